Context: an optimization exercise on an open-source flow, tuned for small area, a short achievable clock period and few clock cycles. The choices shown serve that exercise and are no tape-out recipe.
Where RTL was checked, it was by simulation tests only, not by an equivalence proof against the original.
Runs are listed by start time; runs that overlapped did not see each other's results, and the first one shown may already differ from the original design.
Not every run is shown, and edits may drop behaviour that the tests do not exercise.
No functional check of the RTL was part of runs 2 to 4, 7 to 9, 14 and 15.
Power and IR drop assume default switching activity.

==> design/flow/design.v <==
module framecore_rx (
    input  wire        clk,
    input  wire        rst,             
    input  wire        cfg_scheme,      
    input  wire [32:0] cfg_gen,
    input  wire [7:0]  cfg_tag_start,
    input  wire [7:0]  cfg_tag_stop,
    input  wire [7:0]  cfg_tag_esc,
    input  wire        in_valid,
    output wire        in_ready,
    input  wire [7:0]  in_data,
    output wire        out_valid,
    input  wire        out_ready,
    output wire        out_is_res,      
    output wire [7:0]  out_data,
    output wire [3:0]  out_result,
    output wire [31:0] out_rem,
    output wire [6:0]  out_len
);
    localparam MAXB = 68;               
    localparam R_FRAME = 4'd2;
    localparam R_EMPTY = 4'd3;
    localparam R_CDLM  = 4'd4;
    localparam R_ICF   = 4'd5;
    localparam R_OVER  = 4'd7;
    localparam S_SEEK    = 4'd0;    
    localparam S_SEEKESC = 4'd1;    
    localparam S_BODY    = 4'd2;    
    localparam S_BESC    = 4'd3;    
    localparam S_DIV     = 4'd4;    
    localparam S_CHECK   = 4'd5;    
    localparam S_EMIT    = 4'd6;    
    localparam S_RES     = 4'd7;    
    reg  [3:0]  state;
    reg  [7:0]  buf_mem [0:MAXB-1];
    reg  [6:0]  cnt;                
    reg  [6:0]  idx;                
    reg  [7:0]  cur;
    reg  [2:0]  bitn;
    reg  [32:0] rem;
    reg         par;
    reg  [3:0]  res;
    reg  [31:0] res_rem;
    reg  [6:0]  res_len;
    function [5:0] degree(input [32:0] g);
        integer i;
        begin
            degree = 6'd0;
            for (i = 0; i < 33; i = i + 1)
                if (g[i]) degree = i[5:0];
        end
    endfunction
    function [32:0] div_step(input [32:0] r, input b, input [32:0] g, input [5:0] d);
        reg [32:0] t;
        begin
            t = {r[31:0], b};
            if (t[d]) t = t ^ g;
            div_step = t;
        end
    endfunction
    wire [5:0] d        = degree(cfg_gen);
    wire [5:0] d_plus7  = d + 6'd7;
    wire [2:0] code_len = cfg_scheme ? 3'd1 : d_plus7[5:3];
    wire       bad      = cfg_scheme ? par : (rem != 33'd0);
    wire take = in_valid && in_ready;
    assign in_ready = (state == S_SEEK) || (state == S_SEEKESC) ||
                      (state == S_BODY) || (state == S_BESC);
    assign out_valid  = (state == S_EMIT) || (state == S_RES);
    assign out_is_res = (state == S_RES);
    assign out_data   = (state == S_EMIT) ? buf_mem[idx] : 8'd0;
    assign out_result = (state == S_RES) ? res : 4'd0;
    assign out_rem    = (state == S_RES) ? res_rem : 32'd0;
    assign out_len    = (state == S_RES) ? res_len : 7'd0;
    wire o_fire = out_valid && out_ready;
    task append(input [7:0] b);
        begin
            if (cnt == MAXB) begin
                res     <= R_OVER;
                res_rem <= 32'd0;
                res_len <= 7'd0;
                state   <= S_RES;
            end else begin
                buf_mem[cnt] <= b;
                cnt  <= cnt + 7'd1;
                cur  <= b;
                par  <= par ^ (^b);
                bitn <= 3'd0;
                state <= cfg_scheme ? S_BODY : S_DIV;
            end
        end
    endtask
    always @(posedge clk) begin
        if (rst) begin
            state   <= S_SEEK;
            cnt     <= 7'd0;
            idx     <= 7'd0;
            cur     <= 8'd0;
            bitn    <= 3'd0;
            rem     <= 33'd0;
            par     <= 1'b0;
            res     <= 4'd0;
            res_rem <= 32'd0;
            res_len <= 7'd0;
        end else begin
            case (state)
                S_SEEK: if (take) begin
                    if (in_data == cfg_tag_start) begin
                        cnt   <= 7'd0;
                        rem   <= 33'd0;
                        par   <= 1'b0;
                        state <= S_BODY;
                    end else if (in_data == cfg_tag_esc)
                        state <= S_SEEKESC;
                end
                S_SEEKESC: if (take) state <= S_SEEK;
                S_BODY: if (take) begin
                    if (in_data == cfg_tag_esc)
                        state <= S_BESC;
                    else if (in_data == cfg_tag_stop)
                        state <= S_CHECK;
                    else if (in_data == cfg_tag_start) begin
                        cnt <= 7'd0;
                        rem <= 33'd0;
                        par <= 1'b0;
                    end else
                        append(in_data);
                end
                S_BESC: if (take) append(in_data);
                S_DIV: begin
                    rem  <= div_step(rem, cur[3'd7 - bitn], cfg_gen, d);
                    bitn <= bitn + 3'd1;
                    if (bitn == 3'd7) state <= S_BODY;
                end
                S_CHECK: begin
                    idx     <= 7'd0;
                    res_len <= 7'd0;
                    res_rem <= cfg_scheme ? {31'd0, par} : rem[31:0];
                    if (cnt == 7'd0) begin
                        res   <= R_EMPTY;
                        state <= S_RES;
                    end else if (cnt < {4'd0, code_len}) begin
                        res   <= R_CDLM;
                        state <= S_RES;
                    end else if (bad) begin
                        res   <= R_ICF;
                        state <= S_RES;
                    end else begin
                        res     <= R_FRAME;
                        res_len <= cnt - {4'd0, code_len};
                        state   <= (cnt == {4'd0, code_len}) ? S_RES : S_EMIT;
                    end
                end
                S_EMIT: if (o_fire) begin
                    idx <= idx + 7'd1;
                    if (idx + 7'd1 == res_len) state <= S_RES;
                end
                S_RES: if (o_fire) state <= S_SEEK;
                default: state <= S_SEEK;
            endcase
        end
    end
endmodule
==> design/flow/run.sh <==
#!/bin/bash
# synth_recipe.tcl (not shown) runs the flow's synth.tcl, then flattens the netlist and writes it again
# the make line also repeats each setting of config.mk as NAME=value (left out here)
make -C /OpenROAD-flow-scripts/flow DESIGN_CONFIG=/design/flow/config.mk WORK_HOME=/design/flow/orfs CLKGATE_MAP_FILE= SYNTH_SCRIPT=/design/flow/synth_recipe.tcl finish
==> design/flow/config.mk <==
export PLATFORM = sky130hd
export DESIGN_NAME = framecore_rx
export DESIGN_NICKNAME = framecore_rx
export VERILOG_FILES = /design/flow/design.v
export SDC_FILE = /design/flow/constraint.sdc
export NUM_CORES = 4
export LEC_CHECK = 0
export CAP_MARGIN = 20
export CORE_MARGIN = 2
export CORE_UTILIZATION = 40
export SLEW_MARGIN = 20
==> design/flow/constraint.sdc <==
create_clock -name core_clock -period 5.0 [get_ports {clk}]
set_input_delay 1.0000 -clock core_clock [delete_from_list [all_inputs] [get_ports {clk}]]
set_output_delay 1.0000 -clock core_clock [all_outputs]
set_load 0.01 [all_outputs]
==> flow_summary.toml, run 1 <==
[cts]
clock_path_buffers = 3
cts_resized = 1
root_buffer = "clkbuf_16"
clk_pin_slew_ns = 0.06
cts_setup_buffers = 0
cts_tree = "done"
clkLatencyLatePin_ns = 0.62
cts_buffers = 70
htree_levels = 3
cts_num_sinks = 655
cts_hold_buf = 0

[power_and_ir_drop]
p_per_area_nw_per_um2 = 346
leakage_uw = 0.0100
peakVddDrop_mv = 0.233
finalPower_uw = 11400

[yosys]
synth-xor-area-share = 0.0143
syn_area_per_cell_um2 = 15.4
synth_edf_count = 544
netlist_area_um2 = 28100
synth_top_cells_by_count = "edfxtp_1 (544), nor2_1 (187), mux4_2 (179)"
synth-async-reset-ratio = 0
synthSimpleGateAreaFrac = 0.0934
synth_top_cell_by_area = "edfxtp_1"
synth_seq_area_share = 0.661
synth_top_area_frac = 0.581
synth-main-ff-cell = "edfxtp_1"
synth-compound-area-share = 0.0578
synthDistinctLibCells = 64
yosys-top-cells-area = "edfxtp_1 (58%), mux4_2 (14%), dfxtp_1 (7.9%), nor2_1 (2.5%), a21oi_1 (1.7%)"
yosys.area_share.adder = 0.00428
syn_nets = 1908
synth-seq-cells = 655
ys_warn_count = 1
synth_mux_area_frac = 0.152
synth_comb_area_leader = "multiplexers"
yosysMostFrequentCell = "edfxtp_1"
synthCells = 1829

[drt]
vias = 16827
drc = 0
drt-pass1-iter-count = 6
dr.first_iter.drc_count = 1739
wl_per_cell_um = 24.6
wirelength_mm = 72.9
postRouteAntennaNets = 0
viasPerCell = 5.66

[hold_path]
hold-path-endpoint = "res[0]"
hp-class = "reg -> reg"
whs_path_depth = 2
min-delay-start = "res[0]"

[layout]
drive_gt1_frac = 0.182
areaGrowthSynthToFinish_pct = 17.0
final_area_um2 = 32900
instances_no_fill = 2971
final_util = 0.471
nets = 2053

[grt]
grt_pass1_vias = 16539
grt_start_max_net_pins = 71
antenna_found_initial = 6
grt_first_pass_wirelength_mm = 108
grt.total_usage = 0.202
grt.overflow.total = 0

[timing]
fmax_mhz = 208
worst_pin_slew_ns = 0.924
slew_viol_final = 0
fin_setup_tns_ns = 0
rsz0062_at_grt = "false"
slew_headroom = 0.382
hold_violations = 0
fin_skew_ns = 0.0247
period_needed_ns = 4.81
period_share = 0.961
setup-violations-final = 0

[critical_path]
end_kind = "output port"
r2r-end = "buf_mem[56][4]"
crit_top_cell = "mux4_2"
critPathSlowestCell = "dfxtp_4"
arrival_ns = 3.81
cp_data_required_time_ns = 4.00
critPathMaxStageDelay_ns = 0.65
cp-start-kind = "register"
regToRegStartpoint = "state[1]"
r2r_setup_slack_ns = 1.46
r2r_cells = 5
crit_path_max_fanout = 25
criticalPathCategory = "reg -> out"
path_cells = "buf_4 -> mux4_2 -> mux4_2 -> mux4_2 -> mux2i_1 -> nor2_1 -> clkdlybuf4s50_1"

[place]
place_area_um2 = 30600
dp_hpwl_mm = 47.3
dp_cells = 2841
gp_congestion = 0.878
port_buffers = 122

[die]
row_count = 97
core_um2 = 69800
dieArea_um2 = 72400
die_y_um = 269
floorplan.initialDensity = 0.403
num_io_pins = 124
fp.dieW_um = 269

[outcome]
status = "finished clean"

[job]
maxCapViolations = 0
==> per-layer routing <==
metal / GRT usage / up-vias / wire length, µm
met1: 0.282 / 8677 / 31500
met3: 0.0371 / 114 / 4250
li1: - / 7463 / -
met2: 0.330 / 569 / 35600
met4: 0.0483 / 4 / 1640
met5: 0 / - / 27
==> report_power, final <==
group	internal, µW	total [µW]	switching [µW]
combinational	136	380	244
clock	2880	5080	2200
sequential	5910	5920	13.6
total	8920	11400	2460
==> cell type report <==
| type | instances | area [µm²] |
|---|---|---|
| timing repair buffer | 184 | 1770 |
| multi-input combinational | 1047 | 9080 |
| clock inverter | 46 | 413 |
| antenna | 1 | 2.50 |
| clock buffer | 82 | 1810 |
| sequential | 655 | 18600 |
| tap | 940 | 1180 |
| inverter | 16 | 60.1 |
| fill | 6008 | 36900 |
==> critical path: cells and delay by family (launching register included) <==
| family | cells | cell delay (ns) |
|---|---|---|
| muxes | 4 | 1.56 |
| DFF | 1 | 0.65 |
| and+or+nand+nor | 1 | 0.07 |
| buffers and inverters | 2 | 0.88 |
==> metrics by stage <==
step	worst slack, ns	hold WS, ns
5_1_grt	0.0327	0.500
4_1_cts	0.131	0.478
6_report	0.195	0.477
2_1_floorplan	0.728	0.427
3_5_place_dp	0.131	0.464
3_3_place_gp	0.129	0.470
==> worst max path at each step <==
stage,from,to,slack [ns],cells after the start
after floorplan,cfg_gen[19],res_len[2],0.73,17
after global placement,cfg_gen[22],res_len[2],0.13,18
after detailed placement,cfg_gen[22],res_len[2],0.13,18
after CTS,register,out_data[4],0.13,7
after global routing,register,out_data[3],0.03,7
final,register,out_data[5],0.19,7
==> kinds of logic (layout without fill, tap and decap cells) <==
logic type      Yosys count  in the layout
mux                     203            203
fa+ha+maj                 9              9
compound gates          248            248
other cells               1              2
flops                   655            655
simple gates            540            540
buf+inv                 127            328
xor+xnor                 46             46
==> sequential cells by signal, summed over array words and instances (netlist names), named ones only <==
name	flops
bitn	3
buf_mem	544
cnt	7
cur	8
idx	7
par	1
rem	33
res	3
res_len	7
res_rem	32
state	3
==> layout by cell type, fill, tap and decap left out, types with 26 or more instances in the layout <==
master,instances
a21oi_1,94
a22oi_1,34
and2_1,50
buf_4,52
clkbuf_16,70
clkdlybuf4s50_1,113
dfxtp_1,108
edfxtp_1,544
mux4_2,179
nand2_1,80
nand2b_1,34
nand3_1,75
nor2_1,185
nor2b_1,33
o211ai_1,36
o21ai_0,26
xor2_1,32
Testbench counts, summed over its fixed seeds: cycles 47,903.
==> run 2, diff against run 1 <==
==> design/flow/design.v (replaced) <==
module framecore_rx (
    input  wire        clk,
    input  wire        rst,             
    input  wire        cfg_scheme,      
    input  wire [32:0] cfg_gen,
    input  wire [7:0]  cfg_tag_start,
    input  wire [7:0]  cfg_tag_stop,
    input  wire [7:0]  cfg_tag_esc,
    input  wire        in_valid,
    output wire        in_ready,
    input  wire [7:0]  in_data,
    output wire        out_valid,
    input  wire        out_ready,
    output wire        out_is_res,      
    output wire [7:0]  out_data,
    output wire [3:0]  out_result,
    output wire [31:0] out_rem,
    output wire [6:0]  out_len
);
    localparam MAXB = 68;               
    localparam NBUF = 67;               
    localparam R_FRAME = 3'd2;
    localparam R_EMPTY = 3'd3;
    localparam R_CDLM  = 3'd4;
    localparam R_ICF   = 3'd5;
    localparam R_OVER  = 3'd7;
    localparam A_SEEK    = 2'd0;
    localparam A_SEEKESC = 2'd1;
    localparam A_BODY    = 2'd2;
    localparam A_BESC    = 2'd3;
    localparam K_APP   = 2'd0;
    localparam K_BEGIN = 2'd1;
    localparam K_STOP  = 2'd2;
    localparam K_OVER  = 2'd3;
    reg  [32:0] g;
    reg  [4:0]  kk;
    wire        g_ok = g[32];
    wire [31:0] gk   = g[31:0];
    wire [5:0]  lsum = 6'd39 - {1'b0, kk};
    wire [2:0]  code_len = lsum[5:3];           
    always @(posedge clk) begin
        if (rst) begin
            g  <= cfg_scheme ? {2'b11, 31'd0} : cfg_gen;
            kk <= cfg_scheme ? 5'd31 : 5'd0;
        end else if (!g[32]) begin
            g  <= {g[31:0], 1'b0};
            kk <= kk + 5'd1;
        end
    end
    reg  [1:0]  a_st;
    reg  [6:0]  a_cnt;                  
    reg         act_v;
    reg  [1:0]  act_k;
    reg  [7:0]  act_b;
    reg  [6:0]  wptr, bstart, rptr;
    reg  [6:0]  bcnt;                   
    reg  [31:0] crc;
    reg         sp_ok;                  
    reg         q_v;
    reg  [2:0]  q_res;
    reg  [6:0]  q_len;
    reg  [6:0]  q_pay;                  
    reg  [31:0] q_rem;
    reg  [4:0]  q_sh;                   
    reg         q_shown;
    reg         o_v, o_res;
    reg  [7:0]  o_data;
    reg  [7:0]  mem [0:NBUF-1];
    wire bfull = (bcnt >= NBUF);
    wire b_go  = act_v && g_ok && (
                   (act_k == K_APP)   ? (sp_ok || bfull) :
                   (act_k == K_BEGIN) ? 1'b1 : !q_v);
    assign in_ready = !act_v || b_go;
    wire take = in_valid && in_ready;
    wire is_start = (in_data == cfg_tag_start);
    wire is_stop  = (in_data == cfg_tag_stop);
    wire is_esc   = (in_data == cfg_tag_esc);
    always @(posedge clk) begin
        if (rst) begin
            a_st  <= A_SEEK;
            a_cnt <= 7'd0;
            act_v <= 1'b0;
        end else begin
            if (b_go) act_v <= 1'b0;
            if (take) begin
                act_b <= in_data;
                case (a_st)
                    A_SEEK: begin
                        if (is_start) begin
                            a_st  <= A_BODY;
                            a_cnt <= 7'd0;
                            act_v <= 1'b1;
                            act_k <= K_BEGIN;
                        end else if (is_esc)
                            a_st <= A_SEEKESC;
                    end
                    A_SEEKESC: a_st <= A_SEEK;
                    default: begin
                        if (a_st == A_BODY && is_esc)
                            a_st <= A_BESC;
                        else if (a_st == A_BODY && is_stop) begin
                            a_st  <= A_SEEK;
                            act_v <= 1'b1;
                            act_k <= K_STOP;
                        end else if (a_st == A_BODY && is_start) begin
                            a_cnt <= 7'd0;
                            act_v <= 1'b1;
                            act_k <= K_BEGIN;
                        end else if (a_cnt == MAXB) begin
                            a_st  <= A_SEEK;
                            act_v <= 1'b1;
                            act_k <= K_OVER;
                        end else begin
                            a_st  <= A_BODY;
                            a_cnt <= a_cnt + 7'd1;
                            act_v <= 1'b1;
                            act_k <= K_APP;
                        end
                    end
                endcase
            end
        end
    end
    function [31:0] crc_byte(input [31:0] r, input [7:0] b, input [31:0] gg, input [31:0] e);
        integer i;
        reg [31:0] t;
        reg        top;
        begin
            t = r;
            for (i = 7; i >= 0; i = i - 1) begin
                top = t[31];
                t = {t[30:0], 1'b0} ^ (b[i] ? e : 32'd0) ^ (top ? gg : 32'd0);
            end
            crc_byte = t;
        end
    endfunction
    wire [31:0] inj  = 32'd1 << kk;
    wire [31:0] crc_n = crc_byte(crc, act_b, gk, inj);
    function [6:0] inc67(input [6:0] p);
        inc67 = (p == NBUF - 1) ? 7'd0 : p + 7'd1;
    endfunction
    wire        short_b = (bcnt < {4'd0, code_len});
    wire        crc_bad = (crc != 32'd0);
    wire [6:0]  pay     = bcnt - {4'd0, code_len};
    wire [7:0]  nb_sum  = {1'b0, bstart} + {1'b0, pay};
    wire [6:0]  nb      = (nb_sum >= NBUF) ? nb_sum[6:0] - NBUF : nb_sum[6:0];
    wire        good    = (bcnt != 7'd0) && !short_b && !crc_bad;
    wire q_load = b_go && (act_k == K_STOP || act_k == K_OVER);
    wire q_fire = o_v && o_res && out_ready;
    wire o_free = !o_v || out_ready;
    wire rd     = o_free && q_v && (q_pay != 7'd0);
    wire wr     = b_go && act_k == K_APP && !bfull;
    wire [7:0]  occ = {1'b0, q_pay} + {1'b0, bcnt};
    always @(posedge clk) begin
        if (wr) mem[wptr] <= act_b;
    end
    always @(posedge clk) begin
        if (rst) begin
            wptr   <= 7'd0;
            bstart <= 7'd0;
            bcnt   <= 7'd0;
            crc    <= 32'd0;
            sp_ok  <= 1'b1;
        end else begin
            sp_ok <= (occ < NBUF - 1);
            if (b_go) begin
                case (act_k)
                    K_APP: begin
                        bcnt <= bcnt + 7'd1;
                        crc  <= crc_n;
                        if (!bfull) wptr <= inc67(wptr);
                    end
                    K_BEGIN: begin
                        bcnt <= 7'd0;
                        crc  <= 32'd0;
                        wptr <= bstart;
                    end
                    default: begin
                        bcnt <= 7'd0;
                        if (act_k == K_STOP && good) begin
                            wptr   <= nb;
                            bstart <= nb;
                        end else
                            wptr <= bstart;
                    end
                endcase
            end
        end
    end
    always @(posedge clk) begin
        if (rst) begin
            q_v     <= 1'b0;
            q_pay   <= 7'd0;
            q_sh    <= 5'd0;
            q_shown <= 1'b0;
            rptr    <= 7'd0;
            o_v     <= 1'b0;
            o_res   <= 1'b0;
        end else begin
            if (q_load) begin
                q_v     <= 1'b1;
                q_shown <= 1'b0;
                q_rem   <= crc;
                q_len   <= pay;
                if (act_k == K_OVER) begin
                    q_res <= R_OVER;
                    q_pay <= 7'd0;
                    q_sh  <= 5'd0;
                end else if (bcnt == 7'd0) begin
                    q_res <= R_EMPTY;
                    q_pay <= 7'd0;
                    q_sh  <= 5'd0;
                end else if (short_b) begin
                    q_res <= R_CDLM;
                    q_pay <= 7'd0;
                    q_sh  <= 5'd0;
                end else if (crc_bad) begin
                    q_res <= R_ICF;
                    q_pay <= 7'd0;
                    q_sh  <= kk;
                end else begin
                    q_res <= R_FRAME;
                    q_pay <= pay;
                    q_sh  <= 5'd0;
                end
            end else begin
                if (q_sh != 5'd0) begin
                    q_rem <= {1'b0, q_rem[31:1]};
                    q_sh  <= q_sh - 5'd1;
                end
                if (rd) begin
                    q_pay <= q_pay - 7'd1;
                    rptr  <= inc67(rptr);
                end
                if (q_fire) q_v <= 1'b0;
            end
            if (o_free) begin
                if (rd) begin
                    o_v    <= 1'b1;
                    o_res  <= 1'b0;
                    o_data <= mem[rptr];
                end else if (q_v && !q_shown && q_sh == 5'd0) begin
                    o_v     <= 1'b1;
                    o_res   <= 1'b1;
                    q_shown <= 1'b1;
                end else
                    o_v <= 1'b0;
            end
        end
    end
    assign out_valid  = o_v;
    assign out_is_res = o_res;
    assign out_data   = o_data;
    assign out_result = {1'b0, q_res};
    assign out_rem    = q_rem;
    assign out_len    = q_len;
endmodule
==> run 2 against run 1 <==
Against the previous run: register-to-register slack worse by 1.1 ns; clock skew fell by 0.010 ns; power up 30%; cell count up 47%; clock power up 15%; count of clock-buffer cells in the layout grew 20; design area is 31% higher; setup slack better by 0.13 ns; still clean; core utilization down 0.78 points; global-route usage is 0.73 points higher; sequential share of layout area decreased by 8.2 points; non-clock buffer count increased by 80.
==> flow_summary.toml, run 2 <==
[outcome]
status = "finished clean"

[critical_path]
crit_top_cell = "xnor3_1"
cp-start-kind = "register"
critPathMaxStageDelay_ns = 0.45
regToRegStartpoint = "kk[0]"
path_cells = "ha_1 -> ha_2 -> nand4_2 -> xnor3_2 -> xor2_2 -> mux2i_1 -> a21o_1 -> and2_2 -> xnor3_1 -> or3_1 -> buf_4 -> nand4_1 -> xnor3_1 -> and4_1 -> o31ai_2"
crit_path_max_fanout = 32
r2r_cells = 15
r2r_setup_slack_ns = 0.33
end_kind = "register"
r2r-end = "crc[19]"
arrival_ns = 5.23
cp_data_required_time_ns = 5.55
critPathSlowestCell = "xnor3_1"
criticalPathCategory = "reg -> reg"

[timing]
fin_setup_tns_ns = 0
setup_slack_ns = 0.327
worst_pin_slew_ns = 1.03
period_share = 0.935
period_needed_ns = 4.67
hold_violations = 0
fin_skew_ns = 0.0147
slew_headroom = 0.311
rsz0062_at_grt = "false"
fmax_mhz = 214
setup-violations-final = 0
slew_viol_final = 0

[layout]
final_cell_mix = "edfxtp_1 (633), nand2_1 (452), xnor2_1 (267)"
antennaDiodeCount = 0
instances_no_fill = 4364
regArea_um2 = 20800
drive_gt1_frac = 0.155
areaGrowthSynthToFinish_pct = 15.3
final_common_cell = "edfxtp_1"
fill_cells = 8219
largest_register_ffs = 536
nets = 3154
multiInputGateArea_um2 = 15600

[die]
floorplan.initialDensity = 0.402
row_count = 112
num_io_pins = 124
die_y_um = 309
dieArea_um2 = 95800
core_um2 = 92900
fp.dieW_um = 309

[yosys]
synthDistinctLibCells = 77
synth-main-ff-cell = "edfxtp_1"
synth_edf_count = 633
synth-seq-cells = 721
synth_top_cells_by_count = "edfxtp_1 (633), nand2_1 (453), xnor2_1 (268)"
yosys.area_share.adder = 0.0137
yosys-top-cells-area = "edfxtp_1 (51%), mux4_2 (9.9%), xnor2_1 (6.3%), dfxtp_1 (4.7%), nand2_1 (4.6%)"
ys_warn_count = 1
synth_seq_area_share = 0.556
synthCells = 2918
synth_top_area_frac = 0.509
syn_area_per_cell_um2 = 12.8
syn_nets = 3027
netlist_area_um2 = 37300
synthSimpleGateAreaFrac = 0.112
synth-compound-area-share = 0.0726
synth_comb_area_leader = "simple AND/OR/NAND/NOR gates"
yosysMostFrequentCell = "edfxtp_1"
synth_top_cell_by_area = "edfxtp_1"
synth_mux_area_frac = 0.109
synth-xor-area-share = 0.109
synth-async-reset-ratio = 0

[power_and_ir_drop]
seq_power_share = 0.464
leakage_uw = 0.0140
p_per_area_nw_per_um2 = 345
power_frac_comb = 0.141
p_switching_uw = 3770
switching_share = 0.254
intPower_uw = 11100
peakVddDrop_mv = 0.247
clkPwrFrac = 0.395

[grt]
antenna_found_initial = 1
grt.overflow.total = 0
grt_pass1_vias = 24239
grt_start_max_net_pins = 68
grt.total_usage = 0.209
grt_first_pass_wirelength_mm = 152

[hold_path]
hold-path-endpoint = "a_cnt[6]"
whs_path_depth = 2
hp-class = "reg -> reg"
min-delay-start = "a_cnt[6]"

[place]
dp_hpwl_mm = 68.4
dp_cells = 4217
port_buffers = 122
place_ws_ns = 0.172
gp_congestion = 0.888

[drt]
wirelength_mm = 101
viasPerCell = 5.63
drc = 0
vias = 24557
postRouteAntennaNets = 0
drt-pass1-iter-count = 6
wl_per_cell_um = 23.1
dr.first_iter.drc_count = 2489

[cts]
clk_pin_slew_ns = 0.06
cts_tree = "done"
htree_levels = 3
cts_buffers = 79
clock_path_buffers = 3
clkLatencyLatePin_ns = 0.64
cts_num_sinks = 721
root_buffer = "clkbuf_16"

[job]
maxCapViolations = 0
## run 2: routing by layer
metal / part of all wire / GRT usage
met3: 0.063 / 0.0309
met2: 0.48 / 0.346
met5: 0 / 0
met1: 0.43 / 0.288
met4: 0.025 / 0.0572
## run 2: worst max path at each step
stage | start | endpoint | slack, ns | cells after the start
2_1_floorplan | kk[3] | wptr[3] | 0.24 | 23
3_3_place_gp | kk[0] | crc[22] | 0.33 | 15
3_5_place_dp | kk[0] | crc[19] | 0.17 | 15
4_1_cts | kk[0] | crc[27] | 0.14 | 15
5_1_grt | kk[0] | crc[25] | 0.03 | 16
6_report | kk[0] | crc[19] | 0.33 | 15
## run 2: what timing repair did
action,CTS,global route
setup buffers,0,0
resized for setup,0,6
setup endpoints to repair,0,34
hold buffers,0,0
## run 2: cells by family after synthesis
| logic type | Yosys count |
|---|---|
| AND/OR/NAND/NOR | 915 |
| flip-flops | 721 |
| XOR/XNOR | 400 |
| AO/OA/AOI/OAI | 388 |
| buffers and inverters | 256 |
| multiplexers | 198 |
| adder cells (fa/ha/maj) | 39 |
| other | 1 |
## run 2: power groups by stage
stage | sequential, µW | clock, µW | combinational [µW]
finish | 6880 | 5860 | 2100
global route | 6900 | 6190 | 2260
CTS | 6880 | 5970 | 2090
detailed placement | 7000 | 0 | 2070
global placement | 7000 | 0 | 2020
floorplan | 6980 | 0 | 1420
## run 2: final cells by class
class	instances	area share
well taps	1254	0.0365
clock inverters	44	0.0123
inverters	38	0.00331
multi-input cells	1941	0.362
repair buffers	264	0.0543
flip-flops and latches	721	0.483
clock buffers	102	0.0487
## run 2: critical path, delay by kind of cell, from the launching register on
family	cells	cell delay [ns]
buf+inv	1	0.26
mux	1	0.30
flops	1	0.44
xor+xnor	4	1.54
fa+ha+maj	2	0.55
simple gates	5	1.10
compound gates	2	0.36
## run 2: metrics by stage
step | total power (µW) | util | area [µm²] | hold slack, ns
after floorplan | 8390 | - | 37300 | 0.454
after global placement | 9020 | 0.435 | 40400 | 0.467
after detailed placement | 9070 | 0.435 | 40400 | 0.481
after CTS | 14900 | 0.463 | 43000 | 0.490
after global routing | 15300 | 0.463 | 43000 | 0.533
final | 14800 | 0.463 | 43000 | 0.486
==> run 3, diff against run 2 <==
==> design/flow/design.v (replaced) <==
module framecore_rx (
    input  wire        clk,
    input  wire        rst,             
    input  wire        cfg_scheme,      
    input  wire [32:0] cfg_gen,
    input  wire [7:0]  cfg_tag_start,
    input  wire [7:0]  cfg_tag_stop,
    input  wire [7:0]  cfg_tag_esc,
    input  wire        in_valid,
    output wire        in_ready,
    input  wire [7:0]  in_data,
    output wire        out_valid,
    input  wire        out_ready,
    output wire        out_is_res,      
    output wire [7:0]  out_data,
    output wire [3:0]  out_result,
    output wire [31:0] out_rem,
    output wire [6:0]  out_len
);
    localparam MAXB = 68;               
    localparam NBUF = 67;               
    localparam R_FRAME = 3'd2;
    localparam R_EMPTY = 3'd3;
    localparam R_CDLM  = 3'd4;
    localparam R_ICF   = 3'd5;
    localparam R_OVER  = 3'd7;
    localparam A_SEEK    = 2'd0;
    localparam A_SEEKESC = 2'd1;
    localparam A_BODY    = 2'd2;
    localparam A_BESC    = 2'd3;
    localparam K_APP   = 2'd0;
    localparam K_BEGIN = 2'd1;
    localparam K_STOP  = 2'd2;
    localparam K_OVER  = 2'd3;
    reg  [32:0] g;
    reg  [4:0]  kk;
    wire        g_ok = g[32];
    wire [31:0] gk   = g[31:0];
    wire [5:0]  lsum = 6'd39 - {1'b0, kk};
    reg  [2:0]  code_len;                       
    always @(posedge clk) begin
        if (rst) begin
            g  <= cfg_scheme ? {2'b11, 31'd0} : cfg_gen;
            kk <= cfg_scheme ? 5'd31 : 5'd0;
        end else if (!g[32]) begin
            g  <= {g[31:0], 1'b0};
            kk <= kk + 5'd1;
        end
        code_len <= lsum[5:3];
    end
    reg  [1:0]  a_st;
    reg         act_v;
    reg  [1:0]  act_k;
    reg  [7:0]  act_b;
    reg  [7:0]  act_u;                  
    reg  [6:0]  wptr, bstart, rptr;
    reg  [6:0]  cend;                   
    reg  [6:0]  bcnt;                   
    reg  [31:0] crc;
    reg         sp_ok;                  
    reg         s0_v, s1_v;
    reg  [2:0]  s0_res, s1_res;
    reg  [6:0]  s0_len, s1_len;
    reg  [31:0] s0_rem, s1_rem;
    reg  [6:0]  s0_pay;                 
    reg  [4:0]  s0_sh;                  
    reg         s0_shown;
    reg         o_v, o_res;
    reg  [7:0]  o_data;
    reg  [7:0]  mem [0:NBUF-1];
    wire bfull  = (bcnt >= NBUF);
    wire b_go_r = act_v && (
                   (act_k == K_APP)   ? (sp_ok || bfull) :
                   (act_k == K_BEGIN) ? 1'b1 : !s1_v);
    wire pop    = o_v && o_res && out_ready;
    wire b_go   = b_go_r || (act_v && act_k[1] && pop);
    assign in_ready = g_ok && (!act_v || b_go_r);
    wire take = in_valid && in_ready;
    wire is_start = (in_data == cfg_tag_start);
    wire is_stop  = (in_data == cfg_tag_stop);
    wire is_esc   = (in_data == cfg_tag_esc);
    wire a_full = (act_v && act_k == K_APP)   ? (bcnt == MAXB - 1) :
                  (act_v && act_k == K_BEGIN) ? 1'b0 : (bcnt == MAXB);
    wire [39:0] in_sh = {32'd0, in_data} << kk;
    always @(posedge clk) begin
        if (rst) begin
            a_st  <= A_SEEK;
            act_v <= 1'b0;
        end else begin
            if (b_go) act_v <= 1'b0;
            if (take) begin
                act_b <= in_data;
                act_u <= in_sh[39:32];
                case (a_st)
                    A_SEEK: begin
                        if (is_start) begin
                            a_st  <= A_BODY;
                            act_v <= 1'b1;
                            act_k <= K_BEGIN;
                        end else if (is_esc)
                            a_st <= A_SEEKESC;
                    end
                    A_SEEKESC: a_st <= A_SEEK;
                    default: begin
                        if (a_st == A_BODY && is_esc)
                            a_st <= A_BESC;
                        else if (a_st == A_BODY && is_stop) begin
                            a_st  <= A_SEEK;
                            act_v <= 1'b1;
                            act_k <= K_STOP;
                        end else if (a_st == A_BODY && is_start) begin
                            act_v <= 1'b1;
                            act_k <= K_BEGIN;
                        end else if (a_full) begin
                            a_st  <= A_SEEK;
                            act_v <= 1'b1;
                            act_k <= K_OVER;
                        end else begin
                            a_st  <= A_BODY;
                            act_v <= 1'b1;
                            act_k <= K_APP;
                        end
                    end
                endcase
            end
        end
    end
    reg  [7:0]  linv [0:7];             
    reg  [27:0] linv_n, linv_r;
    integer i, j, m;
    always @(*) begin
        for (i = 0; i < 8; i = i + 1) begin
            linv[i] = 8'd0;
            linv[i][i] = 1'b1;
            for (m = 0; m < i; m = m + 1)
                if (gk[32 - i + m]) linv[i] = linv[i] ^ linv[m];
        end
        for (i = 1; i < 8; i = i + 1)
            for (j = 0; j < i; j = j + 1)
                linv_n[i * (i - 1) / 2 + j] = linv[i][j];
    end
    always @(posedge clk) linv_r <= linv_n;
    wire [39:0] inj = {32'd0, act_b} << kk;
    wire [7:0]  v;
    reg  [31:0] crc_n;
    reg  [7:0]  top;
    genvar gi;
    generate
        for (gi = 0; gi < 8; gi = gi + 1) begin : g_v
            assign v[gi] = crc[31 - gi] ^ act_u[7 - gi];
        end
    endgenerate
    always @(*) begin
        for (i = 0; i < 8; i = i + 1) begin
            top[i] = v[i];
            for (j = 0; j < i; j = j + 1)
                top[i] = top[i] ^ (v[j] & linv_r[i * (i - 1) / 2 + j]);
        end
        crc_n = {crc[23:0], 8'd0} ^ inj[31:0];
        for (m = 0; m < 8; m = m + 1)
            if (top[m]) crc_n = crc_n ^ (gk << (7 - m));
    end
    function [6:0] inc67(input [6:0] p);
        inc67 = (p == NBUF - 1) ? 7'd0 : p + 7'd1;
    endfunction
    wire        short_b = (bcnt < {4'd0, code_len});
    wire        crc_bad = (crc != 32'd0);
    wire [6:0]  pay     = bcnt - {4'd0, code_len};
    wire [7:0]  cb_dif  = {1'b0, bstart} - {5'd0, code_len};
    wire [6:0]  cb      = cb_dif[7] ? cb_dif[6:0] + NBUF : cb_dif[6:0];
    wire        good    = (bcnt != 7'd0) && !short_b && !crc_bad;
    wire        push   = b_go && act_k[1];
    wire        wr     = act_v && act_k == K_APP && sp_ok && !bfull;
    reg  [2:0]  n_res;
    always @(*) begin
        if (act_k == K_OVER)    n_res = R_OVER;
        else if (bcnt == 7'd0)  n_res = R_EMPTY;
        else if (short_b)       n_res = R_CDLM;
        else if (crc_bad)       n_res = R_ICF;
        else                    n_res = R_FRAME;
    end
    wire        n_frame = (n_res == R_FRAME);
    wire [6:0]  s1_pay = (s1_v && s1_res == R_FRAME) ? s1_len : 7'd0;
    wire [7:0]  occ = {1'b0, s0_pay} + {1'b0, s1_pay} + {1'b0, bcnt};
    always @(posedge clk) begin
        if (wr) mem[wptr] <= act_b;
    end
    always @(posedge clk) begin
        if (rst) begin
            wptr   <= 7'd0;
            bstart <= 7'd0;
            bcnt   <= 7'd0;
            crc    <= 32'd0;
            sp_ok  <= 1'b1;
        end else begin
            sp_ok <= (occ < NBUF - 1) || (occ == NBUF - 1 && !wr);
            if (b_go) begin
                case (act_k)
                    K_APP: begin
                        bcnt <= bcnt + 7'd1;
                        crc  <= crc_n;
                        cend <= inc67(cend);
                        if (!bfull) wptr <= inc67(wptr);
                    end
                    K_BEGIN: begin
                        bcnt <= 7'd0;
                        crc  <= 32'd0;
                        cend <= cb;
                        wptr <= bstart;
                    end
                    default: begin
                        bcnt <= 7'd0;
                        if (act_k == K_STOP && good) begin
                            wptr   <= cend;
                            bstart <= cend;
                        end else
                            wptr <= bstart;
                    end
                endcase
            end
        end
    end
    wire o_free = !o_v || out_ready;
    wire rd     = o_free && s0_v && (s0_pay != 7'd0);
    wire to_s1  = push && s0_v && !(pop && !s1_v);
    always @(posedge clk) begin
        if (rst) begin
            s0_v     <= 1'b0;
            s1_v     <= 1'b0;
            s0_pay   <= 7'd0;
            s0_sh    <= 5'd0;
            s0_shown <= 1'b0;
            rptr     <= 7'd0;
            o_v      <= 1'b0;
            o_res    <= 1'b0;
        end else begin
            if (pop || (!s0_v && push)) begin
                s0_shown <= 1'b0;
                if (pop && s1_v) begin
                    s0_v   <= 1'b1;
                    s0_res <= s1_res;
                    s0_len <= s1_len;
                    s0_pay <= s1_pay;
                    s0_rem <= s1_rem;
                    s0_sh  <= (s1_res == R_ICF) ? kk : 5'd0;
                end else begin
                    s0_v   <= push;
                    s0_res <= n_res;
                    s0_len <= pay;
                    s0_pay <= (push && n_frame) ? pay : 7'd0;
                    s0_rem <= crc;
                    s0_sh  <= (push && n_res == R_ICF) ? kk : 5'd0;
                end
            end else begin
                if (s0_sh != 5'd0) begin
                    s0_rem <= {1'b0, s0_rem[31:1]};
                    s0_sh  <= s0_sh - 5'd1;
                end
                if (rd) s0_pay <= s0_pay - 7'd1;
                if (o_free && s0_v && s0_pay == 7'd0 && s0_sh == 5'd0)
                    s0_shown <= 1'b1;
            end
            if (to_s1) begin
                s1_v   <= 1'b1;
                s1_res <= n_res;
                s1_len <= pay;
                s1_rem <= crc;
            end else if (pop)
                s1_v <= 1'b0;
            if (rd) rptr <= inc67(rptr);
            if (o_free) begin
                if (rd) begin
                    o_v    <= 1'b1;
                    o_res  <= 1'b0;
                    o_data <= mem[rptr];
                end else if (s0_v && !s0_shown && s0_sh == 5'd0 && !pop) begin
                    o_v    <= 1'b1;
                    o_res  <= 1'b1;
                end else
                    o_v <= 1'b0;
            end
        end
    end
    assign out_valid  = o_v;
    assign out_is_res = o_res;
    assign out_data   = o_data;
    assign out_result = {1'b0, s0_res};
    assign out_rem    = s0_rem;
    assign out_len    = s0_len;
endmodule
--- a/design/flow/config.mk
+++ b/design/flow/config.mk
@@ -10,2 +10,3 @@
 export CORE_UTILIZATION = 40
+export SETUP_SLACK_MARGIN = 2.3
 export SLEW_MARGIN = 20
==> run 3 against run 2 <==
Against the previous run: core utilization increased by 4.9 points; critical path type is now reg -> out; highest routed layer is now met5; flip-flop and latch count is 61 higher; non-clock buffer count grew 109; still clean.
==> flow_summary.toml, run 3 <==
[outcome]
status = "finished clean"

[critical_path]
r2r_setup_slack_ns = 2.00
cp_data_required_time_ns = 4.00
r2r_cells = 13
r2r-end = "crc[4]"
arrival_ns = 2.09
cp-start-kind = "register"
criticalPathCategory = "reg -> out"
regToRegStartpoint = "act_u[4]"
crit_path_max_fanout = 9
end_kind = "output port"

[power_and_ir_drop]
p_per_area_nw_per_um2 = 368
leakage_uw = 0.0162
peakVddDrop_mv = 0.258

[grt]
grt.overflow.total = 0
grt_first_pass_wirelength_mm = 158
grt_start_max_net_pins = 86
grt_pass1_vias = 23646
grt.total_usage = 0.224
antenna_found_initial = 3

[die]
dieArea_um2 = 94300
fp.dieW_um = 307
floorplan.initialDensity = 0.402
row_count = 111
core_um2 = 91400
num_io_pins = 124
die_y_um = 307

[timing]
period_needed_ns = 3.09
whs_ns = 0.520
hold_violations = 0
slew_viol_final = 0
setup_slack_ns = 1.91
period_share = 0.617
slew_headroom = 0.382
fmax_mhz = 324
worst_pin_slew_ns = 0.924
rsz0062_at_grt = "true"
fin_setup_tns_ns = 0
setup-violations-final = 0
fin_skew_ns = 0.0464

[yosys]
yosysMostFrequentCell = "edfxtp_1"
ys_warn_count = 2
yosys-top-cells-area = "edfxtp_1 (56%), mux4_2 (8.2%), dfxtp_1 (5.1%), xnor2_1 (4.5%), nand2_1 (3.9%)"
synth_top_area_frac = 0.563
synth-async-reset-ratio = 0
syn_area_per_cell_um2 = 13.9
synthCells = 2637
synth-seq-cells = 782
synth-main-ff-cell = "edfxtp_1"
netlist_area_um2 = 36800
synth_top_cell_by_area = "edfxtp_1"
synth_edf_count = 689
syn_nets = 2745
synth_seq_area_share = 0.613
synth_top_cells_by_count = "edfxtp_1 (689), nand2_1 (382), nor2_1 (193)"
synthDistinctLibCells = 71

[place]
dp_hpwl_mm = 64.2
gp_congestion = 0.900
port_buffers = 122
place_ws_ns = 1.05
place_area_um2 = 39400

[cts]
clk_pin_slew_ns = 0.07
cts_hold_buf = 0
cts_tree = "done"
cts_num_sinks = 782
clkLatencyLatePin_ns = 0.65
cts_buffers = 81
clock_path_buffers = 3
htree_levels = 3
root_buffer = "clkbuf_16"

[hold_path]
min-delay-start = "bcnt[0]"
hp-class = "reg -> reg"
hold-path-endpoint = "bcnt[0]"
whs_path_depth = 2

[layout]
fill_cells = 7373
drive_gt1_frac = 0.295
nets = 3029
areaGrowthSynthToFinish_pct = 27.2
final_cell_mix = "edfxtp_1 (689), nand2_1 (296), mux4_2 (134)"
largest_register_ffs = 536
final_common_cell = "edfxtp_1"
antennaDiodeCount = 0
final_area_um2 = 46800

[drt]
wirelength_mm = 109
drt-pass1-iter-count = 7
postRouteAntennaNets = 0
viasPerCell = 5.73
wl_per_cell_um = 26.0
vias = 23877
dr.first_iter.drc_count = 2582
drc = 0

[job]
maxCapViolations = 0
-- run 3: cell types whose count changed after synthesis, moves of 33 or more --
| cell | change |
|---|---|
| mux2i_1 | +40 |
| a22o_1 | +33 |
| a22oi_1 | -34 |
| xnor2_1 | -79 |
| nand2_1 | -71 |
| edfxtp_1 | +56 |
| nand4_1 | -50 |
| clkbuf_1 | -47 |
-- run 3: final cells by class --
type / count / area (µm²) / share of cell area
sequential: 782 / 22600 / 0.484
inverter: 38 / 148 / 0.00316
clock buffer: 91 / 2100 / 0.0448
multi-input combinational: 1645 / 15600 / 0.335
tap: 1186 / 1480 / 0.0317
timing repair buffer: 373 / 4370 / 0.0934
clock inverter: 53 / 415 / 0.00888
-- run 3: power by group --
part	switching [µW]	total [µW]	internal [µW]	leakage (µW)
Sequential	205	7490	7290	0.00697
Combinational	1790	3890	2110	0.00796
Clock	2570	5810	3230	0.00122
Total	4570	17200	12600	0.0162
-- run 3: cell families after synthesis --
logic type      share of synthesized area
compound gates                     0.0648
xor+xnor                           0.0935
fa+ha+maj                          0.0150
buf+inv                            0.0234
flops                               0.613
mux                                 0.104
other cells                      0.000102
simple gates                       0.0862
-- run 3: worst max-delay path by stage --
stage,from,endpoint,cells past startpoint
after global placement,act_k[1],in_ready,5
final,act_k[0],in_ready,5
after CTS,bcnt[3],in_ready,5
after global routing,act_k[0],in_ready,5
after detailed placement,act_k[1],in_ready,5
after floorplan,out_ready,s1_len[0],4
-- run 3: critical path, stage by stage (launching register included) --
cell	delay (ns)
edfxtp_1	0.52
or2_4	0.35
nor2_1	0.17
a22o_4	0.17
a21boi_4	0.06
buf_4	0.17
-- run 3: per-layer routing --
layer | vias to the layer above | global-route usage | part of all wire
li1 | 10397 | - | -
met2 | 1106 | 0.360 | 0.47
met4 | 4 | 0.0796 | 0.040
met3 | 275 | 0.0469 | 0.081
met1 | 12095 | 0.303 | 0.40
met5 | - | 0 | 0.00028
-- run 3: metrics by stage --
| stage | cells | util | power (µW) |
|---|---|---|---|
| floorplan | 2637 | - | 9350 |
| global placement | 3812 | 0.431 | 10000 |
| detailed placement | 3813 | 0.431 | 10100 |
| CTS | 4111 | 0.495 | 16700 |
| global route | 4168 | 0.512 | 17700 |
| finish | 4168 | 0.512 | 17200 |
-- run 3: repair_timing --
item,4_1_cts,5_1_grt
cloned,16,5
endpoints found under the hold margin,0,0
setup buffers,138,51
pin swaps,170,100
endpoints found under the setup margin,661,486
resized for setup,376,185
==> run 4, diff against run 3 <==
--- a/design/flow/config.mk
+++ b/design/flow/config.mk
@@ -9,3 +9,3 @@
 export CORE_MARGIN = 2
-export CORE_UTILIZATION = 40
+export CORE_UTILIZATION = 65
 export SETUP_SLACK_MARGIN = 2.3
==> run 4 against run 3 <==
Against the previous run: still clean on timing, DRC and antenna; power up 1.9%; cell count shrank 12%; clock power up 6.7%; core utilization up 30 points; register-to-register slack worse by 0.09 ns; synthesized cell count did not move; flip-flop and latch count did not move; non-clock buffer count decreased by 54; via count is 2.0% higher; clock skew decreased by 0.016 ns; sequential share of layout area rose by 1.5 points; critical endpoint unchanged.
==> flow_summary.toml, run 4 <==
[power_and_ir_drop]
peakVddDrop_mv = 0.313
finalPower_uw = 17500
leakage_uw = 0.0156
p_per_area_nw_per_um2 = 386

[place]
dp_cells = 3379
port_buffers = 122
gp_congestion = 0.899
dp_hpwl_mm = 59.0

[cts]
clock_path_buffers = 3
cts_buffers = 79
cts_tree = "done"
root_buffer = "clkbuf_16"
clkLatencyLatePin_ns = 0.64
cts_num_sinks = 782
htree_levels = 3
clk_pin_slew_ns = 0.06
cts_hold_buf = 0

[grt]
grt_first_pass_wirelength_mm = 154
antenna_found_initial = 1
grt_start_max_net_pins = 79
grt.total_usage = 0.351
grt_pass1_vias = 24533
grt.overflow.total = 0

[timing]
whs_ns = 0.493
slew_headroom = 0.195
setup-violations-final = 0
rsz0062_at_grt = "true"
period_needed_ns = 3.15
hold_violations = 0
fin_skew_ns = 0.0307
worst_pin_slew_ns = 1.20
fin_setup_tns_ns = 0
fmax_mhz = 317
period_share = 0.630
slew_viol_final = 0

[drt]
postRouteAntennaNets = 0
wirelength_mm = 105
dr.first_iter.drc_count = 2892
drc = 0
vias = 24365
wl_per_cell_um = 28.5
drt-pass1-iter-count = 6
viasPerCell = 6.61

[layout]
antennaDiodeCount = 0
final_cell_mix = "edfxtp_1 (689), nand2_1 (319), xnor2_1 (145)"
nets = 2970
final_common_cell = "edfxtp_1"
instances_no_fill = 3684
areaGrowthSynthToFinish_pct = 23.4
largest_register_ffs = 536
drive_gt1_frac = 0.264

[yosys]
synth_top_cell_by_area = "edfxtp_1"
synth_top_cells_by_count = "edfxtp_1 (689), nand2_1 (382), nor2_1 (193)"
syn_nets = 2745
synth_seq_area_share = 0.613
synthDistinctLibCells = 71
synth_edf_count = 689
synth-main-ff-cell = "edfxtp_1"
yosysMostFrequentCell = "edfxtp_1"
ys_warn_count = 2
syn_area_per_cell_um2 = 13.9
synth_top_area_frac = 0.563
synthCells = 2637
synth-seq-cells = 782
yosys-top-cells-area = "edfxtp_1 (56%), mux4_2 (8.2%), dfxtp_1 (5.1%), xnor2_1 (4.5%), nand2_1 (3.9%)"
netlist_area_um2 = 36800
synth-async-reset-ratio = 0

[critical_path]
cp-start-kind = "register"
crit_path_max_fanout = 2
arrival_ns = 2.15
end_kind = "output port"
cp_data_required_time_ns = 4.00
criticalPathCategory = "reg -> out"

[die]
dieArea_um2 = 58500
floorplan.initialDensity = 0.654
num_io_pins = 124
core_um2 = 56200
row_count = 87
fp.dieW_um = 242
die_y_um = 242

[job]
maxCapViolations = 0

[outcome]
status = "finished clean"

[hold_path]
hp-class = "reg -> reg"
run 4: changes by cell type in the layout (fill, tap and decap cells not counted), sizes merged:
cell / delta
buf: -49
bufinv: +8
clkinv: -6
bufbuf: -4
clkinvlp: -3
xnor3: -3
inv: +2
clkbuf: +1
run 4: cell families (layout without fill, tap and decap cells):
| group | after synthesis | count (layout) | share of synthesized area |
|---|---|---|---|
| and+or+nand+nor | 741 | 741 | 0.0862 |
| xor gates and xnor gates | 307 | 308 | 0.0935 |
| DFF | 782 | 782 | 0.613 |
| muxes | 211 | 211 | 0.104 |
| AOI/OAI and AO/OA | 343 | 343 | 0.0648 |
| adders and majority gates | 38 | 38 | 0.0150 |
| other | 1 | 1 | 0.000102 |
| buffers and inverters | 214 | 504 | 0.0234 |
run 4: final cells by class:
cell class / instances / area, µm²
Sequential cell: 782 / 22600
Multi-Input combinational cell: 1642 / 15200
Fill cell: 2944 / 10800
Timing Repair Buffer: 319 / 3760
Clock buffer: 93 / 2070
Tap cell: 756 / 946
Clock inverter: 54 / 637
Inverter: 38 / 143
run 4: stage by stage:
step            util  setup slack, ns  cell area [µm²]
2_1_floorplan      -             1.72            37000
3_3_place_gp   0.691             1.43            38800
3_5_place_dp   0.691             1.38            38800
4_1_cts        0.788             1.85            44300
5_1_grt        0.807             1.81            45400
6_report       0.807             1.85            45400
run 4: timing repair:
action,4_1_cts,5_1_grt
setup buffers,106,34
gates resized for setup,326,141
endpoints found under the setup margin,609,535
pin swaps,128,95
gates cloned,15,3
run 4: worst max-delay path, cell delays in order (launching register included):
cell and delay [ns]:
dfxtp_4 0.35, or4_4 0.56, o21ai_4 0.15, a22o_1 0.21, a21boi_4 0.11, buf_6 0.15
run 4: worst paths after layout:
path	start	end	slack, ns	depth (start not counted)
setup / recovery	bcnt[2]	in_ready	1.85	5
hold / removal	bcnt[0]	bcnt[0]	0.49	2
setup reg to reg	act_u[6]	crc[11]	1.91	13
hold reg to reg	bcnt[0]	bcnt[0]	0.49	2
run 4: metal layers:
layer  track usage  vias to the layer above  wire, µm
met5             0                        -        11
met4         0.198                        2      7260
met3        0.0468                      418      8200
met2         0.597                     1512     52800
met1         0.437                    12154     36800
li1              -                    10279         -
run 4: where the power goes:
part           internal (µW)  total [µW]  leakage (µW)  switching [µW]
clock network           3620        6200       0.00132            2580
logic                   2080        3840       0.00730            1760
registers               7280        7490       0.00697             201
==> run 5, diff against run 4 <==
--- a/design/flow/design.v
+++ b/design/flow/design.v
@@ -55,10 +55,10 @@
     reg  [7:0]  act_u;                  
-    reg  [6:0]  wptr, bstart, rptr;
-    reg  [6:0]  cend;                   
+    reg  [27:0] linv_r;
+    reg  [7:0]  wptr, bstart, rptr;
+    reg  [7:0]  cend;                   
     reg  [6:0]  bcnt;                   
     reg  [31:0] crc;
-    reg         sp_ok;                  
-    reg         s0_v, s1_v;
-    reg  [2:0]  s0_res, s1_res;
-    reg  [6:0]  s0_len, s1_len;
+    reg         s0_v, s1_v, s2_v;       
+    reg  [2:0]  s0_res, s1_res, s2_res;
+    reg  [6:0]  s0_len, s1_len, s2_len;
     reg  [31:0] s0_rem, s1_rem;
@@ -71,9 +71,13 @@
     wire bfull  = (bcnt >= NBUF);
-    wire b_go_r = act_v && (
-                   (act_k == K_APP)   ? (sp_ok || bfull) :
-                   (act_k == K_BEGIN) ? 1'b1 : !s1_v);
+    wire full   = (wptr[6:0] == rptr[6:0]) && (wptr[7] != rptr[7]);
+    wire sp_ok  = !full;
     wire pop    = o_v && o_res && out_ready;
-    wire b_go   = b_go_r || (act_v && act_k[1] && pop);
-    assign in_ready = g_ok && (!act_v || b_go_r);
-    wire take = in_valid && in_ready;
+    wire n_icf;
+    wire q_room = !s1_v || (!s2_v && (pop || !n_icf)) || (pop && !n_icf);
+    wire b_go   = act_v && (
+                   (act_k == K_APP)   ? (sp_ok || bfull) :
+                   (act_k == K_BEGIN) ? 1'b1 : q_room);
+    reg  ir;
+    assign in_ready = ir;
+    wire take = in_valid && ir;
     wire is_start = (in_data == cfg_tag_start);
@@ -83,3 +87,52 @@
                   (act_v && act_k == K_BEGIN) ? 1'b0 : (bcnt == MAXB);
+    reg  [1:0]  a_nst, a_nk;
+    reg         a_mk;
+    always @(*) begin
+        a_nst = a_st;
+        a_mk  = 1'b0;
+        a_nk  = K_APP;
+        case (a_st)
+            A_SEEK: begin
+                if (is_start) begin
+                    a_nst = A_BODY;
+                    a_mk  = 1'b1;
+                    a_nk  = K_BEGIN;
+                end else if (is_esc)
+                    a_nst = A_SEEKESC;
+            end
+            A_SEEKESC: a_nst = A_SEEK;
+            default: begin
+                if (a_st == A_BODY && is_esc)
+                    a_nst = A_BESC;
+                else if (a_st == A_BODY && is_stop) begin
+                    a_nst = A_SEEK;
+                    a_mk  = 1'b1;
+                    a_nk  = K_STOP;
+                end else if (a_st == A_BODY && is_start) begin
+                    a_mk  = 1'b1;
+                    a_nk  = K_BEGIN;
+                end else if (a_full) begin
+                    a_nst = A_SEEK;
+                    a_mk  = 1'b1;
+                    a_nk  = K_OVER;
+                end else begin
+                    a_nst = A_BODY;
+                    a_mk  = 1'b1;
+                    a_nk  = K_APP;
+                end
+            end
+        endcase
+    end
+    wire        act_v_n = (take && a_mk) || (act_v && !b_go);
+    wire [1:0]  act_k_n = (take && a_mk) ? a_nk : act_k;
     wire [39:0] in_sh = {32'd0, in_data} << kk;
+    reg  [7:0]  in_w;
+    integer ia, ja;
+    always @(*) begin
+        for (ia = 0; ia < 8; ia = ia + 1) begin
+            in_w[ia] = in_sh[39 - ia];
+            for (ja = 0; ja < ia; ja = ja + 1)
+                in_w[ia] = in_w[ia] ^ (in_sh[39 - ja] & linv_r[ia * (ia - 1) / 2 + ja]);
+        end
+    end
     always @(posedge clk) begin
@@ -89,37 +142,8 @@
         end else begin
-            if (b_go) act_v <= 1'b0;
+            act_v <= act_v_n;
+            act_k <= act_k_n;
             if (take) begin
                 act_b <= in_data;
-                act_u <= in_sh[39:32];
-                case (a_st)
-                    A_SEEK: begin
-                        if (is_start) begin
-                            a_st  <= A_BODY;
-                            act_v <= 1'b1;
-                            act_k <= K_BEGIN;
-                        end else if (is_esc)
-                            a_st <= A_SEEKESC;
-                    end
-                    A_SEEKESC: a_st <= A_SEEK;
-                    default: begin
-                        if (a_st == A_BODY && is_esc)
-                            a_st <= A_BESC;
-                        else if (a_st == A_BODY && is_stop) begin
-                            a_st  <= A_SEEK;
-                            act_v <= 1'b1;
-                            act_k <= K_STOP;
-                        end else if (a_st == A_BODY && is_start) begin
-                            act_v <= 1'b1;
-                            act_k <= K_BEGIN;
-                        end else if (a_full) begin
-                            a_st  <= A_SEEK;
-                            act_v <= 1'b1;
-                            act_k <= K_OVER;
-                        end else begin
-                            a_st  <= A_BODY;
-                            act_v <= 1'b1;
-                            act_k <= K_APP;
-                        end
-                    end
-                endcase
+                act_u <= in_w;
+                a_st  <= a_nst;
             end
@@ -128,3 +152,3 @@
     reg  [7:0]  linv [0:7];             
-    reg  [27:0] linv_n, linv_r;
+    reg  [27:0] linv_n;
     integer i, j, m;
@@ -143,16 +167,9 @@
     wire [39:0] inj = {32'd0, act_b} << kk;
-    wire [7:0]  v;
     reg  [31:0] crc_n;
     reg  [7:0]  top;
-    genvar gi;
-    generate
-        for (gi = 0; gi < 8; gi = gi + 1) begin : g_v
-            assign v[gi] = crc[31 - gi] ^ act_u[7 - gi];
-        end
-    endgenerate
     always @(*) begin
         for (i = 0; i < 8; i = i + 1) begin
-            top[i] = v[i];
+            top[i] = crc[31 - i] ^ act_u[i];
             for (j = 0; j < i; j = j + 1)
-                top[i] = top[i] ^ (v[j] & linv_r[i * (i - 1) / 2 + j]);
+                top[i] = top[i] ^ (crc[31 - j] & linv_r[i * (i - 1) / 2 + j]);
         end
@@ -162,4 +179,4 @@
     end
-    function [6:0] inc67(input [6:0] p);
-        inc67 = (p == NBUF - 1) ? 7'd0 : p + 7'd1;
+    function [7:0] inc67(input [7:0] p);
+        inc67 = (p[6:0] == NBUF - 1) ? {~p[7], 7'd0} : {p[7], p[6:0] + 7'd1};
     endfunction
@@ -168,6 +185,6 @@
     wire [6:0]  pay     = bcnt - {4'd0, code_len};
-    wire [7:0]  cb_dif  = {1'b0, bstart} - {5'd0, code_len};
-    wire [6:0]  cb      = cb_dif[7] ? cb_dif[6:0] + NBUF : cb_dif[6:0];
+    wire [7:0]  cb_dif  = {1'b0, bstart[6:0]} - {5'd0, code_len};
+    wire [7:0]  cb      = cb_dif[7] ? {~bstart[7], cb_dif[6:0] + 7'd67} : {bstart[7], cb_dif[6:0]};
     wire        good    = (bcnt != 7'd0) && !short_b && !crc_bad;
-    wire        push   = b_go && act_k[1];
+    wire        push   = act_v && act_k[1];
     wire        wr     = act_v && act_k == K_APP && sp_ok && !bfull;
@@ -182,6 +199,6 @@
     wire        n_frame = (n_res == R_FRAME);
+    assign      n_icf   = (n_res == R_ICF);
     wire [6:0]  s1_pay = (s1_v && s1_res == R_FRAME) ? s1_len : 7'd0;
-    wire [7:0]  occ = {1'b0, s0_pay} + {1'b0, s1_pay} + {1'b0, bcnt};
     always @(posedge clk) begin
-        if (wr) mem[wptr] <= act_b;
+        if (wr) mem[wptr[6:0]] <= act_b;
     end
@@ -189,9 +206,7 @@
         if (rst) begin
-            wptr   <= 7'd0;
-            bstart <= 7'd0;
+            wptr   <= 8'd0;
+            bstart <= 8'd0;
             bcnt   <= 7'd0;
             crc    <= 32'd0;
-            sp_ok  <= 1'b1;
         end else begin
-            sp_ok <= (occ < NBUF - 1) || (occ == NBUF - 1 && !wr);
             if (b_go) begin
@@ -224,3 +239,5 @@
     wire rd     = o_free && s0_v && (s0_pay != 7'd0);
-    wire to_s1  = push && s0_v && !(pop && !s1_v);
+    wire at0 = pop ? !s1_v : !s0_v;
+    wire at1 = pop ? (s1_v && !s2_v) : (s0_v && !s1_v);
+    wire at2 = pop ? s2_v : (s1_v && !s2_v);
     always @(posedge clk) begin
@@ -229,2 +246,3 @@
             s1_v     <= 1'b0;
+            s2_v     <= 1'b0;
             s0_pay   <= 7'd0;
@@ -232,3 +250,3 @@
             s0_shown <= 1'b0;
-            rptr     <= 7'd0;
+            rptr     <= 8'd0;
             o_v      <= 1'b0;
@@ -251,3 +269,3 @@
                     s0_rem <= crc;
-                    s0_sh  <= (push && n_res == R_ICF) ? kk : 5'd0;
+                    s0_sh  <= (push && n_icf) ? kk : 5'd0;
                 end
@@ -262,3 +280,3 @@
             end
-            if (to_s1) begin
+            if (push && at1) begin
                 s1_v   <= 1'b1;
@@ -267,4 +285,14 @@
                 s1_rem <= crc;
+            end else if (pop) begin
+                s1_v   <= s2_v;
+                s1_res <= s2_res;
+                s1_len <= s2_len;
+                s1_rem <= 32'd0;        
+            end
+            if (push && at2 && !n_icf) begin
+                s2_v   <= 1'b1;
+                s2_res <= n_res;
+                s2_len <= pay;
             end else if (pop)
-                s1_v <= 1'b0;
+                s2_v <= 1'b0;
             if (rd) rptr <= inc67(rptr);
@@ -274,3 +302,3 @@
                     o_res  <= 1'b0;
-                    o_data <= mem[rptr];
+                    o_data <= mem[rptr[6:0]];
                 end else if (s0_v && !s0_shown && s0_sh == 5'd0 && !pop) begin
@@ -283,2 +311,18 @@
     end
+    wire g_ok_n  = rst ? (cfg_scheme || cfg_gen[32]) : (g[32] || g[31]);
+    wire b_go_c  = act_v && (
+                   (act_k == K_APP)   ? (sp_ok || bfull) :
+                   (act_k == K_BEGIN) ? 1'b1 : (!s1_v || (pop && !s2_v)));
+    wire av_c    = (take && a_mk) || (act_v && !b_go_c);
+    wire s1_free = !s1_v && !(act_v && act_k[1]);
+    wire [7:0] wnx = inc67(wptr);
+    wire sp_ok_n = !full && !((wnx[6:0] == rptr[6:0]) && (wnx[7] != rptr[7]));
+    always @(posedge clk) begin
+        if (rst)
+            ir <= g_ok_n;
+        else
+            ir <= g_ok_n && (!av_c ||
+                  ((act_k_n == K_APP)   ? sp_ok_n :
+                   (act_k_n == K_BEGIN) ? 1'b1 : s1_free));
+    end
     assign out_valid  = o_v;
--- a/design/flow/config.mk
+++ b/design/flow/config.mk
@@ -9,4 +9,4 @@
 export CORE_MARGIN = 2
-export CORE_UTILIZATION = 65
-export SETUP_SLACK_MARGIN = 2.3
+export CORE_UTILIZATION = 40
+export SETUP_SLACK_MARGIN = 1.8
 export SLEW_MARGIN = 20
==> run 5 against run 4 <==
Against the previous run: largest power group unchanged; core utilization shrank 34 points; largest cell class unchanged; synthesized area grew 3.8%; maximum frequency shrank 0.28%; flip-flop and latch count grew 15; clock skew grew 0.032 ns; first-iteration DRC count shrank 5.7%; critical path depth grew 2; die area grew 67%; combinational power shrank 52%; routed wire length shrank 4.7%; worst hold slack lost 0.0083 ns; cell count grew 14%.
==> flow_summary.toml, run 5 <==
[cts]
clk_pin_slew_ns = 0.06
clock_path_buffers = 3
cts_buffers = 86
cts_num_sinks = 797
htree_levels = 3
cts_tree = "done"
clkLatencyLatePin_ns = 0.69
root_buffer = "clkbuf_16"

[timing]
hold_violations = 0
period_needed_ns = 3.16
setup_slack_ns = 1.84
period_share = 0.632
worst_pin_slew_ns = 0.904
slew_viol_final = 0
rsz0062_at_grt = "true"
setup-violations-final = 0
fmax_mhz = 317
slew_headroom = 0.394
fin_skew_ns = 0.0623
fin_setup_tns_ns = 0

[grt]
grt_start_max_net_pins = 71
grt.total_usage = 0.204
grt_pass1_vias = 23227
grt.overflow.total = 0
grt_first_pass_wirelength_mm = 152
antenna_found_initial = 1

[yosys]
yosys-top-cells-area = "edfxtp_1 (55%), mux4_2 (10%), dfxtp_1 (5.1%), xnor2_1 (5.0%), nand2_1 (3.9%)"
synth_seq_area_share = 0.601
synthCells = 2777
synthDistinctLibCells = 82
synth-main-ff-cell = "edfxtp_1"
synth_top_area_frac = 0.551
syn_nets = 2870
synth-async-reset-ratio = 0
synth_top_cell_by_area = "edfxtp_1"
ys_warn_count = 2
netlist_area_um2 = 38200
yosysMostFrequentCell = "edfxtp_1"
syn_area_per_cell_um2 = 13.7
synth_top_cells_by_count = "edfxtp_1 (700), nand2_1 (400), xnor2_1 (217)"
synth-seq-cells = 797
synth_edf_count = 700

[layout]
areaGrowthSynthToFinish_pct = 15.6
final_cell_mix = "edfxtp_1 (700), nand2_1 (392), xnor2_1 (215)"
instances_no_fill = 4205
multiInputGateArea_um2 = 14700
drive_gt1_frac = 0.168
largest_register_ffs = 536
regArea_um2 = 23000
fill_cells = 8150
nets = 2961
final_common_cell = "edfxtp_1"

[place]
dp_cells = 4035
place_ws_ns = 1.21
dp_hpwl_mm = 65.4
gp_congestion = 0.922
port_buffers = 122

[critical_path]
cp_top_family = "simple AND/OR/NAND/NOR gates"
regToRegStartpoint = "bcnt[3]"
path_depth = 7
critPathSlowestCell = "or3_4"
cp_data_required_time_ns = 5.35
arrival_ns = 3.51
end_kind = "register"
cp-start-kind = "register"
timing.critical_path.from = "bcnt[3]"
criticalPathCategory = "reg -> reg"
path_buf_inv = 1
crit_path_max_fanout = 9
critPathMaxStageDelay_ns = 0.46
r2r_cells = 7
path_cells = "or3_4 -> o21ai_1 -> nand3_2 -> nor3_4 -> nand2_2 -> nor2_1 -> buf_4"

[hold_path]
whs_path_depth = 2
min-delay-start = "bstart[0]"
hp-class = "reg -> reg"

[power_and_ir_drop]
p_per_area_nw_per_um2 = 358
peakVddDrop_mv = 0.254
leakage_uw = 0.0144

[die]
core_um2 = 94700
row_count = 113
floorplan.initialDensity = 0.403
dieArea_um2 = 97900
die_y_um = 313
fp.dieW_um = 313
num_io_pins = 124

[drt]
drt-pass1-iter-count = 6
wirelength_mm = 100
viasPerCell = 5.59
dr.first_iter.drc_count = 2728
vias = 23513
met2_length_mm = 48.1
wl_met1_mm = 43.1
met3_length_mm = 6.67
drc = 0
postRouteAntennaNets = 0
wl_per_cell_um = 23.8
highest_layer = "met4"

[outcome]
status = "finished clean"

[job]
maxCapViolations = 0
## run 5: changes by cell type in the layout (fill, tap and decap cells not counted), sizes merged, moves of 25 or more
cell   change
a22oi     -25
buf      -124
mux4      +35
xnor2     +28
xor2      +28
o21ai     +52
## run 5: power by group
| group | switching (µW) | internal, µW | total, µW | leakage [µW] |
|---|---|---|---|---|
| clock | 2690 | 3590 | 6280 | 0.00136 |
| sequential | 237 | 7440 | 7670 | 0.00716 |
| combinational | 947 | 881 | 1830 | 0.00586 |
| total | 3880 | 11900 | 15800 | 0.0144 |
## run 5: area by class of cell
| class | count | area share |
|---|---|---|
| tap | 1265 | 0.0359 |
| timing repair buffer | 190 | 0.0421 |
| clock inverter | 50 | 0.0118 |
| sequential | 797 | 0.521 |
| multi-input combinational | 1752 | 0.334 |
| inverter | 41 | 0.00349 |
| clock buffer | 109 | 0.0519 |
| antenna | 1 | 0.0000567 |
## run 5: timing repair
action,4_1_cts,5_1_grt
pin swaps,1,3
endpoints found under the hold margin,0,0
cloned,0,0
gates resized for setup,107,22
endpoints found under the setup margin,550,282
hold buffers,0,0
setup buffers,5,5
## run 5: layer usage
| metal | up-vias | track usage |
|---|---|---|
| li1 | 10504 | - |
| met1 | 11964 | 0.291 |
| met2 | 917 | 0.327 |
| met3 | 128 | 0.0299 |
| met4 | 0 | 0.0555 |
| met5 | - | 0 |
## run 5: tightest hold or removal path, stage by stage (launching register included)
cell,delay (ns)
dfxtp_1,0.32
nand2_1,0.06
a21oi_1,0.05
## run 5: kinds of logic (layout without fill, tap and decap cells)
family,after synthesis,after routing,synth area share
flip-flops,797,797,0.601
AND/OR/NAND/NOR,779,779,0.0901
AO/OA/AOI/OAI,353,353,0.0620
XOR/XNOR,345,345,0.0913
multiplexers,251,251,0.122
buffers and inverters,228,390,0.0252
adder cells (fa/ha/maj),23,23,0.00793
other,1,2,0.0000982
## run 5: path summary, 6_finish.rpt
kind,endpoint,slack [ns]
min,bstart[0],0.48
min reg2reg,bstart[0],0.48
max,mem[26][1],1.84
max reg2reg,mem[26][1],1.84
## run 5: per-stage QoR
stage          utilization  cell area (µm²)  power, µW  hold slack, ns
3_3_place_gp         0.430            40700       9580           0.468
5_1_grt              0.466            44100      16400           0.495
6_report             0.466            44100      15800           0.485
4_1_cts              0.464            44000      15900           0.484
2_1_floorplan            -            38200       8970           0.361
3_5_place_dp         0.430            40700       9620           0.473
Testbench counts for the RTL of run 5, summed over its fixed seeds: cycles 10,124.
==> run 6, diff against run 5 <==
--- a/design/flow/config.mk
+++ b/design/flow/config.mk
@@ -10,3 +10,3 @@
 export CORE_UTILIZATION = 40
-export SETUP_SLACK_MARGIN = 1.8
+export SETUP_SLACK_MARGIN = 2.2
 export SLEW_MARGIN = 20
==> run 6 against run 5 <==
Against the previous run: routed wire length increased by 6.2%; still clean on timing, DRC and antenna; setup slack improved by 0.17 ns; core utilization increased by 2.3 points; clock skew increased by 0.0014 ns; combinational power increased by 8%; non-clock buffer count increased by 96; largest power group unchanged; critical path depth unchanged.
==> flow_summary.toml, run 6 <==
[timing]
period_share = 0.598
period_needed_ns = 2.99
slew_headroom = 0.281
fin_skew_ns = 0.0637
setup-violations-final = 0
fin_setup_tns_ns = 0
hold_violations = 0
slew_viol_final = 0
fmax_mhz = 335
rsz0062_at_grt = "true"
worst_pin_slew_ns = 1.07
whs_ns = 0.477

[place]
gp_congestion = 0.921
dp_hpwl_mm = 65.1
port_buffers = 122

[grt]
grt_start_max_net_pins = 70
grt.overflow.total = 0
grt_first_pass_wirelength_mm = 153
antenna_found_initial = 1
grt.total_usage = 0.206
grt_pass1_vias = 23451

[cts]
cts_num_sinks = 797
cts_buffers = 85
clkLatencyLatePin_ns = 0.68
clk_pin_slew_ns = 0.07
htree_levels = 3
cts_tree = "done"
clock_path_buffers = 3
root_buffer = "clkbuf_16"

[die]
dieArea_um2 = 97900
die_y_um = 313
row_count = 113
core_um2 = 94700
num_io_pins = 124
floorplan.initialDensity = 0.403
fp.dieW_um = 313

[power_and_ir_drop]
peakVddDrop_mv = 0.278
clkPwrFrac = 0.394
p_switching_uw = 3970
switching_share = 0.249
intPower_uw = 12000
leakage_uw = 0.0154
power_frac_comb = 0.124
seq_power_share = 0.482
p_per_area_nw_per_um2 = 344

[critical_path]
criticalPathCategory = "reg -> reg"
crit_top_cell = "mux4_2"
cp-start-kind = "register"
cp_top_family = "multiplexers"
crit_path_max_fanout = 7
cp_data_required_time_ns = 5.42
arrival_ns = 3.41
path_cells = "clkbuf_16 -> buf_12 -> buf_16 -> mux4_2 -> mux4_2 -> mux4_2 -> mux2_2"
path_depth = 7
critPathSlowestCell = "mux4_2"
critPathMaxStageDelay_ns = 0.55
path_buf_inv = 3
r2r_cells = 7
end_kind = "register"

[layout]
largest_register_ffs = 536
nets = 3062
drive_gt1_frac = 0.223
final_common_cell = "edfxtp_1"
fill_cells = 8021
areaGrowthSynthToFinish_pct = 21.3
final_cell_mix = "edfxtp_1 (700), nand2_1 (390), xnor2_1 (201)"
antennaDiodeCount = 0

[drt]
vias = 24370
wirelength_mm = 106
drc = 0
drt-pass1-iter-count = 6
viasPerCell = 5.66
wl_per_cell_um = 24.7
postRouteAntennaNets = 0
dr.first_iter.drc_count = 2799

[yosys]
netlist_area_um2 = 38200
synth-seq-cells = 797
synthCells = 2777
ys_warn_count = 2
synth_top_cells_by_count = "edfxtp_1 (700), nand2_1 (400), xnor2_1 (217)"
synth_seq_area_share = 0.601
synth-async-reset-ratio = 0
synth_top_cell_by_area = "edfxtp_1"
synth_top_area_frac = 0.551
synth-main-ff-cell = "edfxtp_1"
yosys-top-cells-area = "edfxtp_1 (55%), mux4_2 (10%), dfxtp_1 (5.1%), xnor2_1 (5.0%), nand2_1 (3.9%)"
syn_nets = 2870
synth_edf_count = 700
yosysMostFrequentCell = "edfxtp_1"
syn_area_per_cell_um2 = 13.7
synthDistinctLibCells = 82

[job]
maxCapViolations = 0

[hold_path]
hp-class = "reg -> reg"
whs_path_depth = 2

[outcome]
status = "finished clean"
## run 6: cell counts after synthesis
Identical to the previous run, type by type.
## run 6: metal layers
metal / vias to the layer above / track usage / wire [µm]
met5: - / 0 / 0
met1: 12369 / 0.301 / 45400
li1: 10731 / - / -
met3: 157 / 0.0271 / 8510
met2: 1113 / 0.330 / 50000
met4: 0 / 0.0493 / 2320
## run 6: final timing paths
| check | from | end | slack (ns) |
|---|---|---|---|
| max | rptr[0] | o_data[3] | 2.01 |
| min | bstart[2] | wptr[2] | 0.48 |
| max reg2reg | rptr[0] | o_data[3] | 2.01 |
| min reg2reg | bstart[2] | wptr[2] | 0.48 |
## run 6: logic make-up (layout without fill, tap and decap cells)
| logic type | Yosys count | after routing | share of synthesized area |
|---|---|---|---|
| compound gates | 353 | 353 | 0.0620 |
| xor+xnor | 345 | 349 | 0.0913 |
| fa+ha+maj | 23 | 23 | 0.00793 |
| buf+inv | 228 | 486 | 0.0252 |
| flops | 797 | 797 | 0.601 |
| mux | 251 | 251 | 0.122 |
| other cells | 1 | 1 | 0.0000982 |
| simple gates | 779 | 780 | 0.0901 |
## run 6: layout make-up
class                           instances  area [µm²]  share of cell area
Timing Repair Buffer                  286        3260              0.0704
Sequential cell                       797       23000               0.497
Timing Repair inverter                  1        7.51            0.000162
Multi-Input combinational cell       1757       15500               0.334
Tap cell                             1265        1580              0.0342
Clock buffer                          106        2250              0.0485
Clock inverter                         52         542              0.0117
Inverter                               41         169             0.00365
## run 6: power by group through the flow
stage | clock, µW | combinational [µW] | sequential (µW)
global placement | 0 | 1760 | 7820
detailed placement | 0 | 1790 | 7830
finish | 6270 | 1980 | 7670
CTS | 6360 | 1860 | 7680
global route | 6620 | 2140 | 7700
floorplan | 0 | 1250 | 7720
## run 6: tightest hold or removal path, stage by stage (launching register included)
cell	delay, ns
dfxtp_1	0.32
nand2_1	0.06
a311oi_1	0.08
## run 6: repair_timing
action                                  CTS  global route
hold buffers                              0             0
resized for setup                       229            77
cloned                                   10            14
setup buffers                            43            57
endpoints found under the setup margin  681           434
pin swaps                                10            26
## run 6: metrics by stage
stage               power [µW]   util  cells  worst slack, ns  area, µm²
floorplan                 8970      -   2777             2.15      38300
global placement          9580  0.429   4023             1.12      40700
detailed placement        9620  0.430   4023             1.07      40700
CTS                      15900  0.476   4234             2.04      45100
global route             16500  0.489   4305             2.00      46300
finish                   15900  0.489   4305             2.01      46300
==> run 7, diff against run 6 <==
--- a/design/flow/design.v
+++ b/design/flow/design.v
@@ -70,5 +70,15 @@
     reg  [7:0]  mem [0:NBUF-1];
-    wire bfull  = (bcnt >= NBUF);
+    reg  [7:0]  rbyte;
+    wire [7:0]  rptr_n;
+    reg  [7:0]  rsel;
+    integer ri;
+    always @(*) begin
+        rsel = 8'd0;
+        for (ri = 0; ri < NBUF; ri = ri + 1)
+            rsel = rsel | (mem[ri] & {8{rptr_n[6:0] == ri}});
+    end
+    always @(posedge clk) rbyte <= rsel;
+    reg  bfull;                         
     wire full   = (wptr[6:0] == rptr[6:0]) && (wptr[7] != rptr[7]);
-    wire sp_ok  = !full;
+    reg  sp_ok;
     wire pop    = o_v && o_res && out_ready;
@@ -76,2 +86,5 @@
     wire q_room = !s1_v || (!s2_v && (pop || !n_icf)) || (pop && !n_icf);
+    wire go_app = act_v && act_k == K_APP && (sp_ok || bfull);
+    wire go_beg = act_v && act_k == K_BEGIN;
+    wire go_end = act_v && act_k[1] && q_room;
     wire b_go   = act_v && (
@@ -185,4 +198,4 @@
     wire [6:0]  pay     = bcnt - {4'd0, code_len};
-    wire [7:0]  cb_dif  = {1'b0, bstart[6:0]} - {5'd0, code_len};
-    wire [7:0]  cb      = cb_dif[7] ? {~bstart[7], cb_dif[6:0] + 7'd67} : {bstart[7], cb_dif[6:0]};
+    wire [7:0]  pe_dif  = {1'b0, cend[6:0]} - {5'd0, code_len};
+    wire [7:0]  pend    = pe_dif[7] ? {~cend[7], pe_dif[6:0] + 7'd67} : {cend[7], pe_dif[6:0]};
     wire        good    = (bcnt != 7'd0) && !short_b && !crc_bad;
@@ -209,27 +222,27 @@
             bcnt   <= 7'd0;
+            bfull  <= 1'b0;
             crc    <= 32'd0;
         end else begin
-            if (b_go) begin
-                case (act_k)
-                    K_APP: begin
-                        bcnt <= bcnt + 7'd1;
-                        crc  <= crc_n;
-                        cend <= inc67(cend);
-                        if (!bfull) wptr <= inc67(wptr);
-                    end
-                    K_BEGIN: begin
-                        bcnt <= 7'd0;
-                        crc  <= 32'd0;
-                        cend <= cb;
-                        wptr <= bstart;
-                    end
-                    default: begin
-                        bcnt <= 7'd0;
-                        if (act_k == K_STOP && good) begin
-                            wptr   <= cend;
-                            bstart <= cend;
-                        end else
-                            wptr <= bstart;
-                    end
-                endcase
+            if (go_app) begin
+                bcnt <= bcnt + 7'd1;
+                if (bcnt == NBUF - 1) bfull <= 1'b1;
+                crc  <= crc_n;
+                cend <= inc67(cend);
+                if (!bfull) wptr <= inc67(wptr);
+            end
+            if (go_beg) begin
+                bcnt <= 7'd0;
+                bfull <= 1'b0;
+                crc  <= 32'd0;
+                cend <= bstart;
+                wptr <= bstart;
+            end
+            if (go_end) begin
+                bcnt <= 7'd0;
+                bfull <= 1'b0;
+                if (act_k == K_STOP && good) begin
+                    wptr   <= pend;
+                    bstart <= pend;
+                end else
+                    wptr <= bstart;
             end
@@ -239,2 +252,3 @@
     wire rd     = o_free && s0_v && (s0_pay != 7'd0);
+    assign rptr_n = rd ? inc67(rptr) : rptr;
     wire at0 = pop ? !s1_v : !s0_v;
@@ -297,3 +311,3 @@
                 s2_v <= 1'b0;
-            if (rd) rptr <= inc67(rptr);
+            rptr <= rptr_n;
             if (o_free) begin
@@ -302,3 +316,3 @@
                     o_res  <= 1'b0;
-                    o_data <= mem[rptr[6:0]];
+                    o_data <= rbyte;
                 end else if (s0_v && !s0_shown && s0_sh == 5'd0 && !pop) begin
@@ -318,3 +332,4 @@
     wire [7:0] wnx = inc67(wptr);
-    wire sp_ok_n = !full && !((wnx[6:0] == rptr[6:0]) && (wnx[7] != rptr[7]));
+    wire sp_ok_n = !full && !((wnx[6:0] == rptr[6:0]) && (wnx[7] != rptr[7]) && wr);
+    always @(posedge clk) sp_ok <= rst || sp_ok_n;
     always @(posedge clk) begin
--- a/design/flow/config.mk
+++ b/design/flow/config.mk
@@ -10,2 +10,5 @@
 export CORE_UTILIZATION = 40
+export CTS_BUF_LIST = sky130_fd_sc_hd__clkbuf_8 sky130_fd_sc_hd__clkbuf_16
+export CTS_CLUSTER_DIAMETER = 50
+export CTS_CLUSTER_SIZE = 20
 export SETUP_SLACK_MARGIN = 2.2
==> run 7 against run 6 <==
Against the previous run: still clean on timing, DRC and antenna; maximum frequency fell by 18%; critical path depth up 8; synthesized area rose by 0.59%; cell count is 16% higher; via count rose by 23%; power increased by 3.4%; core utilization grew 2.2 points; clock power increased by about 10%; register-to-register slack worse by 0.67 ns; setup slack got worse by 0.67 ns; global-route usage up 7.8 points; largest cell class unchanged.
==> flow_summary.toml, run 7 <==
[outcome]
status = "finished clean"

[yosys]
synth-seq-cells = 807
synthCells = 3261
synthDistinctLibCells = 98
synth-async-reset-ratio = 0
synth-main-ff-cell = "edfxtp_1"
synth_top_cell_by_area = "edfxtp_1"
yosysMostFrequentCell = "edfxtp_1"
syn_nets = 3354
synth_top_area_frac = 0.547
syn_area_per_cell_um2 = 11.8
synth_seq_area_share = 0.603
netlist_area_um2 = 38400
yosys-top-cells-area = "edfxtp_1 (55%), dfxtp_1 (5.6%), xnor2_1 (5.3%), nand2_1 (4.3%), xor2_1 (2.9%)"
ys_warn_count = 2
synth_edf_count = 700
synth_top_cells_by_count = "edfxtp_1 (700), nand2_1 (444), nor2_1 (242)"

[drt]
vias = 30015
wirelength_mm = 143
drc = 0
dr.first_iter.drc_count = 4256
viasPerCell = 6.01
drt-pass1-iter-count = 6
wl_per_cell_um = 28.6
postRouteAntennaNets = 0

[timing]
period_needed_ns = 3.66
fmax_mhz = 273
fin_skew_ns = 0.0262
setup-violations-final = 0
fin_setup_tns_ns = 0
worst_pin_slew_ns = 1.09
rsz0062_at_grt = "true"
period_share = 0.732
slew_viol_final = 0
slew_headroom = 0.273
hold_violations = 0

[critical_path]
arrival_ns = 4.20
regToRegStartpoint = "s0_pay[1]"
criticalPathCategory = "reg -> reg"
cp_data_required_time_ns = 5.54
path_buf_inv = 5
crit_path_max_fanout = 6
r2r-end = "rbyte[2]"
cp_top_family = "simple AND/OR/NAND/NOR gates"
r2r_cells = 15
cp-start-kind = "register"
critPathSlowestCell = "or4b_4"
end_kind = "register"
crit_top_cell = "buf_6"
path_cells = "inv_2 -> ha_4 -> or4b_4 -> o211ai_4 -> buf_12 -> buf_6 -> buf_6 -> or3_4 -> buf_4 -> a21oi_4 -> a22o_1 -> a32o_2 -> nor4_1 -> nand4_1 -> or4_1"
r2r_setup_slack_ns = 1.34
critPathMaxStageDelay_ns = 0.50

[grt]
grt.total_usage = 0.284
grt_pass1_vias = 28601
grt_first_pass_wirelength_mm = 204
antenna_found_initial = 1
grt.overflow.total = 0
grt_start_max_net_pins = 70

[layout]
drive_gt1_frac = 0.224
areaGrowthSynthToFinish_pct = 26.4
largest_register_ffs = 536
final_util = 0.511
final_cell_mix = "edfxtp_1 (700), nand2_1 (434), buf_4 (321)"
final_common_cell = "edfxtp_1"
instances_no_fill = 4996
nets = 3747

[place]
port_buffers = 122
gp_congestion = 1.01
dp_cells = 4692
dp_hpwl_mm = 97.6

[die]
fp.dieW_um = 314
num_io_pins = 124
die_y_um = 314
dieArea_um2 = 98500
floorplan.initialDensity = 0.404
core_um2 = 95000
row_count = 113

[power_and_ir_drop]
leakage_uw = 0.0168
p_per_area_nw_per_um2 = 339
peakVddDrop_mv = 0.275

[cts]
cts_hold_buf = 0
clk_pin_slew_ns = 0.08
clkLatencyLatePin_ns = 0.67
cts_tree = "done"
htree_levels = 3
root_buffer = "clkbuf_16"
cts_buffers = 87
cts_num_sinks = 807
clock_path_buffers = 3

[hold_path]
min-delay-start = "rbyte[1]"
hp-class = "reg -> reg"
whs_path_depth = 0
hold-path-endpoint = "o_data[1]"

[job]
maxCapViolations = 0
-- run 7: cell types whose count changed after synthesis, sizes merged, moves of 26 or more --
cell | previous run | this run
nor2 | 184 | 246
xor2 | 94 | 130
mux4 | 169 | 0
a22oi | 10 | 99
nor3 | 14 | 47
buf | 67 | 41
a32oi | 23 | 79
nand2 | 401 | 444
nand3 | 34 | 85
nor4 | 11 | 45
xnor3 | 33 | 7
clkbuf | 120 | 158
nand4 | 13 | 40
a21oi | 55 | 104
-- run 7: cells by family after synthesis --
kind of cell | Yosys count | synth area share
buf+inv | 241 | 0.0245
simple gates | 1057 | 0.126
other cells | 1 | 0.0000977
fa+ha+maj | 23 | 0.00789
compound gates | 682 | 0.129
flops | 807 | 0.603
mux | 80 | 0.0216
xor+xnor | 370 | 0.0875
-- run 7: layout make-up --
| cell class | instances | area [µm²] |
|---|---|---|
| fillers | 8278 | 46500 |
| diodes | 2 | 5.00 |
| multi-input cells | 2214 | 15900 |
| inverters | 42 | 164 |
| flip-flops and latches | 807 | 23200 |
| clock buffers | 92 | 2300 |
| well taps | 1265 | 1580 |
| repair buffers | 501 | 4490 |
| clock inverters | 72 | 808 |
| repair inverters | 1 | 7.51 |
-- run 7: worst register-to-register path, cell delays in order (launching register included) --
cell      delay [ns]
dfxtp_2         0.32
inv_2           0.06
ha_4            0.15
or4b_4          0.50
o211ai_4        0.20
buf_12          0.15
buf_6           0.10
buf_6           0.09
or3_4           0.19
buf_4           0.15
a21oi_4         0.12
a22o_1          0.21
a32o_2          0.25
nor4_1          0.27
nand4_1         0.31
or4_1           0.48
-- run 7: report_power, final --
group	internal [µW]	switching, µW
Combinational	816	984
Clock	3720	3200
Sequential	7510	230
Total	12000	4420
-- run 7: worst max path at each step --
stage	start	end	slack, ns	cells past startpoint
floorplan	out_ready	rbyte[6]	1.43	10
global placement	out_ready	rbyte[5]	-0.21	10
detailed placement	out_ready	rbyte[5]	-0.31	11
CTS	s0_pay[1]	rbyte[2]	1.38	15
global route	s0_pay[1]	rbyte[2]	1.24	14
finish	s0_pay[1]	rbyte[2]	1.34	15
-- run 7: per-stage QoR --
| step | instance area (µm²) | hold WS (ns) | setup slack [ns] | total power, µW |
|---|---|---|---|---|
| 6_report | 48500 | 0.462 | 1.34 | 16500 |
| 5_1_grt | 48500 | 0.461 | 1.24 | 16900 |
| 4_1_cts | 47800 | 0.473 | 1.38 | 16400 |
| 3_5_place_dp | 42600 | 0.467 | -0.305 | 9580 |
| 3_3_place_gp | 42600 | 0.462 | -0.215 | 9570 |
| 2_1_floorplan | 38600 | 0.346 | 1.43 | 8900 |
-- run 7: what timing repair did --
item / in CTS / in global routing
pin swaps: 61 / 32
gates cloned: 2 / 1
setup buffers: 105 / 30
resized for setup: 286 / 97
setup endpoints to repair: 669 / 284
-- run 7: metal layers --
layer | vias to the layer above | wire length, µm | GRT usage | part of all wire
met5 | - | 0 | 0 | 0
met4 | 0 | 6870 | 0.122 | 0.048
met3 | 375 | 15500 | 0.0608 | 0.11
met2 | 1855 | 63200 | 0.433 | 0.44
met1 | 14763 | 57300 | 0.393 | 0.40
li1 | 13022 | - | - | -
==> run 8, diff against run 7 <==
--- a/design/flow/config.mk
+++ b/design/flow/config.mk
@@ -10,5 +10,5 @@
 export CORE_UTILIZATION = 40
-export CTS_BUF_LIST = sky130_fd_sc_hd__clkbuf_8 sky130_fd_sc_hd__clkbuf_16
-export CTS_CLUSTER_DIAMETER = 50
-export CTS_CLUSTER_SIZE = 20
+export CTS_BUF_LIST = sky130_fd_sc_hd__clkbuf_8
+export CTS_CLUSTER_DIAMETER = 40
+export CTS_CLUSTER_SIZE = 16
 export SETUP_SLACK_MARGIN = 2.2
==> run 8 against run 7 <==
Against the previous run: die area did not move; still clean on timing, DRC and antenna; largest cell class unchanged; first-iteration DRC count rose by 5.5%; non-clock buffer count fell by 4.
==> flow_summary.toml, run 8 <==
[die]
num_io_pins = 124
core_um2 = 95000
floorplan.initialDensity = 0.404
die_y_um = 314
row_count = 113
dieArea_um2 = 98500
fp.dieW_um = 314

[drt]
drt-pass1-iter-count = 6
drc = 0
wirelength_mm = 142
postRouteAntennaNets = 0
viasPerCell = 5.96
dr.first_iter.drc_count = 4492
vias = 29997
wl_per_cell_um = 28.2

[yosys]
synthDistinctLibCells = 98
synth_top_cells_by_count = "edfxtp_1 (700), nand2_1 (444), nor2_1 (242)"
synth-async-reset-ratio = 0
yosysMostFrequentCell = "edfxtp_1"
synth_top_area_frac = 0.547
yosys-top-cells-area = "edfxtp_1 (55%), dfxtp_1 (5.6%), xnor2_1 (5.3%), nand2_1 (4.3%), xor2_1 (2.9%)"
synth_edf_count = 700
synthCells = 3261
synth-main-ff-cell = "edfxtp_1"
ys_warn_count = 2
synth_seq_area_share = 0.603
syn_nets = 3354
synth-seq-cells = 807
synth_top_cell_by_area = "edfxtp_1"
syn_area_per_cell_um2 = 11.8
netlist_area_um2 = 38400

[timing]
period_needed_ns = 3.64
worst_pin_slew_ns = 1.08
setup_slack_ns = 1.36
slew_viol_final = 0
hold_violations = 0
slew_headroom = 0.278
rsz0062_at_grt = "true"
fmax_mhz = 275
fin_skew_ns = 0.0547
period_share = 0.728
setup-violations-final = 0

[layout]
final_cell_mix = "edfxtp_1 (700), nand2_1 (434), buf_4 (318)"
regArea_um2 = 23200
largest_register_ffs = 536
final_util = 0.503
drive_gt1_frac = 0.224
areaGrowthSynthToFinish_pct = 24.4
final_area_um2 = 47800
nets = 3765
multiInputGateArea_um2 = 15700
fill_cells = 8430
final_common_cell = "edfxtp_1"

[power_and_ir_drop]
p_per_area_nw_per_um2 = 321
seq_power_share = 0.504
peakVddDrop_mv = 0.253
intPower_uw = 11000
power_frac_comb = 0.116
p_switching_uw = 4330
switching_share = 0.282
leakage_uw = 0.0165
clkPwrFrac = 0.379

[critical_path]
crit_path_max_fanout = 4
criticalPathCategory = "reg -> reg"
cp-start-kind = "register"
cp_data_required_time_ns = 5.63
arrival_ns = 4.27
end_kind = "register"

[grt]
grt_use_met3 = 0.0585
grtUsageMet1 = 0.394
grt_pass1_vias = 28603
grt_start_max_net_pins = 70
grt.overflow.total = 0
grt_first_pass_wirelength_mm = 203
grtUsageMet2 = 0.435
busiest_layer = "met2"
grt.total_usage = 0.283
antenna_found_initial = 3

[cts]
clk_pin_slew_ns = 0.09
cts_num_sinks = 807
clkLatencyLatePin_ns = 0.79
cts_buffers = 110
root_buffer = "clkbuf_8"
htree_levels = 3
clock_path_buffers = 3
cts_tree = "done"

[place]
dp_hpwl_mm = 97.6
place_ws_ns = -0.305
port_buffers = 122
place_area_um2 = 42600
gp_congestion = 1.01

[hold_path]
hp-class = "reg -> reg"

[job]
maxCapViolations = 0

[outcome]
status = "finished clean"
run 8: critical path: stages, from the launching register on:
cell and delay, ns:
dfxtp_2 0.34, inv_2 0.04, ha_4 0.16, nor4b_4 0.12, buf_4 0.17, a2111oi_4 0.31
buf_6 0.17, mux2i_4 0.29, buf_8 0.16, nor3_1 0.10, a22oi_2 0.27, o31ai_1 0.11
buf_4 0.14, nor4_2 0.25, nand4_1 0.29, or4_1 0.57
run 8: timing repair:
action                                 CTS  global route
resized for setup                      240            87
gates cloned                             2             0
setup endpoints to repair              599           325
pin swaps                               46            33
hold buffers                             0             0
setup buffers                           93            38
endpoints found under the hold margin    0             0
run 8: metrics by stage:
stage                     total power (µW)  setup TNS (ns)  hold WS (ns)  std cells
after floorplan                       8900               0         0.346       3261
final                                15300               0         0.457       5036
after global routing                 15900               0         0.437       5034
after detailed placement              9580          -0.348         0.467       4692
after CTS                            15400               0         0.463       4995
after global placement                9570          -0.240         0.462       4692
run 8: path summary, 6_finish.rpt:
| check | end | slack [ns] | from | cells after the start |
|---|---|---|---|---|
| worst max-delay path | rbyte[2] | 1.36 | s0_pay[0] | 15 |
| worst min-delay path | o_data[2] | 0.46 | rbyte[2] | 0 |
| worst max register to register | rbyte[2] | 1.36 | s0_pay[0] | 15 |
| worst min register to register | o_data[2] | 0.46 | rbyte[2] | 0 |
run 8: layout make-up:
type,count,area share
sequential,807,0.486
timing repair buffer,497,0.0948
clock inverter,96,0.0215
multi-input combinational,2213,0.329
antenna,3,0.000157
clock buffer,112,0.0323
inverter,42,0.00343
timing repair inverter,1,0.000157
tap,1265,0.0331
run 8: layer usage:
metal / part of all wire / up-vias
met5: 0.000056 / -
met4: 0.044 / 2
met3: 0.11 / 319
met2: 0.45 / 1844
met1: 0.40 / 14769
li1: - / 13063
run 8: cells by family (layout without fill, tap and decap cells):
family,after synthesis,count (layout),share of synthesized area
flip-flops,807,807,0.603
adder cells (fa/ha/maj),23,23,0.00789
AO/OA/AOI/OAI,682,682,0.129
XOR/XNOR,370,370,0.0875
multiplexers,80,80,0.0216
buffers and inverters,241,748,0.0245
other,1,4,0.0000977
AND/OR/NAND/NOR,1057,1057,0.126
run 8: power groups by stage:
stage               Sequential [µW]  Combinational, µW  Clock, µW
detailed placement             7900               1680          0
floorplan                      7800               1100          0
global route                   7760               1930       6170
global placement               7910               1660          0
CTS                            7740               1730       5900
finish                         7740               1790       5820
==> run 9, diff against run 8 <==
--- a/design/flow/design.v
+++ b/design/flow/design.v
@@ -20,3 +20,3 @@
     localparam MAXB = 68;               
-    localparam NBUF = 67;               
+    localparam NBUF = 68;               
     localparam R_FRAME = 3'd2;
@@ -57,4 +57,5 @@
     reg  [7:0]  wptr, bstart, rptr;
-    reg  [7:0]  cend;                   
     reg  [6:0]  bcnt;                   
+    reg         bz;                     
+    reg         blt;                    
     reg  [31:0] crc;
@@ -65,2 +66,3 @@
     reg  [6:0]  s0_pay;                 
+    reg         s0_pnz;                 
     reg  [4:0]  s0_sh;                  
@@ -70,13 +72,18 @@
     reg  [7:0]  mem [0:NBUF-1];
-    reg  [7:0]  rbyte;
-    wire [7:0]  rptr_n;
-    reg  [7:0]  rsel;
+    reg  [5:0]  eptr, optr;
+    reg  [7:0]  rb_e, rb_o;
+    reg  [7:0]  sel_e, sel_o;
     integer ri;
     always @(*) begin
-        rsel = 8'd0;
-        for (ri = 0; ri < NBUF; ri = ri + 1)
-            rsel = rsel | (mem[ri] & {8{rptr_n[6:0] == ri}});
+        sel_e = 8'd0;
+        sel_o = 8'd0;
+        for (ri = 0; ri < NBUF / 2; ri = ri + 1) begin
+            sel_e = sel_e | (mem[2 * ri]     & {8{eptr == ri}});
+            sel_o = sel_o | (mem[2 * ri + 1] & {8{optr == ri}});
+        end
+    end
+    always @(posedge clk) begin
+        rb_e <= sel_e;
+        rb_o <= sel_o;
     end
-    always @(posedge clk) rbyte <= rsel;
-    reg  bfull;                         
     wire full   = (wptr[6:0] == rptr[6:0]) && (wptr[7] != rptr[7]);
@@ -86,3 +93,3 @@
     wire q_room = !s1_v || (!s2_v && (pop || !n_icf)) || (pop && !n_icf);
-    wire go_app = act_v && act_k == K_APP && (sp_ok || bfull);
+    wire go_app = act_v && act_k == K_APP && sp_ok;
     wire go_beg = act_v && act_k == K_BEGIN;
@@ -90,3 +97,3 @@
     wire b_go   = act_v && (
-                   (act_k == K_APP)   ? (sp_ok || bfull) :
+                   (act_k == K_APP)   ? sp_ok :
                    (act_k == K_BEGIN) ? 1'b1 : q_room);
@@ -192,13 +199,16 @@
     end
-    function [7:0] inc67(input [7:0] p);
-        inc67 = (p[6:0] == NBUF - 1) ? {~p[7], 7'd0} : {p[7], p[6:0] + 7'd1};
+    function [7:0] incb(input [7:0] p);
+        incb = (p[6:0] == NBUF - 1) ? {~p[7], 7'd0} : {p[7], p[6:0] + 7'd1};
+    endfunction
+    function [5:0] inc34(input [5:0] p);
+        inc34 = (p == NBUF / 2 - 1) ? 6'd0 : p + 6'd1;
     endfunction
-    wire        short_b = (bcnt < {4'd0, code_len});
+    wire        short_b = blt;
     wire        crc_bad = (crc != 32'd0);
     wire [6:0]  pay     = bcnt - {4'd0, code_len};
-    wire [7:0]  pe_dif  = {1'b0, cend[6:0]} - {5'd0, code_len};
-    wire [7:0]  pend    = pe_dif[7] ? {~cend[7], pe_dif[6:0] + 7'd67} : {cend[7], pe_dif[6:0]};
-    wire        good    = (bcnt != 7'd0) && !short_b && !crc_bad;
+    wire [7:0]  pe_dif  = {1'b0, wptr[6:0]} - {5'd0, code_len};
+    wire [7:0]  pend    = pe_dif[7] ? {~wptr[7], pe_dif[6:0] + NBUF[6:0]} : {wptr[7], pe_dif[6:0]};
+    wire        good    = !bz && !blt && !crc_bad;
     wire        push   = act_v && act_k[1];
-    wire        wr     = act_v && act_k == K_APP && sp_ok && !bfull;
+    wire        wr     = go_app;
     reg  [2:0]  n_res;
@@ -206,3 +216,3 @@
         if (act_k == K_OVER)    n_res = R_OVER;
-        else if (bcnt == 7'd0)  n_res = R_EMPTY;
+        else if (bz)            n_res = R_EMPTY;
         else if (short_b)       n_res = R_CDLM;
@@ -222,3 +232,4 @@
             bcnt   <= 7'd0;
-            bfull  <= 1'b0;
+            bz     <= 1'b1;
+            blt    <= 1'b1;
             crc    <= 32'd0;
@@ -227,6 +238,6 @@
                 bcnt <= bcnt + 7'd1;
-                if (bcnt == NBUF - 1) bfull <= 1'b1;
+                bz   <= 1'b0;
+                blt  <= (bcnt + 7'd1 < {4'd0, code_len});
                 crc  <= crc_n;
-                cend <= inc67(cend);
-                if (!bfull) wptr <= inc67(wptr);
+                wptr <= incb(wptr);
             end
@@ -234,5 +245,5 @@
                 bcnt <= 7'd0;
-                bfull <= 1'b0;
+                bz   <= 1'b1;
+                blt  <= 1'b1;
                 crc  <= 32'd0;
-                cend <= bstart;
                 wptr <= bstart;
@@ -241,3 +252,4 @@
                 bcnt <= 7'd0;
-                bfull <= 1'b0;
+                bz   <= 1'b1;
+                blt  <= 1'b1;
                 if (act_k == K_STOP && good) begin
@@ -251,4 +263,3 @@
     wire o_free = !o_v || out_ready;
-    wire rd     = o_free && s0_v && (s0_pay != 7'd0);
-    assign rptr_n = rd ? inc67(rptr) : rptr;
+    wire rd     = o_free && s0_pnz;
     wire at0 = pop ? !s1_v : !s0_v;
@@ -262,2 +273,3 @@
             s0_pay   <= 7'd0;
+            s0_pnz   <= 1'b0;
             s0_sh    <= 5'd0;
@@ -265,2 +277,4 @@
             rptr     <= 8'd0;
+            eptr     <= 6'd0;
+            optr     <= 6'd0;
             o_v      <= 1'b0;
@@ -275,2 +289,3 @@
                     s0_pay <= s1_pay;
+                    s0_pnz <= (s1_pay != 7'd0);
                     s0_rem <= s1_rem;
@@ -282,2 +297,3 @@
                     s0_pay <= (push && n_frame) ? pay : 7'd0;
+                    s0_pnz <= push && n_frame && (pay != 7'd0);
                     s0_rem <= crc;
@@ -290,3 +306,6 @@
                 end
-                if (rd) s0_pay <= s0_pay - 7'd1;
+                if (rd) begin
+                    s0_pay <= s0_pay - 7'd1;
+                    s0_pnz <= (s0_pay != 7'd1);
+                end
                 if (o_free && s0_v && s0_pay == 7'd0 && s0_sh == 5'd0)
@@ -311,3 +330,7 @@
                 s2_v <= 1'b0;
-            rptr <= rptr_n;
+            if (rd) begin
+                rptr <= incb(rptr);
+                if (rptr[0]) optr <= inc34(optr);
+                else         eptr <= inc34(eptr);
+            end
             if (o_free) begin
@@ -316,3 +339,3 @@
                     o_res  <= 1'b0;
-                    o_data <= rbyte;
+                    o_data <= rptr[0] ? rb_o : rb_e;
                 end else if (s0_v && !s0_shown && s0_sh == 5'd0 && !pop) begin
@@ -327,3 +350,3 @@
     wire b_go_c  = act_v && (
-                   (act_k == K_APP)   ? (sp_ok || bfull) :
+                   (act_k == K_APP)   ? sp_ok :
                    (act_k == K_BEGIN) ? 1'b1 : (!s1_v || (pop && !s2_v)));
@@ -331,3 +354,3 @@
     wire s1_free = !s1_v && !(act_v && act_k[1]);
-    wire [7:0] wnx = inc67(wptr);
+    wire [7:0] wnx = incb(wptr);
     wire sp_ok_n = !full && !((wnx[6:0] == rptr[6:0]) && (wnx[7] != rptr[7]) && wr);
--- a/design/flow/config.mk
+++ b/design/flow/config.mk
@@ -10,5 +10,5 @@
 export CORE_UTILIZATION = 40
-export CTS_BUF_LIST = sky130_fd_sc_hd__clkbuf_8
-export CTS_CLUSTER_DIAMETER = 40
-export CTS_CLUSTER_SIZE = 16
+export CTS_BUF_LIST = sky130_fd_sc_hd__clkbuf_16
+export CTS_CLUSTER_DIAMETER = 70
+export CTS_CLUSTER_SIZE = 30
 export SETUP_SLACK_MARGIN = 2.2
==> run 9 against run 8 <==
Against the previous run: critical path depth shrank 11; setup slack gained 0.81 ns; via count shrank 13%; combinational power is essentially flat; register-to-register slack gained 0.81 ns; routed wire length shrank 18%; flip-flop and latch count grew 22; non-clock buffer count shrank 272; die area shrank 1.2%; sequential share of layout area grew 5.6 points; first-iteration DRC count shrank 31%; core utilization shrank 3.6 points.
==> flow_summary.toml, run 9 <==
[critical_path]
cp-start-kind = "register"
end_kind = "register"
cp_data_required_time_ns = 5.31
crit_path_max_fanout = 14
arrival_ns = 3.15
criticalPathCategory = "reg -> reg"

[job]
maxCapViolations = 0

[place]
dp_hpwl_mm = 76.8
place_area_um2 = 40600
gp_congestion = 0.888
port_buffers = 122

[drt]
wl_per_cell_um = 25.9
dr.first_iter.drc_count = 3092
drc = 0
postRouteAntennaNets = 0
wirelength_mm = 117
viasPerCell = 5.80
drt-pass1-iter-count = 6
vias = 26168

[yosys]
netlist_area_um2 = 37900
synthSimpleGateAreaFrac = 0.124
synth_top_cells_by_count = "edfxtp_1 (700), nand2_1 (461), nor2_1 (247)"
synth-compound-area-share = 0.114
synth_edf_count = 700
synth_mux_area_frac = 0.0126
synth-async-reset-ratio = 0
synth_seq_area_share = 0.622
yosys-top-cells-area = "edfxtp_1 (55%), dfxtp_1 (6.8%), xnor2_1 (4.8%), nand2_1 (4.6%), a22oi_1 (3.6%)"
yosysMostFrequentCell = "edfxtp_1"
yosys.area_share.adder = 0.0103
synth_comb_area_leader = "simple AND/OR/NAND/NOR gates"
synthDistinctLibCells = 75
synth-xor-area-share = 0.0927
ys_warn_count = 2
syn_nets = 3230
synthCells = 3130
synth_top_cell_by_area = "edfxtp_1"
synth-seq-cells = 829
synth-main-ff-cell = "edfxtp_1"
synth_top_area_frac = 0.554
syn_area_per_cell_um2 = 12.1

[cts]
cts_hold_buf = 0
clk_pin_slew_ns = 0.09
clock_path_buffers = 3
htree_levels = 2
cts_buffers = 50
clkLatencyLatePin_ns = 0.67
cts_num_sinks = 829
cts_tree = "done"
root_buffer = "clkbuf_16"

[timing]
fin_skew_ns = 0.0641
worst_pin_slew_ns = 1.13
setup-violations-final = 0
rsz0062_at_grt = "true"
hold_violations = 0
fin_setup_tns_ns = 0
period_share = 0.567
slew_headroom = 0.245
fmax_mhz = 353
slew_viol_final = 0
period_needed_ns = 2.84

[grt]
grt.total_usage = 0.235
grt_start_max_net_pins = 69
grt.overflow.total = 0
grt_pass1_vias = 24758
grt_first_pass_wirelength_mm = 171
antenna_found_initial = 2

[die]
num_io_pins = 124
fp.dieW_um = 312
row_count = 112
floorplan.initialDensity = 0.405
core_um2 = 93600
die_y_um = 312
dieArea_um2 = 97300

[power_and_ir_drop]
peakVddDrop_mv = 0.247
switching_share = 0.260
p_switching_uw = 3790
intPower_uw = 10800
seq_power_share = 0.544
clkPwrFrac = 0.332
leakage_uw = 0.0144
power_frac_comb = 0.124
p_per_area_nw_per_um2 = 334

[layout]
final_common_cell = "edfxtp_1"
final_area_um2 = 43700
antennaDiodeCount = 0
nets = 3314
fill_cells = 8519
final_cell_mix = "edfxtp_1 (700), nand2_1 (455), xnor2_1 (201)"
drive_gt1_frac = 0.121
largest_register_ffs = 544
areaGrowthSynthToFinish_pct = 15.1

[hold_path]
hp-class = "reg -> reg"

[outcome]
status = "finished clean"
run 9: cell types whose count changed after synthesis, moves of 31 or more:
| cell | change |
|---|---|
| a32oi_1 | -60 |
| a21oi_1 | -31 |
| a221oi_1 | +35 |
| o21ai_0 | -37 |
| mux2i_1 | -44 |
| a22oi_1 | +81 |
| and3_1 | +49 |
| nand3_1 | -35 |
run 9: path summary, 6_finish.rpt:
check / start / to / slack, ns / depth (start not counted)
setup / recovery: act_k[1] / mem[37][7] / 2.16 / 4
hold / removal: bstart[2] / bstart[2] / 0.48 / 2
setup reg to reg: act_k[1] / mem[37][7] / 2.16 / 4
hold reg to reg: bstart[2] / bstart[2] / 0.48 / 2
run 9: stage by stage:
| step | std cells | power, µW | setup WS [ns] | hold WS, ns | util |
|---|---|---|---|---|---|
| final | 4510 | 14600 | 2.16 | 0.477 | 0.466 |
| after floorplan | 3130 | 9190 | 2.18 | 0.361 | - |
| after global routing | 4510 | 15100 | 2.13 | 0.509 | 0.466 |
| after detailed placement | 4378 | 9820 | 1.12 | 0.459 | 0.433 |
| after global placement | 4377 | 9810 | 1.15 | 0.458 | 0.433 |
| after CTS | 4492 | 14600 | 1.99 | 0.477 | 0.460 |
run 9: power groups by stage:
stage	sequential (µW)	combinational (µW)	clock [µW]
5_1_grt	7950	1980	5130
2_1_floorplan	7980	1210	0
6_report	7930	1810	4840
3_3_place_gp	8100	1710	0
4_1_cts	7930	1790	4890
3_5_place_dp	8090	1720	0
run 9: worst max-delay path, stage by stage (launching register included):
cell      delay [ns]
edfxtp_1        0.59
nor3b_1         0.39
and2_2          0.47
nand3_2         0.50
nor2_4          0.55
run 9: final cells by class:
type,instances,area [µm²],area share
Clock buffer,51,1280,0.0292
Multi-Input combinational cell,2071,14400,0.329
Sequential cell,829,23700,0.542
Clock inverter,43,564,0.0129
Inverter,37,139,0.00318
Timing Repair Buffer,225,2080,0.0477
Tap cell,1254,1570,0.0359
run 9: per-layer routing:
layer  share of wire  wire length, µm  global-route usage  vias up
met5         0.00023               27                   0        -
met4           0.025             2960              0.0626        4
met3           0.078             9160              0.0365      156
met2            0.48            56700               0.389     1161
met1            0.41            48100               0.320    13075
li1                -                -                   -    11772
run 9: timing repair:
action	4_1_cts	5_1_grt
resized for setup	131	102
pin swaps	8	19
gates cloned	1	2
setup buffers	19	16
hold endpoints to repair	0	0
endpoints found under the setup margin	545	584
run 9: cells by family after synthesis:
| family | after synthesis |
|---|---|
| compound gates | 602 |
| xor+xnor | 349 |
| fa+ha+maj | 30 |
| buf+inv | 233 |
| flops | 829 |
| mux | 41 |
| other cells | 1 |
| simple gates | 1045 |
==> run 10, diff against run 9 <==
--- a/design/flow/design.v
+++ b/design/flow/design.v
@@ -93,3 +93,4 @@
     wire q_room = !s1_v || (!s2_v && (pop || !n_icf)) || (pop && !n_icf);
-    wire go_app = act_v && act_k == K_APP && sp_ok;
+    reg  act_app;                       
+    wire go_app = act_app && sp_ok;
     wire go_beg = act_v && act_k == K_BEGIN;
@@ -161,4 +162,6 @@
             act_v <= 1'b0;
+            act_app <= 1'b0;
         end else begin
             act_v <= act_v_n;
+            act_app <= act_v_n && act_k_n == K_APP;
             act_k <= act_k_n;
==> run 10 against run 9 <==
Against the previous run: routed wire length rose by 0.63%; core utilization fell by 0.73 points; combinational power barely moved; first-iteration DRC count rose by 3.9%; register-to-register slack improved by 0.02 ns; synthesized area rose by 0.76%; setup slack improved by 0.022 ns; flip-flop and latch count rose by 1; maximum frequency rose by 0.78%; critical path depth rose by 1; design area fell by 0.25%.
==> flow_summary.toml, run 10 <==
[place]
gp_congestion = 0.937
dp_hpwl_mm = 77.9
place_ws_ns = 1.34
port_buffers = 122
place_area_um2 = 40800
dp_cells = 4376

[layout]
final_common_cell = "edfxtp_1"
largest_register_ffs = 544
final_area_um2 = 43500
nets = 3312
fill_cells = 8514
final_cell_mix = "edfxtp_1 (700), nand2_1 (414), nor2_1 (207)"
instances_no_fill = 4516
areaGrowthSynthToFinish_pct = 14.0
drive_gt1_frac = 0.114

[hold_path]
hold-path-endpoint = "s0_shown"
min-delay-start = "s0_shown"
whs_path_depth = 2
hp-class = "reg -> reg"

[critical_path]
cp_data_required_time_ns = 5.28
regToRegStartpoint = "wptr[0]"
cp_top_family = "simple AND/OR/NAND/NOR gates"
critPathSlowestCell = "nor2_1"
cp-start-kind = "register"
path_cells = "clkinvlp_4 -> buf_4 -> or3_1 -> or2_2 -> nor2_1"
timing.critical_path.from = "wptr[0]"
criticalPathCategory = "reg -> reg"
r2r_setup_slack_ns = 2.19
r2r_cells = 5
crit_path_max_fanout = 8
end_kind = "register"
critPathMaxStageDelay_ns = 0.90
path_buf_inv = 2
arrival_ns = 3.10
r2r-end = "mem[33][5]"

[drt]
wirelength_mm = 118
viasPerCell = 5.81
wl_per_cell_um = 26.1
met2_length_mm = 56.4
vias = 26220
met3_length_mm = 9.06
dr.first_iter.drc_count = 3213
drt-pass1-iter-count = 6
wl_met1_mm = 48.3
drc = 0
postRouteAntennaNets = 0
highest_layer = "met5"

[timing]
period_share = 0.563
slew_viol_final = 0
hold_violations = 0
whs_ns = 0.463
fin_setup_tns_ns = 0
setup_slack_ns = 2.19
fin_skew_ns = 0.0824
rsz0062_at_grt = "true"
setup-violations-final = 0
worst_pin_slew_ns = 1.15
slew_headroom = 0.227
fmax_mhz = 355
period_needed_ns = 2.81

[grt]
grt.total_usage = 0.233
antenna_found_initial = 3
grt_start_max_net_pins = 82
grt_first_pass_wirelength_mm = 170
grt_pass1_vias = 24475
grt.overflow.total = 0

[power_and_ir_drop]
p_per_area_nw_per_um2 = 331
leakage_uw = 0.0150
peakVddDrop_mv = 0.311

[cts]
cts_buffers = 47
clk_pin_slew_ns = 0.10
cts_tree = "done"
root_buffer = "clkbuf_16"
clkLatencyLatePin_ns = 0.66
clock_path_buffers = 3
cts_num_sinks = 830
htree_levels = 2

[yosys]
syn_nets = 3217
synth-main-ff-cell = "edfxtp_1"
synth-async-reset-ratio = 0
syn_area_per_cell_um2 = 12.3
netlist_area_um2 = 38200
yosys-top-cells-area = "edfxtp_1 (55%), dfxtp_1 (6.8%), xnor2_1 (4.6%), nand2_1 (4.1%), a22oi_1 (3.5%)"
synth-seq-cells = 830
synthCells = 3117
synth_seq_area_share = 0.618
yosysMostFrequentCell = "edfxtp_1"
ys_warn_count = 2
synth_top_area_frac = 0.550
synth_edf_count = 700
synth_top_cells_by_count = "edfxtp_1 (700), nand2_1 (417), nor2_1 (226)"
synthDistinctLibCells = 79
synth_top_cell_by_area = "edfxtp_1"

[die]
num_io_pins = 124
floorplan.initialDensity = 0.403
row_count = 113
die_y_um = 313
dieArea_um2 = 98000
core_um2 = 94900
fp.dieW_um = 313

[outcome]
status = "finished clean"

[job]
maxCapViolations = 0
run 10: cell types whose count changed after synthesis, sizes merged, moves of 5 or more:
cell	before	now
nor2	247	226
and2	18	12
a211oi	14	20
a31oi	35	5
and3	71	76
clkbuf	158	147
buf	38	50
xnor2	210	202
nand2	462	418
nand3	50	56
mux2i	15	54
o21ai	82	113
run 10: worst register-to-register path, stage by stage, from the launching register on:
cell,delay (ns)
dfxtp_4,0.41
clkinvlp_4,0.17
buf_4,0.17
or3_1,0.39
or2_2,0.40
nor2_1,0.90
run 10: what timing repair did:
| item | CTS | global route |
|---|---|---|
| setup endpoints to repair | 207 | 130 |
| hold buffers | 0 | 0 |
| pin swaps | 10 | 19 |
| cloned | 2 | 3 |
| setup buffers | 18 | 27 |
| hold endpoints to repair | 0 | 0 |
| gates resized for setup | 66 | 81 |
run 10: power by group:
group	total, µW	internal, µW	switching, µW	leakage, µW
Combinational	1780	857	924	0.00666
Sequential	7940	7690	250	0.00745
Clock	4700	2050	2640	0.000849
run 10: cell families (layout without fill, tap and decap cells):
family	after synthesis	count (layout)	synth area share
buffers and inverters	234	364	0.0264
muxes	78	78	0.0218
DFF	830	830	0.618
adders and majority gates	31	31	0.0105
other	1	2	0.0000982
and+or+nand+nor	1003	1003	0.120
xor gates and xnor gates	342	344	0.0911
AOI/OAI and AO/OA	598	599	0.112
run 10: final cells by class:
class                      instances  area (µm²)  share of cell area
tap                             1265        1580              0.0364
sequential                       830       23700               0.544
timing repair inverter             1        7.51            0.000172
inverter                          36         143             0.00328
timing repair buffer             240        2230              0.0513
multi-input combinational       2056       14200               0.325
antenna                            1        2.50           0.0000575
clock inverter                    40         558              0.0128
clock buffer                      47        1180              0.0270
run 10: layer usage:
| layer | track usage | vias to the layer above |
|---|---|---|
| met3 | 0.0306 | 197 |
| met4 | 0.0674 | 4 |
| met2 | 0.387 | 1172 |
| li1 | - | 11750 |
| met1 | 0.319 | 13097 |
| met5 | 0 | - |
run 10: through the flow:
stage	total power [µW]	utilization
2_1_floorplan	9160	-
6_report	14400	0.459
5_1_grt	14900	0.459
3_5_place_dp	9800	0.430
4_1_cts	14400	0.452
3_3_place_gp	9790	0.429
run 10: worst max path at each step:
stage	to	slack (ns)	depth (start not counted)
3_5_place_dp	ir	1.34	8
4_1_cts	s1_len[6]	2.09	9
2_1_floorplan	g[0]	2.17	4
5_1_grt	crc[19]	2.13	7
3_3_place_gp	ir	1.41	8
6_report	mem[33][5]	2.19	5
Testbench counts for the RTL of run 10, summed over its fixed seeds: cycles 10,123.
==> run 11, diff against run 10 <==
--- a/design/flow/config.mk
+++ b/design/flow/config.mk
@@ -13,3 +13,3 @@
 export CTS_CLUSTER_SIZE = 30
-export SETUP_SLACK_MARGIN = 2.2
+export SETUP_SLACK_MARGIN = 2.35
 export SLEW_MARGIN = 20
==> run 11 against run 10 <==
Against the previous run: cell count increased by 1.1%; count of clock-buffer cells in the layout increased by 2; sequential power about the same; global-route usage increased by 0.29 points; setup slack improved by 0.077 ns; design area increased by 2.4%; power about the same; via count increased by 1.6%; clock power decreased by 3%; synthesized cell count unchanged; core utilization increased by 1.1 points; flip-flop and latch count unchanged; critical path type unchanged; highest routed layer unchanged.
==> flow_summary.toml, run 11 <==
[layout]
nets = 3362
final_common_cell = "edfxtp_1"
antennaDiodeCount = 0
areaGrowthSynthToFinish_pct = 16.7
largest_register_ffs = 544
drive_gt1_frac = 0.165
final_cell_mix = "edfxtp_1 (700), nand2_1 (403), nor2_1 (183)"

[timing]
setup-violations-final = 0
worst_pin_slew_ns = 1.10
fmax_mhz = 365
period_share = 0.548
period_needed_ns = 2.74
fin_setup_tns_ns = 0
fin_skew_ns = 0.0440
setup_slack_ns = 2.26
slew_headroom = 0.265
slew_viol_final = 0
hold_violations = 0
rsz0062_at_grt = "true"

[cts]
cts_buffers = 48
cts_tree = "done"
root_buffer = "clkbuf_16"
clkLatencyLatePin_ns = 0.66
clk_pin_slew_ns = 0.10
clock_path_buffers = 3
cts_hold_buf = 0
cts_num_sinks = 830
htree_levels = 2

[job]
maxCapViolations = 0

[critical_path]
r2r_setup_slack_ns = 2.26
critPathSlowestCell = "nor2_1"
critPathMaxStageDelay_ns = 0.93
end_kind = "register"
crit_path_max_fanout = 12
path_depth = 3
crit_path_end = "mem[60][4]"
criticalPathCategory = "reg -> reg"
r2r_cells = 3
regToRegStartpoint = "wptr[5]"
cp_data_required_time_ns = 5.27
arrival_ns = 3.01
cp-start-kind = "register"
path_cells = "nor2b_1 -> nand3_1 -> nor2_1"
path_buf_inv = 0
cp_top_family = "simple AND/OR/NAND/NOR gates"
r2r-end = "mem[60][4]"
timing.critical_path.from = "wptr[5]"

[place]
port_buffers = 122
dp_hpwl_mm = 78.7
place_ws_ns = 1.40
gp_congestion = 0.905

[drt]
wl_per_cell_um = 26.4
wirelength_mm = 121
drt-pass1-iter-count = 6
postRouteAntennaNets = 0
viasPerCell = 5.84
drc = 0
vias = 26652
dr.first_iter.drc_count = 3173

[yosys]
synth-async-reset-ratio = 0
synthDistinctLibCells = 79
syn_area_per_cell_um2 = 12.3
synth-main-ff-cell = "edfxtp_1"
synth_top_cells_by_count = "edfxtp_1 (700), nand2_1 (417), nor2_1 (226)"
synth-seq-cells = 830
synth_top_area_frac = 0.550
netlist_area_um2 = 38200
synth_seq_area_share = 0.618
synth_edf_count = 700
synthCells = 3117
yosysMostFrequentCell = "edfxtp_1"
ys_warn_count = 2
synth_top_cell_by_area = "edfxtp_1"
syn_nets = 3217
yosys-top-cells-area = "edfxtp_1 (55%), dfxtp_1 (6.8%), xnor2_1 (4.6%), nand2_1 (4.1%), a22oi_1 (3.5%)"

[grt]
grt.total_usage = 0.236
grt_start_max_net_pins = 71
antenna_found_initial = 3
grt.overflow.total = 0
grt_first_pass_wirelength_mm = 172
grt_pass1_vias = 25019

[power_and_ir_drop]
p_per_area_nw_per_um2 = 323
leakage_uw = 0.0154
peakVddDrop_mv = 0.261

[die]
die_y_um = 313
dieArea_um2 = 98000
core_um2 = 94900
row_count = 113
floorplan.initialDensity = 0.403
num_io_pins = 124
fp.dieW_um = 313

[outcome]
status = "finished clean"

[hold_path]
hp-class = "reg -> reg"
## run 11: metrics by stage
step	instance area, µm²	hold WS (ns)	util	power, µW	cells
after detailed placement	40700	0.448	0.429	9800	4371
after global routing	44600	0.506	0.470	14900	4564
after CTS	43300	0.461	0.456	14300	4506
after global placement	40700	0.446	0.429	9780	4369
after floorplan	38300	0.361	-	9170	3117
final	44600	0.462	0.470	14400	4564
## run 11: how the worst min path moves through the flow
stage	end	startpoint	cells past startpoint
5_1_grt	bstart[0]	bstart[0]	2
6_report	s0_shown	s0_shown	2
2_1_floorplan	linv_r[20]	g[31]	0
3_5_place_dp	s0_shown	s0_shown	2
3_3_place_gp	s0_shown	s0_shown	2
4_1_cts	s0_shown	s0_shown	2
## run 11: logic make-up after synthesis
group | share of synthesized area
AND/OR/NAND/NOR | 0.120
flip-flops | 0.618
AO/OA/AOI/OAI | 0.112
XOR/XNOR | 0.0911
buffers and inverters | 0.0264
multiplexers | 0.0218
adder cells (fa/ha/maj) | 0.0105
other | 0.0000982
## run 11: per-layer routing
metal / GRT usage / vias to the layer above / part of all wire
li1: - / 11868 / -
met1: 0.319 / 13305 / 0.40
met2: 0.397 / 1259 / 0.49
met3: 0.0351 / 218 / 0.079
met4: 0.0626 / 2 / 0.031
met5: 0 / - / 0.000066
## run 11: layout make-up
class / instances / area (µm²)
fillers: 8399 / 50300
inverters: 36 / 146
multi-input cells: 2057 / 14800
repair buffers: 288 / 2710
well taps: 1265 / 1580
flip-flops and latches: 830 / 23700
clock buffers: 49 / 1230
repair inverters: 1 / 7.51
clock inverters: 38 / 425
## run 11: report_power, final
part	leakage [µW]	total, µW	switching [µW]	internal [µW]
logic	0.00709	1940	1000	940
clock network	0.000824	4550	2600	1950
registers	0.00746	7920	242	7680
## run 11: timing repair
item                                    CTS  global route
setup buffers                            45            50
endpoints found under the setup margin  338           237
gates resized for setup                 146           187
pin swaps                                26            61
cloned                                    3             6
## run 11: worst register-to-register path, cell delays in order, from the launching register on
cell and delay, ns:
dfxtp_1 0.61, nor2b_1 0.33, nand3_1 0.51, nor2_1 0.93
==> run 12, diff against run 11 <==
--- a/design/flow/config.mk
+++ b/design/flow/config.mk
@@ -9,3 +9,3 @@
 export CORE_MARGIN = 2
-export CORE_UTILIZATION = 40
+export CORE_UTILIZATION = 55
 export CTS_BUF_LIST = sky130_fd_sc_hd__clkbuf_16
==> run 12 against run 11 <==
Against the previous run: power increased by 0.15%; global-route usage is 9.8 points higher; non-clock buffer count fell by 6; sequential share of layout area increased by 0.50 points; still clean; die area fell by 27%; critical endpoint is now mem[63][7]; combinational power increased by 5%; setup slack worse by 0.042 ns; maximum frequency down 1.5%; critical path type unchanged; clock power down 2%; critical path depth unchanged; core utilization up 17 points.
==> flow_summary.toml, run 12 <==
[critical_path]
end_kind = "register"
critPathMaxStageDelay_ns = 0.98
criticalPathCategory = "reg -> reg"
r2r_cells = 3
cp_data_required_time_ns = 5.27
r2r_setup_slack_ns = 2.22
crit_path_max_fanout = 12
critPathSlowestCell = "nor2_1"
regToRegStartpoint = "wptr[5]"
path_cells = "nor2b_1 -> nand3_1 -> nor2_1"
cp-start-kind = "register"
arrival_ns = 3.05
r2r-end = "mem[63][7]"

[yosys]
netlist_area_um2 = 38200
synth-compound-area-share = 0.112
yosys-top-cells-area = "edfxtp_1 (55%), dfxtp_1 (6.8%), xnor2_1 (4.6%), nand2_1 (4.1%), a22oi_1 (3.5%)"
synth-main-ff-cell = "edfxtp_1"
synthSimpleGateAreaFrac = 0.120
synth-seq-cells = 830
synth_mux_area_frac = 0.0218
synth_seq_area_share = 0.618
synth_top_area_frac = 0.550
synth-async-reset-ratio = 0
synth_edf_count = 700
yosysMostFrequentCell = "edfxtp_1"
synth-xor-area-share = 0.0911
syn_area_per_cell_um2 = 12.3
syn_nets = 3217
ys_warn_count = 2
synthDistinctLibCells = 79
yosys.area_share.adder = 0.0105
synthCells = 3117
synth_comb_area_leader = "simple AND/OR/NAND/NOR gates"
synth_top_cell_by_area = "edfxtp_1"
synth_top_cells_by_count = "edfxtp_1 (700), nand2_1 (417), nor2_1 (226)"

[place]
dp_hpwl_mm = 79.7
place_area_um2 = 40300
port_buffers = 122
gp_congestion = 0.930
dp_cells = 4027

[timing]
period_share = 0.556
hold_violations = 0
setup-violations-final = 0
fin_setup_tns_ns = 0
slew_headroom = 0.204
slew_viol_final = 0
worst_pin_slew_ns = 1.19
rsz0062_at_grt = "true"
period_needed_ns = 2.78
fin_skew_ns = 0.0342
fmax_mhz = 360

[layout]
drive_gt1_frac = 0.159
final_area_um2 = 44100
final_util = 0.642
fill_cells = 5278
largest_register_ffs = 544
multiInputGateArea_um2 = 14700
nets = 3351
final_cell_mix = "edfxtp_1 (700), nand2_1 (398), nor2_1 (177)"
instances_no_fill = 4218
regArea_um2 = 23700
final_common_cell = "edfxtp_1"
areaGrowthSynthToFinish_pct = 15.5

[job]
maxCapViolations = 0

[die]
dieArea_um2 = 71600
floorplan.initialDensity = 0.556
core_um2 = 68700
fp.dieW_um = 268
num_io_pins = 124
die_y_um = 268
row_count = 96

[grt]
antenna_found_initial = 0
grt.overflow.total = 0
grt_first_pass_wirelength_mm = 174
grt_start_max_net_pins = 70
grt.total_usage = 0.334
grt_pass1_vias = 25443

[hold_path]
hold-path-endpoint = "bstart[6]"
whs_path_depth = 2
min-delay-start = "bstart[6]"
hp-class = "reg -> reg"

[cts]
cts_tree = "done"
htree_levels = 2
cts_num_sinks = 830
clock_path_buffers = 3
cts_buffers = 46
clk_pin_slew_ns = 0.10
clkLatencyLatePin_ns = 0.65
root_buffer = "clkbuf_16"

[drt]
drc = 0
postRouteAntennaNets = 0
wirelength_mm = 122
drt-pass1-iter-count = 6
vias = 27317
viasPerCell = 6.48
wl_per_cell_um = 29.0
dr.first_iter.drc_count = 3383

[power_and_ir_drop]
leakage_uw = 0.0154
finalPower_uw = 14400
peakVddDrop_mv = 0.257
p_per_area_nw_per_um2 = 327

[outcome]
status = "finished clean"
-- run 12: changes by cell type in the layout (fill, tap and decap cells not counted), moves of 7 or more --
| cell | change |
|---|---|
| mux2i_1 | +7 |
| dfxtp_1 | +11 |
| xnor2_1 | -8 |
| buf_12 | +9 |
| nand2_4 | +7 |
| nor4_2 | +7 |
| buf_4 | -10 |
-- run 12: routing by layer --
layer	vias up	track usage	share of wire
met4	0	0.0975	0.034
met5	-	0	0
met1	13663	0.465	0.40
met3	222	0.0497	0.093
li1	11832	-	-
met2	1600	0.548	0.47
-- run 12: critical path: cells and delay by family, from the launching register on --
family | cells | cell delay, ns
AND/OR/NAND/NOR | 3 | 1.85
flip-flops | 1 | 0.58
-- run 12: metrics by stage --
stage | hold slack (ns) | worst slack [ns]
after floorplan | 0.361 | 2.27
after global routing | 0.495 | 2.12
after detailed placement | 0.459 | 1.37
final | 0.477 | 2.22
after global placement | 0.439 | 1.40
after CTS | 0.472 | 2.21
-- run 12: repair_timing --
action,CTS,global route
setup buffers,44,57
setup endpoints to repair,357,272
resized for setup,130,186
hold buffers,0,0
pin swaps,16,75
gates cloned,3,3
-- run 12: layout make-up --
type,count,area share
timing repair inverter,1,0.000170
inverter,36,0.00323
sequential,830,0.537
clock buffer,48,0.0272
clock inverter,35,0.00893
multi-input combinational,2054,0.334
antenna,1,0.0000567
tap,931,0.0264
timing repair buffer,282,0.0630
-- run 12: how the worst max path moves through the flow --
| stage | cells after the start | from | slack, ns | end |
|---|---|---|---|---|
| global route | 8 | wptr[5] | 2.12 | wptr[6] |
| floorplan | 7 | act_b[7] | 2.27 | crc[7] |
| detailed placement | 8 | out_ready | 1.37 | s0_sh[4] |
| finish | 3 | wptr[5] | 2.22 | mem[63][7] |
| global placement | 7 | out_ready | 1.40 | s0_pay[2] |
| CTS | 8 | wptr[5] | 2.21 | wptr[6] |
-- run 12: logic make-up after synthesis --
group,count (synthesis)
and+or+nand+nor,1003
DFF,830
AOI/OAI and AO/OA,598
xor gates and xnor gates,342
buffers and inverters,234
muxes,78
adders and majority gates,31
other,1
-- run 12: power breakdown --
group / switching, µW / internal (µW) / total (µW)
clock network: 2510 / 1950 / 4460
registers: 256 / 7680 / 7940
logic: 1060 / 976 / 2040
total: 3830 / 10600 / 14400
==> run 13, diff against run 12 <==
--- a/design/flow/config.mk
+++ b/design/flow/config.mk
@@ -9,3 +9,3 @@
 export CORE_MARGIN = 2
-export CORE_UTILIZATION = 55
+export CORE_UTILIZATION = 40
 export CTS_BUF_LIST = sky130_fd_sc_hd__clkbuf_16
@@ -13,3 +13,3 @@
 export CTS_CLUSTER_SIZE = 30
-export SETUP_SLACK_MARGIN = 2.35
+export SETUP_SLACK_MARGIN = 2.5
 export SLEW_MARGIN = 20
==> run 13 against run 12 <==
Against the previous run: still clean on timing, DRC and antenna; routed wire length rose by 0.55%; design area up 4.3%; worst hold slack worse by 0.0068 ns.
==> flow_summary.toml, run 13 <==
[layout]
fill_cells = 8311
drive_gt1_frac = 0.220
final_cell_mix = "edfxtp_1 (700), nand2_1 (387), a22oi_1 (174)"
areaGrowthSynthToFinish_pct = 20.5
multiInputGateArea_um2 = 15600
final_common_cell = "edfxtp_1"
nets = 3416
regArea_um2 = 23800
largest_register_ffs = 544

[power_and_ir_drop]
peakVddDrop_mv = 0.304
leakage_uw = 0.0161
p_per_area_nw_per_um2 = 315

[yosys]
synthDistinctLibCells = 79
synth-seq-cells = 830
syn_area_per_cell_um2 = 12.3
synth-main-ff-cell = "edfxtp_1"
ys_warn_count = 2
syn_nets = 3217
synth-async-reset-ratio = 0
synth_edf_count = 700
synthCells = 3117
synth_top_cells_by_count = "edfxtp_1 (700), nand2_1 (417), nor2_1 (226)"
netlist_area_um2 = 38200
yosys-top-cells-area = "edfxtp_1 (55%), dfxtp_1 (6.8%), xnor2_1 (4.6%), nand2_1 (4.1%), a22oi_1 (3.5%)"
yosysMostFrequentCell = "edfxtp_1"
synth_top_area_frac = 0.550
synth_top_cell_by_area = "edfxtp_1"
synth_seq_area_share = 0.618

[critical_path]
end_kind = "register"
crit_top_cell = "a21oi_1"
path_cells = "nor4_4 -> nand4_1 -> buf_6 -> buf_4 -> or3b_4 -> nor3b_4 -> a221o_1 -> a21oi_1 -> nand2b_1 -> a21oi_1"
path_buf_inv = 2
cp_data_required_time_ns = 5.53
critPathMaxStageDelay_ns = 0.46
critPathSlowestCell = "or3b_4"
arrival_ns = 3.12
cp-start-kind = "register"
crit_path_max_fanout = 6
cp_top_family = "simple AND/OR/NAND/NOR gates"
criticalPathCategory = "reg -> reg"

[timing]
worst_pin_slew_ns = 1.06
period_share = 0.518
whs_ns = 0.471
rsz0062_at_grt = "true"
hold_violations = 0
setup-violations-final = 0
slew_headroom = 0.289
fin_skew_ns = 0.0528
slew_viol_final = 0
fin_setup_tns_ns = 0
period_needed_ns = 2.59
fmax_mhz = 386

[place]
dp_hpwl_mm = 78.1
port_buffers = 122
gp_congestion = 0.888

[die]
num_io_pins = 124
floorplan.initialDensity = 0.403
core_um2 = 94900
row_count = 113
fp.dieW_um = 313
dieArea_um2 = 98000
die_y_um = 313

[cts]
clk_pin_slew_ns = 0.10
root_buffer = "clkbuf_16"
clock_path_buffers = 3
clkLatencyLatePin_ns = 0.65
htree_levels = 2
cts_num_sinks = 830
cts_tree = "done"
cts_hold_buf = 0
cts_buffers = 46

[grt]
grt_first_pass_wirelength_mm = 174
grt_start_max_net_pins = 71
grt.total_usage = 0.238
grt_pass1_vias = 25278
grt.overflow.total = 0
antenna_found_initial = 3

[drt]
vias = 27090
postRouteAntennaNets = 0
wirelength_mm = 123
drt-pass1-iter-count = 7
viasPerCell = 5.87
wl_per_cell_um = 26.6
drc = 0
dr.first_iter.drc_count = 3281

[hold_path]
hp-class = "reg -> reg"

[outcome]
status = "finished clean"

[job]
maxCapViolations = 0
-- run 13: cell counts after synthesis --
Identical to the previous run, type by type.
-- run 13: cell type report --
class	instances	area share
Antenna cell	2	0.000109
Inverter	36	0.00310
Multi-Input combinational cell	2057	0.338
Timing Repair inverter	1	0.000163
Clock inverter	37	0.0108
Clock buffer	46	0.0250
Sequential cell	830	0.517
Timing Repair Buffer	344	0.0716
Tap cell	1265	0.0344
-- run 13: timing repair --
item	CTS	global route
gates resized for setup	358	244
setup buffers	79	74
gates cloned	6	9
pin swaps	61	129
endpoints found under the setup margin	616	385
-- run 13: tightest hold or removal path: cells and delay by family, from the launching register on --
kind | cells | cell delay [ns]
AND/OR/NAND/NOR | 1 | 0.06
flip-flops | 1 | 0.31
AO/OA/AOI/OAI | 1 | 0.06
-- run 13: final timing paths --
path / start / end / slack [ns] / cells after the start
worst max-delay path: crc[14] / s0_pay[5] / 2.41 / 10
worst min-delay path: bstart[0] / bstart[0] / 0.47 / 2
worst max register to register: crc[14] / s0_pay[5] / 2.41 / 10
worst min register to register: bstart[0] / bstart[0] / 0.47 / 2
-- run 13: report_power, final --
part	switching [µW]	internal, µW
sequential	250	7670
clock	2630	1930
combinational	1050	964
total	3930	10600
-- run 13: through the flow --
stage	worst slack (ns)	total power, µW	instances	utilization	area [µm²]
2_1_floorplan	2.27	9180	3117	-	38400
3_3_place_gp	1.37	9800	4364	0.429	40700
3_5_place_dp	1.34	9800	4365	0.429	40700
4_1_cts	2.41	14300	4533	0.466	44200
5_1_grt	2.31	14900	4617	0.485	46000
6_report	2.41	14500	4618	0.485	46000
-- run 13: logic make-up after synthesis --
group,after synthesis,share of synthesized area
compound gates,598,0.112
buf+inv,234,0.0264
simple gates,1003,0.120
fa+ha+maj,31,0.0105
flops,830,0.618
other cells,1,0.0000982
xor+xnor,342,0.0911
mux,78,0.0218
-- run 13: metal layers --
layer / GRT usage / share of wire / vias up
met5: 0 / 0 / -
met4: 0.0746 / 0.035 / 0
li1: - / - / 11980
met1: 0.324 / 0.40 / 13612
met2: 0.396 / 0.48 / 1280
met3: 0.0324 / 0.079 / 218
==> run 14, diff against run 13 <==
--- a/design/flow/design.v
+++ b/design/flow/design.v
@@ -355,3 +355,3 @@
                    (act_k == K_BEGIN) ? 1'b1 : (!s1_v || (pop && !s2_v)));
-    wire av_c    = (take && a_mk) || (act_v && !b_go_c);
+    wire av_c    = act_v_n;
     wire s1_free = !s1_v && !(act_v && act_k[1]);
--- a/design/flow/config.mk
+++ b/design/flow/config.mk
@@ -13,3 +13,3 @@
 export CTS_CLUSTER_SIZE = 30
-export SETUP_SLACK_MARGIN = 2.5
+export SETUP_SLACK_MARGIN = 2.7
 export SLEW_MARGIN = 20
==> run 14 against run 13 <==
Against the previous run: sequential power about the same; critical path type unchanged; core utilization increased by 1.8 points; clock power about the same; first-iteration DRC count decreased by 6.3%; global-route usage increased by 0.52 points; register-to-register slack improved by 0.02 ns; clock skew increased by 0.0045 ns; critical path depth unchanged.
==> flow_summary.toml, run 14 <==
[cts]
root_buffer = "clkbuf_16"
cts_num_sinks = 830
clkLatencyLatePin_ns = 0.67
cts_tree = "done"
cts_hold_buf = 0
clock_path_buffers = 3
cts_buffers = 47
htree_levels = 2
clk_pin_slew_ns = 0.09

[timing]
setup-violations-final = 0
fmax_mhz = 390
period_needed_ns = 2.57
whs_ns = 0.468
fin_skew_ns = 0.0573
period_share = 0.513
slew_viol_final = 0
setup_slack_ns = 2.43
rsz0062_at_grt = "true"
fin_setup_tns_ns = 0
worst_pin_slew_ns = 0.996
hold_violations = 0
slew_headroom = 0.327

[layout]
multiInputGateArea_um2 = 17000
final_common_cell = "edfxtp_1"
areaGrowthSynthToFinish_pct = 25.1
fill_cells = 8089
drive_gt1_frac = 0.290
instances_no_fill = 4648
nets = 3445
final_cell_mix = "edfxtp_1 (700), nand2_1 (329), buf_4 (187)"
largest_register_ffs = 544
antennaDiodeCount = 0
regArea_um2 = 23800

[power_and_ir_drop]
p_per_area_nw_per_um2 = 308
peakVddDrop_mv = 0.293
leakage_uw = 0.0164
finalPower_uw = 14700

[critical_path]
crit_top_cell = "xnor2_1"
crit_path_end = "crc[8]"
timing.critical_path.from = "act_u[2]"
r2r_setup_slack_ns = 2.43
cp_data_required_time_ns = 5.57
end_kind = "register"
path_cells = "xnor2_4 -> buf_12 -> buf_6 -> xnor3_2 -> nand2_1 -> xor2_1 -> xnor2_1 -> xnor2_1 -> xnor3_1 -> a21oi_1"
critPathSlowestCell = "edfxtp_1"
r2r-end = "crc[8]"
crit_path_max_fanout = 5
criticalPathCategory = "reg -> reg"
cp-start-kind = "register"
arrival_ns = 3.14
r2r_cells = 10
regToRegStartpoint = "act_u[2]"
critPathMaxStageDelay_ns = 0.48

[drt]
postRouteAntennaNets = 0
drt-pass1-iter-count = 6
wirelength_mm = 124
drc = 0
vias = 27253
wl_per_cell_um = 26.7
viasPerCell = 5.86
dr.first_iter.drc_count = 3075

[place]
dp_hpwl_mm = 77.8
place_ws_ns = 1.57
port_buffers = 122
dp_cells = 4356
gp_congestion = 0.889

[yosys]
synth-async-reset-ratio = 0
synth_edf_count = 700
synth-xor-area-share = 0.0927
syn_nets = 3207
syn_area_per_cell_um2 = 12.3
synth_comb_area_leader = "simple AND/OR/NAND/NOR gates"
synthCells = 3107
netlist_area_um2 = 38100
synth-compound-area-share = 0.111
ys_warn_count = 2
synth_mux_area_frac = 0.0224
synth_top_cells_by_count = "edfxtp_1 (700), nand2_1 (406), nor2_1 (236)"
synth-seq-cells = 830
synth-main-ff-cell = "edfxtp_1"
synth_top_area_frac = 0.552
yosys.area_share.adder = 0.0102
synthSimpleGateAreaFrac = 0.118
yosys-top-cells-area = "edfxtp_1 (55%), dfxtp_1 (6.8%), xnor2_1 (4.7%), nand2_1 (4.0%), a22oi_1 (3.4%)"
synthDistinctLibCells = 70
synth_seq_area_share = 0.620
synth_top_cell_by_area = "edfxtp_1"
yosysMostFrequentCell = "edfxtp_1"

[grt]
grt_pass1_vias = 25580
antenna_found_initial = 4
grt_first_pass_wirelength_mm = 177
grt.total_usage = 0.243
grt.overflow.total = 0
grt_start_max_net_pins = 71

[outcome]
status = "finished clean"

[die]
floorplan.initialDensity = 0.402
num_io_pins = 124
fp.dieW_um = 313
dieArea_um2 = 97700
die_y_um = 313
row_count = 113
core_um2 = 94700

[hold_path]
hp-class = "reg -> reg"
min-delay-start = "s0_shown"

[job]
maxCapViolations = 0
[run 14: worst min path at each step]
stage,to,slack [ns],cells after the start
final,s0_shown,0.47,2
after global routing,s0_shown,0.48,2
after CTS,s0_shown,0.47,2
after detailed placement,s0_shown,0.45,2
after global placement,rb_o[3],0.46,2
after floorplan,linv_r[20],0.36,0
[run 14: repair_timing]
item / CTS / global route
setup buffers: 121 / 68
gates resized for setup: 718 / 296
cloned: 14 / 2
endpoints found under the setup margin: 792 / 515
pin swaps: 206 / 172
[run 14: final cells by class]
type / count / share of cell area
Sequential cell: 830 / 0.499
Timing Repair inverter: 1 / 0.000158
Timing Repair Buffer: 380 / 0.0718
Tap cell: 1265 / 0.0332
Clock buffer: 47 / 0.0247
Multi-Input combinational cell: 2044 / 0.358
Clock inverter: 40 / 0.0102
Inverter: 41 / 0.00373
[run 14: stage by stage]
| step | util | area (µm²) |
|---|---|---|
| final | 0.503 | 47600 |
| after global routing | 0.503 | 47600 |
| after CTS | 0.482 | 45700 |
| after detailed placement | 0.432 | 40900 |
| after global placement | 0.431 | 40900 |
| after floorplan | - | 38500 |
[run 14: critical path, delay by kind of cell, from the launching register on]
| kind | cells | cell delay [ns] |
|---|---|---|
| xor+xnor | 6 | 1.53 |
| simple gates | 1 | 0.11 |
| compound gates | 1 | 0.15 |
| flops | 1 | 0.48 |
| buf+inv | 2 | 0.23 |
[run 14: logic make-up (layout without fill, tap and decap cells)]
kind of cell	count (synthesis)	after routing
buffers and inverters	240	509
other	1	1
DFF	830	830
muxes	79	79
AOI/OAI and AO/OA	591	592
and+or+nand+nor	989	989
xor gates and xnor gates	347	353
adders and majority gates	30	30
[run 14: metal layers]
layer | routed length, µm | GRT usage | vias up
met3 | 10300 | 0.0399 | 307
met5 | 22 | 0 | -
li1 | - | - | 11997
met1 | 48600 | 0.324 | 13574
met2 | 60000 | 0.406 | 1371
met4 | 5080 | 0.0799 | 4
[run 14: report_power, final]
group | switching (µW) | internal (µW)
combinational | 1110 | 1040
sequential | 259 | 7680
clock | 2620 | 1950
total | 3990 | 10700
==> run 15, diff against run 14 <==
--- a/design/flow/config.mk
+++ b/design/flow/config.mk
@@ -13,3 +13,3 @@
 export CTS_CLUSTER_SIZE = 30
-export SETUP_SLACK_MARGIN = 2.7
+export SETUP_SLACK_MARGIN = 2.9
 export SLEW_MARGIN = 20
==> run 15 against run 14 <==
Against the previous run: sequential power barely moved; highest routed layer unchanged; clock skew fell by 0.014 ns; power rose by 2.2%.
==> flow_summary.toml, run 15 <==
[critical_path]
path_depth = 13
cp-start-kind = "register"
path_cells = "inv_1 -> fa_2 -> xor2_2 -> inv_2 -> ha_4 -> and4b_1 -> buf_4 -> buf_6 -> xnor2_2 -> mux2i_1 -> nor2_2 -> a21oi_1 -> nor2_1"
cp_data_required_time_ns = 5.53
critPathSlowestCell = "fa_2"
criticalPathCategory = "reg -> reg"
cp_top_family = "adder cells"
r2r-end = "wptr[4]"
critPathMaxStageDelay_ns = 0.45
crit_path_max_fanout = 5
arrival_ns = 3.10
regToRegStartpoint = "wptr[1]"
r2r_cells = 13
r2r_setup_slack_ns = 2.43
end_kind = "register"
path_buf_inv = 4

[timing]
period_share = 0.514
fmax_mhz = 389
rsz0062_at_grt = "true"
fin_setup_tns_ns = 0
fin_skew_ns = 0.0433
worst_pin_slew_ns = 0.873
setup-violations-final = 0
period_needed_ns = 2.57
hold_violations = 0
slew_headroom = 0.418
slew_viol_final = 0

[cts]
cts_num_sinks = 830
clkLatencyLatePin_ns = 0.64
clk_pin_slew_ns = 0.11
cts_tree = "done"
clock_path_buffers = 3
cts_buffers = 47
htree_levels = 2
root_buffer = "clkbuf_16"

[yosys]
yosys-top-cells-area = "edfxtp_1 (55%), dfxtp_1 (6.8%), xnor2_1 (4.7%), nand2_1 (4.0%), a22oi_1 (3.4%)"
syn_area_per_cell_um2 = 12.3
synth_edf_count = 700
synth_seq_area_share = 0.620
synth-main-ff-cell = "edfxtp_1"
synthCells = 3107
netlist_area_um2 = 38100
synthDistinctLibCells = 70
synth_top_cells_by_count = "edfxtp_1 (700), nand2_1 (406), nor2_1 (236)"
syn_nets = 3207
synth-async-reset-ratio = 0
synth_top_area_frac = 0.552
synth-seq-cells = 830
synth_top_cell_by_area = "edfxtp_1"
yosysMostFrequentCell = "edfxtp_1"
ys_warn_count = 2

[grt]
grt.total_usage = 0.248
antenna_found_initial = 1
grt_start_max_net_pins = 70
grt.overflow.total = 0
grt_pass1_vias = 26533
grt_first_pass_wirelength_mm = 181

[layout]
largest_register_ffs = 544
nets = 3610
final_util = 0.534
instances_no_fill = 4815
areaGrowthSynthToFinish_pct = 32.7
final_common_cell = "edfxtp_1"
drive_gt1_frac = 0.360
final_cell_mix = "edfxtp_1 (700), nand2_1 (323), buf_4 (284)"

[place]
dp_cells = 4347
dp_hpwl_mm = 77.5
gp_congestion = 0.886
port_buffers = 122

[job]
maxCapViolations = 0

[die]
core_um2 = 94700
die_y_um = 313
num_io_pins = 124
floorplan.initialDensity = 0.402
dieArea_um2 = 97700
row_count = 113
fp.dieW_um = 313

[hold_path]
min-delay-start = "s0_shown"
hold-path-endpoint = "s0_shown"
whs_path_depth = 2
hp-class = "reg -> reg"

[outcome]
status = "finished clean"

[drt]
wl_per_cell_um = 26.6
wirelength_mm = 128
drt-pass1-iter-count = 5
viasPerCell = 5.87
postRouteAntennaNets = 0
dr.first_iter.drc_count = 3302
vias = 28272
drc = 0

[power_and_ir_drop]
peakVddDrop_mv = 0.281
leakage_uw = 0.0178
p_per_area_nw_per_um2 = 297
[run 15: cell counts after synthesis]
No cell type changed its count.
[run 15: tightest hold or removal path, stage by stage, from the launching register on]
cell and delay (ns):
dfxtp_1 0.33, nand2_1 0.05, a21oi_1 0.05
[run 15: through the flow]
stage / hold slack (ns) / cell area [µm²] / setup WS (ns) / power, µW
floorplan: 0.361 / 38800 / 2.31 / 9200
global placement: 0.449 / 41000 / 1.54 / 9850
detailed placement: 0.452 / 41000 / 1.49 / 9860
CTS: 0.468 / 47500 / 2.47 / 14700
global route: 0.485 / 50600 / 2.34 / 15400
finish: 0.465 / 50600 / 2.43 / 15000
[run 15: cell type report]
type	count	area, µm²
clock inverter	39	527
tap	1265	1580
inverter	41	178
timing repair inverter	1	7.51
timing repair buffer	544	5280
sequential	830	23800
clock buffer	48	1200
multi-input combinational	2045	18000
fill	7745	44200
antenna	2	5.00
[run 15: worst max-delay path by stage]
stage	startpoint	end
after floorplan	act_b[5]	crc[16]
after global placement	out_ready	s0_rem[10]
after detailed placement	out_ready	s0_rem[20]
after CTS	wptr[5]	mem[32][1]
after global routing	code_len[1]	wptr[6]
final	wptr[1]	wptr[4]
[run 15: power breakdown]
group,internal (µW),switching [µW]
registers,7680,267
clock network,2000,2680
logic,1190,1170
total,10900,4120
[run 15: cell families after synthesis]
| logic type | Yosys count | synth area share |
|---|---|---|
| buffers and inverters | 240 | 0.0255 |
| AOI/OAI and AO/OA | 591 | 0.111 |
| adders and majority gates | 30 | 0.0102 |
| DFF | 830 | 0.620 |
| muxes | 79 | 0.0224 |
| xor gates and xnor gates | 347 | 0.0927 |
| and+or+nand+nor | 989 | 0.118 |
| other | 1 | 0.0000985 |
[run 15: timing repair]
action                                  4_1_cts  5_1_grt
cloned                                       12        3
resized for setup                           940      365
pin swaps                                   260      250
hold buffers                                  0        0
setup buffers                               207      157
endpoints found under the setup margin      894      639
[run 15: metal layers]
layer | global-route usage | wire length (µm)
met4 | 0.0801 | 5490
met2 | 0.418 | 62100
met5 | 0 | 13
met1 | 0.327 | 49900
met3 | 0.0376 | 10600
==> run 16, diff against run 15 <==
--- a/design/flow/design.v
+++ b/design/flow/design.v
@@ -61,5 +61,5 @@
     reg  [31:0] crc;
-    reg         s0_v, s1_v, s2_v;       
-    reg  [2:0]  s0_res, s1_res, s2_res;
-    reg  [6:0]  s0_len, s1_len, s2_len;
+    reg         s0_v, s1_v, s2_v, s3_v;    
+    reg  [2:0]  s0_res, s1_res, s2_res, s3_res;
+    reg  [6:0]  s0_len, s1_len, s2_len, s3_len;
     reg  [31:0] s0_rem, s1_rem;
@@ -92,3 +92,3 @@
     wire n_icf;
-    wire q_room = !s1_v || (!s2_v && (pop || !n_icf)) || (pop && !n_icf);
+    wire q_room = !s1_v || (!s2_v && pop) || (!n_icf && (!s3_v || pop));
     reg  act_app;                       
@@ -269,3 +269,4 @@
     wire at1 = pop ? (s1_v && !s2_v) : (s0_v && !s1_v);
-    wire at2 = pop ? s2_v : (s1_v && !s2_v);
+    wire at2 = pop ? (s2_v && !s3_v) : (s1_v && !s2_v);
+    wire at3 = pop ? s3_v : (s2_v && !s3_v);
     always @(posedge clk) begin
@@ -275,2 +276,3 @@
             s2_v     <= 1'b0;
+            s3_v     <= 1'b0;
             s0_pay   <= 7'd0;
@@ -331,4 +333,13 @@
                 s2_len <= pay;
+            end else if (pop) begin
+                s2_v   <= s3_v;
+                s2_res <= s3_res;
+                s2_len <= s3_len;
+            end
+            if (push && at3 && !n_icf) begin
+                s3_v   <= 1'b1;
+                s3_res <= n_res;
+                s3_len <= pay;
             end else if (pop)
-                s2_v <= 1'b0;
+                s3_v <= 1'b0;
             if (rd) begin
--- a/design/flow/config.mk
+++ b/design/flow/config.mk
@@ -13,3 +13,3 @@
 export CTS_CLUSTER_SIZE = 30
-export SETUP_SLACK_MARGIN = 2.9
+export SETUP_SLACK_MARGIN = 2.5
 export SLEW_MARGIN = 20
==> run 16 against run 15 <==
Against the previous run: critical endpoint is now crc[27]; worst hold slack better by 0.0056 ns; still clean on timing, DRC and antenna; sequential share of layout area is 4.7 points higher; register-to-register slack worse by 0.04 ns; via count is 4.7% lower; sequential power is 1% higher; clock power is 4% higher; first-iteration DRC count is 1.1% lower; largest power group unchanged.
==> flow_summary.toml, run 16 <==
[timing]
period_needed_ns = 2.61
period_share = 0.523
fin_skew_ns = 0.0456
worst_pin_slew_ns = 1.16
slew_headroom = 0.227
slew_viol_final = 0
rsz0062_at_grt = "true"
whs_ns = 0.470
setup_slack_ns = 2.39
hold_violations = 0
setup-violations-final = 0
fin_setup_tns_ns = 0
fmax_mhz = 383

[cts]
root_buffer = "clkbuf_16"
cts_tree = "done"
htree_levels = 2
clkLatencyLatePin_ns = 0.65
clk_pin_slew_ns = 0.11
cts_num_sinks = 841
cts_buffers = 49
clock_path_buffers = 3

[yosys]
syn_area_per_cell_um2 = 12.3
netlist_area_um2 = 38400
yosys-top-cells-area = "edfxtp_1 (55%), dfxtp_1 (6.8%), xnor2_1 (4.4%), nand2_1 (4.1%), a22oi_1 (3.5%)"
synth-async-reset-ratio = 0
synth_top_cell_by_area = "edfxtp_1"
ys_warn_count = 2
synthDistinctLibCells = 71
yosysMostFrequentCell = "edfxtp_1"
synth_top_cells_by_count = "edfxtp_1 (710), nand2_1 (423), nor2_1 (241)"
synth_top_area_frac = 0.555
synth_edf_count = 710
synth_seq_area_share = 0.623
syn_nets = 3232
synthCells = 3132
synth-main-ff-cell = "edfxtp_1"
synth-seq-cells = 841

[layout]
final_common_cell = "edfxtp_1"
fill_cells = 8207
antennaDiodeCount = 0
largest_register_ffs = 544
multiInputGateArea_um2 = 15700
regArea_um2 = 24100
areaGrowthSynthToFinish_pct = 21.0
drive_gt1_frac = 0.216
final_cell_mix = "edfxtp_1 (710), nand2_1 (378), a22oi_1 (177)"
final_util = 0.489
nets = 3428

[die]
floorplan.initialDensity = 0.404
die_y_um = 314
num_io_pins = 124
row_count = 113
core_um2 = 95200
fp.dieW_um = 314
dieArea_um2 = 98600

[grt]
grt.total_usage = 0.240
grt_pass1_vias = 25237
grt.overflow.total = 0
grt_first_pass_wirelength_mm = 175
grt_start_max_net_pins = 83
antenna_found_initial = 0

[drt]
vias = 26943
wirelength_mm = 122
drt-pass1-iter-count = 5
postRouteAntennaNets = 0
wl_per_cell_um = 26.3
drc = 0
viasPerCell = 5.82
dr.first_iter.drc_count = 3265

[power_and_ir_drop]
leakage_uw = 0.0162
p_per_area_nw_per_um2 = 322
finalPower_uw = 15000
peakVddDrop_mv = 0.239

[critical_path]
cp-start-kind = "register"
path_cells = "buf_12 -> buf_8 -> nand2_4 -> xnor2_4 -> xnor3_4 -> buf_12 -> nand2_1 -> xnor2_2 -> xnor2_1 -> xnor3_1 -> a211oi_2"
crit_top_cell = "buf_12"
critPathMaxStageDelay_ns = 0.46
cp_data_required_time_ns = 5.55
end_kind = "register"
crit_path_max_fanout = 4
arrival_ns = 3.16
critPathSlowestCell = "xnor3_4"
criticalPathCategory = "reg -> reg"

[outcome]
status = "finished clean"

[place]
dp_hpwl_mm = 78.1
place_ws_ns = 1.41
gp_congestion = 0.900
port_buffers = 122

[hold_path]
hp-class = "reg -> reg"

[job]
maxCapViolations = 0
[run 16: cell count changes after synthesis, moves of 8 or more]
cell	previous run	this run
clkbuf_1	157	131
and2_1	43	19
o21ai_0	98	117
nand2_1	406	423
buf_2	15	30
mux2_2	30	19
xor2_1	106	117
edfxtp_1	700	710
xnor2_1	204	194
o211ai_1	14	5
and3_1	39	47
[run 16: power breakdown]
group          total (µW)  internal (µW)  switching (µW)
clock network        4850           2060            2790
logic                2120           1010            1110
registers            8030           7780             254
[run 16: final cells by class]
| class | instances | share of cell area |
|---|---|---|
| flip-flops and latches | 841 | 0.517 |
| multi-input cells | 2060 | 0.338 |
| repair buffers | 327 | 0.0676 |
| well taps | 1265 | 0.0340 |
| clock buffers | 50 | 0.0269 |
| clock inverters | 40 | 0.0122 |
| inverters | 48 | 0.00403 |
| repair inverters | 1 | 0.000161 |
[run 16: critical path: cells and delay by family, from the launching register on]
family                    cells  cell delay (ns)
xor gates and xnor gates      5             1.41
buffers and inverters         3             0.39
DFF                           1             0.38
AOI/OAI and AO/OA             1             0.18
and+or+nand+nor               2             0.16
[run 16: cell families (layout without fill, tap and decap cells)]
group	count (synthesis)	in the layout	share of synthesized area
AO/OA/AOI/OAI	604	605	0.111
XOR/XNOR	349	351	0.0923
adder cells (fa/ha/maj)	30	30	0.0102
buffers and inverters	234	466	0.0253
flip-flops	841	841	0.623
multiplexers	72	72	0.0200
other	1	1	0.0000976
AND/OR/NAND/NOR	1001	1001	0.118
[run 16: what timing repair did]
action,in CTS,in global routing
pin swaps,60,117
resized for setup,315,284
setup endpoints to repair,676,355
hold buffers,0,0
cloned,6,2
setup buffers,79,54
hold endpoints to repair,0,0
[run 16: final timing paths]
kind / startpoint / to / slack (ns) / cells past startpoint
max: crc[31] / crc[27] / 2.39 / 11
min: bstart[1] / wptr[1] / 0.47 / 2
max reg2reg: crc[31] / crc[27] / 2.39 / 11
min reg2reg: bstart[1] / wptr[1] / 0.47 / 2
[run 16: metrics by stage]
| step | std cells | area (µm²) |
|---|---|---|
| floorplan | 3132 | 38700 |
| global route | 4632 | 46500 |
| global placement | 4401 | 41100 |
| detailed placement | 4401 | 41200 |
| finish | 4632 | 46500 |
| CTS | 4576 | 44700 |
[run 16: per-layer routing]
layer  track usage  vias to the layer above  wire [µm]
met1         0.325                    13524      49400
met2         0.403                     1218      59300
met5             0                        -          0
li1              -                    11996          -
met4        0.0661                        0       3640
met3        0.0338                      205       9620
Testbench counts for the RTL of run 16, summed over its fixed seeds: cycles 9,977.
==> run 17, diff against run 16 <==
--- a/design/flow/config.mk
+++ b/design/flow/config.mk
@@ -9,3 +9,3 @@
 export CORE_MARGIN = 2
-export CORE_UTILIZATION = 40
+export CORE_UTILIZATION = 50
 export CTS_BUF_LIST = sky130_fd_sc_hd__clkbuf_16
==> run 17 against run 16 <==
Against the previous run: still clean; clock skew rose by 0.028 ns; sequential share of layout area rose by 0.67 points; setup slack got worse by 0.049 ns; flip-flop and latch count did not move; critical path depth rose by 1; via count rose by 2.7%; maximum frequency fell by 1.8%; critical endpoint is now wptr[6]; largest cell class unchanged; highest routed layer is now met5.
==> flow_summary.toml, run 17 <==
[timing]
slew_viol_final = 0
rsz0062_at_grt = "true"
period_needed_ns = 2.66
fmax_mhz = 376
hold_violations = 0
fin_setup_tns_ns = 0
setup-violations-final = 0
fin_skew_ns = 0.0735
slew_headroom = 0.273
whs_ns = 0.478
worst_pin_slew_ns = 1.09
period_share = 0.532

[critical_path]
cp_top_family = "compound AO/OA/AOI/OAI gates"
critPathMaxStageDelay_ns = 0.39
path_depth = 12
critPathSlowestCell = "dfxtp_4"
r2r_cells = 12
cp_data_required_time_ns = 5.56
path_buf_inv = 3
end_kind = "register"
criticalPathCategory = "reg -> reg"
arrival_ns = 3.22
cp-start-kind = "register"
crit_path_max_fanout = 4
path_cells = "clkinvlp_4 -> ha_4 -> fa_2 -> xor2_1 -> inv_1 -> ha_2 -> inv_2 -> a211o_1 -> a21oi_2 -> xnor2_2 -> a211o_1 -> a21oi_2"

[drt]
drc = 0
dr.first_iter.drc_count = 3288
vias = 27669
viasPerCell = 6.28
wirelength_mm = 124
postRouteAntennaNets = 0
drt-pass1-iter-count = 6
wl_per_cell_um = 28.2

[grt]
grt_first_pass_wirelength_mm = 177
antenna_found_initial = 5
grtUsageMet1 = 0.421
grt_use_met3 = 0.0485
grt_pass1_vias = 26326
busiest_layer = "met2"
grt.total_usage = 0.307
grt.overflow.total = 0
grt_start_max_net_pins = 84
grtUsageMet2 = 0.499

[yosys]
synthDistinctLibCells = 71
synth_top_cell_by_area = "edfxtp_1"
syn_area_per_cell_um2 = 12.3
synthCells = 3132
synth-seq-cells = 841
syn_nets = 3232
synth-main-ff-cell = "edfxtp_1"
synth_top_area_frac = 0.555
ys_warn_count = 2
synth_seq_area_share = 0.623
netlist_area_um2 = 38400
synth-async-reset-ratio = 0
synth_top_cells_by_count = "edfxtp_1 (710), nand2_1 (423), nor2_1 (241)"
yosys-top-cells-area = "edfxtp_1 (55%), dfxtp_1 (6.8%), xnor2_1 (4.4%), nand2_1 (4.1%), a22oi_1 (3.5%)"
synth_edf_count = 710
yosysMostFrequentCell = "edfxtp_1"

[cts]
cts_buffers = 49
clkLatencyLatePin_ns = 0.67
cts_tree = "done"
clk_pin_slew_ns = 0.09
htree_levels = 2
cts_num_sinks = 841
cts_hold_buf = 0
clock_path_buffers = 3
root_buffer = "clkbuf_16"

[die]
core_um2 = 76100
row_count = 101
floorplan.initialDensity = 0.505
num_io_pins = 124
fp.dieW_um = 281
dieArea_um2 = 79100
die_y_um = 281

[place]
port_buffers = 122
dp_cells = 4165
gp_congestion = 0.939
dp_hpwl_mm = 81.2
place_area_um2 = 40900

[job]
maxCapViolations = 0

[power_and_ir_drop]
peakVddDrop_mv = 0.252
finalPower_uw = 14700
p_per_area_nw_per_um2 = 320
leakage_uw = 0.0161

[layout]
largest_register_ffs = 544
final_common_cell = "edfxtp_1"
final_area_um2 = 45900
final_cell_mix = "edfxtp_1 (710), nand2_1 (384), a22oi_1 (177)"
drive_gt1_frac = 0.216
nets = 3433
instances_no_fill = 4405
areaGrowthSynthToFinish_pct = 19.4

[hold_path]
whs_path_depth = 2
hp-class = "reg -> reg"

[outcome]
status = "finished clean"
run 17: layout make-up:
class / instances / area, µm²
fill: 6096 / 30200
sequential: 841 / 24000
inverter: 48 / 193
timing repair buffer: 331 / 3060
antenna: 2 / 5.00
clock inverter: 40 / 380
timing repair inverter: 1 / 7.51
clock buffer: 51 / 1280
multi-input combinational: 2061 / 15700
tap: 1030 / 1290
run 17: final timing paths:
kind	startpoint	to	slack, ns
max	wptr[0]	wptr[6]	2.34
min	bstart[4]	wptr[4]	0.48
max reg2reg	wptr[0]	wptr[6]	2.34
min reg2reg	bstart[4]	wptr[4]	0.48
run 17: power by group:
| part | internal (µW) | switching, µW | leakage [µW] |
|---|---|---|---|
| Sequential | 7780 | 245 | 0.00756 |
| Clock | 1980 | 2560 | 0.000825 |
| Combinational | 988 | 1110 | 0.00767 |
run 17: worst min-delay path, delay by kind of cell, from the launching register on:
kind / cells / cell delay, ns
DFF: 1 / 0.31
buffers and inverters: 1 / 0.08
AOI/OAI and AO/OA: 1 / 0.06
run 17: cell families (layout without fill, tap and decap cells):
kind of cell / Yosys count / after routing / synth area share
AOI/OAI and AO/OA: 604 / 605 / 0.111
xor gates and xnor gates: 349 / 351 / 0.0923
adders and majority gates: 30 / 30 / 0.0102
buffers and inverters: 234 / 471 / 0.0253
DFF: 841 / 841 / 0.623
muxes: 72 / 73 / 0.0200
other: 1 / 3 / 0.0000976
and+or+nand+nor: 1001 / 1001 / 0.118
run 17: repair_timing:
item / 4_1_cts / 5_1_grt
endpoints found under the hold margin: 0 / 0
gates cloned: 4 / 6
pin swaps: 49 / 149
endpoints found under the setup margin: 649 / 324
gates resized for setup: 296 / 306
setup buffers: 53 / 84
run 17: through the flow:
stage          worst slack [ns]  utilization
3_5_place_dp               1.40        0.537
2_1_floorplan              2.23            -
4_1_cts                    2.32        0.576
3_3_place_gp               1.46        0.537
6_report                   2.34        0.603
5_1_grt                    2.25        0.603
run 17: routing by layer:
metal  wire length [µm]  share of wire  vias up
met1              49400           0.40    13917
met5                 15        0.00012        -
met2              58300           0.47     1460
li1                   -              -    12008
met4               5000          0.040        2
met3              11800          0.095      282
==> run 18, diff against run 17 <==
--- a/design/flow/config.mk
+++ b/design/flow/config.mk
@@ -7,5 +7,5 @@
 export LEC_CHECK = 0
-export CAP_MARGIN = 20
+export CAP_MARGIN = 5
 export CORE_MARGIN = 2
-export CORE_UTILIZATION = 50
+export CORE_UTILIZATION = 40
 export CTS_BUF_LIST = sky130_fd_sc_hd__clkbuf_16
@@ -14,2 +14,2 @@
 export SETUP_SLACK_MARGIN = 2.5
-export SLEW_MARGIN = 20
+export SLEW_MARGIN = 5
==> run 18 against run 17 <==
Against the previous run: still clean on timing, DRC and antenna; design area rose by 1.4%; worst hold slack got worse by 0.0055 ns; maximum frequency rose by 0.84%; synthesized cell count did not move; via count fell by 2.1%; global-route usage fell by 6.9 points; non-clock buffer count rose by 8; cell count rose by 5.4%; synthesized area did not move; core utilization fell by 11 points; count of clock-buffer cells in the layout fell by 1; critical endpoint is now crc[20].
==> flow_summary.toml, run 18 <==
[outcome]
status = "finished clean"

[power_and_ir_drop]
p_per_area_nw_per_um2 = 319
p_switching_uw = 4040
leakage_uw = 0.0162
switching_share = 0.272
power_frac_comb = 0.144
seq_power_share = 0.541
intPower_uw = 10800
peakVddDrop_mv = 0.259
clkPwrFrac = 0.315

[yosys]
netlist_area_um2 = 38400
synthDistinctLibCells = 71
synth_top_area_frac = 0.555
yosys-top-cells-area = "edfxtp_1 (55%), dfxtp_1 (6.8%), xnor2_1 (4.4%), nand2_1 (4.1%), a22oi_1 (3.5%)"
syn_area_per_cell_um2 = 12.3
syn_nets = 3232
synth_edf_count = 710
synth_top_cells_by_count = "edfxtp_1 (710), nand2_1 (423), nor2_1 (241)"
synth-async-reset-ratio = 0
yosysMostFrequentCell = "edfxtp_1"
ys_warn_count = 2
synth_top_cell_by_area = "edfxtp_1"
synth-seq-cells = 841
synth_seq_area_share = 0.623
synth-main-ff-cell = "edfxtp_1"
synthCells = 3132

[grt]
grt_start_max_net_pins = 83
antenna_found_initial = 0
busiest_layer = "met2"
grt_pass1_vias = 25221
grt_first_pass_wirelength_mm = 174
grt.overflow.total = 0
grtUsageMet2 = 0.399
grt_use_met3 = 0.0314
grt.total_usage = 0.238
grtUsageMet1 = 0.325

[timing]
period_share = 0.528
setup_slack_ns = 2.36
period_needed_ns = 2.64
fin_setup_tns_ns = 0
hold_violations = 0
fmax_mhz = 379
rsz0062_at_grt = "true"
slew_viol_final = 0
worst_pin_slew_ns = 1.24
slew_headroom = 0.172
setup-violations-final = 0
fin_skew_ns = 0.0505

[drt]
viasPerCell = 5.83
dr.first_iter.drc_count = 3136
drt-pass1-iter-count = 7
vias = 27076
wirelength_mm = 121
postRouteAntennaNets = 0
wl_per_cell_um = 26.1
drc = 0

[layout]
instances_no_fill = 4644
fill_cells = 8205
areaGrowthSynthToFinish_pct = 21.1
largest_register_ffs = 544
final_common_cell = "edfxtp_1"
nets = 3440
final_cell_mix = "edfxtp_1 (710), nand2_1 (371), a22oi_1 (177)"
drive_gt1_frac = 0.221
antennaDiodeCount = 0

[cts]
cts_buffers = 48
cts_tree = "done"
htree_levels = 2
clock_path_buffers = 3
cts_num_sinks = 841
root_buffer = "clkbuf_16"
clk_pin_slew_ns = 0.10
clkLatencyLatePin_ns = 0.65
cts_hold_buf = 0

[place]
dp_hpwl_mm = 78.1
place_ws_ns = 1.41
dp_cells = 4401
port_buffers = 122
gp_congestion = 0.900

[die]
core_um2 = 95200
fp.dieW_um = 314
row_count = 113
die_y_um = 314
dieArea_um2 = 98600
num_io_pins = 124
floorplan.initialDensity = 0.404

[critical_path]
crit_path_max_fanout = 7
criticalPathCategory = "reg -> reg"
cp_data_required_time_ns = 5.57
arrival_ns = 3.21
cp-start-kind = "register"
r2r_cells = 9
end_kind = "register"

[job]
maxCapViolations = 0

[hold_path]
whs_path_depth = 2
hp-class = "reg -> reg"
[run 18: power groups by stage]
stage / Clock (µW) / Sequential, µW / Combinational (µW)
2_1_floorplan: 0 / 8080 / 1220
3_3_place_gp: 0 / 8220 / 1730
3_5_place_dp: 0 / 8210 / 1740
4_1_cts: 4720 / 8030 / 1880
5_1_grt: 4940 / 8050 / 2290
6_report: 4670 / 8030 / 2140
[run 18: critical path, stage by stage, from the launching register on]
cell and delay (ns):
edfxtp_1 0.50, xor2_4 0.25, buf_6 0.13, mux2_4 0.35
clkbuf_16 0.18, o21ai_2 0.10, a32oi_1 0.08, xor2_1 0.36
xnor3_1 0.48, o21ai_1 0.13
[run 18: stage by stage]
stage	instance area [µm²]	hold slack (ns)	total power (µW)	util
after global placement	41100	0.458	9940	0.432
after CTS	44500	0.475	14600	0.468
after floorplan	38700	0.346	9300	-
final	46500	0.472	14800	0.489
after detailed placement	41100	0.462	9950	0.432
after global routing	46500	0.496	15300	0.489
[run 18: repair_timing]
| action | 4_1_cts | 5_1_grt |
|---|---|---|
| gates resized for setup | 305 | 330 |
| endpoints found under the setup margin | 677 | 398 |
| pin swaps | 68 | 154 |
| cloned | 6 | 6 |
| setup buffers | 82 | 60 |
[run 18: cell type report]
cell class / instances / area (µm²) / share of cell area
Clock buffer: 50 / 1250 / 0.0269
Multi-Input combinational cell: 2061 / 15700 / 0.338
Sequential cell: 841 / 24100 / 0.517
Timing Repair Buffer: 339 / 3230 / 0.0695
Tap cell: 1265 / 1580 / 0.0340
Clock inverter: 39 / 483 / 0.0104
Timing Repair inverter: 1 / 7.51 / 0.000161
Inverter: 48 / 191 / 0.00411
[run 18: layer usage]
metal	vias to the layer above	part of all wire	wire, µm
li1	12024	-	-
met1	13591	0.41	49600
met2	1236	0.49	58900
met3	225	0.074	8990
met4	0	0.032	3930
met5	-	0	0
[run 18: final timing paths]
path	from	endpoint	slack (ns)
max	act_u[1]	crc[20]	2.36
max reg2reg	act_u[1]	crc[20]	2.36
min reg2reg	bstart[6]	bstart[6]	0.47
min	bstart[6]	bstart[6]	0.47
[run 18: cell families after synthesis]
kind of cell	Yosys count	synth area share
compound gates	604	0.111
xor+xnor	349	0.0923
flops	841	0.623
mux	72	0.0200
buf+inv	234	0.0253
simple gates	1001	0.118
other cells	1	0.0000976
fa+ha+maj	30	0.0102
==> run 19, diff against run 18 <==
--- a/design/flow/config.mk
+++ b/design/flow/config.mk
@@ -7,3 +7,3 @@
 export LEC_CHECK = 0
-export CAP_MARGIN = 5
+export CAP_MARGIN = 20
 export CORE_MARGIN = 2
@@ -13,3 +13,3 @@
 export CTS_CLUSTER_SIZE = 30
-export SETUP_SLACK_MARGIN = 2.5
-export SLEW_MARGIN = 5
+export SETUP_SLACK_MARGIN = 2.45
+export SLEW_MARGIN = 20
==> run 19 against run 18 <==
Against the previous run: non-clock buffer count fell by 71; count of clock-buffer cells in the layout did not move; maximum frequency rose by 3.0%; synthesized area did not move; routed wire length fell by 2.4%; flip-flop and latch count did not move; design area fell by 4.0%; highest routed layer unchanged; power fell by 1.2%; clock skew rose by 0.020 ns; worst hold slack got worse by 0.0060 ns; still clean.
==> flow_summary.toml, run 19 <==
[place]
port_buffers = 122
place_area_um2 = 41200
gp_congestion = 0.903
dp_cells = 4409
dp_hpwl_mm = 78.3
place_ws_ns = 1.43

[grt]
grt.total_usage = 0.236
grt_start_max_net_pins = 84
antenna_found_initial = 1
grtUsageMet2 = 0.395
busiest_layer = "met2"
grt_pass1_vias = 25138
grt_use_met3 = 0.0345
grt_first_pass_wirelength_mm = 173
grt.overflow.total = 0
grtUsageMet1 = 0.321

[drt]
vias = 26292
dr.first_iter.drc_count = 2912
drc = 0
postRouteAntennaNets = 0
wirelength_mm = 118
wl_per_cell_um = 25.9
viasPerCell = 5.75
drt-pass1-iter-count = 5

[yosys]
netlist_area_um2 = 38400
synth_seq_area_share = 0.623
ys_warn_count = 2
yosysMostFrequentCell = "edfxtp_1"
synthCells = 3132
synth-main-ff-cell = "edfxtp_1"
synth_edf_count = 710
synth-seq-cells = 841
synth_top_cells_by_count = "edfxtp_1 (710), nand2_1 (423), nor2_1 (241)"
synth_top_cell_by_area = "edfxtp_1"
synthDistinctLibCells = 71
yosys-top-cells-area = "edfxtp_1 (55%), dfxtp_1 (6.8%), xnor2_1 (4.4%), nand2_1 (4.1%), a22oi_1 (3.5%)"
synth_top_area_frac = 0.555
synth-async-reset-ratio = 0
syn_nets = 3232
syn_area_per_cell_um2 = 12.3

[die]
core_um2 = 95200
num_io_pins = 124
fp.dieW_um = 314
row_count = 113
die_y_um = 314
dieArea_um2 = 98600
floorplan.initialDensity = 0.404

[layout]
largest_register_ffs = 544
final_common_cell = "edfxtp_1"
areaGrowthSynthToFinish_pct = 16.3
instances_no_fill = 4575
antennaDiodeCount = 0
final_area_um2 = 44700
drive_gt1_frac = 0.156
nets = 3368
final_cell_mix = "edfxtp_1 (710), nand2_1 (409), nor2_1 (187)"

[power_and_ir_drop]
peakVddDrop_mv = 0.414
p_per_area_nw_per_um2 = 328
seq_power_share = 0.547
switching_share = 0.272
p_switching_uw = 3990
clkPwrFrac = 0.327
leakage_uw = 0.0154
power_frac_comb = 0.126
intPower_uw = 10700

[timing]
whs_ns = 0.466
fin_skew_ns = 0.0709
worst_pin_slew_ns = 1.13
slew_viol_final = 0
setup_slack_ns = 2.44
fmax_mhz = 390
hold_violations = 0
period_needed_ns = 2.56
rsz0062_at_grt = "true"
fin_setup_tns_ns = 0
period_share = 0.512
setup-violations-final = 0
slew_headroom = 0.243

[cts]
root_buffer = "clkbuf_16"
clock_path_buffers = 3
cts_num_sinks = 841
cts_tree = "done"
clk_pin_slew_ns = 0.10
cts_buffers = 50
clkLatencyLatePin_ns = 0.70
htree_levels = 2
cts_hold_buf = 0

[critical_path]
cp-start-kind = "register"
arrival_ns = 3.12
criticalPathCategory = "reg -> reg"
cp_data_required_time_ns = 5.56
end_kind = "register"
crit_path_max_fanout = 11

[job]
maxCapViolations = 0

[outcome]
status = "finished clean"

[hold_path]
hp-class = "reg -> reg"
## run 19: cell count changes in the layout (fill, tap and decap cells not counted), sizes merged, moves of 2 or more
cell,change
dlygate4sd2,-2
buf,-69
clkinv,+5
clkdlybuf4s50,+2
## run 19: cells by family after synthesis
group,after synthesis,synth area share
xor+xnor,349,0.0923
simple gates,1001,0.118
other cells,1,0.0000976
fa+ha+maj,30,0.0102
mux,72,0.0200
flops,841,0.623
buf+inv,234,0.0253
compound gates,604,0.111
## run 19: timing repair
item,in CTS,in global routing
endpoints found under the setup margin,452,212
gates cloned,1,3
resized for setup,231,121
pin swaps,28,43
setup buffers,38,29
## run 19: worst paths after layout
path / startpoint / end / slack [ns] / cells after the start
min reg2reg: bstart[4] / wptr[4] / 0.47 / 2
min: bstart[4] / wptr[4] / 0.47 / 2
max: optr[4] / rb_o[4] / 2.44 / 8
max reg2reg: optr[4] / rb_o[4] / 2.44 / 8
## run 19: critical path: stages, from the launching register on
cell and delay, ns:
dfxtp_2 0.50, nand2b_1 0.28, nor2_1 0.19, buf_4 0.21
a22o_1 0.27, a221oi_4 0.29, nand4_1 0.21, nor3_4 0.31
nand4_1 0.15
## run 19: per-layer routing
layer	vias to the layer above	part of all wire	wire, µm
met5	-	0	0
met4	0	0.028	3370
met3	180	0.082	9770
met2	1167	0.48	57300
met1	13070	0.41	48100
li1	11875	-	-
## run 19: stage by stage
stage	util	power, µW
CTS	0.462	14700
global placement	0.433	9940
floorplan	-	9300
detailed placement	0.433	9950
finish	0.470	14700
global route	0.470	15100
## run 19: area by class of cell
cell class                      count  area [µm²]
Timing Repair Buffer              268        2390
Tap cell                         1265        1580
Clock inverter                     44         571
Inverter                           48         191
Sequential cell                   841       24000
Multi-Input combinational cell   2058       14700
Clock buffer                       50        1250
Fill cell                        8499       50400
Timing Repair inverter              1        7.51
## run 19: power groups by stage
stage	clock [µW]	sequential [µW]	combinational, µW
floorplan	0	8080	1210
CTS	4870	8030	1770
global placement	0	8210	1730
finish	4790	8020	1840
global route	5090	8050	2000
detailed placement	0	8200	1740

[static timing again, ports no longer ideal]
How much do the figures lean on ideal ports? The routed layouts below were timed once more, with nothing changed but the port constraints.
Step 1 sets driving cells, clkbuf_16 on the clock port and buf_2 on the other inputs (assumed; they add their load-dependent delay and slew).
Step 2, shift: input delay + t, output delay - t, t = (earliest + latest rising clock arrival at the registers) / 2. This alone moves slack from input paths to output paths.
a / b / c = ideal ports / drivers / drivers and shift; a / b = the first two.
run | t (ns) | setup slack, ns | hold WS [ns] | worst setup path after step 2 | worst register clock-pin slew, ns
run 1 | 0.669 | 0.195 / 0.131 / 0.121 | 0.477 / 0.477 / 0.477 | input to register | 0.07 / 0.07
run 2 | 0.704 | 0.327 / 0.327 / 0.327 | 0.486 / 0.486 / 0.486 | register to register | 0.06 / 0.06
run 3 | 0.699 | 1.914 / 1.846 / 1.542 | 0.520 / 0.520 / 0.520 | input to register | 0.07 / 0.07
run 4 | 0.688 | 1.849 / 1.787 / 1.711 | 0.493 / 0.493 / 0.493 | input to register | 0.07 / 0.07
run 5 | 0.719 | 1.840 / 1.840 / 1.289 | 0.485 / 0.485 / 0.485 | input to register | 0.07 / 0.07
run 6 | 0.706 | 2.012 / 2.012 / 1.557 | 0.477 / 0.477 / 0.477 | input to register | 0.07 / 0.07
run 7 | 0.723 | 1.339 / 1.339 / 0.807 | 0.462 / 0.462 / 0.462 | input to register | 0.08 / 0.08
run 8 | 0.831 | 1.358 / 1.358 / 0.604 | 0.457 / 0.457 / 0.457 | input to register | 0.10 / 0.10
run 9 | 0.704 | 2.164 / 2.164 / 1.613 | 0.477 / 0.477 / 0.477 | input to register | 0.11 / 0.11
run 10 | 0.683 | 2.186 / 2.186 / 1.597 | 0.463 / 0.463 / 0.463 | input to register | 0.12 / 0.12
run 11 | 0.702 | 2.262 / 2.262 / 1.780 | 0.462 / 0.462 / 0.462 | input to register | 0.11 / 0.11
run 12 | 0.694 | 2.220 / 2.220 / 1.770 | 0.477 / 0.477 / 0.477 | input to register | 0.11 / 0.11
run 13 | 0.687 | 2.409 / 2.364 / 1.677 | 0.471 / 0.471 / 0.471 | input to register | 0.12 / 0.12
run 14 | 0.706 | 2.433 / 2.433 / 1.979 | 0.468 / 0.468 / 0.468 | input to register | 0.12 / 0.12
run 15 | 0.695 | 2.429 / 2.429 / 2.123 | 0.465 / 0.465 / 0.465 | input to register | 0.12 / 0.12
run 16 | 0.696 | 2.386 / 2.386 / 1.840 | 0.470 / 0.470 / 0.470 | input to register | 0.11 / 0.11
run 17 | 0.699 | 2.338 / 2.338 / 1.860 | 0.478 / 0.478 / 0.478 | input to register | 0.12 / 0.12
run 18 | 0.693 | 2.360 / 2.360 / 1.777 | 0.472 / 0.472 / 0.472 | input to register | 0.12 / 0.12
run 19 | 0.723 | 2.438 / 2.438 / 1.726 | 0.466 / 0.466 / 0.466 | input to register | 0.11 / 0.11
After both steps setup and hold are still met in every run listed. The setup slack of run 8, which loses most, moves by 0.000 ns with the drivers and by -0.754 ns with both steps.
